This is an optimization exercise on Yosys and OpenROAD, whose aim is small area, a short achievable clock period and few clock cycles per item, not a production implementation.
The RTL was checked by simulation tests, not by an equivalence proof against the original design.
The runs stand in the order in which they began. Some may have run side by side, so a run need not build on the results above it, and the first need not be the original design.
The series may have gaps, and a smaller design here may also do less where the tests do not look.
Power is estimated from default activity; no workload was simulated.

### design/flow/config.mk
export PLATFORM = sky130hd
export DESIGN_NAME = ad5934_ctrl
export DESIGN_NICKNAME = ad5934_ctrl
export VERILOG_FILES = /design/flow/design.v
export SDC_FILE = /design/flow/constraint.sdc
export NUM_CORES = 4
export LEC_CHECK = 0
export CAP_MARGIN = 20
export CORE_MARGIN = 2
export CORE_UTILIZATION = 40
export PLACE_DENSITY = 0.6
export SLEW_MARGIN = 20
### design/flow/constraint.sdc
create_clock -name core_clock -period 8.0 [get_ports {clk}]
set_input_delay 1.6000 -clock core_clock [delete_from_list [all_inputs] [get_ports {clk}]]
set_output_delay 1.6000 -clock core_clock [all_outputs]
set_load 0.01 [all_outputs]
### design/flow/design.v
module ad5934_freq_encoder (
    input  wire        clk,
    input  wire        rst,         
    input  wire        in_valid,
    output wire        in_ready,
    input  wire [31:0] in_freq,
    input  wire [31:0] in_fclk,
    output reg         out_valid,
    output reg  [23:0] out_code,
    output reg         out_err
);
    localparam [1:0] S_IDLE   = 2'd0,
                     S_DIV    = 2'd1,
                     S_FINISH = 2'd2;
    reg  [1:0]  state;
    reg  [6:0]  count;       
    reg  [64:0] num;         
    reg  [32:0] den;         
    reg  [33:0] rem;         
    reg  [64:0] quo;         
    assign in_ready = (state == S_IDLE);
    wire        accept  = in_valid && in_ready;
    wire [33:0] rem_sh  = {rem[32:0], num[64]};
    wire        rem_ge  = (rem_sh >= {1'b0, den});
    wire [33:0] rem_sub = rem_sh - {1'b0, den};
    always @(posedge clk) begin
        if (rst) begin
            state     <= S_IDLE;
            count     <= 7'd0;
            out_valid <= 1'b0;
            out_err   <= 1'b0;
            out_code  <= 24'd0;
        end else begin
            out_valid <= 1'b0;
            case (state)
                S_IDLE: begin
                    if (accept) begin
                        if (in_fclk == 32'd0) begin
                            out_valid <= 1'b1;
                            out_err   <= 1'b1;
                            out_code  <= 24'd0;
                        end else begin
                            num   <= {1'b0, in_freq, 32'd0} + {33'd0, in_fclk};
                            den   <= {in_fclk, 1'b0};
                            rem   <= 34'd0;
                            quo   <= 65'd0;
                            count <= 7'd65;
                            state <= S_DIV;
                        end
                    end
                end
                S_DIV: begin
                    num <= {num[63:0], 1'b0};
                    if (rem_ge) begin
                        rem <= rem_sub;
                        quo <= {quo[63:0], 1'b1};
                    end else begin
                        rem <= rem_sh;
                        quo <= {quo[63:0], 1'b0};
                    end
                    count <= count - 7'd1;
                    if (count == 7'd1)
                        state <= S_FINISH;
                end
                S_FINISH: begin
                    out_valid <= 1'b1;
                    if (quo[64:24] != 41'd0) begin
                        out_err  <= 1'b1;
                        out_code <= 24'd0;
                    end else begin
                        out_err  <= 1'b0;
                        out_code <= quo[23:0];
                    end
                    state <= S_IDLE;
                end
                default: state <= S_IDLE;
            endcase
        end
    end
endmodule
module ad5934_ctrl (
    input  wire         clk,
    input  wire         rst,           
    input  wire         cmd_valid,
    output wire         cmd_ready,
    input  wire [167:0] cmd,
    output reg          rsp_valid,
    output reg  [209:0] rsp,
    output wire         bus_req,
    output wire         bus_we,
    output wire [7:0]   bus_addr,
    output wire [7:0]   bus_wdata,
    input  wire         bus_ack,
    input  wire [7:0]   bus_rdata,
    input  wire         bus_err,
    input  wire [31:0]  poll_budget
);
    localparam [7:0] OP_ENCODE    = 8'h01,
                     OP_CONFIGURE = 8'h02,
                     OP_SET_RANGE = 8'h03,
                     OP_SET_GAIN  = 8'h04,
                     OP_SET_CLK   = 8'h05,
                     OP_STANDBY   = 8'h10,
                     OP_PWRDOWN   = 8'h11,
                     OP_INIT      = 8'h12,
                     OP_START     = 8'h13,
                     OP_POLL      = 8'h20;
    localparam [2:0] CTL_IDLE     = 3'd0,
                     CTL_STANDBY  = 3'd1,
                     CTL_INITED   = 3'd2,
                     CTL_SWEEPING = 3'd3,
                     CTL_COMPLETE = 3'd4,
                     CTL_FAULTED  = 3'd5;
    localparam [2:0] ST_OK      = 3'd0,
                     ST_IOERR   = 3'd1,
                     ST_FREQ    = 3'd2,
                     ST_TIMEOUT = 3'd3,
                     ST_CONFIG  = 3'd4,
                     ST_ILLEGAL = 3'd5;
    localparam [7:0] PAT_INIT      = 8'h10,
                     PAT_START     = 8'h20,
                     PAT_INCREMENT = 8'h30,
                     PAT_REPEAT    = 8'h40,
                     PAT_PWRDOWN   = 8'hA0,
                     PAT_STANDBY   = 8'hB0;
    localparam [2:0] S_IDLE    = 3'd0,
                     S_CHECK   = 3'd1,
                     S_ENC_REQ = 3'd2,
                     S_ENC_WAIT= 3'd3,
                     S_CFG_CHK = 3'd4,
                     S_BUS     = 3'd5,
                     S_PDEC    = 3'd6;
    reg [2:0]  state;
    reg [2:0]  ctl;
    reg        configured;
    reg [31:0] p_start;
    reg [31:0] p_inc;
    reg [8:0]  p_ninc;
    reg [15:0] p_rep;
    reg [8:0]  idx;
    reg [15:0] rc;
    reg [31:0] sum_re;
    reg [31:0] sum_im;
    reg [31:0] fail_polls;
    reg [7:0]  c_op;
    reg [31:0] c_a, c_b, c_c;
    reg [20:0] c_d;
    reg [15:0] c_e;
    reg        enc_sel;      
    reg [23:0] start_code;
    reg [23:0] inc_code;
    reg [3:0]  step;         
    reg [7:0]  rmw_val;      
    reg [7:0]  status;       
    reg [7:0]  rh, rl, ih;   
    reg [7:0]  il;
    reg        poll_inc;     
    assign cmd_ready = (state == S_IDLE);
    wire        enc_in_valid = (state == S_ENC_REQ);
    wire        enc_in_ready;
    wire [31:0] enc_freq = (c_op == OP_ENCODE) ? c_a : (enc_sel ? c_b : c_a);
    wire [31:0] enc_fclk = (c_op == OP_ENCODE) ? c_b : c_c;
    wire        enc_out_valid;
    wire [23:0] enc_code;
    wire        enc_err;
    ad5934_freq_encoder u_enc (
        .clk(clk), .rst(rst),
        .in_valid(enc_in_valid), .in_ready(enc_in_ready),
        .in_freq(enc_freq), .in_fclk(enc_fclk),
        .out_valid(enc_out_valid), .out_code(enc_code), .out_err(enc_err)
    );
    wire [15:0] ninc_word   = {7'd0, c_d[8:0]};
    wire [15:0] settle_word = {4'd0, c_d[20:19], c_d[18:9]};
    reg  [7:0] cfg_byte;
    always @(*) begin
        case (step)
            4'd0: cfg_byte = start_code[23:16];
            4'd1: cfg_byte = start_code[15:8];
            4'd2: cfg_byte = start_code[7:0];
            4'd3: cfg_byte = inc_code[23:16];
            4'd4: cfg_byte = inc_code[15:8];
            4'd5: cfg_byte = inc_code[7:0];
            4'd6: cfg_byte = ninc_word[15:8];
            4'd7: cfg_byte = ninc_word[7:0];
            4'd8: cfg_byte = settle_word[15:8];
            default: cfg_byte = settle_word[7:0];
        endcase
    end
    reg [7:0] rmw_byte;
    always @(*) begin
        case (c_op)
            OP_SET_RANGE: rmw_byte = (rmw_val & 8'hF9) | {5'd0, c_a[1:0], 1'b0};
            OP_SET_GAIN:  rmw_byte = (rmw_val & 8'hFE) | {7'd0, c_a[0]};
            OP_SET_CLK:   rmw_byte = (rmw_val & 8'hF7) | {4'd0, c_a[0], 3'd0};
            OP_STANDBY:   rmw_byte = (rmw_val & 8'h07) | PAT_STANDBY;
            OP_PWRDOWN:   rmw_byte = (rmw_val & 8'h07) | PAT_PWRDOWN;
            OP_INIT:      rmw_byte = (rmw_val & 8'h07) | PAT_INIT;
            OP_START:     rmw_byte = (rmw_val & 8'h07) | PAT_START;
            default:      rmw_byte = (rmw_val & 8'h07) | (poll_inc ? PAT_INCREMENT : PAT_REPEAT);
        endcase
    end
    reg        b_we;
    reg [7:0]  b_addr;
    reg [7:0]  b_wdata;
    always @(*) begin
        b_we    = 1'b0;
        b_addr  = 8'h80;
        b_wdata = 8'h00;
        case (c_op)
            OP_CONFIGURE: begin
                b_we    = 1'b1;
                b_addr  = 8'h82 + {4'd0, step};
                b_wdata = cfg_byte;
            end
            OP_POLL: begin
                case (step)
                    4'd0: b_addr = 8'h8F;
                    4'd1: b_addr = 8'h94;
                    4'd2: b_addr = 8'h95;
                    4'd3: b_addr = 8'h96;
                    4'd4: b_addr = 8'h97;
                    4'd5: b_addr = 8'h80;
                    default: begin
                        b_addr  = 8'h80;
                        b_we    = 1'b1;
                        b_wdata = rmw_byte;
                    end
                endcase
            end
            default: begin
                b_addr  = (c_op == OP_SET_CLK) ? 8'h81 : 8'h80;
                b_we    = (step != 4'd0);
                b_wdata = rmw_byte;
            end
        endcase
    end
    assign bus_req   = (state == S_BUS);
    assign bus_we    = b_we;
    assign bus_addr  = b_addr;
    assign bus_wdata = b_wdata;
    wire bus_done = bus_req && bus_ack;
    wire [15:0] re16 = {rh, rl};
    wire [15:0] im16 = {ih, il};
    wire [31:0] sr   = sum_re + {{16{re16[15]}}, re16};
    wire [31:0] si   = sum_im + {{16{im16[15]}}, im16};
    wire [16:0] n    = {1'b0, rc} + 17'd1;
    wire [40:0] pt_freq = {9'd0, p_start} + ({32'd0, idx} * {9'd0, p_inc});
    wire [32:0] fail_next = {1'b0, fail_polls} + 33'd1;
    function [209:0] mkrsp(
        input [2:0]  f_status,
        input [2:0]  f_ctl,
        input        f_sv,
        input        f_pv,
        input [15:0] f_info,
        input [23:0] f_code,
        input [15:0] f_re,
        input [15:0] f_im,
        input [8:0]  f_idx,
        input [40:0] f_freq,
        input [31:0] f_sre,
        input [31:0] f_sim,
        input [15:0] f_cnt);
        mkrsp = {f_cnt, f_sim, f_sre, f_freq, f_idx, f_im, f_re, f_code,
                 f_info, f_pv, f_sv, f_ctl, f_status};
    endfunction
    reg legal;
    always @(*) begin
        case (c_op)
            OP_ENCODE:    legal = 1'b1;
            OP_CONFIGURE,
            OP_SET_RANGE,
            OP_SET_GAIN,
            OP_SET_CLK:   legal = (ctl == CTL_IDLE) || (ctl == CTL_STANDBY);
            OP_STANDBY:   legal = 1'b1;
            OP_PWRDOWN:   legal = (ctl != CTL_FAULTED);
            OP_INIT:      legal = (ctl == CTL_STANDBY) && configured;
            OP_START:     legal = (ctl == CTL_INITED);
            OP_POLL:      legal = (ctl == CTL_SWEEPING);
            default:      legal = 1'b0;
        endcase
    end
    always @(posedge clk) begin
        if (rst) begin
            state      <= S_IDLE;
            ctl        <= CTL_IDLE;
            configured <= 1'b0;
            p_start    <= 32'd0;
            p_inc      <= 32'd0;
            p_ninc     <= 9'd0;
            p_rep      <= 16'd0;
            idx        <= 9'd0;
            rc         <= 16'd0;
            sum_re     <= 32'd0;
            sum_im     <= 32'd0;
            fail_polls <= 32'd0;
            rsp_valid  <= 1'b0;
            rsp        <= 210'd0;
        end else begin
            rsp_valid <= 1'b0;
            case (state)
                S_IDLE: begin
                    if (cmd_valid) begin
                        c_op  <= cmd[7:0];
                        c_a   <= cmd[39:8];
                        c_b   <= cmd[71:40];
                        c_c   <= cmd[103:72];
                        c_d   <= cmd[124:104];
                        c_e   <= cmd[151:136];
                        state <= S_CHECK;
                    end
                end
                S_CHECK: begin
                    step    <= 4'd0;
                    enc_sel <= 1'b0;
                    if (!legal) begin
                        rsp_valid <= 1'b1;
                        rsp   <= mkrsp(ST_ILLEGAL, ctl, 1'b0, 1'b0, {5'd0, ctl, c_op},
                                       24'd0, 16'd0, 16'd0, 9'd0, 41'd0, 32'd0, 32'd0, 16'd0);
                        state <= S_IDLE;
                    end else if (c_op == OP_ENCODE || c_op == OP_CONFIGURE) begin
                        state <= S_ENC_REQ;
                    end else begin
                        state <= S_BUS;
                    end
                end
                S_ENC_REQ: begin
                    if (enc_in_ready)
                        state <= S_ENC_WAIT;
                end
                S_ENC_WAIT: begin
                    if (enc_out_valid) begin
                        if (c_op == OP_ENCODE) begin
                            rsp_valid <= 1'b1;
                            if (enc_err)
                                rsp <= mkrsp(ST_FREQ, ctl, 1'b0, 1'b0, 16'd0, 24'd0,
                                             16'd0, 16'd0, 9'd0, 41'd0, 32'd0, 32'd0, 16'd0);
                            else
                                rsp <= mkrsp(ST_OK, ctl, 1'b0, 1'b0, 16'd0, enc_code,
                                             16'd0, 16'd0, 9'd0, 41'd0, 32'd0, 32'd0, 16'd0);
                            state <= S_IDLE;
                        end else if (enc_err) begin
                            rsp_valid <= 1'b1;
                            rsp   <= mkrsp(ST_FREQ, ctl, 1'b0, 1'b0, enc_sel ? 16'd2 : 16'd1,
                                           24'd0, 16'd0, 16'd0, 9'd0, 41'd0, 32'd0, 32'd0, 16'd0);
                            state <= S_IDLE;
                        end else if (!enc_sel) begin
                            start_code <= enc_code;
                            enc_sel    <= 1'b1;
                            state      <= S_ENC_REQ;
                        end else begin
                            inc_code <= enc_code;
                            state    <= S_CFG_CHK;
                        end
                    end
                end
                S_CFG_CHK: begin
                    if (c_d[20:19] == 2'b10) begin
                        rsp_valid <= 1'b1;
                        rsp   <= mkrsp(ST_CONFIG, ctl, 1'b0, 1'b0, 16'd1, 24'd0,
                                       16'd0, 16'd0, 9'd0, 41'd0, 32'd0, 32'd0, 16'd0);
                        state <= S_IDLE;
                    end else if (c_e == 16'd0) begin
                        rsp_valid <= 1'b1;
                        rsp   <= mkrsp(ST_CONFIG, ctl, 1'b0, 1'b0, 16'd2, 24'd0,
                                       16'd0, 16'd0, 9'd0, 41'd0, 32'd0, 32'd0, 16'd0);
                        state <= S_IDLE;
                    end else begin
                        state <= S_BUS;
                    end
                end
                S_BUS: begin
                    if (bus_done) begin
                        if (bus_err) begin
                            ctl <= CTL_FAULTED;
                            if (c_op == OP_CONFIGURE)
                                configured <= 1'b0;
                            rsp_valid <= 1'b1;
                            rsp   <= mkrsp(ST_IOERR, CTL_FAULTED, 1'b0, 1'b0,
                                           {7'd0, bus_we, bus_addr}, 24'd0, 16'd0, 16'd0,
                                           9'd0, 41'd0, 32'd0, 32'd0, 16'd0);
                            state <= S_IDLE;
                        end else begin
                            step <= step + 4'd1;
                            case (c_op)
                                OP_CONFIGURE: begin
                                    if (step == 4'd9) begin
                                        p_start    <= c_a;
                                        p_inc      <= c_b;
                                        p_ninc     <= c_d[8:0];
                                        p_rep      <= c_e;
                                        configured <= 1'b1;
                                        rsp_valid  <= 1'b1;
                                        rsp   <= mkrsp(ST_OK, ctl, 1'b0, 1'b0, 16'd0, 24'd0,
                                                       16'd0, 16'd0, 9'd0, 41'd0, 32'd0, 32'd0, 16'd0);
                                        state <= S_IDLE;
                                    end
                                end
                                OP_POLL: begin
                                    case (step)
                                        4'd0: begin
                                            status <= bus_rdata;
                                            if (!bus_rdata[1]) begin
                                                rsp_valid <= 1'b1;
                                                state     <= S_IDLE;
                                                if (fail_next >= {1'b0, poll_budget}) begin
                                                    ctl <= CTL_FAULTED;
                                                    rsp <= mkrsp(ST_TIMEOUT, CTL_FAULTED, 1'b0, 1'b0,
                                                                 16'd0, 24'd0, 16'd0, 16'd0, 9'd0,
                                                                 41'd0, 32'd0, 32'd0, 16'd0);
                                                end else begin
                                                    fail_polls <= fail_next[31:0];
                                                    rsp <= mkrsp(ST_OK, ctl, 1'b0, 1'b0, 16'd0,
                                                                 24'd0, 16'd0, 16'd0, 9'd0, 41'd0,
                                                                 32'd0, 32'd0, 16'd0);
                                                end
                                            end
                                        end
                                        4'd1: rh <= bus_rdata;
                                        4'd2: rl <= bus_rdata;
                                        4'd3: ih <= bus_rdata;
                                        4'd4: begin
                                            il    <= bus_rdata;
                                            state <= S_PDEC;
                                        end
                                        4'd5: rmw_val <= bus_rdata;
                                        default: begin
                                            rsp_valid  <= 1'b1;
                                            state      <= S_IDLE;
                                            fail_polls <= 32'd0;
                                            if (poll_inc) begin
                                                idx    <= idx + 9'd1;
                                                rc     <= 16'd0;
                                                sum_re <= 32'd0;
                                                sum_im <= 32'd0;
                                                rsp <= mkrsp(ST_OK, ctl, 1'b1, 1'b1, 16'd0, 24'd0,
                                                             re16, im16, idx, pt_freq, sr, si, p_rep);
                                            end else begin
                                                rc     <= n[15:0];
                                                sum_re <= sr;
                                                sum_im <= si;
                                                rsp <= mkrsp(ST_OK, ctl, 1'b1, 1'b0, 16'd0, 24'd0,
                                                             re16, im16, 9'd0, 41'd0, 32'd0, 32'd0, 16'd0);
                                            end
                                        end
                                    endcase
                                end
                                default: begin
                                    if (step == 4'd0) begin
                                        rmw_val <= bus_rdata;
                                    end else begin
                                        rsp_valid <= 1'b1;
                                        state     <= S_IDLE;
                                        case (c_op)
                                            OP_STANDBY: begin
                                                ctl <= CTL_STANDBY;
                                                idx <= 9'd0; rc <= 16'd0;
                                                sum_re <= 32'd0; sum_im <= 32'd0;
                                                fail_polls <= 32'd0;
                                            end
                                            OP_PWRDOWN: begin
                                                ctl <= CTL_IDLE;
                                                idx <= 9'd0; rc <= 16'd0;
                                                sum_re <= 32'd0; sum_im <= 32'd0;
                                                fail_polls <= 32'd0;
                                            end
                                            OP_INIT: begin
                                                ctl <= CTL_INITED;
                                                idx <= 9'd0; rc <= 16'd0;
                                                sum_re <= 32'd0; sum_im <= 32'd0;
                                                fail_polls <= 32'd0;
                                            end
                                            OP_START: begin
                                                ctl <= CTL_SWEEPING;
                                                fail_polls <= 32'd0;
                                            end
                                            default: ;
                                        endcase
                                        rsp <= mkrsp(ST_OK,
                                                     (c_op == OP_STANDBY) ? CTL_STANDBY :
                                                     (c_op == OP_PWRDOWN) ? CTL_IDLE :
                                                     (c_op == OP_INIT)    ? CTL_INITED :
                                                     (c_op == OP_START)   ? CTL_SWEEPING : ctl,
                                                     1'b0, 1'b0, 16'd0, 24'd0, 16'd0, 16'd0,
                                                     9'd0, 41'd0, 32'd0, 32'd0, 16'd0);
                                    end
                                end
                            endcase
                        end
                    end
                end
                S_PDEC: begin
                    if (n < {1'b0, p_rep}) begin
                        poll_inc <= 1'b0;
                        state    <= S_BUS;
                    end else if (!status[2] && (idx != p_ninc)) begin
                        poll_inc <= 1'b1;
                        state    <= S_BUS;
                    end else if (status[2] && (idx == p_ninc)) begin
                        ctl        <= CTL_COMPLETE;
                        rc         <= 16'd0;
                        sum_re     <= 32'd0;
                        sum_im     <= 32'd0;
                        fail_polls <= 32'd0;
                        rsp_valid  <= 1'b1;
                        rsp   <= mkrsp(ST_OK, CTL_COMPLETE, 1'b1, 1'b1, 16'd0, 24'd0,
                                       re16, im16, idx, pt_freq, sr, si, p_rep);
                        state <= S_IDLE;
                    end else begin
                        ctl       <= CTL_FAULTED;
                        rsp_valid <= 1'b1;
                        rsp   <= mkrsp(ST_IOERR, CTL_FAULTED, 1'b0, 1'b0, {8'h02, status},
                                       24'd0, 16'd0, 16'd0, 9'd0, 41'd0, 32'd0, 32'd0, 16'd0);
                        state <= S_IDLE;
                    end
                end
                default: state <= S_IDLE;
            endcase
        end
    end
endmodule
### design/flow/run.sh
#!/bin/bash
# synth_recipe.tcl (not shown) runs the flow's synth.tcl, then flattens the netlist and writes it again
# the make line also repeats each setting of config.mk as NAME=value (left out here)
make -C /OpenROAD-flow-scripts/flow DESIGN_CONFIG=/design/flow/config.mk WORK_HOME=/design/flow/orfs CLKGATE_MAP_FILE= SYNTH_SCRIPT=/design/flow/synth_recipe.tcl finish
==> impl_metrics.ini, run 1 <==
[synth]
synthArstFlopShare_pct = 0
synth-compound-area-share_pct = 13.3
synth_enable_flop_cells = 438
yosysSeqAreaShare_pct = 43.9
syn_avg_cell_area_um2 = 9.60
synth_top_area_share_pct = 25.9
synthTopCellsByArea = edfxtp_1 26%, dfxtp_1 18%, fa_1 9.5%
synth_area_mm2 = 0.0508
synth_xor_area_share_pct = 3.22
synth_mux_area_share_pct = 1.46
synthFlopType = dfxtp_1
synth_comb_area_leader = simple AND/OR/NAND/NOR gates
synth_cell_types = 98
ys_ff_latch = 896
yosys_warnings = 2
yosys.area.top_type = edfxtp_1
synthSimpleGateAreaFrac_pct = 17.6
synthCells = 5293
synth_fa_ha_area_share_pct = 15.1

[finish]
final_util_pct = 47.5
drive_gt1_share_pct = 5.26
multi_input_area_mm2 = 0.0259
area_delta_synth_final_pct = 17.6
n_fill_cell = 11786
seqCellArea_mm2 = 0.0223
instances_no_fill = 7305
final_nets = 6242

[clocking]
cts_made_buffers = 98
cts-root-buf = clkbuf_16
htreeDepth = 3
clk_latency_ps = 700
cts_sinks = 896
post_cts_buffers = 0
ctsResizeCount = 0
cts_hold_buf = 0
cts_tree = built
clockBufferDepth = 3
path_clk_slew_ps = 70

[placed_design]
dp.cells = 7109
gp_congestion = 0.910
pre_cts_ws_ps = 759
port_buffers = 407
hpwl_um = 108000

[global_route]
grt_max_degree = 119
grt_pass1_wl_um = 232000
antenna_found_initial = 14
grt_pass1_vias = 38921
track_usage_pct = 22.7
overflow = 0

[critical_path]
timing.rr.start = idx[6]
rr_worst_depth = 21
r2r-end = rsp[129]
criticalPathCategory = reg -> reg
cp_top_family = adder cells
path_max_fanout = 24
crit_required_ps = 8640
cp.arrival_ps = 7890
critPathSlowestCell = dfxtp_1
cp_slowest_stage_delay_ps = 960
start_kind = flop
path_common_cell = fa_1
crit_chain = and2_1 -> fa_1 -> fa_1 -> fa_1 -> fa_1 -> inv_1 -> fa_1 -> inv_1 -> ha_1 -> nand4_1 -> o21bai_1 -> a211oi_1 -> buf_4 -> or3_1 -> nor4bb_1 -> buf_4 -> o31ai_1 -> a41o_1 -> a21oi_1 -> xnor2_1 -> a22o_1
crit_buf_inv = 4
reg2reg_slack_ps = 760
critPathCaptureType = flop

[hold_path]
hold_path_class = reg -> reg
holdPathStages = 2
min_from = rsp[194]
whs_endpoint = rsp[194]

[timing]
relSlewSlack_pct = 25.8
rsz0062_at_grt = no
hold_viol = 0
finalSetupViolCount = 0
min_period_over_period_pct = 90.5
skew_ps = 39.8
max_freq_mhz = 138
period_needed_ps = 7240
setup_tns_ps = 0
fin_ws_ps = 758
worstMarginPinSlew_ps = 1090
drv_slew = 0

[floorplan]
ioPinCount = 443
fp-row-count = 130
fp.dieW_um = 360
coreArea_mm2 = 0.126
die_area_mm2 = 0.130
initial_core_util_pct = 40.4
die_h_um = 360

[drt]
drtIter0Drc = 3086
m1WireLength_um = 68200
via_per_inst = 5.40
postRouteAntennaNets = 0
wl_met3_um = 9970
drc = 0
finalWirelength_um = 150000
wl_met2_um = 67600
wl_per_cell_um = 20.5
highest_layer = met5
vias = 39412
drt-pass1-iter-count = 6

[run_status]
status = timing/DRC/antenna clean

[power_and_ir_drop]
vdd_drop_max_mv = 0.235
power_density_mw_per_mm2 = 212
leakagePower_nw = 23.8

[job]
drv_cap = 0
==> flip-flops by register name (all words and copies together), names as in the netlist, 32 cells and up <==
| signal | cells |
|---|---|
| u_enc.rem | 33 |
| u_enc.num | 65 |
| p_start | 32 |
| rsp | 205 |
| c_a | 32 |
| p_inc | 32 |
| c_b | 32 |
| sum_re | 32 |
| fail_polls | 32 |
| sum_im | 32 |
| u_enc.den | 32 |
| c_c | 32 |
| u_enc.quo | 65 |
==> synthesized netlist by cell type, types with 13 or more instances <==
cell / instances
xnor2_1: 122
edfxtp_1: 438
inv_1: 373
and2_1: 247
nand2b_1: 25
nand4_1: 56
and3_1: 28
nand2_1: 731
dfxtp_1: 458
o21bai_1: 20
or4_1: 15
buf_1: 47
ha_1: 227
o31ai_1: 13
a21o_1: 101
a21oi_1: 416
nand3_1: 173
buf_2: 63
nor3_1: 65
o21ai_0: 162
nand3b_1: 15
o211ai_1: 14
a22oi_1: 126
a22o_1: 13
or3_1: 14
nor2b_1: 29
nor2_1: 423
xor2_1: 65
a211oi_1: 30
fa_1: 242
a31oi_1: 25
mux2i_1: 66
nor4_1: 41
clkbuf_1: 191
o21a_1: 27
==> worst max-delay path by stage <==
| stage | from | endpoint | cells past startpoint |
|---|---|---|---|
| 3_5_place_dp | idx[6] | rsp[129] | 21 |
| 5_1_grt | idx[6] | rsp[129] | 22 |
| 4_1_cts | idx[6] | rsp[129] | 21 |
| 3_3_place_gp | idx[6] | rsp[129] | 21 |
| 6_report | idx[6] | rsp[129] | 21 |
| 2_1_floorplan | rst | u_enc.num[0] | 4 |
==> routing by layer <==
| layer | vias to the layer above | track usage, % |
|---|---|---|
| li1 | 18770 | - |
| met3 | 203 | 3.72 |
| met4 | 2 | 7.91 |
| met5 | - | 0 |
| met1 | 19231 | 32.2 |
| met2 | 1206 | 35.1 |
==> final cells by class <==
cell class | count | area share (%)
multi-input combinational | 3714 | 43.3
sequential | 896 | 37.3
timing repair buffer | 476 | 7.74
clock buffer | 131 | 4.62
tap | 1650 | 3.45
inverter | 374 | 2.35
clock inverter | 54 | 1.12
antenna | 10 | 0.0419
==> worst min-delay path, delay by kind of cell, from the launching register on <==
kind             cells  cell delay, ps
AO/OA/AOI/OAI        1              50
flip-flops           1             310
AND/OR/NAND/NOR      1              50
==> power breakdown <==
group / switching (mW) / internal (mW) / leakage [nW] / total (mW)
Combinational: 1.64 / 0.692 / 14.4 / 2.33
Sequential: 0.242 / 5.27 / 7.72 / 5.51
Clock: 2.01 / 2.81 / 1.68 / 4.82
==> cell families after synthesis <==
family          after synthesis
mux                          73
xor+xnor                    187
flops                       896
compound gates             1066
buf+inv                     689
simple gates               1911
other cells                   2
fa+ha+maj                   469
==> per-stage QoR <==
step           instance area [um^2]  power, mW  hold WS, ps
6_report                      59800       12.7          452
5_1_grt                       59800       13.2          465
4_1_cts                       59700       12.8          450
3_5_place_dp                  56300       7.94          445
3_3_place_gp                  56300       7.91          439
2_1_floorplan                 50800       7.10          432
==> cells in the final DEF, fill, tap and decap left out, drive strengths merged, types with 227 or more instances in the layout <==
cell           Yosys  routed
a21oi            417     417
and2             247     247
clkdlybuf4s50      0     406
dfxtp            458     458
edfxtp           438     438
fa               242     242
ha               227     227
inv              373     381
nand2            733     733
nor2             425     425
Testbench counts, summed over its fixed seeds: cycles 77,956, commands 4,800.
==> run 2: changes to the inputs <==
==> design/flow/design.v (replaced) <==
module ad5934_freq_encoder (
    input  wire [32:0] rem,
    input  wire        nbit,
    input  wire [31:0] fclk,
    output wire        qbit,
    output wire [32:0] rem_next
);
    wire [33:0] diff = {1'b0, rem} - {2'b00, fclk};
    assign qbit     = ~diff[33];
    assign rem_next = {(qbit ? diff[31:0] : rem[31:0]), nbit};
endmodule
module ad5934_ctrl (
    input  wire         clk,
    input  wire         rst,           
    input  wire         cmd_valid,
    output wire         cmd_ready,
    input  wire [167:0] cmd,
    output reg          rsp_valid,
    output wire [209:0] rsp,
    output wire         bus_req,
    output wire         bus_we,
    output wire [7:0]   bus_addr,
    output wire [7:0]   bus_wdata,
    input  wire         bus_ack,
    input  wire [7:0]   bus_rdata,
    input  wire         bus_err,
    input  wire [31:0]  poll_budget
);
    localparam [2:0] CTL_IDLE     = 3'd0,
                     CTL_STANDBY  = 3'd1,
                     CTL_INITED   = 3'd2,
                     CTL_SWEEPING = 3'd3,
                     CTL_COMPLETE = 3'd4,
                     CTL_FAULTED  = 3'd5;
    reg        rdy;                  
    reg [2:0]  ctl;
    reg        configured;
    reg [2:0]  r_status;
    reg        r_sv, r_pv, r_code;
    reg        r_ill, r_ber, r_stf, r_i1, r_i2;
    reg        c_clr, c_inc, c_cmp, c_rep, c_fz, c_finc;
    reg        breq, bwe;
    reg [4:0]  baddr;                
    reg [7:0]  bwdata;
    reg [7:0]  op;
    reg [32:0] S;                    
    reg [23:0] Q;                    
    reg [31:0] Creg;                 
    reg [11:0] t_set;                
    reg        fA, fB;               
    reg [24:0] tB;
    reg [8:0]  t_ninc;
    reg [15:0] t_rep;
    reg        dv_run, dv_sec, chk, pend, cfg_ok, cmp_pend, add;
    reg [4:0]  dv_cnt;
    reg [7:0]  st, rh, rl, ih, il;
    reg        to_flag;
    reg [24:0] p_start, p_inc;
    reg [8:0]  p_ninc;
    reg [15:0] p_rep;
    reg [8:0]  idx;
    reg [15:0] cnt;                  
    reg [31:0] sum_re, sum_im;
    reg [31:0] fail_polls;
    reg [33:0] pf;                   
    wire [7:0] cop = cmd[7:0];
    wire       ctl_cfgok = (ctl == CTL_IDLE) || (ctl == CTL_STANDBY);
    reg        c_legal, c_bus, c_div;
    always @(*) begin
        c_bus = 1'b0;
        c_div = 1'b0;
        case (cop)
            8'h01: begin c_legal = 1'b1; c_div = 1'b1; end
            8'h02: begin c_legal = ctl_cfgok; c_div = 1'b1; end
            8'h03, 8'h04, 8'h05: begin c_legal = ctl_cfgok; c_bus = 1'b1; end
            8'h10: begin c_legal = 1'b1; c_bus = 1'b1; end
            8'h11: begin c_legal = (ctl != CTL_FAULTED); c_bus = 1'b1; end
            8'h12: begin c_legal = (ctl == CTL_STANDBY) && configured; c_bus = 1'b1; end
            8'h13: begin c_legal = (ctl == CTL_INITED); c_bus = 1'b1; end
            8'h20: begin c_legal = (ctl == CTL_SWEEPING); c_bus = 1'b1; end
            default: c_legal = 1'b0;
        endcase
    end
    wire       accept = rdy && cmd_valid;
    wire [31:0] c_clk = cmd[1] ? cmd[103:72] : cmd[71:40];    
    wire is_enc  = (op == 8'h01);
    wire is_cfg  = (op == 8'h02);
    wire is_poll = (op == 8'h20);
    wire is_stby = (op == 8'h10);
    wire is_pd   = (op == 8'h11);
    wire is_init = (op == 8'h12);
    wire is_strt = (op == 8'h13);
    wire        q;
    wire [32:0] S_it;
    ad5934_freq_encoder u_enc (.rem(S), .nbit(Q[23]), .fclk(Creg), .qbit(q), .rem_next(S_it));
    wire ovfA = fA || (S[32:1] >= Creg);
    wire ovfB = fB || ({tB, Creg[31:25]} >= Creg);
    wire ack  = breq && bus_ack;
    wire okk  = ack && !bus_err;
    wire berr = ack && bus_err;
    wire p_more = (cnt != 16'd1);
    wire p_last = (idx == p_ninc);
    wire p_done = st[2];
    wire p_inc_d = !p_more && !p_done && !p_last;
    wire p_cmp_d = !p_more && p_done && p_last;
    wire p_flt_d = !p_more && (p_done ^ p_last);
    reg [7:0] rmw_mask, rmw_or;
    always @(*) begin
        rmw_mask = 8'h07;
        case (op)
            8'h03: begin rmw_mask = 8'hF9; rmw_or = {5'd0, S[9:8], 1'b0}; end
            8'h04: begin rmw_mask = 8'hFE; rmw_or = {7'd0, S[8]}; end
            8'h05: begin rmw_mask = 8'hF7; rmw_or = {4'd0, S[8], 3'd0}; end
            8'h10: rmw_or = 8'hB0;
            8'h11: rmw_or = 8'hA0;
            8'h12: rmw_or = 8'h10;
            8'h13: rmw_or = 8'h20;
            default: rmw_or = p_inc_d ? 8'h30 : 8'h40;
        endcase
    end
    wire [4:0] nb     = baddr + 5'd1;
    wire       fixed  = (baddr[3:0] >= 4'd7);
    wire       cfg_free = cfg_ok && (!breq || okk) && !(baddr[3:0] == 4'hB);
    wire       take   = cfg_free && (fixed || pend);
    reg  [7:0] fixbyte;
    always @(*) begin
        case (nb[1:0])
            2'd0: fixbyte = {7'd0, p_ninc[8]};
            2'd1: fixbyte = p_ninc[7:0];
            2'd2: fixbyte = {4'd0, t_set[11:8]};
            default: fixbyte = t_set[7:0];
        endcase
    end
    wire dv_step  = dv_run && (dv_cnt != 5'd24) && (!pend || take);
    wire dv_byte  = (dv_cnt[2:0] == 3'd7);      
    wire [32:0] fail_next = {1'b0, fail_polls} + 33'd1;
    always @(posedge clk) begin
        rsp_valid <= 1'b0;
        c_clr <= 1'b0; c_inc <= 1'b0; c_cmp <= 1'b0;
        c_rep <= 1'b0; c_fz  <= 1'b0; c_finc <= 1'b0;
        add   <= 1'b0;
        chk   <= 1'b0;
        cmp_pend <= 1'b0;
        fA     <= |cmd[39:33];
        fB     <= |cmd[71:65];
        tB     <= cmd[64:40];
        t_ninc <= cmd[112:104];
        t_rep  <= cmd[151:136];
        to_flag <= (fail_next >= {1'b0, poll_budget});
        if (rdy) begin
            op    <= cop;
            S     <= {cmd[32:8], c_clk[31:24]};
            Q     <= c_clk[23:0];
            Creg  <= c_clk;
            t_set <= cmd[124:113];
            bwe   <= 1'b0;
            baddr <= (cop == 8'h20) ? 5'h0F : {4'd0, (cop == 8'h05) || (cop == 8'h02)};
            dv_cnt <= 5'd0;
            dv_sec <= 1'b0;
            pend   <= 1'b0;
            cfg_ok <= 1'b0;
        end
        if (accept) begin
            rdy    <= 1'b0;
            breq   <= c_legal && c_bus;
            dv_run <= c_legal && c_div;
            chk    <= c_legal && c_div;
            if (!c_legal) begin
                rsp_valid <= 1'b1;
                r_status <= 3'd5;
                r_sv <= 1'b0; r_pv <= 1'b0; r_code <= 1'b0;
                r_ill <= 1'b1; r_ber <= 1'b0; r_stf <= 1'b0; r_i1 <= 1'b0; r_i2 <= 1'b0;
            end
        end
        if (rsp_valid) begin
            rdy <= 1'b1;
            if (c_clr || c_inc || c_cmp || c_rep || c_fz)
                fail_polls <= 32'd0;
            if (c_finc)
                fail_polls <= fail_next[31:0];
            if (c_clr || c_inc || c_cmp) begin
                cnt    <= p_rep;
                sum_re <= 32'd0;
                sum_im <= 32'd0;
            end
            if (c_rep)
                cnt <= cnt - 16'd1;
            if (c_clr) begin
                idx <= 9'd0;
                pf  <= {9'd0, p_start};
            end
            if (c_inc) begin
                idx <= idx + 9'd1;
                pf  <= pf + {9'd0, p_inc};
            end
        end
        if (add) begin
            sum_re <= sum_re + {{16{rh[7]}}, rh, rl};
            sum_im <= sum_im + {{16{ih[7]}}, ih, il};
        end
        if (dv_step) begin
            S      <= S_it;
            Q      <= {Q[22:0], q};
            dv_cnt <= dv_cnt + 5'd1;
            if (dv_byte && is_cfg)
                pend <= 1'b1;
            if (dv_cnt == 5'd23 && is_enc) begin
                dv_run    <= 1'b0;
                rsp_valid <= 1'b1;
                r_status <= 3'd0;
                r_sv <= 1'b0; r_pv <= 1'b0; r_code <= 1'b1;
                r_ill <= 1'b0; r_ber <= 1'b0; r_stf <= 1'b0; r_i1 <= 1'b0; r_i2 <= 1'b0;
            end
        end
        if (chk) begin
            if (ovfA || (is_cfg && (ovfB || (t_set[11:10] == 2'b10) || (t_rep == 16'd0)))) begin
                dv_run    <= 1'b0;
                rsp_valid <= 1'b1;
                r_status <= (!ovfA && !ovfB) ? 3'd4 : 3'd2;
                r_sv <= 1'b0; r_pv <= 1'b0; r_code <= 1'b0;
                r_ill <= 1'b0; r_ber <= 1'b0; r_stf <= 1'b0;
                r_i1 <= is_cfg && (ovfA || (!ovfB && (t_set[11:10] == 2'b10)));
                r_i2 <= is_cfg && !ovfA && (ovfB || (t_set[11:10] != 2'b10));
            end else if (is_cfg) begin
                cfg_ok  <= 1'b1;
                p_start <= S[32:8];
                p_inc   <= tB;
                p_ninc  <= t_ninc;
                p_rep   <= t_rep;
            end
        end
        if (take) begin
            breq   <= 1'b1;
            bwe    <= 1'b1;
            baddr  <= nb;
            bwdata <= fixed ? fixbyte : Q[7:0];
            if (!fixed) begin
                pend <= 1'b0;
                if (dv_cnt == 5'd24) begin
                    if (!dv_sec) begin
                        S      <= {p_inc, Creg[31:24]};
                        Q      <= Creg[23:0];
                        dv_cnt <= 5'd0;
                        dv_sec <= 1'b1;
                    end else begin
                        dv_run <= 1'b0;
                    end
                end
            end
        end
        if (cmp_pend) begin
            rsp_valid <= 1'b1;
            ctl      <= CTL_COMPLETE;
            c_cmp    <= 1'b1;
            r_status <= 3'd0;
            r_sv <= 1'b1; r_pv <= 1'b1; r_code <= 1'b0;
            r_ill <= 1'b0; r_ber <= 1'b0; r_stf <= 1'b0; r_i1 <= 1'b0; r_i2 <= 1'b0;
        end
        if (okk) begin
            if (is_cfg) begin
                if (baddr[3:0] == 4'hB) begin
                    breq       <= 1'b0;
                    cfg_ok     <= 1'b0;
                    configured <= 1'b1;
                    rsp_valid  <= 1'b1;
                    r_status <= 3'd0;
                    r_sv <= 1'b0; r_pv <= 1'b0; r_code <= 1'b0;
                    r_ill <= 1'b0; r_ber <= 1'b0; r_stf <= 1'b0; r_i1 <= 1'b0; r_i2 <= 1'b0;
                end else if (!take) begin
                    breq <= 1'b0;
                end
            end else if (is_poll && baddr[3]) begin
                case (baddr[2:0])
                    3'd7: begin
                        st <= bus_rdata;
                        if (bus_rdata[1]) begin
                            baddr <= 5'h14;
                        end else begin
                            breq      <= 1'b0;
                            rsp_valid <= 1'b1;
                            r_status <= to_flag ? 3'd3 : 3'd0;
                            r_sv <= 1'b0; r_pv <= 1'b0; r_code <= 1'b0;
                            r_ill <= 1'b0; r_ber <= 1'b0; r_stf <= 1'b0; r_i1 <= 1'b0; r_i2 <= 1'b0;
                            if (to_flag) ctl <= CTL_FAULTED;
                            c_finc <= !to_flag;
                        end
                    end
                    default: ;
                endcase
            end else if (is_poll && baddr[4]) begin
                baddr <= baddr + 5'd1;
                case (baddr[1:0])
                    2'd0: rh <= bus_rdata;
                    2'd1: rl <= bus_rdata;
                    2'd2: ih <= bus_rdata;
                    default: begin
                        il  <= bus_rdata;
                        add <= 1'b1;
                        if (p_cmp_d) begin
                            breq     <= 1'b0;
                            cmp_pend <= 1'b1;
                        end else if (p_flt_d) begin
                            breq      <= 1'b0;
                            rsp_valid <= 1'b1;
                            ctl       <= CTL_FAULTED;
                            r_status <= 3'd1;
                            r_sv <= 1'b0; r_pv <= 1'b0; r_code <= 1'b0;
                            r_ill <= 1'b0; r_ber <= 1'b0; r_stf <= 1'b1; r_i1 <= 1'b0; r_i2 <= 1'b0;
                        end else begin
                            baddr <= 5'h00;
                        end
                    end
                endcase
            end else if (!bwe) begin
                bwe    <= 1'b1;
                bwdata <= (bus_rdata & rmw_mask) | rmw_or;
            end else begin
                breq      <= 1'b0;
                rsp_valid <= 1'b1;
                r_status <= 3'd0;
                r_sv <= is_poll; r_pv <= is_poll && p_inc_d; r_code <= 1'b0;
                r_ill <= 1'b0; r_ber <= 1'b0; r_stf <= 1'b0; r_i1 <= 1'b0; r_i2 <= 1'b0;
                if (is_stby) ctl <= CTL_STANDBY;
                if (is_pd)   ctl <= CTL_IDLE;
                if (is_init) ctl <= CTL_INITED;
                if (is_strt) ctl <= CTL_SWEEPING;
                c_clr <= is_stby || is_pd || is_init;
                c_fz  <= is_strt;
                c_inc <= is_poll && p_inc_d;
                c_rep <= is_poll && !p_inc_d;
            end
        end
        if (berr) begin
            breq      <= 1'b0;
            dv_run    <= 1'b0;
            cfg_ok    <= 1'b0;
            ctl       <= CTL_FAULTED;
            if (is_cfg) configured <= 1'b0;
            rsp_valid <= 1'b1;
            r_status <= 3'd1;
            r_sv <= 1'b0; r_pv <= 1'b0; r_code <= 1'b0;
            r_ill <= 1'b0; r_ber <= 1'b1; r_stf <= 1'b0; r_i1 <= 1'b0; r_i2 <= 1'b0;
        end
        if (rst) begin
            rdy        <= 1'b1;
            rsp_valid  <= 1'b0;
            breq       <= 1'b0;
            ctl        <= CTL_IDLE;
            configured <= 1'b0;
            dv_run     <= 1'b0;
            chk        <= 1'b0;
            pend       <= 1'b0;
            cfg_ok     <= 1'b0;
            cmp_pend   <= 1'b0;
            add        <= 1'b0;
            c_clr <= 1'b0; c_inc <= 1'b0; c_cmp <= 1'b0;
            c_rep <= 1'b0; c_fz  <= 1'b0; c_finc <= 1'b0;
        end
    end
    assign cmd_ready = rdy;
    assign bus_req   = breq;
    assign bus_we    = bwe;
    assign bus_addr  = {3'b100, baddr};
    assign bus_wdata = bwdata;
    wire [15:0] info = r_ill ? {5'd0, ctl, op} :
                       r_ber ? {7'd0, bwe, 3'b100, baddr} :
                       r_stf ? {8'h02, st} :
                               {14'd0, r_i2, r_i1};
    assign rsp[2:0]     = r_status;
    assign rsp[5:3]     = ctl;
    assign rsp[6]       = r_sv;
    assign rsp[7]       = r_pv;
    assign rsp[23:8]    = info;
    assign rsp[47:24]   = r_code ? Q : 24'd0;
    assign rsp[63:48]   = r_sv ? {rh, rl} : 16'd0;
    assign rsp[79:64]   = r_sv ? {ih, il} : 16'd0;
    assign rsp[88:80]   = r_pv ? idx : 9'd0;
    assign rsp[129:89]  = r_pv ? {7'd0, pf} : 41'd0;
    assign rsp[161:130] = r_pv ? sum_re : 32'd0;
    assign rsp[193:162] = r_pv ? sum_im : 32'd0;
    assign rsp[209:194] = r_pv ? p_rep : 16'd0;
endmodule
==> run 2 against run 1 <==
Still clean. Cell count is 42% lower. Cell area is 40% lower. Sequential power is 49% lower. Setup slack better by 2800 ps. Sequential share of layout area is 1.5 points lower. Global-route usage is 0.85 points higher. Sequential cell count is 414 lower. Die area is 42% lower. Non-clock buffer count is 59 lower. Clock skew is 1.8 ps lower. Critical path type is now reg -> out.
==> impl_metrics.ini, run 2 <==
[synth]
synth_cell_types = 88
synthSimpleGateAreaFrac_pct = 17.5
synth_xor_area_share_pct = 4.78
synth_area_mm2 = 0.0291
yosys-top-cells-count = 322 x edfxtp_1, 275 x and2_1, 230 x ha_1, 188 x nand2_1, 183 x a21oi_1
synth_enable_flop_cells = 322
synth_fa_ha_area_share_pct = 10.1
synth_top_area_share_pct = 33.2
synthTopCellsByArea = edfxtp_1 33%, dfxtp_1 11%, ha_1 9.9%
synth_comb_area_leader = simple AND/OR/NAND/NOR gates
yosys_warnings = 1
synthArstFlopShare_pct = 0
synth_mux_area_share_pct = 5.21
syn_avg_cell_area_um2 = 10.1
synth-compound-area-share_pct = 14.8
ys_ff_latch = 482
yosysSeqAreaShare_pct = 44.2
yosys.area.top_type = edfxtp_1
synthCells = 2887
synthFlopType = edfxtp_1
synth_most_common_cell = edfxtp_1

[finish]
final_cell_area_mm2 = 0.0359
reg_top3 = pf (34), S (33)
final_util_pct = 50.0
top_register = pf
drive_gt1_share_pct = 6.75
layout_commonest_cell = clkdlybuf4s50_1
mostFrequentLayoutCells = 399 x clkdlybuf4s50_1, 322 x edfxtp_1, 275 x and2_1
area_delta_synth_final_pct = 23.3
instances_no_fill = 4262
largest_reg_flops = 34
final_nets = 3706

[drt]
drc = 0
drt-pass1-iter-count = 6
postRouteAntennaNets = 0
via_per_inst = 5.50
vias = 23421
wl_per_cell_um = 21.4
finalWirelength_um = 91000
drtIter0Drc = 1796

[hold_path]
hold_path_class = reg -> reg

[global_route]
grt_max_degree = 109
grt_pass1_vias = 22934
overflow = 0
grt_pass1_wl_um = 137000
antenna_found_initial = 11
track_usage_pct = 23.6

[clocking]
ctsResizeCount = 0
cts-root-buf = clkbuf_16
path_clk_slew_ps = 60
cts_tree = built
post_cts_buffers = 0
clockBufferDepth = 3
cts_hold_buf = 0
clk_latency_ps = 620
cts_sinks = 482
htreeDepth = 2
cts_made_buffers = 55

[timing]
hold_viol = 0
worstMarginPinSlew_ps = 1080
worst_hold_slack_ps = 401
finalSetupViolCount = 0
min_period_over_period_pct = 55.2
fin_ws_ps = 3580
rsz0062_at_grt = no
drv_slew = 0
max_freq_mhz = 226
setup_tns_ps = 0
relSlewSlack_pct = 28.1
skew_ps = 38.0
period_needed_ps = 4420

[placed_design]
gp_congestion = 0.913
place_area_mm2 = 0.0340
dp.cells = 4152
hpwl_um = 69300
pre_cts_ws_ps = 3060
port_buffers = 400

[critical_path]
criticalPathCategory = reg -> out
crit_required_ps = 6400
start_kind = flop
path_max_fanout = 108
crit_chain = buf_4 -> and2_1 -> clkdlybuf4s50_1
critPathSlowestCell = buf_4
crit_buf_inv = 2
cp.arrival_ps = 2820
cp_slowest_stage_delay_ps = 710
cp_top_family = buffers and inverters
critPathCaptureType = output port

[job]
drv_cap = 0

[power_and_ir_drop]
vdd_drop_max_mv = 0.180
leakagePower_nw = 14.1
internal-power_mw = 4.68
power_density_mw_per_mm2 = 173
finalPower_mw = 6.23
clock_power_share_pct = 42.5
p_sw_share_pct = 24.9
power.share.combinational_pct = 12.2
power.switching_mw = 1.55
power_frac_seq_pct = 45.2

[floorplan]
coreArea_mm2 = 0.0719
initial_core_util_pct = 40.6
fp.dieW_um = 274
fp-row-count = 98
die_h_um = 274
ioPinCount = 443
die_area_mm2 = 0.0750

[run_status]
status = timing/DRC/antenna clean
## run 2: power groups by stage
stage	clock network (mW)	registers, mW	logic [mW]
4_1_cts	2.70	2.82	0.755
5_1_grt	2.79	2.83	0.839
2_1_floorplan	0	2.83	0.503
6_report	2.65	2.82	0.763
3_5_place_dp	0	2.87	0.749
3_3_place_gp	0	2.87	0.730
## run 2: area by class of cell
| type | count | area [um^2] |
|---|---|---|
| diodes | 9 | 22.5 |
| clock buffers | 71 | 1470 |
| clock inverters | 30 | 408 |
| fillers | 6563 | 35900 |
| inverters | 122 | 458 |
| multi-input cells | 2181 | 15400 |
| flip-flops and latches | 482 | 12900 |
| well taps | 950 | 1190 |
| repair buffers | 417 | 4130 |
## run 2: worst register-to-register path: stages, from the launching register on
cell and delay (ps):
edfxtp_1 450, inv_1 130, ha_1 290, nor2b_1 180, o2111ai_1 140, nor4b_1 210
o31ai_1 540, a21o_1 270, a21o_1 180, o32a_1 880, buf_4 450, nand2_1 270
o221ai_1 290
## run 2: cells by family after synthesis
family	Yosys count
other	2
multiplexers	142
XOR/XNOR	159
flip-flops	482
buffers and inverters	237
AND/OR/NAND/NOR	958
AO/OA/AOI/OAI	673
adder cells (fa/ha/maj)	234
## run 2: final timing paths
path / cells after the start / end / startpoint / slack (ps)
max: 3 / rsp[109] / r_pv / 3580
min: 0 / p_ninc[2] / t_ninc[2] / 400
max reg2reg: 12 / S[27] / Creg[1] / 3610
min reg2reg: 0 / p_ninc[2] / t_ninc[2] / 400
## run 2: layer usage
metal | vias to the layer above | GRT usage (%) | wire length (um)
li1 | 11272 | - | -
met1 | 11283 | 32.9 | 41300
met2 | 727 | 36.9 | 40600
met3 | 135 | 4.18 | 6250
met4 | 4 | 7.78 | 2860
met5 | - | 0 | 23
Testbench counts for the RTL of run 2, summed over its fixed seeds: cycles 51,817, commands 4,800.
==> run 3: changes to the inputs <==
==> design/flow/design.v (replaced) <==
module ad5934_freq_encoder (
    input  wire [32:0] rem,
    input  wire [33:0] diff,
    input  wire        nbit,
    output wire        qbit,
    output wire [32:0] rem_next
);
    assign qbit     = ~diff[33];
    assign rem_next = {(qbit ? diff[31:0] : rem[31:0]), nbit};
endmodule
module ad5934_ctrl (
    input  wire         clk,
    input  wire         rst,           
    input  wire         cmd_valid,
    output wire         cmd_ready,
    input  wire [167:0] cmd,
    output reg          rsp_valid,
    output wire [209:0] rsp,
    output wire         bus_req,
    output wire         bus_we,
    output wire [7:0]   bus_addr,
    output wire [7:0]   bus_wdata,
    input  wire         bus_ack,
    input  wire [7:0]   bus_rdata,
    input  wire         bus_err,
    input  wire [31:0]  poll_budget
);
    localparam [2:0] CTL_IDLE     = 3'd0,
                     CTL_STANDBY  = 3'd1,
                     CTL_INITED   = 3'd2,
                     CTL_SWEEPING = 3'd3,
                     CTL_COMPLETE = 3'd4,
                     CTL_FAULTED  = 3'd5;
    reg        rdy;                  
    reg [2:0]  ctl;
    reg        configured;
    reg [2:0]  r_status;
    reg        r_sv, r_pv, r_code;
    reg        r_ill, r_ber, r_stf, r_i1, r_i2;
    reg        c_clr, c_inc, c_cmp, c_rep, c_fz, c_finc, c_cfg;
    reg        breq, bwe;
    reg [4:0]  baddr;                
    reg [7:0]  bwdata;
    reg [7:0]  op;
    reg [32:0] S;                    
    reg [23:0] Q;                    
    reg [31:0] Creg;                 
    reg        fA;                   
    reg        chk1, chk2, ovfA;
    reg        dv_run, dv_sec, pend, cfg_ok, cmp_pend, add_re, add_im;
    reg [4:0]  dv_cnt;
    reg [24:0] p_start, p_inc;
    reg [8:0]  p_ninc;
    reg [15:0] p_rep;
    reg [8:0]  idx;                  
    reg [15:0] cnt;                  
    reg [31:0] sum_re;               
    reg [31:0] sum_im;               
    reg [31:0] fail_polls;
    reg [33:0] pf;                   
    wire [7:0] cop = cmd[7:0];
    wire       ctl_is = (ctl == CTL_IDLE) || (ctl == CTL_STANDBY);
    reg        c_legal, c_bus, c_div;
    always @(*) begin
        c_bus = 1'b0;
        c_div = 1'b0;
        case (cop)
            8'h01: begin c_legal = 1'b1; c_div = 1'b1; end
            8'h02: begin c_legal = ctl_is; c_div = 1'b1; end
            8'h03, 8'h04, 8'h05: begin c_legal = ctl_is; c_bus = 1'b1; end
            8'h10: begin c_legal = 1'b1; c_bus = 1'b1; end
            8'h11: begin c_legal = (ctl != CTL_FAULTED); c_bus = 1'b1; end
            8'h12: begin c_legal = (ctl == CTL_STANDBY) && configured; c_bus = 1'b1; end
            8'h13: begin c_legal = (ctl == CTL_INITED); c_bus = 1'b1; end
            8'h20: begin c_legal = (ctl == CTL_SWEEPING); c_bus = 1'b1; end
            default: c_legal = 1'b0;
        endcase
    end
    wire        accept = rdy && cmd_valid;
    wire [31:0] c_clk  = cmd[1] ? cmd[103:72] : cmd[71:40];    
    wire [31:0] c_creg = (cop == 8'h20) ? poll_budget : c_clk;
    wire is_enc  = (op == 8'h01);
    wire is_cfg  = (op == 8'h02);
    wire is_poll = (op == 8'h20);
    wire is_stby = (op == 8'h10);
    wire is_pd   = (op == 8'h11);
    wire is_init = (op == 8'h12);
    wire is_strt = (op == 8'h13);
    wire ack  = breq && bus_ack;
    wire okk  = ack && !bus_err;
    wire berr = ack && bus_err;
    wire a_st   = (baddr == 5'h0F);      
    wire a_smp  = baddr[4];              
    wire a_rmw  = (baddr[4:1] == 4'd0);  
    wire p_more  = (cnt != 16'd1);
    wire p_last  = (idx == p_ninc);
    wire p_done  = Q[10];                
    wire p_inc_d = !p_more && !p_done && !p_last;
    wire p_cmp_d = !p_more && p_done && p_last;
    wire p_flt_d = !p_more && (p_done ^ p_last);
    reg [7:0] rmw_mask, rmw_or;
    always @(*) begin
        rmw_mask = 8'h07;
        case (op)
            8'h03: begin rmw_mask = 8'hF9; rmw_or = {5'd0, S[8:7], 1'b0}; end    
            8'h04: begin rmw_mask = 8'hFE; rmw_or = {7'd0, S[7]}; end
            8'h05: begin rmw_mask = 8'hF7; rmw_or = {4'd0, S[7], 3'd0}; end
            8'h10: rmw_or = 8'hB0;
            8'h11: rmw_or = 8'hA0;
            8'h12: rmw_or = 8'h10;
            8'h13: rmw_or = 8'h20;
            default: rmw_or = p_inc_d ? 8'h30 : 8'h40;
        endcase
    end
    wire [4:0] nb      = baddr + 5'd1;
    wire       fixed   = (baddr[3:0] >= 4'd7);
    wire       c_last  = (baddr[3:0] == 4'hB);
    wire       take    = cfg_ok && (!breq || okk) && !c_last && (fixed || pend);
    wire       bus_idle_cfg = cfg_ok && !breq;
    reg  [7:0] fixbyte;
    always @(*) begin
        case (nb[1:0])
            2'd0: fixbyte = {7'd0, idx[8]};
            2'd1: fixbyte = idx[7:0];
            2'd2: fixbyte = {4'd0, sum_im[11:8]};
            default: fixbyte = sum_im[7:0];
        endcase
    end
    wire dv_go   = dv_run && !chk1 && !(chk2 && is_cfg) && (!pend || bus_idle_cfg);
    wire dv_step = dv_go && (dv_cnt != 5'd24);
    wire dv_rein = dv_go && (dv_cnt == 5'd24) && !dv_sec;
    wire m_ovb = chk2 && is_cfg;                  
    wire m_div = dv_run && !m_ovb;                
    wire m_tof = is_poll && a_st && breq;         
    wire m_pfi = rsp_valid && c_inc;              
    wire m_fin = rsp_valid && c_finc;             
    wire m_sub = m_div || m_ovb || m_tof;
    wire [33:0] ax = ({34{m_div}} & {1'b0, S})
                   | ({34{m_ovb}} & {2'b00, pf[24:0], Creg[31:25]})
                   | ({34{m_tof || m_fin}} & {2'b00, fail_polls})
                   | ({34{add_re}} & {2'b00, sum_re})
                   | ({34{add_im}} & {2'b00, sum_im})
                   | ({34{m_pfi}} & pf);
    wire [33:0] ay = ({34{m_sub}} & {2'b11, ~Creg})
                   | ({34{add_re}} & {{18{Creg[31]}}, Creg[31:16]})
                   | ({34{add_im}} & {{18{Creg[15]}}, Creg[15:0]})
                   | ({34{m_pfi}} & {9'd0, p_inc});
    wire [33:0] as = ax + ay + {33'd0, m_sub || m_fin};
    wire        q;
    wire [32:0] S_it;
    ad5934_freq_encoder u_enc (.rem(S), .diff(as), .nbit(chk1 ? Creg[24] : Q[23]),
                               .qbit(q), .rem_next(S_it));
    wire ovfB = pf[25] || q;
    wire to_flag = !as[33] || (&as[32:0]);
    always @(posedge clk) begin
        rsp_valid <= 1'b0;
        c_clr <= 1'b0; c_inc <= 1'b0; c_cmp <= 1'b0; c_rep <= 1'b0;
        c_fz  <= 1'b0; c_finc <= 1'b0; c_cfg <= 1'b0;
        add_re   <= 1'b0;
        add_im   <= 1'b0;
        chk1     <= 1'b0;
        chk2     <= 1'b0;
        cmp_pend <= 1'b0;
        fA      <= |cmd[39:33];
        if (rdy) begin
            op     <= cop;
            S      <= {1'b0, cmd[32:8], c_clk[31:25]};
            Q      <= c_clk[23:0];
            Creg   <= c_creg;
            bwe    <= 1'b0;
            baddr  <= (cop == 8'h20) ? 5'h0F : {4'd0, (cop == 8'h05) || (cop == 8'h02)};
            dv_cnt <= 5'd0;
            dv_sec <= 1'b0;
            pend   <= 1'b0;
            cfg_ok <= 1'b0;
            if (ctl_is) begin
                sum_re[24:0] <= cmd[32:8];
                pf[25:0]     <= {|cmd[71:65], cmd[64:40]};
                idx          <= cmd[112:104];
                sum_im[11:0] <= cmd[124:113];
                cnt          <= cmd[151:136];
            end
        end
        if (accept) begin
            rdy    <= 1'b0;
            breq   <= c_legal && c_bus;
            dv_run <= c_legal && c_div;
            chk1   <= c_legal && c_div;
            if (!c_legal) begin
                rsp_valid <= 1'b1;
                r_status <= 3'd5;
                r_sv <= 1'b0; r_pv <= 1'b0; r_code <= 1'b0;
                r_ill <= 1'b1; r_ber <= 1'b0; r_stf <= 1'b0; r_i1 <= 1'b0; r_i2 <= 1'b0;
            end
        end
        if (rsp_valid) begin
            rdy    <= 1'b1;
            dv_run <= 1'b0;
            if (c_clr || c_inc || c_cmp || c_rep || c_fz)
                fail_polls <= 32'd0;
            if (c_finc)
                fail_polls <= as[31:0];
            if (c_clr || c_inc || c_cmp) begin
                cnt    <= p_rep;
                sum_re <= 32'd0;
                sum_im <= 32'd0;
            end
            if (c_rep)
                cnt <= cnt - 16'd1;
            if (c_clr) begin
                idx <= 9'd0;
                pf  <= {9'd0, p_start};
            end
            if (c_inc) begin
                idx <= idx + 9'd1;
                pf  <= as;
            end
            if (c_cfg) begin
                p_start <= sum_re[24:0];
                p_inc   <= pf[24:0];
                p_ninc  <= idx;
                p_rep   <= cnt;
            end
        end
        if (add_re)
            sum_re <= as[31:0];
        if (add_im)
            sum_im <= as[31:0];
        if (chk1) begin
            S    <= S_it;
            ovfA <= fA || q;
            chk2 <= 1'b1;
        end
        if (chk2) begin
            if (ovfA || (is_cfg && (ovfB || (sum_im[11:10] == 2'b10) || (cnt == 16'd0)))) begin
                dv_run    <= 1'b0;
                rsp_valid <= 1'b1;
                r_status <= (!ovfA && !ovfB) ? 3'd4 : 3'd2;
                r_sv <= 1'b0; r_pv <= 1'b0; r_code <= 1'b0;
                r_ill <= 1'b0; r_ber <= 1'b0; r_stf <= 1'b0;
                r_i1 <= is_cfg && (ovfA || (!ovfB && (sum_im[11:10] == 2'b10)));
                r_i2 <= is_cfg && !ovfA && (ovfB || (sum_im[11:10] != 2'b10));
            end else begin
                cfg_ok <= is_cfg;
            end
        end
        if (dv_step) begin
            S      <= S_it;
            Q      <= {Q[22:0], q};
            dv_cnt <= dv_cnt + 5'd1;
            if (dv_cnt[2:0] == 3'd7 && is_cfg)
                pend <= 1'b1;
            if (dv_cnt == 5'd23 && is_enc) begin
                rsp_valid <= 1'b1;
                r_status <= 3'd0;
                r_sv <= 1'b0; r_pv <= 1'b0; r_code <= 1'b1;
                r_ill <= 1'b0; r_ber <= 1'b0; r_stf <= 1'b0; r_i1 <= 1'b0; r_i2 <= 1'b0;
            end
        end
        if (dv_rein) begin
            S      <= {pf[24:0], Creg[31:24]};
            Q      <= Creg[23:0];
            dv_cnt <= 5'd0;
            dv_sec <= 1'b1;
        end
        if (take) begin
            breq   <= 1'b1;
            bwe    <= 1'b1;
            baddr  <= nb;
            bwdata <= fixed ? fixbyte : Q[7:0];
            if (!fixed)
                pend <= 1'b0;
        end
        if (breq && a_st)
            Q[15:8] <= bus_rdata;
        if (breq && a_smp) begin
            case (baddr[1:0])
                2'd0: Creg[31:24] <= bus_rdata;
                2'd1: Creg[23:16] <= bus_rdata;
                2'd2: Creg[15:8]  <= bus_rdata;
                default: Creg[7:0] <= bus_rdata;
            endcase
        end
        if (breq && !bwe && a_rmw)
            bwdata <= (bus_rdata & rmw_mask) | rmw_or;
        if (cmp_pend) begin
            rsp_valid <= 1'b1;
            ctl      <= CTL_COMPLETE;
            c_cmp    <= 1'b1;
            r_status <= 3'd0;
            r_sv <= 1'b1; r_pv <= 1'b1; r_code <= 1'b0;
            r_ill <= 1'b0; r_ber <= 1'b0; r_stf <= 1'b0; r_i1 <= 1'b0; r_i2 <= 1'b0;
        end
        if (okk) begin
            if (is_cfg) begin
                if (c_last) begin
                    breq       <= 1'b0;
                    configured <= 1'b1;
                    c_cfg      <= 1'b1;
                    rsp_valid  <= 1'b1;
                    r_status <= 3'd0;
                    r_sv <= 1'b0; r_pv <= 1'b0; r_code <= 1'b0;
                    r_ill <= 1'b0; r_ber <= 1'b0; r_stf <= 1'b0; r_i1 <= 1'b0; r_i2 <= 1'b0;
                end else if (!take) begin
                    breq <= 1'b0;
                end
            end else if (a_st) begin
                if (bus_rdata[1]) begin
                    baddr <= 5'h14;
                end else begin
                    breq      <= 1'b0;
                    rsp_valid <= 1'b1;
                    r_status <= to_flag ? 3'd3 : 3'd0;
                    r_sv <= 1'b0; r_pv <= 1'b0; r_code <= 1'b0;
                    r_ill <= 1'b0; r_ber <= 1'b0; r_stf <= 1'b0; r_i1 <= 1'b0; r_i2 <= 1'b0;
                    if (to_flag) ctl <= CTL_FAULTED;
                    c_finc <= !to_flag;
                end
            end else if (a_smp) begin
                baddr <= nb;
                if (baddr[1:0] == 2'd1)
                    add_re <= 1'b1;
                if (baddr[1:0] == 2'd3) begin
                    add_im <= 1'b1;
                    if (p_cmp_d) begin
                        breq     <= 1'b0;
                        cmp_pend <= 1'b1;
                    end else if (p_flt_d) begin
                        breq      <= 1'b0;
                        rsp_valid <= 1'b1;
                        ctl       <= CTL_FAULTED;
                        r_status <= 3'd1;
                        r_sv <= 1'b0; r_pv <= 1'b0; r_code <= 1'b0;
                        r_ill <= 1'b0; r_ber <= 1'b0; r_stf <= 1'b1; r_i1 <= 1'b0; r_i2 <= 1'b0;
                    end else begin
                        baddr <= 5'h00;
                    end
                end
            end else if (!bwe) begin
                bwe <= 1'b1;
            end else begin
                breq      <= 1'b0;
                rsp_valid <= 1'b1;
                r_status <= 3'd0;
                r_sv <= is_poll; r_pv <= is_poll && p_inc_d; r_code <= 1'b0;
                r_ill <= 1'b0; r_ber <= 1'b0; r_stf <= 1'b0; r_i1 <= 1'b0; r_i2 <= 1'b0;
                if (is_stby) ctl <= CTL_STANDBY;
                if (is_pd)   ctl <= CTL_IDLE;
                if (is_init) ctl <= CTL_INITED;
                if (is_strt) ctl <= CTL_SWEEPING;
                c_clr <= is_stby || is_pd || is_init;
                c_fz  <= is_strt;
                c_inc <= is_poll && p_inc_d;
                c_rep <= is_poll && !p_inc_d;
            end
        end
        if (berr) begin
            breq      <= 1'b0;
            dv_run    <= 1'b0;
            cfg_ok    <= 1'b0;
            ctl       <= CTL_FAULTED;
            if (is_cfg) configured <= 1'b0;
            rsp_valid <= 1'b1;
            r_status <= 3'd1;
            r_sv <= 1'b0; r_pv <= 1'b0; r_code <= 1'b0;
            r_ill <= 1'b0; r_ber <= 1'b1; r_stf <= 1'b0; r_i1 <= 1'b0; r_i2 <= 1'b0;
        end
        if (rst) begin
            rdy        <= 1'b1;
            rsp_valid  <= 1'b0;
            breq       <= 1'b0;
            ctl        <= CTL_IDLE;
            configured <= 1'b0;
            dv_run     <= 1'b0;
            chk1       <= 1'b0;
            chk2       <= 1'b0;
            pend       <= 1'b0;
            cfg_ok     <= 1'b0;
            cmp_pend   <= 1'b0;
            add_re     <= 1'b0;
            add_im     <= 1'b0;
            c_clr <= 1'b0; c_inc <= 1'b0; c_cmp <= 1'b0; c_rep <= 1'b0;
            c_fz  <= 1'b0; c_finc <= 1'b0; c_cfg <= 1'b0;
        end
    end
    assign cmd_ready = rdy;
    assign bus_req   = breq;
    assign bus_we    = bwe;
    assign bus_addr  = {3'b100, baddr};
    assign bus_wdata = bwdata;
    wire [15:0] info = r_ill ? {5'd0, ctl, op} :
                       r_ber ? {7'd0, bwe, 3'b100, baddr} :
                       r_stf ? {8'h02, Q[15:8]} :
                               {14'd0, r_i2, r_i1};
    assign rsp[2:0]     = r_status;
    assign rsp[5:3]     = ctl;
    assign rsp[6]       = r_sv;
    assign rsp[7]       = r_pv;
    assign rsp[23:8]    = info;
    assign rsp[47:24]   = r_code ? Q : 24'd0;
    assign rsp[79:48]   = r_sv ? {Creg[15:0], Creg[31:16]} : 32'd0;
    assign rsp[88:80]   = r_pv ? idx : 9'd0;
    assign rsp[129:89]  = r_pv ? {7'd0, pf} : 41'd0;
    assign rsp[161:130] = r_pv ? sum_re : 32'd0;
    assign rsp[193:162] = r_pv ? sum_im : 32'd0;
    assign rsp[209:194] = r_pv ? p_rep : 16'd0;
endmodule
==> design/flow/flow/run.sh (new file) <==
#!/bin/bash
# Standard layout, with the port buffers made of the smallest buffer cell.
set -euo pipefail
bash standard.sh 'BUFFER_PORTS_ARGS=-buffer_cell sky130_fd_sc_hd__buf_1' finish > orfs_make.log 2>&1
==> design/flow/standard.sh (new file) <==
#!/bin/bash
# synth_recipe.tcl (not shown) runs the flow's synth.tcl, then flattens the netlist and writes it again
# the make line also repeats each setting of config.mk as NAME=value (left out here)
make -C /OpenROAD-flow-scripts/flow DESIGN_CONFIG=/design/flow/config.mk WORK_HOME=/design/flow/orfs CLKGATE_MAP_FILE= SYNTH_SCRIPT=/design/flow/synth_recipe.tcl "${@:-finish}"
--- a/design/flow/config.mk
+++ b/design/flow/config.mk
@@ -8,5 +8,5 @@
 export CAP_MARGIN = 20
 export CORE_MARGIN = 2
-export CORE_UTILIZATION = 40
-export PLACE_DENSITY = 0.6
+export CORE_UTILIZATION = 55
+export PLACE_DENSITY = 0.7
 export SLEW_MARGIN = 20
removed: design/flow/run.sh
==> run 3 against run 2 <==
Sequential share of layout area is 0.79 points higher. Cell count shrank 16%. Cell area is 25% lower. Non-clock buffer count increased by 71. Fmax decreased by 34%. Global-route usage grew 19 points. Register-to-register slack got worse by 2300 ps. Critical path type is now reg -> reg.
==> impl_metrics.ini, run 3 <==
[run_status]
status = timing/DRC/antenna clean

[clocking]
ctsResizeCount = 0
cts_hold_buf = 0
htreeDepth = 2
cts-root-buf = clkbuf_16
clockBufferDepth = 3
post_cts_buffers = 0
path_clk_slew_ps = 60
clk_latency_ps = 590
cts_made_buffers = 43
cts_sinks = 382
cts_tree = built

[global_route]
grt_max_degree = 126
overflow = 0
antenna_found_initial = 3
track_usage_pct = 42.2
grt_pass1_vias = 21840
grt_pass1_wl_um = 139000

[drt]
drt-pass1-iter-count = 9
wl_per_cell_um = 27.1
finalWirelength_um = 96900
postRouteAntennaNets = 0
drtIter0Drc = 3248
vias = 23658
drc = 0
via_per_inst = 6.61

[finish]
layout_commonest_cell = buf_1
n_fill_cell = 3685
area_delta_synth_final_pct = 14.8
largest_reg_flops = 34
mostFrequentLayoutCells = 399 x buf_1, 370 x nand2_1, 251 x and2_1
final_util_pct = 63.9
final_nets = 3269
top_register = pf
reg_top3 = pf (34), S (33)
drive_gt1_share_pct = 6.94

[timing]
drv_slew = 0
relSlewSlack_pct = 27.7
setup_tns_ps = 0
hold_viol = 0
rsz0062_at_grt = no
max_freq_mhz = 149
finalSetupViolCount = 0
period_needed_ps = 6690
min_period_over_period_pct = 83.7
worstMarginPinSlew_ps = 1090
skew_ps = 21.2
fin_ws_ps = 1310

[synth]
ys_ff_latch = 382
synth_most_common_cell = nand2_1
synth_area_mm2 = 0.0234
synth_cell_types = 86
yosysSeqAreaShare_pct = 42.0
synthArstFlopShare_pct = 0
synthCells = 2672
yosys.area.top_type = edfxtp_1
yosys_warnings = 1
synthFlopType = edfxtp_1
syn_avg_cell_area_um2 = 8.74
synthTopCellsByArea = edfxtp_1 28%, dfxtp_1 14%, and2_1 6.8%
yosys-top-cells-count = 373 x nand2_1, 253 x and2_1, 217 x edfxtp_1, 206 x a21oi_1, 198 x nor2_1
synth_enable_flop_cells = 217
synth_top_area_share_pct = 27.9

[hold_path]
hold_path_class = reg -> reg

[job]
drv_cap = 0

[placed_design]
pre_cts_ws_ps = 1470
hpwl_um = 69600
gp_congestion = 0.996
port_buffers = 400

[floorplan]
die_area_mm2 = 0.0441
fp-row-count = 75
initial_core_util_pct = 55.7
coreArea_mm2 = 0.0419
fp.dieW_um = 210
ioPinCount = 443
die_h_um = 210

[critical_path]
criticalPathCategory = reg -> reg
path_common_cell = buf_4
start_kind = flop
critPathSlowestCell = dfxtp_1
cp_slowest_stage_delay_ps = 560
path_max_fanout = 18
crit_required_ps = 8410
critPathCaptureType = flop
cp.arrival_ps = 7100

[power_and_ir_drop]
leakagePower_nw = 10.5
power_frac_seq_pct = 50.1
p_sw_share_pct = 26.8
power_density_mw_per_mm2 = 178
vdd_drop_max_mv = 0.161
internal-power_mw = 3.49
clock_power_share_pct = 42.0
power.share.combinational_pct = 7.8
power.switching_mw = 1.28
finalPower_mw = 4.77
run 3: cell count changes after synthesis, moves of 74 or more:
cell	change
xnor2_1	-74
nand2_1	+185
inv_1	-94
mux2i_1	+79
ha_1	-184
edfxtp_1	-105
run 3: stage by stage:
step           hold WS, ps  cells  cell area (um^2)
4_1_cts                473   3579             26800
3_3_place_gp           453   3500             25400
6_report               471   3581             26800
5_1_grt                492   3580             26800
2_1_floorplan          437   2685             23400
3_5_place_dp           467   3501             25400
run 3: layer usage:
layer | track usage, % | routed length (um) | vias up | share of wire [%]
met3 | 8.92 | 11500 | 322 | 12
li1 | - | - | 10400 | -
met1 | 55.4 | 36300 | 11250 | 37
met4 | 22.3 | 5600 | 6 | 5.8
met2 | 65.9 | 43400 | 1680 | 45
met5 | 0 | 46 | - | 0.047
run 3: layout make-up:
type | count | area, um^2 | area share (%)
Antenna cell | 1 | 2.50 | 0.00933
Clock buffer | 65 | 1330 | 4.97
Clock inverter | 13 | 88.8 | 0.331
Inverter | 29 | 109 | 0.406
Multi-Input combinational cell | 2064 | 12600 | 47.1
Sequential cell | 382 | 9830 | 36.6
Tap cell | 539 | 674 | 2.51
Timing Repair Buffer | 488 | 2160 | 8.07
run 3: logic make-up after synthesis:
| logic type | Yosys count | share of synthesized area (%) |
|---|---|---|
| XOR/XNOR | 49 | 1.98 |
| adder cells (fa/ha/maj) | 48 | 2.64 |
| other | 2 | 0.0321 |
| flip-flops | 382 | 42.0 |
| multiplexers | 152 | 6.56 |
| buffers and inverters | 239 | 4.33 |
| AO/OA/AOI/OAI | 685 | 18.9 |
| AND/OR/NAND/NOR | 1115 | 23.5 |
run 3: power groups by stage:
stage	sequential (mW)	combinational [mW]	clock, mW
6_report	2.39	0.372	2.00
5_1_grt	2.39	0.397	2.07
4_1_cts	2.38	0.361	2.00
3_5_place_dp	2.42	0.358	0
3_3_place_gp	2.41	0.349	0
2_1_floorplan	2.30	0.231	0
run 3: critical path, delay by kind of cell, from the launching register on:
| kind | cells | cell delay, ps |
|---|---|---|
| AO/OA/AOI/OAI | 4 | 920 |
| AND/OR/NAND/NOR | 12 | 2570 |
| buffers and inverters | 5 | 930 |
| flip-flops | 1 | 560 |
| adder cells (fa/ha/maj) | 4 | 1560 |
run 3: final timing paths:
check	startpoint	endpoint	slack (ps)	cells past startpoint
worst max-delay path	baddr[1]	c_finc	1310	25
worst min-delay path	sum_re[19]	p_start[19]	470	0
worst max register to register	baddr[1]	c_finc	1310	25
worst min register to register	sum_re[19]	p_start[19]	470	0
Testbench counts for the RTL of run 3, summed over its fixed seeds: cycles 52,207, commands 4,800.
==> run 4: changes to the inputs <==
==> design/flow/run.sh (new file) <==
#!/bin/bash
# synth_recipe.tcl (not shown) runs the flow's synth.tcl, then flattens the netlist and writes it again
# the make line also repeats each setting of config.mk as NAME=value (left out here)
make -C /OpenROAD-flow-scripts/flow DESIGN_CONFIG=/design/flow/config.mk WORK_HOME=/design/flow/orfs CLKGATE_MAP_FILE= SYNTH_SCRIPT=/design/flow/synth_recipe.tcl finish
removed: design/flow/flow/run.sh
removed: design/flow/standard.sh
==> run 4 against run 3 <==
Fmax down 1.3%. Register-to-register slack worse by 90 ps. Global-route usage up 0.88 points. Cell count down 0.22%. Clock-buffer cell count down 11. Sequential power about the same. Setup slack worse by 89 ps. Combinational power up 18%. Core utilization up 6.0 points. Non-clock buffer count down 9. Hold slack better by 18 ps. Cell area up 9.3%. Largest cell class unchanged. Highest routed layer is now met4.
==> impl_metrics.ini, run 4 <==
[run_status]
status = timing/DRC/antenna clean

[critical_path]
r2r-end = c_finc
cp.arrival_ps = 7210
criticalPathCategory = reg -> reg
path_max_fanout = 15
critPathCaptureType = flop
crit_required_ps = 8430
timing.rr.start = baddr[1]
rr_worst_depth = 26
reg2reg_slack_ps = 1220
start_kind = flop

[timing]
skew_ps = 29.1
fin_ws_ps = 1220
setup_tns_ps = 0
worstMarginPinSlew_ps = 1090
period_needed_ps = 6780
rsz0062_at_grt = no
relSlewSlack_pct = 27.4
min_period_over_period_pct = 84.8
finalSetupViolCount = 0
max_freq_mhz = 147
worst_hold_slack_ps = 489
drv_slew = 0
hold_viol = 0

[synth]
synth_mux_area_share_pct = 6.56
synth_most_common_cell = nand2_1
synth_top_area_share_pct = 27.9
synthFlopType = edfxtp_1
synthCells = 2672
yosys-top-cells-count = 373 x nand2_1, 253 x and2_1, 217 x edfxtp_1, 206 x a21oi_1, 198 x nor2_1
synth_comb_area_leader = simple AND/OR/NAND/NOR gates
synth-compound-area-share_pct = 18.9
synth_xor_area_share_pct = 1.98
synth_enable_flop_cells = 217
synth_area_mm2 = 0.0234
yosys.area.top_type = edfxtp_1
synthTopCellsByArea = edfxtp_1 28%, dfxtp_1 14%, and2_1 6.8%
yosys_warnings = 1
ys_ff_latch = 382
synthSimpleGateAreaFrac_pct = 23.5
synth_fa_ha_area_share_pct = 2.64
yosysSeqAreaShare_pct = 42.0
syn_avg_cell_area_um2 = 8.74
synth_cell_types = 86
synthArstFlopShare_pct = 0

[global_route]
track_usage_pct = 43.1
antenna_found_initial = 0
grt_pass1_vias = 22196
overflow = 0
grt_max_degree = 126
grt_pass1_wl_um = 142000

[placed_design]
dp.cells = 3492
port_buffers = 400
gp_congestion = 0.981
pre_cts_ws_ps = 1380
place_area_mm2 = 0.0278
hpwl_um = 69900

[finish]
top_register = pf
final_util_pct = 69.9
final_cell_area_mm2 = 0.0293
mostFrequentLayoutCells = 399 x clkdlybuf4s50_1, 371 x nand2_1, 251 x and2_1
instances_no_fill = 3573
final_nets = 3260
area_delta_synth_final_pct = 25.5
reg_top3 = pf (34), S (33)
drive_gt1_share_pct = 6.82
layout_commonest_cell = clkdlybuf4s50_1
diodes = 0
largest_reg_flops = 34

[floorplan]
die_h_um = 210
ioPinCount = 443
die_area_mm2 = 0.0441
fp.dieW_um = 210
fp-row-count = 75
coreArea_mm2 = 0.0419
initial_core_util_pct = 55.7

[drt]
drt-pass1-iter-count = 10
finalWirelength_um = 98900
via_per_inst = 6.71
postRouteAntennaNets = 0
vias = 23964
drtIter0Drc = 3645
drc = 0
wl_per_cell_um = 27.7

[hold_path]
holdPathStages = 1
hold_path_class = reg -> reg
min_from = dv_cnt[4]
whs_endpoint = dv_cnt[4]

[job]
drv_cap = 0

[clocking]
post_cts_buffers = 0
cts-root-buf = clkbuf_16
clockBufferDepth = 3
clk_latency_ps = 600
cts_tree = built
ctsResizeCount = 0
cts_hold_buf = 0
htreeDepth = 2
path_clk_slew_ps = 60
cts_sinks = 382
cts_made_buffers = 43

[power_and_ir_drop]
leakagePower_nw = 11.4
vdd_drop_max_mv = 0.196
finalPower_mw = 4.90
power_density_mw_per_mm2 = 167
## run 4: worst max-delay path by stage
stage	cells after the start	from	endpoint
finish	26	baddr[1]	c_finc
global route	26	baddr[1]	ctl[1]
CTS	25	baddr[1]	c_finc
detailed placement	25	baddr[1]	c_finc
global placement	25	baddr[1]	c_finc
floorplan	21	baddr[0]	ctl[1]
## run 4: area by class of cell
class                      instances  area [um^2]
clock buffer                      54         1210
clock inverter                    26          255
fill                            3323        12600
inverter                          29          109
multi-input combinational       2064        12600
sequential                       382         9830
tap                              539          674
timing repair buffer             479         4610
## run 4: logic make-up after synthesis
family                     after synthesis
DFF                                    382
and+or+nand+nor                       1115
buffers and inverters                  239
xor gates and xnor gates                49
adders and majority gates               48
muxes                                  152
AOI/OAI and AO/OA                      685
other                                    2
## run 4: worst max-delay path, cell delays in order, from the launching register on
cell	delay [ps]
dfxtp_1	310
buf_4	160
ha_1	430
and3_1	250
ha_1	500
nand2_1	140
nor4bb_1	320
buf_4	210
a211o_2	120
nor2_1	40
a21oi_1	120
a221oi_1	80
fa_1	530
fa_1	480
nor2b_1	200
o2111ai_1	280
buf_4	240
a21oi_1	260
nor3_1	140
xnor2_1	220
nand3_1	110
or4_1	610
nor4_1	310
buf_4	160
a21oi_1	70
buf_4	200
nor3b_1	140
## run 4: where the power goes
| group | switching (mW) | internal [mW] |
|---|---|---|
| Combinational | 0.226 | 0.211 |
| Clock | 0.866 | 1.21 |
| Sequential | 0.203 | 2.19 |
| Total | 1.30 | 3.61 |
## run 4: per-layer routing
metal  routed length [um]  up-vias  GRT usage [%]
met4                 6010        0           22.7
met3                12800      358           9.48
met1                36000    11301           56.0
li1                     -    10382              -
met2                44100     1923           67.7
met5                    0        -              0
==> run 5: changes to the inputs <==
--- a/design/flow/design.v
+++ b/design/flow/design.v
@@ -57,5 +57,5 @@
     reg [31:0] sum_re;               
     reg [31:0] sum_im;               
-    reg [31:0] fail_polls;
+    reg [31:0] fp1;                  
     reg [33:0] pf;                   
     wire [7:0] cop = cmd[7:0];
@@ -80,11 +80,6 @@
     wire [31:0] c_clk  = cmd[1] ? cmd[103:72] : cmd[71:40];    
     wire [31:0] c_creg = (cop == 8'h20) ? poll_budget : c_clk;
-    wire is_enc  = (op == 8'h01);
-    wire is_cfg  = (op == 8'h02);
-    wire is_poll = (op == 8'h20);
-    wire is_stby = (op == 8'h10);
-    wire is_pd   = (op == 8'h11);
-    wire is_init = (op == 8'h12);
-    wire is_strt = (op == 8'h13);
+    reg  is_enc, is_cfg, is_poll, is_stby, is_pd, is_init, is_strt;
+    reg  tof, ovb;                   
     wire ack  = breq && bus_ack;
     wire okk  = ack && !bus_err;
@@ -127,24 +122,25 @@
         endcase
     end
-    wire dv_go   = dv_run && !chk1 && !(chk2 && is_cfg) && (!pend || bus_idle_cfg);
+    wire dv_go   = dv_run && !chk1 && !ovb && (!pend || bus_idle_cfg);
     wire dv_step = dv_go && (dv_cnt != 5'd24);
     wire dv_rein = dv_go && (dv_cnt == 5'd24) && !dv_sec;
-    wire m_ovb = chk2 && is_cfg;                  
-    wire m_div = dv_run && !m_ovb;                
-    wire m_tof = is_poll && a_st && breq;         
-    wire m_pfi = rsp_valid && c_inc;              
-    wire m_fin = rsp_valid && c_finc;             
+    wire m_ovb = ovb;                             
+    wire m_div = dv_run && !ovb;                  
+    wire m_tof = tof;                             
+    wire m_pfi = c_inc;                           
+    wire m_fin = c_finc;                          
     wire m_sub = m_div || m_ovb || m_tof;
+    wire m_cin = m_sub || m_fin;
     wire [33:0] ax = ({34{m_div}} & {1'b0, S})
                    | ({34{m_ovb}} & {2'b00, pf[24:0], Creg[31:25]})
-                   | ({34{m_tof || m_fin}} & {2'b00, fail_polls})
+                   | ({34{m_tof || m_fin}} & {2'b00, fp1})
                    | ({34{add_re}} & {2'b00, sum_re})
                    | ({34{add_im}} & {2'b00, sum_im})
                    | ({34{m_pfi}} & pf);
     wire [33:0] ay = ({34{m_sub}} & {2'b11, ~Creg})
-                   | ({34{add_re}} & {{18{Creg[31]}}, Creg[31:16]})
-                   | ({34{add_im}} & {{18{Creg[15]}}, Creg[15:0]})
+                   | ({34{add_re || add_im}} & {{18{Creg[31]}}, Creg[31:16]})
                    | ({34{m_pfi}} & {9'd0, p_inc});
-    wire [33:0] as = ax + ay + {33'd0, m_sub || m_fin};
+    wire [34:0] as_c = {ax, m_cin} + {ay, m_cin};
+    wire [33:0] as   = as_c[34:1];             
     wire        q;
     wire [32:0] S_it;
@@ -152,5 +148,5 @@
                                .qbit(q), .rem_next(S_it));
     wire ovfB = pf[25] || q;
-    wire to_flag = !as[33] || (&as[32:0]);
+    wire to_flag = !as[33];
     always @(posedge clk) begin
         rsp_valid <= 1'b0;
@@ -163,6 +159,16 @@
         cmp_pend <= 1'b0;
         fA      <= |cmd[39:33];
+        ovb <= chk1 && is_cfg;
+        if (breq && bus_ack)
+            tof <= 1'b0;
         if (rdy) begin
-            op     <= cop;
+            op      <= cop;
+            is_enc  <= (cop == 8'h01);
+            is_cfg  <= (cop == 8'h02);
+            is_poll <= (cop == 8'h20);
+            is_stby <= (cop == 8'h10);
+            is_pd   <= (cop == 8'h11);
+            is_init <= (cop == 8'h12);
+            is_strt <= (cop == 8'h13);
             S      <= {1'b0, cmd[32:8], c_clk[31:25]};
             Q      <= c_clk[23:0];
@@ -187,4 +193,5 @@
             dv_run <= c_legal && c_div;
             chk1   <= c_legal && c_div;
+            tof    <= c_legal && (cop == 8'h20);
             if (!c_legal) begin
                 rsp_valid <= 1'b1;
@@ -198,7 +205,7 @@
             dv_run <= 1'b0;
             if (c_clr || c_inc || c_cmp || c_rep || c_fz)
-                fail_polls <= 32'd0;
+                fp1 <= 32'd1;
             if (c_finc)
-                fail_polls <= as[31:0];
+                fp1 <= as[31:0];
             if (c_clr || c_inc || c_cmp) begin
                 cnt    <= p_rep;
@@ -223,6 +230,8 @@
             end
         end
-        if (add_re)
-            sum_re <= as[31:0];
+        if (add_re) begin
+            sum_re      <= as[31:0];
+            Creg[15:0]  <= Creg[31:16];
+        end
         if (add_im)
             sum_im <= as[31:0];
@@ -275,10 +284,8 @@
             Q[15:8] <= bus_rdata;
         if (breq && a_smp) begin
-            case (baddr[1:0])
-                2'd0: Creg[31:24] <= bus_rdata;
-                2'd1: Creg[23:16] <= bus_rdata;
-                2'd2: Creg[15:8]  <= bus_rdata;
-                default: Creg[7:0] <= bus_rdata;
-            endcase
+            if (baddr[0])
+                Creg[23:16] <= bus_rdata;
+            else
+                Creg[31:24] <= bus_rdata;
         end
         if (breq && !bwe && a_rmw)
@@ -380,4 +387,6 @@
             add_re     <= 1'b0;
             add_im     <= 1'b0;
+            tof        <= 1'b0;
+            ovb        <= 1'b0;
             c_clr <= 1'b0; c_inc <= 1'b0; c_cmp <= 1'b0; c_rep <= 1'b0;
             c_fz  <= 1'b0; c_finc <= 1'b0; c_cfg <= 1'b0;
@@ -399,5 +408,5 @@
     assign rsp[23:8]    = info;
     assign rsp[47:24]   = r_code ? Q : 24'd0;
-    assign rsp[79:48]   = r_sv ? {Creg[15:0], Creg[31:16]} : 32'd0;
+    assign rsp[79:48]   = r_sv ? Creg : 32'd0;
     assign rsp[88:80]   = r_pv ? idx : 9'd0;
     assign rsp[129:89]  = r_pv ? {7'd0, pf} : 41'd0;
==> design/flow/flow/run.sh (new file) <==
#!/bin/bash
# Standard layout, with the port buffers made of the smallest buffer cell.
set -euo pipefail
bash standard.sh 'BUFFER_PORTS_ARGS=-buffer_cell sky130_fd_sc_hd__buf_1' finish > orfs_make.log 2>&1
==> design/flow/standard.sh (new file) <==
#!/bin/bash
# synth_recipe.tcl (not shown) runs the flow's synth.tcl, then flattens the netlist and writes it again
# the make line also repeats each setting of config.mk as NAME=value (left out here)
make -C /OpenROAD-flow-scripts/flow DESIGN_CONFIG=/design/flow/config.mk WORK_HOME=/design/flow/orfs CLKGATE_MAP_FILE= SYNTH_SCRIPT=/design/flow/synth_recipe.tcl "${@:-finish}"
removed: design/flow/run.sh
==> run 5 against run 4 <==
Sequential power is 3% higher. Wire length decreased by 6.9%. Fmax increased by 15%. Clock power hardly changed. Combinational power down 8.7%. Sequential cell count grew 9. Cell count shrank 5.6%. Clock skew down 0.96 ps. Largest power group unchanged.
==> impl_metrics.ini, run 5 <==
[synth]
ys_ff_latch = 391
synthTopCellsByArea = edfxtp_1 31%, dfxtp_1 13%, mux2i_1 6.5%
yosys.area.top_type = edfxtp_1
synth_cell_types = 93
yosysSeqAreaShare_pct = 44.5
synth_most_common_cell = nand2_1
synthArstFlopShare_pct = 0
yosys-top-cells-count = 244 x nand2_1, 240 x edfxtp_1, 239 x and2_1, 232 x o21ai_0, 177 x a21oi_1
syn_avg_cell_area_um2 = 9.20
synthCells = 2497
yosys_warnings = 1
synth_top_area_share_pct = 31.4
synth_area_mm2 = 0.0230
synthFlopType = edfxtp_1
synth_enable_flop_cells = 240

[critical_path]
path_max_fanout = 36
critPathCaptureType = flop
crit_required_ps = 8310
criticalPathCategory = reg -> reg
cp.arrival_ps = 6230
start_kind = flop

[timing]
rsz0062_at_grt = no
finalSetupViolCount = 0
skew_ps = 28.2
max_freq_mhz = 169
worstMarginPinSlew_ps = 1100
period_needed_ps = 5920
drv_slew = 0
relSlewSlack_pct = 26.3
fin_ws_ps = 2080
min_period_over_period_pct = 73.9
setup_tns_ps = 0
hold_viol = 0

[drt]
postRouteAntennaNets = 0
vias = 22078
drc = 0
drtIter0Drc = 3152
wl_per_cell_um = 27.3
drt-pass1-iter-count = 6
via_per_inst = 6.55
finalWirelength_um = 92100

[power_and_ir_drop]
finalPower_mw = 4.95
power_density_mw_per_mm2 = 189
vdd_drop_max_mv = 0.192
leakagePower_nw = 10.2

[placed_design]
place_area_mm2 = 0.0247
port_buffers = 400
gp_congestion = 0.972
pre_cts_ws_ps = 2230
dp.cells = 3291
hpwl_um = 64700

[finish]
top_register = pf
layout_commonest_cell = buf_1
largest_reg_flops = 34
final_nets = 3065
mostFrequentLayoutCells = 399 x buf_1, 242 x nand2_1, 240 x edfxtp_1
instances_no_fill = 3373
reg_top3 = pf (34), S (33)
final_cell_area_mm2 = 0.0262
area_delta_synth_final_pct = 13.8
drive_gt1_share_pct = 4.97

[global_route]
antenna_found_initial = 0
track_usage_pct = 41.3
grt_pass1_vias = 20779
overflow = 0
grt_pass1_wl_um = 135000
grt_max_degree = 126

[clocking]
clockBufferDepth = 3
post_cts_buffers = 0
path_clk_slew_ps = 70
htreeDepth = 2
cts_made_buffers = 44
cts_hold_buf = 0
cts-root-buf = clkbuf_16
cts_sinks = 391
clk_latency_ps = 590
cts_tree = built
ctsResizeCount = 0

[run_status]
status = timing/DRC/antenna clean

[floorplan]
ioPinCount = 443
coreArea_mm2 = 0.0410
die_area_mm2 = 0.0434
fp.dieW_um = 208
die_h_um = 208
fp-row-count = 74
initial_core_util_pct = 56.0

[hold_path]
hold_path_class = reg -> reg

[job]
drv_cap = 0
[run 5: cell count changes after synthesis, moves of 15 or more]
cell / delta
nand2_1: -129
o21ai_0: +98
a22oi_1: +97
nand4_1: -39
nor2_1: -35
a222oi_1: -31
a21oi_1: -29
a32oi_1: -26
edfxtp_1: +23
o21ai_1: -21
clkbuf_1: -20
a21o_1: +19
or3_1: +15
[run 5: path summary, 6_finish.rpt]
check	slack, ps	from	depth (start not counted)	end
max	2080	add_re	15	S[4]
min	480	chk2	1	cfg_ok
max reg2reg	2080	add_re	15	S[4]
min reg2reg	480	chk2	1	cfg_ok
[run 5: cells by family (layout without fill, tap and decap cells)]
family,count (synthesis),after routing,share of synthesized area [%]
AND/OR/NAND/NOR,886,886,19.6
flip-flops,391,391,44.5
multiplexers,153,153,6.68
buffers and inverters,215,544,4.12
adder cells (fa/ha/maj),47,47,2.59
XOR/XNOR,48,48,1.86
AO/OA/AOI/OAI,755,755,20.6
other,2,17,0.0327
[run 5: per-stage QoR]
step,utilization (%),hold WS [ps]
floorplan,-,422
global placement,60.1,449
detailed placement,60.2,461
CTS,63.8,476
global route,63.8,503
finish,63.8,480
[run 5: metal layers]
metal	track usage [%]	vias to the layer above	wire length, um
li1	-	9784	-
met1	56.1	10564	35500
met2	63.4	1478	40900
met3	7.91	252	10500
met4	20.8	0	5140
met5	0	-	0
[run 5: area by class of cell]
cell class / count / area, um^2
Fill cell: 3566 / 14900
Multi-Input combinational cell: 1904 / 11900
Sequential cell: 391 / 10200
Timing Repair Buffer: 433 / 1760
Clock buffer: 71 / 1400
Tap cell: 532 / 666
Inverter: 31 / 116
Clock inverter: 9 / 76.3
Antenna cell: 2 / 5.00
[run 5: power breakdown]
group / switching, mW / internal (mW)
Combinational: 0.244 / 0.156
Sequential: 0.209 / 2.25
Clock: 0.864 / 1.23
Total: 1.32 / 3.64
[run 5: worst max-delay path, cell delays in order (launching register included)]
cell      delay [ps]
dfxtp_2          640
inv_1            370
nand2_1          660
and2_1           530
a21oi_1           80
o21ai_0          120
ha_1             320
a21o_1           250
o21a_1           200
a311oi_1         390
a211oi_1         260
or4b_4           550
nand3_4          500
buf_4            430
mux2i_1          260
a21oi_1           90
Testbench counts for the RTL of run 5, summed over its fixed seeds: cycles 52,207, commands 4,800.
==> run 6: changes to the inputs <==
--- a/design/flow/config.mk
+++ b/design/flow/config.mk
@@ -10,3 +10,4 @@
 export CORE_UTILIZATION = 55
 export PLACE_DENSITY = 0.7
+export SETUP_SLACK_MARGIN = 4.5
 export SLEW_MARGIN = 20
==> run 6 against run 5 <==
Still clean on timing, DRC and antenna. First-iteration DRC count increased by 10%. Via count grew 6.4%. Register-to-register slack improved by 1700 ps. Sequential power barely moved. Critical path type unchanged. Critical endpoint is now r_i2.
==> impl_metrics.ini, run 6 <==
[drt]
drc = 0
wl_per_cell_um = 28.6
via_per_inst = 6.72
drt-pass1-iter-count = 7
highest_layer = met5
wl_met3_um = 13600
postRouteAntennaNets = 0
drtIter0Drc = 3482
wl_met2_um = 42400
vias = 23487
m1WireLength_um = 36000
finalWirelength_um = 99800

[global_route]
grt_pass1_wl_um = 142000
grt_pass1_vias = 21718
overflow = 0
antenna_found_initial = 1
track_usage_pct = 43.9
grt_max_degree = 82

[critical_path]
critPathCaptureType = flop
start_kind = flop
cp.arrival_ps = 4730
rr_worst_depth = 19
path_max_fanout = 7
criticalPathCategory = reg -> reg
crit_required_ps = 8530

[finish]
area_delta_synth_final_pct = 24.9
mostFrequentLayoutCells = 399 x buf_1, 240 x edfxtp_1, 237 x nand2_1, 237 x and2_1, 208 x o21ai_0
largest_reg_flops = 34
final_nets = 3186
instances_no_fill = 3493
reg_top3 = pf (34), S (33)
drive_gt1_share_pct = 14.6
layout_commonest_cell = buf_1
top_register = pf

[floorplan]
die_area_mm2 = 0.0434
initial_core_util_pct = 56.0
fp.dieW_um = 208
fp-row-count = 74
die_h_um = 208
ioPinCount = 443
coreArea_mm2 = 0.0410

[placed_design]
port_buffers = 400
pre_cts_ws_ps = 2460
gp_congestion = 1.00
hpwl_um = 63800
dp.cells = 3288

[timing]
finalSetupViolCount = 0
relSlewSlack_pct = 33.0
worst_hold_slack_ps = 491
period_needed_ps = 4200
min_period_over_period_pct = 52.5
skew_ps = 31.1
max_freq_mhz = 238
drv_slew = 0
setup_tns_ps = 0
rsz0062_at_grt = yes
worstMarginPinSlew_ps = 1000
hold_viol = 0
fin_ws_ps = 3800

[power_and_ir_drop]
vdd_drop_max_mv = 0.154
leakagePower_nw = 11.2
finalPower_mw = 4.94
power_density_mw_per_mm2 = 172

[synth]
synth_xor_area_share_pct = 1.86
synth_comb_area_leader = compound AO/OA/AOI/OAI gates
synthSimpleGateAreaFrac_pct = 19.6
synthFlopType = edfxtp_1
synth_enable_flop_cells = 240
synth_area_mm2 = 0.0230
ys_ff_latch = 391
synth-compound-area-share_pct = 20.6
synthTopCellsByArea = edfxtp_1 31%, dfxtp_1 13%, mux2i_1 6.5%
syn_avg_cell_area_um2 = 9.20
yosys_warnings = 1
synth_cell_types = 93
synth_mux_area_share_pct = 6.68
synth_most_common_cell = nand2_1
synth_top_area_share_pct = 31.4
yosys.area.top_type = edfxtp_1
yosys-top-cells-count = 244 x nand2_1, 240 x edfxtp_1, 239 x and2_1, 232 x o21ai_0, 177 x a21oi_1
synthArstFlopShare_pct = 0
yosysSeqAreaShare_pct = 44.5
synth_fa_ha_area_share_pct = 2.59
synthCells = 2497

[clocking]
clockBufferDepth = 3
clk_latency_ps = 610
cts_made_buffers = 43
cts_tree = built
htreeDepth = 2
cts_sinks = 391
path_clk_slew_ps = 60
cts-root-buf = clkbuf_16

[hold_path]
hold_path_class = reg -> reg
holdPathStages = 0

[run_status]
status = timing/DRC/antenna clean

[job]
drv_cap = 0
-- run 6: cell counts after synthesis --
Identical to the previous run, type by type.
-- run 6: area by class of cell --
| cell class | count | area, um^2 |
|---|---|---|
| sequential | 391 | 10300 |
| clock buffer | 68 | 1370 |
| multi-input combinational | 1907 | 13100 |
| timing repair buffer | 552 | 3100 |
| clock inverter | 11 | 77.6 |
| tap | 532 | 666 |
| antenna | 1 | 2.50 |
| inverter | 31 | 134 |
| fill | 3183 | 12300 |
-- run 6: routing by layer --
layer	vias up	global-route usage [%]
li1	10025	-
met2	1917	63.8
met4	2	28.4
met1	11104	57.4
met3	439	12.3
met5	-	0
-- run 6: critical path, cell delays in order (launching register included) --
cell      delay, ps
dfxtp_4         360
buf_12          140
or2_4           360
a22oi_2         230
nand3_2         140
ha_4            280
buf_4           140
nand2_1         120
o21ai_2          90
a221o_1         400
a22o_1          260
o211ai_1        170
buf_4           160
nand3_4         130
buf_6           160
buf_6           110
o31ai_4         310
buf_4           180
mux2_4          300
nor2_2           70
-- run 6: logic make-up (layout without fill, tap and decap cells) --
kind of cell / count (synthesis) / count (layout)
buffers and inverters: 215 / 662
AO/OA/AOI/OAI: 755 / 755
XOR/XNOR: 48 / 48
adder cells (fa/ha/maj): 47 / 47
other: 2 / 16
multiplexers: 153 / 153
flip-flops: 391 / 391
AND/OR/NAND/NOR: 886 / 889
-- run 6: through the flow --
stage	utilization (%)	area (um^2)
floorplan	-	23200
global placement	60.4	24800
detailed placement	60.5	24800
CTS	67.9	27900
global route	70.0	28700
finish	70.0	28700
-- run 6: power by group --
part           internal (mW)  switching (mW)  total (mW)  leakage, nW
clock network           1.20           0.866        2.07        0.710
logic                  0.157           0.247       0.404         6.93
registers               2.25           0.220        2.47         3.54
-- run 6: final timing paths --
check	from	to	slack, ps
min reg2reg	sum_re[2]	p_start[2]	490
max reg2reg	c_finc	r_i2	3800
min	sum_re[2]	p_start[2]	490
max	c_finc	r_i2	3800
-- run 6: repair_timing --
action                     CTS  global route
cloned                       7             0
pin swaps                   66            49
hold buffers                 0             0
setup endpoints to repair  340           228
gates resized for setup    165           105
setup buffers               77            40
==> run 7: changes to the inputs <==
--- a/design/flow/design.v
+++ b/design/flow/design.v
@@ -35,19 +35,28 @@
     reg [2:0]  ctl;
     reg        configured;
-    reg [2:0]  r_status;
-    reg        r_sv, r_pv, r_code;
-    reg        r_ill, r_ber, r_stf, r_i1, r_i2;
-    reg        c_clr, c_inc, c_cmp, c_rep, c_fz, c_finc, c_cfg;
+    reg        rs_ill;               
+    reg        rs_ber;               
+    reg        rs_flt;               
+    reg        rs_emp;               
+    reg        rs_enc;               
+    reg        rs_f0, rs_f1, rs_f2;  
+    reg        rs_c1, rs_c2;         
+    reg        rs_cfg;               
+    reg        rs_rmw;               
+    reg        rs_rep, rs_inc, rs_cmp;   
+    reg        r_sv, r_pv;           
     reg        breq, bwe;
     reg [4:0]  baddr;                
     reg [7:0]  bwdata;
     reg [7:0]  op;
+    reg        is_enc, is_cfg, is_poll, is_stby, is_pd, is_init, is_strt;
     reg [32:0] S;                    
     reg [23:0] Q;                    
     reg [31:0] Creg;                 
     reg        fA;                   
-    reg        chk1, chk2, ovfA;
+    reg        chk1, chk2, chk3, ovb, ovfA, ovfB;
     reg        dv_run, dv_sec, pend, cfg_ok, cmp_pend, add_re, add_im;
     reg [4:0]  dv_cnt;
+    reg        tof, to_r;
     reg [24:0] p_start, p_inc;
     reg [8:0]  p_ninc;
@@ -80,6 +89,4 @@
     wire [31:0] c_clk  = cmd[1] ? cmd[103:72] : cmd[71:40];    
     wire [31:0] c_creg = (cop == 8'h20) ? poll_budget : c_clk;
-    reg  is_enc, is_cfg, is_poll, is_stby, is_pd, is_init, is_strt;
-    reg  tof, ovb;                   
     wire ack  = breq && bus_ack;
     wire okk  = ack && !bus_err;
@@ -125,20 +132,19 @@
     wire dv_step = dv_go && (dv_cnt != 5'd24);
     wire dv_rein = dv_go && (dv_cnt == 5'd24) && !dv_sec;
-    wire m_ovb = ovb;                             
+    wire c_clr  = rs_rmw && (is_stby || is_pd || is_init);
+    wire c_fz   = rs_rmw && is_strt;
+    wire c_finc = rs_emp && !to_r;
     wire m_div = dv_run && !ovb;                  
-    wire m_tof = tof;                             
-    wire m_pfi = c_inc;                           
-    wire m_fin = c_finc;                          
-    wire m_sub = m_div || m_ovb || m_tof;
-    wire m_cin = m_sub || m_fin;
+    wire m_sub = m_div || ovb || tof;
+    wire m_cin = m_sub || c_finc;
     wire [33:0] ax = ({34{m_div}} & {1'b0, S})
-                   | ({34{m_ovb}} & {2'b00, pf[24:0], Creg[31:25]})
-                   | ({34{m_tof || m_fin}} & {2'b00, fp1})
+                   | ({34{ovb}} & {2'b00, pf[24:0], Creg[31:25]})     
+                   | ({34{tof || c_finc}} & {2'b00, fp1})              
                    | ({34{add_re}} & {2'b00, sum_re})
                    | ({34{add_im}} & {2'b00, sum_im})
-                   | ({34{m_pfi}} & pf);
+                   | ({34{rs_inc}} & pf);                              
     wire [33:0] ay = ({34{m_sub}} & {2'b11, ~Creg})
                    | ({34{add_re || add_im}} & {{18{Creg[31]}}, Creg[31:16]})
-                   | ({34{m_pfi}} & {9'd0, p_inc});
+                   | ({34{rs_inc}} & {9'd0, p_inc});
     wire [34:0] as_c = {ax, m_cin} + {ay, m_cin};
     wire [33:0] as   = as_c[34:1];             
@@ -147,18 +153,47 @@
     ad5934_freq_encoder u_enc (.rem(S), .diff(as), .nbit(chk1 ? Creg[24] : Q[23]),
                                .qbit(q), .rem_next(S_it));
-    wire ovfB = pf[25] || q;
-    wire to_flag = !as[33];
+    wire e_ill = accept && !c_legal;
+    wire e_emp = okk && tof && !bus_rdata[1];
+    wire e_flt = okk && a_smp && (baddr[1:0] == 2'd3) && p_flt_d;
+    wire e_cfg = okk && is_cfg && c_last;
+    wire e_wr  = okk && bwe && !is_cfg;           
+    wire e_enc = dv_step && is_enc && (dv_cnt == 5'd23);
+    wire e_fa  = chk2 && is_enc && ovfA;
+    wire c_bad = chk3 && (ovfA || ovfB || (sum_im[11:10] == 2'b10) || (cnt == 16'd0));
     always @(posedge clk) begin
-        rsp_valid <= 1'b0;
-        c_clr <= 1'b0; c_inc <= 1'b0; c_cmp <= 1'b0; c_rep <= 1'b0;
-        c_fz  <= 1'b0; c_finc <= 1'b0; c_cfg <= 1'b0;
+        rsp_valid <= e_ill || berr || e_emp || e_flt || e_cfg || e_wr || e_enc || e_fa
+                     || c_bad || cmp_pend;
+        rs_ill <= e_ill;
+        rs_ber <= berr;
+        rs_flt <= e_flt;
+        rs_emp <= e_emp;
+        rs_enc <= e_enc;
+        rs_f0  <= e_fa;
+        rs_f1  <= c_bad && ovfA;
+        rs_f2  <= c_bad && !ovfA && ovfB;
+        rs_c1  <= c_bad && !ovfA && !ovfB && (sum_im[11:10] == 2'b10);
+        rs_c2  <= c_bad && !ovfA && !ovfB && (sum_im[11:10] != 2'b10);
+        rs_cfg <= e_cfg;
+        rs_rmw <= e_wr && !is_poll;
+        rs_rep <= e_wr && is_poll && !p_inc_d;
+        rs_inc <= e_wr && is_poll && p_inc_d;
+        rs_cmp <= cmp_pend;
+        r_sv   <= (e_wr && is_poll) || cmp_pend;
+        r_pv   <= (e_wr && is_poll && p_inc_d) || cmp_pend;
         add_re   <= 1'b0;
         add_im   <= 1'b0;
         chk1     <= 1'b0;
-        chk2     <= 1'b0;
+        chk2     <= chk1;
+        chk3     <= chk2 && is_cfg;
+        ovb      <= chk1 && is_cfg;
         cmp_pend <= 1'b0;
-        fA      <= |cmd[39:33];
-        ovb <= chk1 && is_cfg;
-        if (breq && bus_ack)
+        fA <= |cmd[39:33];
+        if (chk1)
+            ovfA <= fA || q;
+        if (ovb)
+            ovfB <= pf[25] || q;
+        if (tof)
+            to_r <= !as[33];                      
+        if (ack)
             tof <= 1'b0;
         if (rdy) begin
@@ -194,24 +229,20 @@
             chk1   <= c_legal && c_div;
             tof    <= c_legal && (cop == 8'h20);
-            if (!c_legal) begin
-                rsp_valid <= 1'b1;
-                r_status <= 3'd5;
-                r_sv <= 1'b0; r_pv <= 1'b0; r_code <= 1'b0;
-                r_ill <= 1'b1; r_ber <= 1'b0; r_stf <= 1'b0; r_i1 <= 1'b0; r_i2 <= 1'b0;
-            end
         end
         if (rsp_valid) begin
             rdy    <= 1'b1;
             dv_run <= 1'b0;
-            if (c_clr || c_inc || c_cmp || c_rep || c_fz)
+            if (rs_emp && to_r)
+                ctl <= CTL_FAULTED;
+            if (c_clr || rs_inc || rs_cmp || rs_rep || c_fz)
                 fp1 <= 32'd1;
             if (c_finc)
                 fp1 <= as[31:0];
-            if (c_clr || c_inc || c_cmp) begin
+            if (c_clr || rs_inc || rs_cmp) begin
                 cnt    <= p_rep;
                 sum_re <= 32'd0;
                 sum_im <= 32'd0;
             end
-            if (c_rep)
+            if (rs_rep)
                 cnt <= cnt - 16'd1;
             if (c_clr) begin
@@ -219,9 +250,9 @@
                 pf  <= {9'd0, p_start};
             end
-            if (c_inc) begin
+            if (rs_inc) begin
                 idx <= idx + 9'd1;
                 pf  <= as;
             end
-            if (c_cfg) begin
+            if (rs_cfg) begin
                 p_start <= sum_re[24:0];
                 p_inc   <= pf[24:0];
@@ -231,27 +262,16 @@
         end
         if (add_re) begin
-            sum_re      <= as[31:0];
-            Creg[15:0]  <= Creg[31:16];
+            sum_re     <= as[31:0];
+            Creg[15:0] <= Creg[31:16];
         end
         if (add_im)
             sum_im <= as[31:0];
         if (chk1) begin
-            S    <= S_it;
-            ovfA <= fA || q;
-            chk2 <= 1'b1;
-        end
-        if (chk2) begin
-            if (ovfA || (is_cfg && (ovfB || (sum_im[11:10] == 2'b10) || (cnt == 16'd0)))) begin
-                dv_run    <= 1'b0;
-                rsp_valid <= 1'b1;
-                r_status <= (!ovfA && !ovfB) ? 3'd4 : 3'd2;
-                r_sv <= 1'b0; r_pv <= 1'b0; r_code <= 1'b0;
-                r_ill <= 1'b0; r_ber <= 1'b0; r_stf <= 1'b0;
-                r_i1 <= is_cfg && (ovfA || (!ovfB && (sum_im[11:10] == 2'b10)));
-                r_i2 <= is_cfg && !ovfA && (ovfB || (sum_im[11:10] != 2'b10));
-            end else begin
-                cfg_ok <= is_cfg;
-            end
+            S <= S_it;
         end
+        if (e_fa || c_bad)
+            dv_run <= 1'b0;
+        if (chk3 && !c_bad)
+            cfg_ok <= 1'b1;
         if (dv_step) begin
             S      <= S_it;
@@ -260,10 +280,4 @@
             if (dv_cnt[2:0] == 3'd7 && is_cfg)
                 pend <= 1'b1;
-            if (dv_cnt == 5'd23 && is_enc) begin
-                rsp_valid <= 1'b1;
-                r_status <= 3'd0;
-                r_sv <= 1'b0; r_pv <= 1'b0; r_code <= 1'b1;
-                r_ill <= 1'b0; r_ber <= 1'b0; r_stf <= 1'b0; r_i1 <= 1'b0; r_i2 <= 1'b0;
-            end
         end
         if (dv_rein) begin
@@ -291,12 +305,6 @@
         if (breq && !bwe && a_rmw)
             bwdata <= (bus_rdata & rmw_mask) | rmw_or;
-        if (cmp_pend) begin
-            rsp_valid <= 1'b1;
-            ctl      <= CTL_COMPLETE;
-            c_cmp    <= 1'b1;
-            r_status <= 3'd0;
-            r_sv <= 1'b1; r_pv <= 1'b1; r_code <= 1'b0;
-            r_ill <= 1'b0; r_ber <= 1'b0; r_stf <= 1'b0; r_i1 <= 1'b0; r_i2 <= 1'b0;
-        end
+        if (cmp_pend)
+            ctl <= CTL_COMPLETE;
         if (okk) begin
             if (is_cfg) begin
@@ -304,24 +312,12 @@
                     breq       <= 1'b0;
                     configured <= 1'b1;
-                    c_cfg      <= 1'b1;
-                    rsp_valid  <= 1'b1;
-                    r_status <= 3'd0;
-                    r_sv <= 1'b0; r_pv <= 1'b0; r_code <= 1'b0;
-                    r_ill <= 1'b0; r_ber <= 1'b0; r_stf <= 1'b0; r_i1 <= 1'b0; r_i2 <= 1'b0;
                 end else if (!take) begin
                     breq <= 1'b0;
                 end
             end else if (a_st) begin
-                if (bus_rdata[1]) begin
+                if (bus_rdata[1])
                     baddr <= 5'h14;
-                end else begin
-                    breq      <= 1'b0;
-                    rsp_valid <= 1'b1;
-                    r_status <= to_flag ? 3'd3 : 3'd0;
-                    r_sv <= 1'b0; r_pv <= 1'b0; r_code <= 1'b0;
-                    r_ill <= 1'b0; r_ber <= 1'b0; r_stf <= 1'b0; r_i1 <= 1'b0; r_i2 <= 1'b0;
-                    if (to_flag) ctl <= CTL_FAULTED;
-                    c_finc <= !to_flag;
-                end
+                else
+                    breq <= 1'b0;
             end else if (a_smp) begin
                 baddr <= nb;
@@ -334,10 +330,6 @@
                         cmp_pend <= 1'b1;
                     end else if (p_flt_d) begin
-                        breq      <= 1'b0;
-                        rsp_valid <= 1'b1;
-                        ctl       <= CTL_FAULTED;
-                        r_status <= 3'd1;
-                        r_sv <= 1'b0; r_pv <= 1'b0; r_code <= 1'b0;
-                        r_ill <= 1'b0; r_ber <= 1'b0; r_stf <= 1'b1; r_i1 <= 1'b0; r_i2 <= 1'b0;
+                        breq <= 1'b0;
+                        ctl  <= CTL_FAULTED;
                     end else begin
                         baddr <= 5'h00;
@@ -347,29 +339,17 @@
                 bwe <= 1'b1;
             end else begin
-                breq      <= 1'b0;
-                rsp_valid <= 1'b1;
-                r_status <= 3'd0;
-                r_sv <= is_poll; r_pv <= is_poll && p_inc_d; r_code <= 1'b0;
-                r_ill <= 1'b0; r_ber <= 1'b0; r_stf <= 1'b0; r_i1 <= 1'b0; r_i2 <= 1'b0;
+                breq <= 1'b0;
                 if (is_stby) ctl <= CTL_STANDBY;
                 if (is_pd)   ctl <= CTL_IDLE;
                 if (is_init) ctl <= CTL_INITED;
                 if (is_strt) ctl <= CTL_SWEEPING;
-                c_clr <= is_stby || is_pd || is_init;
-                c_fz  <= is_strt;
-                c_inc <= is_poll && p_inc_d;
-                c_rep <= is_poll && !p_inc_d;
             end
         end
         if (berr) begin
-            breq      <= 1'b0;
-            dv_run    <= 1'b0;
-            cfg_ok    <= 1'b0;
-            ctl       <= CTL_FAULTED;
+            breq   <= 1'b0;
+            dv_run <= 1'b0;
+            cfg_ok <= 1'b0;
+            ctl    <= CTL_FAULTED;
             if (is_cfg) configured <= 1'b0;
-            rsp_valid <= 1'b1;
-            r_status <= 3'd1;
-            r_sv <= 1'b0; r_pv <= 1'b0; r_code <= 1'b0;
-            r_ill <= 1'b0; r_ber <= 1'b1; r_stf <= 1'b0; r_i1 <= 1'b0; r_i2 <= 1'b0;
         end
         if (rst) begin
@@ -382,4 +362,6 @@
             chk1       <= 1'b0;
             chk2       <= 1'b0;
+            chk3       <= 1'b0;
+            ovb        <= 1'b0;
             pend       <= 1'b0;
             cfg_ok     <= 1'b0;
@@ -388,7 +370,8 @@
             add_im     <= 1'b0;
             tof        <= 1'b0;
-            ovb        <= 1'b0;
-            c_clr <= 1'b0; c_inc <= 1'b0; c_cmp <= 1'b0; c_rep <= 1'b0;
-            c_fz  <= 1'b0; c_finc <= 1'b0; c_cfg <= 1'b0;
+            rs_ill <= 1'b0; rs_ber <= 1'b0; rs_flt <= 1'b0; rs_emp <= 1'b0;
+            rs_enc <= 1'b0; rs_f0  <= 1'b0; rs_f1  <= 1'b0; rs_f2  <= 1'b0;
+            rs_c1  <= 1'b0; rs_c2  <= 1'b0; rs_cfg <= 1'b0; rs_rmw <= 1'b0;
+            rs_rep <= 1'b0; rs_inc <= 1'b0; rs_cmp <= 1'b0;
         end
     end
@@ -398,14 +381,17 @@
     assign bus_addr  = {3'b100, baddr};
     assign bus_wdata = bwdata;
-    wire [15:0] info = r_ill ? {5'd0, ctl, op} :
-                       r_ber ? {7'd0, bwe, 3'b100, baddr} :
-                       r_stf ? {8'h02, Q[15:8]} :
-                               {14'd0, r_i2, r_i1};
-    assign rsp[2:0]     = r_status;
-    assign rsp[5:3]     = ctl;
+    wire to_rsp = rs_emp && to_r;
+    wire [15:0] info = rs_ill ? {5'd0, ctl, op} :
+                       rs_ber ? {7'd0, bwe, 3'b100, baddr} :
+                       rs_flt ? {8'h02, Q[15:8]} :
+                                {14'd0, rs_f2 || rs_c2, rs_f1 || rs_c1};
+    assign rsp[0]       = rs_ill || rs_ber || rs_flt || to_rsp;
+    assign rsp[1]       = rs_f0 || rs_f1 || rs_f2 || to_rsp;
+    assign rsp[2]       = rs_ill || rs_c1 || rs_c2;
+    assign rsp[5:3]     = to_rsp ? CTL_FAULTED : ctl;
     assign rsp[6]       = r_sv;
     assign rsp[7]       = r_pv;
     assign rsp[23:8]    = info;
-    assign rsp[47:24]   = r_code ? Q : 24'd0;
+    assign rsp[47:24]   = rs_enc ? Q : 24'd0;
     assign rsp[79:48]   = r_sv ? Creg : 32'd0;
     assign rsp[88:80]   = r_pv ? idx : 9'd0;
==> run 7 against run 6 <==
Register-to-register slack improved by 90 ps. Wire length rose by 11%. Via count is 6.4% higher. Largest cell class unchanged. Die area up 1.3%. Cell count rose by 3.5%. Largest power group unchanged.
==> impl_metrics.ini, run 7 <==
[timing]
skew_ps = 21.9
hold_viol = 0
max_freq_mhz = 243
min_period_over_period_pct = 51.3
worstMarginPinSlew_ps = 1280
relSlewSlack_pct = 14.8
period_needed_ps = 4110
drv_slew = 0
worst_hold_slack_ps = 439
rsz0062_at_grt = yes
setup_tns_ps = 0
finalSetupViolCount = 0

[floorplan]
fp.dieW_um = 210
fp-row-count = 75
initial_core_util_pct = 55.7
ioPinCount = 443
die_area_mm2 = 0.0440
die_h_um = 210
coreArea_mm2 = 0.0419

[finish]
largest_reg_flops = 34
layout_commonest_cell = buf_1
n_fill_cell = 3195
final_nets = 3295
drive_gt1_share_pct = 16.0
area_delta_synth_final_pct = 27.4
reg_top3 = pf (34), S (33)
multi_input_area_mm2 = 0.0133
instances_no_fill = 3614
seqCellArea_mm2 = 0.0103
top_register = pf
mostFrequentLayoutCells = 395 x buf_1, 297 x nand2_1, 242 x edfxtp_1

[clocking]
cts-root-buf = clkbuf_16
cts_sinks = 393
clockBufferDepth = 3
htreeDepth = 2
cts_hold_buf = 0
clk_latency_ps = 620
path_clk_slew_ps = 60
cts_tree = built
cts_made_buffers = 44

[power_and_ir_drop]
vdd_drop_max_mv = 0.182
leakagePower_nw = 11.3
power_density_mw_per_mm2 = 168

[critical_path]
critPathSlowestCell = dfxtp_4
critPathCaptureType = flop
path_common_cell = buf_12
crit_required_ps = 8350
rr_worst_depth = 19
cp_slowest_stage_delay_ps = 410
crit_chain = buf_12 -> a22oi_2 -> nand2_1 -> a221o_1 -> ha_4 -> a21o_1 -> a31oi_2 -> and3_1 -> o21ai_2 -> buf_4 -> buf_6 -> a31o_4 -> nand2_4 -> nor3_4 -> buf_12 -> nor2_4 -> buf_12 -> inv_16 -> o311a_1
criticalPathCategory = reg -> reg
cp.arrival_ps = 4460
path_max_fanout = 11
start_kind = flop

[placed_design]
hpwl_um = 71200
dp.cells = 3368
port_buffers = 400
gp_congestion = 0.978

[hold_path]
hold_path_class = reg -> reg
holdPathStages = 1

[drt]
drt-pass1-iter-count = 9
wl_per_cell_um = 30.7
drc = 0
finalWirelength_um = 111000
drtIter0Drc = 4027
via_per_inst = 6.91
vias = 24987
postRouteAntennaNets = 0

[global_route]
antenna_found_initial = 8
grt_pass1_wl_um = 155000
grt_pass1_vias = 23013
grt_max_degree = 70
overflow = 0
track_usage_pct = 48.5

[synth]
synthTopCellsByArea = edfxtp_1 31%, dfxtp_1 13%, and2_1 5.9%
synth_top_area_share_pct = 31.2
yosys_warnings = 1
yosys.area.top_type = edfxtp_1
synthCells = 2595
synthArstFlopShare_pct = 0
synth_most_common_cell = nand2_1
synthFlopType = edfxtp_1
ys_ff_latch = 393
yosysSeqAreaShare_pct = 44.2
synth_area_mm2 = 0.0233
syn_avg_cell_area_um2 = 8.98
synth_cell_types = 85
synth_enable_flop_cells = 242
yosys-top-cells-count = 304 x nand2_1, 242 x edfxtp_1, 224 x nor2_1, 218 x and2_1, 215 x o21ai_0

[job]
drv_cap = 0

[run_status]
status = timing/DRC/antenna clean
[run 7: changes by cell type in the layout (fill, tap and decap cells not counted), moves of 17 or more]
cell	before	now
o22ai_1	29	47
mux2i_1	143	104
a21o_1	38	21
o311a_1	1	20
a221o_1	11	46
and2_1	237	212
o21ai_0	208	175
nand2_1	237	297
nor2_1	157	210
a22oi_1	97	63
[run 7: power breakdown]
group	switching [mW]	internal, mW	leakage (nW)
sequential	0.227	2.26	3.45
clock	0.917	1.16	0.710
combinational	0.253	0.156	7.10
total	1.40	3.58	11.3
[run 7: metrics by stage]
step                power [mW]  setup WS, ps  util, %  area (um^2)
floorplan                 2.62          4500        -        23400
finish                    4.97          3890     70.9        29700
CTS                       4.90          4140     68.9        28800
detailed placement        2.88          2750     59.6        24900
global route              5.05          3890     70.9        29700
global placement          2.87          2800     59.6        24900
[run 7: final cells by class]
type / instances / area share [%]
multi-input combinational: 1975 / 44.8
sequential: 393 / 34.8
timing repair buffer: 587 / 12.6
clock buffer: 59 / 4.17
tap: 539 / 2.27
clock inverter: 22 / 0.679
inverter: 32 / 0.518
timing repair inverter: 2 / 0.0927
antenna: 5 / 0.0421
[run 7: critical path, delay by kind of cell (launching register included)]
family / cells / cell delay [ps]
AO/OA/AOI/OAI: 7 / 1710
buffers and inverters: 6 / 840
AND/OR/NAND/NOR: 5 / 600
flip-flops: 1 / 410
adder cells (fa/ha/maj): 1 / 270
[run 7: cells by family after synthesis]
kind of cell / Yosys count / synth area share (%)
AND/OR/NAND/NOR: 975 / 20.5
AO/OA/AOI/OAI: 777 / 21.7
flip-flops: 393 / 44.2
buffers and inverters: 241 / 4.41
multiplexers: 107 / 4.61
XOR/XNOR: 53 / 1.99
adder cells (fa/ha/maj): 47 / 2.56
other: 2 / 0.0322
[run 7: per-layer routing]
layer	up-vias	GRT usage (%)	part of all wire [%]	routed length (um)
met4	8	36.2	9.7	10800
li1	10396	-	-	-
met1	11706	59.2	34	38200
met5	-	0	0.050	56
met3	624	14.6	14	15100
met2	2253	72.6	42	47000
[run 7: final timing paths]
path,slack [ps],startpoint,to
worst max-delay path,3890,add_re,S[8]
worst min-delay path,440,is_poll,rs_rmw
worst max register to register,3890,add_re,S[8]
worst min register to register,440,is_poll,rs_rmw
[run 7: what timing repair did]
| item | CTS | global route |
|---|---|---|
| pin swaps | 60 | 66 |
| endpoints found under the hold margin | 0 | 0 |
| endpoints found under the setup margin | 323 | 131 |
| resized for setup | 263 | 118 |
| gates cloned | 16 | 2 |
| setup buffers | 110 | 32 |
Testbench counts for the RTL of run 7, summed over its fixed seeds: cycles 52,207, commands 4,800.
==> run 8: changes to the inputs <==
--- a/design/flow/design.v
+++ b/design/flow/design.v
@@ -59,4 +59,5 @@
     reg [4:0]  dv_cnt;
     reg        tof, to_r;
+    reg        x_S, x_fp1, y_C, y_sx, a_cin;
     reg [24:0] p_start, p_inc;
     reg [8:0]  p_ninc;
@@ -135,17 +136,14 @@
     wire c_fz   = rs_rmw && is_strt;
     wire c_finc = rs_emp && !to_r;
-    wire m_div = dv_run && !ovb;                  
-    wire m_sub = m_div || ovb || tof;
-    wire m_cin = m_sub || c_finc;
-    wire [33:0] ax = ({34{m_div}} & {1'b0, S})
-                   | ({34{ovb}} & {2'b00, pf[24:0], Creg[31:25]})     
-                   | ({34{tof || c_finc}} & {2'b00, fp1})              
+    wire [33:0] ax = ({34{x_S}} & {1'b0, S})
+                   | ({34{ovb}} & {2'b00, pf[24:0], Creg[31:25]})
+                   | ({34{x_fp1}} & {2'b00, fp1})
                    | ({34{add_re}} & {2'b00, sum_re})
                    | ({34{add_im}} & {2'b00, sum_im})
-                   | ({34{rs_inc}} & pf);                              
-    wire [33:0] ay = ({34{m_sub}} & {2'b11, ~Creg})
-                   | ({34{add_re || add_im}} & {{18{Creg[31]}}, Creg[31:16]})
+                   | ({34{rs_inc}} & pf);
+    wire [33:0] ay = ({34{y_C}} & {2'b11, ~Creg})
+                   | ({34{y_sx}} & {{18{Creg[31]}}, Creg[31:16]})
                    | ({34{rs_inc}} & {9'd0, p_inc});
-    wire [34:0] as_c = {ax, m_cin} + {ay, m_cin};
+    wire [34:0] as_c = {ax, a_cin} + {ay, a_cin};
     wire [33:0] as   = as_c[34:1];             
     wire        q;
@@ -161,4 +159,15 @@
     wire e_fa  = chk2 && is_enc && ovfA;
     wire c_bad = chk3 && (ovfA || ovfB || (sum_im[11:10] == 2'b10) || (cnt == 16'd0));
+    wire e_wr_inc = e_wr && is_poll && p_inc_d;
+    wire dv_run_d = !rst && !berr && !(e_fa || c_bad) && !rsp_valid
+                    && (accept ? (c_legal && c_div) : dv_run);
+    wire tof_d    = !rst && (accept ? (c_legal && (cop == 8'h20)) : (tof && !ack));
+    wire ovb_d    = !rst && chk1 && is_cfg;
+    wire add_re_d = !rst && okk && a_smp && (baddr[1:0] == 2'd1);
+    wire add_im_d = !rst && okk && a_smp && (baddr[1:0] == 2'd3);
+    wire to_r_d   = tof ? !as[33] : to_r;     
+    wire finc_d   = !rst && e_emp && !to_r_d;
+    wire x_S_d    = dv_run_d && !ovb_d;
+    wire y_C_d    = x_S_d || ovb_d || tof_d;
     always @(posedge clk) begin
         rsp_valid <= e_ill || berr || e_emp || e_flt || e_cfg || e_wr || e_enc || e_fa
@@ -181,10 +190,18 @@
         r_sv   <= (e_wr && is_poll) || cmp_pend;
         r_pv   <= (e_wr && is_poll && p_inc_d) || cmp_pend;
-        add_re   <= 1'b0;
-        add_im   <= 1'b0;
+        add_re   <= add_re_d;
+        add_im   <= add_im_d;
         chk1     <= 1'b0;
         chk2     <= chk1;
         chk3     <= chk2 && is_cfg;
-        ovb      <= chk1 && is_cfg;
+        ovb      <= ovb_d;
+        dv_run   <= dv_run_d;
+        tof      <= tof_d;
+        to_r     <= to_r_d;
+        x_S      <= x_S_d;
+        x_fp1    <= tof_d || finc_d;
+        y_C      <= y_C_d;
+        y_sx     <= add_re_d || add_im_d;
+        a_cin    <= y_C_d || finc_d;
         cmp_pend <= 1'b0;
         fA <= |cmd[39:33];
@@ -193,8 +210,4 @@
         if (ovb)
             ovfB <= pf[25] || q;
-        if (tof)
-            to_r <= !as[33];                      
-        if (ack)
-            tof <= 1'b0;
         if (rdy) begin
             op      <= cop;
@@ -226,11 +239,8 @@
             rdy    <= 1'b0;
             breq   <= c_legal && c_bus;
-            dv_run <= c_legal && c_div;
             chk1   <= c_legal && c_div;
-            tof    <= c_legal && (cop == 8'h20);
         end
         if (rsp_valid) begin
             rdy    <= 1'b1;
-            dv_run <= 1'b0;
             if (rs_emp && to_r)
                 ctl <= CTL_FAULTED;
@@ -270,6 +280,4 @@
             S <= S_it;
         end
-        if (e_fa || c_bad)
-            dv_run <= 1'b0;
         if (chk3 && !c_bad)
             cfg_ok <= 1'b1;
@@ -322,8 +330,5 @@
             end else if (a_smp) begin
                 baddr <= nb;
-                if (baddr[1:0] == 2'd1)
-                    add_re <= 1'b1;
                 if (baddr[1:0] == 2'd3) begin
-                    add_im <= 1'b1;
                     if (p_cmp_d) begin
                         breq     <= 1'b0;
@@ -348,5 +353,4 @@
         if (berr) begin
             breq   <= 1'b0;
-            dv_run <= 1'b0;
             cfg_ok <= 1'b0;
             ctl    <= CTL_FAULTED;
@@ -359,15 +363,10 @@
             ctl        <= CTL_IDLE;
             configured <= 1'b0;
-            dv_run     <= 1'b0;
             chk1       <= 1'b0;
             chk2       <= 1'b0;
             chk3       <= 1'b0;
-            ovb        <= 1'b0;
             pend       <= 1'b0;
             cfg_ok     <= 1'b0;
             cmp_pend   <= 1'b0;
-            add_re     <= 1'b0;
-            add_im     <= 1'b0;
-            tof        <= 1'b0;
             rs_ill <= 1'b0; rs_ber <= 1'b0; rs_flt <= 1'b0; rs_emp <= 1'b0;
             rs_enc <= 1'b0; rs_f0  <= 1'b0; rs_f1  <= 1'b0; rs_f2  <= 1'b0;
--- a/design/flow/config.mk
+++ b/design/flow/config.mk
@@ -8,6 +8,6 @@
 export CAP_MARGIN = 20
 export CORE_MARGIN = 2
-export CORE_UTILIZATION = 55
-export PLACE_DENSITY = 0.7
+export CORE_UTILIZATION = 50
+export PLACE_DENSITY = 0.65
 export SETUP_SLACK_MARGIN = 4.5
 export SLEW_MARGIN = 20
==> run 8 against run 7 <==
Global-route usage shrank 6.4 points. Setup slack gained 250 ps. Via count shrank 6.2%. Clock skew grew 5.4 ps. Power shrank 0.74%. Sequential share of layout area grew 2.3 points. Critical path depth shrank 5. Hold slack gained 23 ps. Clock-buffer cell count grew 4. Sequential power is essentially flat. Sequential cell count grew 5. First-iteration DRC count shrank 13%. Critical path type unchanged. Critical endpoint is now S[26]. Largest cell class unchanged. Largest power group unchanged. Highest routed layer is now met4.
==> impl_metrics.ini, run 8 <==
[synth]
synth_area_mm2 = 0.0230
synth_enable_flop_cells = 241
syn_avg_cell_area_um2 = 9.08
yosysSeqAreaShare_pct = 45.2
yosys-top-cells-count = 290 x nand2_1, 241 x edfxtp_1, 240 x and2_1, 191 x o21ai_0, 185 x a21oi_1
ys_ff_latch = 398
synthCells = 2530
synthArstFlopShare_pct = 0
synthFlopType = edfxtp_1
synthTopCellsByArea = edfxtp_1 31%, dfxtp_1 14%, and2_1 6.5%
yosys_warnings = 1
yosys.area.top_type = edfxtp_1
synth_most_common_cell = nand2_1
synth_top_area_share_pct = 31.5
synth_cell_types = 80

[finish]
layout_commonest_cell = buf_1
mostFrequentLayoutCells = 398 x buf_1, 267 x nand2_1, 241 x edfxtp_1
top_register = pf
final_nets = 3188
instances_no_fill = 3566
reg_top3 = pf (34), S (33)
drive_gt1_share_pct = 12.7
multi_input_area_mm2 = 0.0126
n_fill_cell = 3978
final_util_pct = 62.0
area_delta_synth_final_pct = 22.5
seqCellArea_mm2 = 0.0104
largest_reg_flops = 34

[drt]
via_per_inst = 6.57
drtIter0Drc = 3514
drc = 0
postRouteAntennaNets = 0
wl_per_cell_um = 29.2
finalWirelength_um = 104000
vias = 23435
drt-pass1-iter-count = 6

[clocking]
path_clk_slew_ps = 70
clockBufferDepth = 3
cts_sinks = 398
clk_latency_ps = 610
cts-root-buf = clkbuf_16
cts_made_buffers = 44
cts_tree = built
cts_hold_buf = 0
htreeDepth = 2

[timing]
worst_hold_slack_ps = 462
fin_ws_ps = 4150
hold_viol = 0
drv_slew = 0
period_needed_ps = 3850
setup_tns_ps = 0
min_period_over_period_pct = 48.2
worstMarginPinSlew_ps = 1100
skew_ps = 27.3
finalSetupViolCount = 0
max_freq_mhz = 260
rsz0062_at_grt = yes
relSlewSlack_pct = 26.6

[critical_path]
cp.arrival_ps = 4190
crit_buf_inv = 2
path_max_fanout = 6
crit_required_ps = 8340
critPathCaptureType = flop
rr_worst_depth = 14
cp_top_family = compound AO/OA/AOI/OAI gates
cp_slowest_stage_delay_ps = 790
cp-startpoint = Creg[24]
start_kind = flop
critPathSlowestCell = dfxtp_1
crit_chain = a22oi_1 -> o21ai_0 -> ha_1 -> a21oi_2 -> o22ai_1 -> or2_2 -> o211a_4 -> nor2_8 -> o211a_4 -> buf_12 -> xnor2_4 -> buf_12 -> and2_4 -> o31a_1
criticalPathCategory = reg -> reg
timing.rr.start = Creg[24]
crit_cells = 14

[hold_path]
min_from = is_poll
hold_path_class = reg -> reg
holdPathStages = 1

[power_and_ir_drop]
power.switching_mw = 1.39
vdd_drop_max_mv = 0.175
internal-power_mw = 3.54
leakagePower_nw = 11.1
power_density_mw_per_mm2 = 175
power.share.combinational_pct = 8.3
clock_power_share_pct = 40.8
p_sw_share_pct = 28.2
power_frac_seq_pct = 50.9

[floorplan]
initial_core_util_pct = 50.6
die_area_mm2 = 0.0477
fp.dieW_um = 218
ioPinCount = 443
fp-row-count = 78
coreArea_mm2 = 0.0454
die_h_um = 218

[global_route]
grt_pass1_wl_um = 146000
overflow = 0
grt_pass1_vias = 21691
antenna_found_initial = 2
grt_max_degree = 63
track_usage_pct = 42.1

[placed_design]
gp_congestion = 1.00
hpwl_um = 69300
dp.cells = 3389
port_buffers = 400
pre_cts_ws_ps = 2810

[run_status]
status = timing/DRC/antenna clean

[job]
drv_cap = 0
==> run 8: cell types whose count changed after synthesis, sizes merged, moves of 15 or more <==
cell,delta
a22oi,+35
a221o,-37
o22ai,+17
o21ai,-20
and2,+21
a21o,+15
nand3,+24
nor2,-39
o311a,-20
==> run 8: worst paths after layout <==
check                           slack, ps  endpoint
worst max-delay path                 4150     S[26]
worst min-delay path                  460    rs_rmw
worst max register to register       4150     S[26]
worst min register to register        460    rs_rmw
==> run 8: worst register-to-register path: stages (launching register included) <==
cell and delay, ps:
dfxtp_1 790, a22oi_1 190, o21ai_0 150, ha_1 350
a21oi_2 220, o22ai_1 100, or2_2 340, o211a_4 300
nor2_8 120, o211a_4 240, buf_12 130, xnor2_4 110
buf_12 180, and2_4 150, o31a_1 230
==> run 8: repair_timing <==
item,CTS,global route
setup endpoints to repair,334,120
pin swaps,60,41
gates resized for setup,142,85
setup buffers,60,27
cloned,6,0
endpoints found under the hold margin,0,0
==> run 8: per-stage QoR <==
step	area (um^2)	total power [mW]
2_1_floorplan	23000	2.65
3_3_place_gp	24800	2.91
3_5_place_dp	24800	2.92
4_1_cts	27500	4.90
5_1_grt	28100	5.03
6_report	28100	4.94
==> run 8: area by class of cell <==
type                            instances  share of cell area [%]
Inverter                               34                   0.480
Sequential cell                       398                    37.1
Clock inverter                         19                   0.431
Tap cell                              600                    2.67
Timing Repair Buffer                  522                    10.2
Antenna cell                            2                  0.0178
Clock buffer                           63                    4.46
Multi-Input combinational cell       1928                    44.7
==> run 8: kinds of logic after synthesis <==
family | count (synthesis) | synth area share, %
compound gates | 747 | 20.4
xor+xnor | 62 | 2.56
fa+ha+maj | 47 | 2.59
buf+inv | 219 | 3.96
flops | 398 | 45.2
mux | 118 | 5.22
other cells | 2 | 0.0327
simple gates | 937 | 20.1
==> run 8: metal layers <==
layer / up-vias / track usage (%) / routed length, um
li1: 10004 / - / -
met1: 11249 / 54.5 / 38800
met2: 1773 / 63.6 / 46000
met3: 409 / 9.12 / 12100
met4: 0 / 27.2 / 7080
met5: - / 0 / 0
==> run 8: power groups by stage <==
stage	logic, mW	clock network [mW]	registers (mW)
after floorplan	0.244	0	2.40
after global placement	0.378	0	2.54
after detailed placement	0.386	0	2.54
after CTS	0.393	2.01	2.49
after global routing	0.433	2.09	2.51
final	0.410	2.01	2.51
Testbench counts for the RTL of run 8, summed over its fixed seeds: cycles 52,207, commands 4,800.
==> run 9: changes to the inputs <==
--- a/design/flow/design.v
+++ b/design/flow/design.v
@@ -1,11 +1,13 @@
 module ad5934_freq_encoder (
-    input  wire [32:0] rem,
-    input  wire [33:0] diff,
-    input  wire        nbit,
-    output wire        qbit,
-    output wire [32:0] rem_next
+    input  wire [33:0] rem,          
+    input  wire        nbit,         
+    input  wire [33:0] sum,          
+    output wire [33:0] xop,          
+    output wire        add_clk,      
+    output wire        qbit
 );
-    assign qbit     = ~diff[33];
-    assign rem_next = {(qbit ? diff[31:0] : rem[31:0]), nbit};
+    assign xop     = {rem[32:0], nbit};
+    assign add_clk = rem[33];
+    assign qbit    = ~sum[33];
 endmodule
 module ad5934_ctrl (
@@ -51,5 +53,5 @@
     reg [7:0]  op;
     reg        is_enc, is_cfg, is_poll, is_stby, is_pd, is_init, is_strt;
-    reg [32:0] S;                    
+    reg [33:0] S;                    
     reg [23:0] Q;                    
     reg [31:0] Creg;                 
@@ -59,5 +61,6 @@
     reg [4:0]  dv_cnt;
     reg        tof, to_r;
-    reg        x_S, x_fp1, y_C, y_sx, a_cin;
+    reg        x_S, x_fp1, y_Cn, y_Cp, y_sx, a_cin;
+    reg        it0b;                 
     reg [24:0] p_start, p_inc;
     reg [8:0]  p_ninc;
@@ -106,7 +109,7 @@
         rmw_mask = 8'h07;
         case (op)
-            8'h03: begin rmw_mask = 8'hF9; rmw_or = {5'd0, S[8:7], 1'b0}; end    
-            8'h04: begin rmw_mask = 8'hFE; rmw_or = {7'd0, S[7]}; end
-            8'h05: begin rmw_mask = 8'hF7; rmw_or = {4'd0, S[7], 3'd0}; end
+            8'h03: begin rmw_mask = 8'hF9; rmw_or = {5'd0, S[7:6], 1'b0}; end    
+            8'h04: begin rmw_mask = 8'hFE; rmw_or = {7'd0, S[6]}; end
+            8'h05: begin rmw_mask = 8'hF7; rmw_or = {4'd0, S[6], 3'd0}; end
             8'h10: rmw_or = 8'hB0;
             8'h11: rmw_or = 8'hA0;
@@ -130,5 +133,5 @@
         endcase
     end
-    wire dv_go   = dv_run && !chk1 && !ovb && (!pend || bus_idle_cfg);
+    wire dv_go   = dv_run && !chk1 && !ovb && !it0b && (!pend || bus_idle_cfg);
     wire dv_step = dv_go && (dv_cnt != 5'd24);
     wire dv_rein = dv_go && (dv_cnt == 5'd24) && !dv_sec;
@@ -136,5 +139,8 @@
     wire c_fz   = rs_rmw && is_strt;
     wire c_finc = rs_emp && !to_r;
-    wire [33:0] ax = ({34{x_S}} & {1'b0, S})
+    wire        q;
+    wire [33:0] xop;
+    wire        add_clk;
+    wire [33:0] ax = ({34{x_S}} & xop)
                    | ({34{ovb}} & {2'b00, pf[24:0], Creg[31:25]})
                    | ({34{x_fp1}} & {2'b00, fp1})
@@ -142,13 +148,12 @@
                    | ({34{add_im}} & {2'b00, sum_im})
                    | ({34{rs_inc}} & pf);
-    wire [33:0] ay = ({34{y_C}} & {2'b11, ~Creg})
+    wire [33:0] ay = ({34{y_Cn}} & {2'b11, ~Creg})
+                   | ({34{y_Cp}} & {2'b00, Creg})
                    | ({34{y_sx}} & {{18{Creg[31]}}, Creg[31:16]})
                    | ({34{rs_inc}} & {9'd0, p_inc});
     wire [34:0] as_c = {ax, a_cin} + {ay, a_cin};
     wire [33:0] as   = as_c[34:1];             
-    wire        q;
-    wire [32:0] S_it;
-    ad5934_freq_encoder u_enc (.rem(S), .diff(as), .nbit(chk1 ? Creg[24] : Q[23]),
-                               .qbit(q), .rem_next(S_it));
+    ad5934_freq_encoder u_enc (.rem(S), .nbit((chk1 || it0b) ? Creg[25] : Q[23]), .sum(as),
+                               .xop(xop), .add_clk(add_clk), .qbit(q));
     wire e_ill = accept && !c_legal;
     wire e_emp = okk && tof && !bus_rdata[1];
@@ -169,5 +174,8 @@
     wire finc_d   = !rst && e_emp && !to_r_d;
     wire x_S_d    = dv_run_d && !ovb_d;
-    wire y_C_d    = x_S_d || ovb_d || tof_d;
+    wire s_step   = chk1 || it0b || dv_step;
+    wire t_d      = s_step ? as[33] : ((rdy || dv_rein) ? 1'b0 : add_clk);    
+    wire y_Cp_d   = x_S_d && t_d;
+    wire y_Cn_d   = (x_S_d && !t_d) || ovb_d || tof_d;
     always @(posedge clk) begin
         rsp_valid <= e_ill || berr || e_emp || e_flt || e_cfg || e_wr || e_enc || e_fa
@@ -201,7 +209,9 @@
         x_S      <= x_S_d;
         x_fp1    <= tof_d || finc_d;
-        y_C      <= y_C_d;
+        y_Cn     <= y_Cn_d;
+        y_Cp     <= y_Cp_d;
         y_sx     <= add_re_d || add_im_d;
-        a_cin    <= y_C_d || finc_d;
+        a_cin    <= y_Cn_d || finc_d;
+        it0b     <= dv_rein && !rst;
         cmp_pend <= 1'b0;
         fA <= |cmd[39:33];
@@ -219,6 +229,6 @@
             is_init <= (cop == 8'h12);
             is_strt <= (cop == 8'h13);
-            S      <= {1'b0, cmd[32:8], c_clk[31:25]};
-            Q      <= c_clk[23:0];
+            S      <= {3'b000, cmd[32:8], c_clk[31:26]};
+            Q      <= c_clk[24:1];
             Creg   <= c_creg;
             bwe    <= 1'b0;
@@ -277,11 +287,11 @@
         if (add_im)
             sum_im <= as[31:0];
-        if (chk1) begin
-            S <= S_it;
+        if (chk1 || it0b) begin
+            S <= as;
         end
         if (chk3 && !c_bad)
             cfg_ok <= 1'b1;
         if (dv_step) begin
-            S      <= S_it;
+            S      <= as;
             Q      <= {Q[22:0], q};
             dv_cnt <= dv_cnt + 5'd1;
@@ -290,6 +300,6 @@
         end
         if (dv_rein) begin
-            S      <= {pf[24:0], Creg[31:24]};
-            Q      <= Creg[23:0];
+            S      <= {3'b000, pf[24:0], Creg[31:26]};
+            Q      <= Creg[24:1];
             dv_cnt <= 5'd0;
             dv_sec <= 1'b1;
==> run 9 against run 8 <==
Hold slack improved by 22 ps. Clock power is 12% higher. Register-to-register slack improved by 310 ps. Cell count increased by 1.2%. Sequential share of layout area up 0.20 points. Cell area hardly changed. Synthesized cell count up 4.3%. Power is 4.4% higher. Clock skew shrank 7.5 ps. Critical path depth unchanged. Wire length is 3.2% lower. Still clean. Global-route usage is 3.2 points lower.
==> impl_metrics.ini, run 9 <==
[run_status]
status = timing/DRC/antenna clean

[synth]
synth_cell_types = 97
synthFlopType = edfxtp_1
synth_top_area_share_pct = 30.4
synthTopCellsByArea = edfxtp_1 30%, dfxtp_1 14%, and2_1 6.1%
synth_most_common_cell = nand2_1
yosys_warnings = 1
syn_avg_cell_area_um2 = 8.94
synthCells = 2638
yosys-top-cells-count = 373 x nand2_1, 239 x edfxtp_1, 230 x and2_1, 186 x nor2_1, 170 x o21ai_0
yosysSeqAreaShare_pct = 44.2
ys_ff_latch = 401
synth_enable_flop_cells = 239
yosys.area.top_type = edfxtp_1
synthArstFlopShare_pct = 0
synth_area_mm2 = 0.0236

[global_route]
grt_max_degree = 69
track_usage_pct = 38.9
overflow = 0
grt_pass1_wl_um = 143000
antenna_found_initial = 3
grt_pass1_vias = 21695

[floorplan]
fp.dieW_um = 221
coreArea_mm2 = 0.0466
ioPinCount = 443
fp-row-count = 79
die_h_um = 221
initial_core_util_pct = 50.7
die_area_mm2 = 0.0489

[hold_path]
hold_path_class = reg -> reg

[timing]
relSlewSlack_pct = 27.0
worst_hold_slack_ps = 484
finalSetupViolCount = 0
max_freq_mhz = 282
min_period_over_period_pct = 44.3
hold_viol = 0
worstMarginPinSlew_ps = 1090
setup_tns_ps = 0
period_needed_ps = 3540
skew_ps = 19.8
drv_slew = 0
rsz0062_at_grt = yes

[clocking]
path_clk_slew_ps = 60
cts_hold_buf = 0
htreeDepth = 2
cts_made_buffers = 46
cts_sinks = 401
clockBufferDepth = 3
clk_latency_ps = 600
cts_tree = built
cts-root-buf = clkbuf_16

[finish]
layout_commonest_cell = buf_1
reg_top3 = S (34), pf (34)
n_fill_cell = 4133
drive_gt1_share_pct = 11.2
mostFrequentLayoutCells = 399 x buf_1, 366 x nand2_1, 239 x edfxtp_1
final_nets = 3224
final_util_pct = 60.4
area_delta_synth_final_pct = 19.2

[drt]
vias = 23267
drt-pass1-iter-count = 6
postRouteAntennaNets = 0
via_per_inst = 6.45
finalWirelength_um = 101000
drc = 0
wl_per_cell_um = 27.9
drtIter0Drc = 2705

[critical_path]
path_max_fanout = 5
critPathCaptureType = flop
crit_required_ps = 8440
start_kind = flop
cp.arrival_ps = 3990
criticalPathCategory = reg -> reg

[power_and_ir_drop]
finalPower_mw = 5.15
vdd_drop_max_mv = 0.203
power_density_mw_per_mm2 = 183
leakagePower_nw = 10.9

[placed_design]
hpwl_um = 68500
port_buffers = 400
gp_congestion = 0.960

[job]
drv_cap = 0
run 9: cell count changes in the layout (fill, tap and decap cells not counted), sizes merged, moves of 9 or more:
cell,delta
buf,-52
o221a,+15
nand2,+84
a21o,-24
a31oi,-12
o21ai,-24
xor2,-11
a21oi,-13
mux2i,+15
inv,+9
o22ai,-15
a221oi,-12
nand3,+19
run 9: layer usage:
layer / wire, um / global-route usage (%) / up-vias
met5: 12 / 0 / -
met4: 5100 / 19.4 / 2
met3: 10800 / 8.34 / 241
met2: 46100 / 61.0 / 1546
met1: 38500 / 51.0 / 11304
li1: - / - / 10174
run 9: stage by stage:
stage	setup WS (ps)	instance area (um^2)	instances
after global routing	4400	28100	3610
after CTS	4410	27500	3592
after global placement	3250	25300	3486
after detailed placement	3270	25300	3487
after floorplan	4550	23600	2651
final	4460	28100	3610
run 9: path summary, 6_finish.rpt:
kind	cells past startpoint	end	slack [ps]	startpoint
worst max-delay path	14	S[28]	4460	chk1
worst min register to register	1	rs_rmw	480	is_poll
worst max register to register	14	S[28]	4460	chk1
worst min-delay path	1	rs_rmw	480	is_poll
run 9: where the power goes:
group | internal, mW | switching [mW]
Combinational | 0.159 | 0.243
Clock | 1.32 | 0.925
Sequential | 2.30 | 0.205
Total | 3.78 | 1.37
run 9: kinds of logic (layout without fill, tap and decap cells):
kind of cell | count (synthesis) | count (layout) | share of synthesized area [%]
xor+xnor | 44 | 44 | 1.63
fa+ha+maj | 47 | 47 | 2.52
mux | 135 | 135 | 5.78
buf+inv | 247 | 597 | 4.37
simple gates | 1078 | 1078 | 22.6
flops | 401 | 401 | 44.2
other cells | 2 | 17 | 0.0318
compound gates | 684 | 684 | 18.9
run 9: critical path: stages (launching register included):
cell and delay (ps):
dfxtp_4 360, or2_4 240, mux2_4 310, nand2_2 60, and4_4 220, inv_2 50, ha_4 210, a21oi_4 160
o2111ai_4 150, and4_4 210, o41a_1 460, or4b_4 580, o211ai_4 150, nand2_2 90, a21oi_2 140
run 9: timing repair:
item / in CTS / in global routing
setup endpoints to repair: 384 / 123
resized for setup: 95 / 101
cloned: 1 / 3
setup buffers: 19 / 13
hold endpoints to repair: 0 / 0
pin swaps: 19 / 40
run 9: final cells by class:
cell class	count	area, um^2	area share (%)
Tap cell	607	759	2.70
Inverter	43	166	0.592
Clock buffer	57	1260	4.50
Clock inverter	28	307	1.09
Timing Repair Buffer	469	2230	7.94
Antenna cell	2	5.00	0.0178
Sequential cell	401	10500	37.2
Multi-Input combinational cell	2003	12900	45.9
Testbench counts for the RTL of run 9, summed over its fixed seeds: cycles 52,357, commands 4,800.
==> run 10: changes to the inputs <==
--- a/design/flow/config.mk
+++ b/design/flow/config.mk
@@ -9,4 +9,5 @@
 export CORE_MARGIN = 2
 export CORE_UTILIZATION = 50
+export CTS_BUF_LIST = sky130_fd_sc_hd__clkbuf_8
 export PLACE_DENSITY = 0.65
 export SETUP_SLACK_MARGIN = 4.5
==> run 10 against run 9 <==
Still clean. Setup slack lost 120 ps. Power shrank 5.3%. Global-route usage grew 0.70 points. Clock skew grew 21 ps. Sequential share of layout area grew 0.12 points. Wire length grew 0.19%. Die area is the same. Critical path type unchanged. Critical endpoint is now sum_im[19]. Largest power group unchanged. Highest routed layer unchanged.
==> impl_metrics.ini, run 10 <==
[run_status]
status = timing/DRC/antenna clean

[synth]
synth_most_common_cell = nand2_1
synth_top_area_share_pct = 30.4
ys_ff_latch = 401
synthCells = 2638
yosys-top-cells-count = 373 x nand2_1, 239 x edfxtp_1, 230 x and2_1, 186 x nor2_1, 170 x o21ai_0
synthFlopType = edfxtp_1
synth_enable_flop_cells = 239
synthArstFlopShare_pct = 0
synth_area_mm2 = 0.0236
yosys_warnings = 1
yosys.area.top_type = edfxtp_1
synthTopCellsByArea = edfxtp_1 30%, dfxtp_1 14%, and2_1 6.1%
yosysSeqAreaShare_pct = 44.2
syn_avg_cell_area_um2 = 8.94
synth_cell_types = 97

[finish]
mostFrequentLayoutCells = 399 x buf_1, 368 x nand2_1, 239 x edfxtp_1
area_delta_synth_final_pct = 18.8
n_fill_cell = 4176
layout_commonest_cell = buf_1
final_nets = 3263
drive_gt1_share_pct = 11.8
instances_no_fill = 3670
seqCellArea_mm2 = 0.0105
final_util_pct = 60.2
multi_input_area_mm2 = 0.0129
reg_top3 = S (34), pf (34)

[job]
drv_cap = 0

[global_route]
track_usage_pct = 39.6
antenna_found_initial = 5
overflow = 0
grt_max_degree = 63
grt_pass1_wl_um = 145000
grt_pass1_vias = 21990

[drt]
drtIter0Drc = 2870
postRouteAntennaNets = 0
wl_per_cell_um = 27.5
drc = 0
vias = 23412
via_per_inst = 6.38
finalWirelength_um = 101000
drt-pass1-iter-count = 8

[timing]
worstMarginPinSlew_ps = 1150
skew_ps = 40.9
fin_ws_ps = 4330
min_period_over_period_pct = 45.8
setup_tns_ps = 0
drv_slew = 0
period_needed_ps = 3670
rsz0062_at_grt = yes
finalSetupViolCount = 0
hold_viol = 0
max_freq_mhz = 273
relSlewSlack_pct = 23.5

[floorplan]
fp.dieW_um = 221
coreArea_mm2 = 0.0466
die_area_mm2 = 0.0489
fp-row-count = 79
ioPinCount = 443
die_h_um = 221
initial_core_util_pct = 50.7

[placed_design]
gp_congestion = 0.960
hpwl_um = 68500
dp.cells = 3487
port_buffers = 400
pre_cts_ws_ps = 3270

[critical_path]
criticalPathCategory = reg -> reg
crit_required_ps = 8400
path_common_cell = mux2_4
start_kind = flop
cp_slowest_stage_delay_ps = 360
cp.arrival_ps = 4070
critPathSlowestCell = dfxtp_4
crit_chain = or2_4 -> mux2_4 -> nand2_2 -> and4_4 -> fa_2 -> and2b_2 -> o2111ai_4 -> buf_4 -> buf_6 -> nand3_2 -> a21oi_4 -> o21ai_2 -> mux2_4 -> or3_4 -> and2_1
critPathCaptureType = flop
path_max_fanout = 3

[clocking]
path_clk_slew_ps = 60
cts_made_buffers = 73
cts_tree = built
cts-root-buf = clkbuf_8
cts_sinks = 401
clk_latency_ps = 680
htreeDepth = 3
clockBufferDepth = 3
cts_hold_buf = 0

[power_and_ir_drop]
power_density_mw_per_mm2 = 174
finalPower_mw = 4.88
leakagePower_nw = 11.1
vdd_drop_max_mv = 0.124

[hold_path]
hold_path_class = reg -> reg
==> run 10: cell count changes in the layout (fill, tap and decap cells not counted), moves of 7 or more <==
cell       before  now
a22oi_1       106  113
inv_1          38   70
ha_1           26   34
clkbuf_8        3   87
buf_4          50   60
clkbuf_16      50    1
a22oi_2         8    1
==> run 10: stage by stage <==
step,cell area [um^2],hold slack [ps]
global route,28000,515
global placement,25300,454
detailed placement,25300,466
floorplan,23600,406
finish,28000,488
CTS,27500,482
==> run 10: logic make-up after synthesis <==
group	count (synthesis)	synth area share [%]
other	2	0.0318
multiplexers	135	5.78
AO/OA/AOI/OAI	684	18.9
flip-flops	401	44.2
AND/OR/NAND/NOR	1078	22.6
XOR/XNOR	44	1.63
adder cells (fa/ha/maj)	47	2.52
buffers and inverters	247	4.37
==> run 10: critical path, delay by kind of cell, from the launching register on <==
family / cells / cell delay (ps)
adder cells (fa/ha/maj): 1 / 200
buffers and inverters: 2 / 230
flip-flops: 1 / 360
AND/OR/NAND/NOR: 7 / 1450
multiplexers: 2 / 640
AO/OA/AOI/OAI: 3 / 520
==> run 10: area by class of cell <==
cell class	count	share of cell area, %
timing repair buffer	481	8.30
sequential	401	37.4
antenna	2	0.0179
multi-input combinational	2003	45.9
inverter	43	0.585
clock buffer	86	4.22
tap	607	2.71
clock inverter	47	0.924
==> run 10: what timing repair did <==
action / in CTS / in global routing
setup buffers: 23 / 22
pin swaps: 17 / 27
endpoints found under the hold margin: 0 / 0
gates resized for setup: 100 / 85
gates cloned: 2 / 1
setup endpoints to repair: 394 / 175
==> run 10: worst paths after layout <==
check	startpoint	slack, ps	cells after the start	to
setup / recovery	chk1	4330	15	sum_im[19]
hold / removal	S[31]	490	2	S[31]
setup reg to reg	chk1	4330	15	sum_im[19]
hold reg to reg	S[31]	490	2	S[31]
==> run 10: per-layer routing <==
metal	GRT usage (%)	part of all wire (%)	vias up
met5	0	0.013	-
met4	21.1	5.3	2
met3	8.82	11	275
met2	61.2	45	1542
met1	52.0	39	11335
li1	-	-	10258
==> run 10: report_power, final <==
group	internal [mW]	switching (mW)	total [mW]
clock network	1.04	0.925	1.97
logic	0.161	0.247	0.408
registers	2.30	0.205	2.50
==> run 11: changes to the inputs <==
--- a/design/flow/design.v
+++ b/design/flow/design.v
@@ -92,5 +92,5 @@
     wire        accept = rdy && cmd_valid;
     wire [31:0] c_clk  = cmd[1] ? cmd[103:72] : cmd[71:40];    
-    wire [31:0] c_creg = (cop == 8'h20) ? poll_budget : c_clk;
+    wire [31:0] c_creg = cmd[5] ? poll_budget : c_clk;             
     wire ack  = breq && bus_ack;
     wire okk  = ack && !bus_err;
@@ -154,5 +154,5 @@
     wire [34:0] as_c = {ax, a_cin} + {ay, a_cin};
     wire [33:0] as   = as_c[34:1];             
-    ad5934_freq_encoder u_enc (.rem(S), .nbit((chk1 || it0b) ? Creg[25] : Q[23]), .sum(as),
+    ad5934_freq_encoder u_enc (.rem(S), .nbit(Q[23]), .sum(as),
                                .xop(xop), .add_clk(add_clk), .qbit(q));
     wire e_ill = accept && !c_legal;
@@ -164,8 +164,8 @@
     wire e_fa  = chk2 && is_enc && ovfA;
     wire c_bad = chk3 && (ovfA || ovfB || (sum_im[11:10] == 2'b10) || (cnt == 16'd0));
-    wire e_wr_inc = e_wr && is_poll && p_inc_d;
-    wire dv_run_d = !rst && !berr && !(e_fa || c_bad) && !rsp_valid
-                    && (accept ? (c_legal && c_div) : dv_run);
-    wire tof_d    = !rst && (accept ? (c_legal && (cop == 8'h20)) : (tof && !ack));
+    wire dv_run_n = dv_run && !berr && !(e_fa || c_bad) && !rsp_valid;
+    wire tof_n    = tof && !ack && !rsp_valid;
+    wire dv_run_d = !rst && (accept ? (c_legal && c_div) : dv_run_n);
+    wire tof_d    = !rst && (accept ? cmd[5] : tof_n);
     wire ovb_d    = !rst && chk1 && is_cfg;
     wire add_re_d = !rst && okk && a_smp && (baddr[1:0] == 2'd1);
@@ -173,9 +173,10 @@
     wire to_r_d   = tof ? !as[33] : to_r;     
     wire finc_d   = !rst && e_emp && !to_r_d;
-    wire x_S_d    = dv_run_d && !ovb_d;
+    wire x_S_n    = dv_run_n && !ovb_d;
+    wire x_S_d    = !rst && (accept ? !cmd[5] : x_S_n);
     wire s_step   = chk1 || it0b || dv_step;
-    wire t_d      = s_step ? as[33] : ((rdy || dv_rein) ? 1'b0 : add_clk);    
-    wire y_Cp_d   = x_S_d && t_d;
-    wire y_Cn_d   = (x_S_d && !t_d) || ovb_d || tof_d;
+    wire t_d      = s_step ? as[33] : (dv_rein ? 1'b0 : add_clk);    
+    wire y_Cp_d   = !rst && !accept && x_S_n && t_d;
+    wire y_Cn_d   = !rst && (accept || (x_S_n && !t_d) || ovb_d || tof_n);
     always @(posedge clk) begin
         rsp_valid <= e_ill || berr || e_emp || e_flt || e_cfg || e_wr || e_enc || e_fa
@@ -230,8 +231,8 @@
             is_strt <= (cop == 8'h13);
             S      <= {3'b000, cmd[32:8], c_clk[31:26]};
-            Q      <= c_clk[24:1];
+            Q      <= c_clk[25:2];
             Creg   <= c_creg;
             bwe    <= 1'b0;
-            baddr  <= (cop == 8'h20) ? 5'h0F : {4'd0, (cop == 8'h05) || (cop == 8'h02)};
+            baddr  <= cmd[5] ? 5'h0F : {4'd0, (cmd[2:0] == 3'd5) || ((cmd[2:0] == 3'd2) && !cmd[4])};
             dv_cnt <= 5'd0;
             dv_sec <= 1'b0;
@@ -289,4 +290,5 @@
         if (chk1 || it0b) begin
             S <= as;
+            Q <= {Q[22:0], Creg[1]};
         end
         if (chk3 && !c_bad)
@@ -301,5 +303,5 @@
         if (dv_rein) begin
             S      <= {3'b000, pf[24:0], Creg[31:26]};
-            Q      <= Creg[24:1];
+            Q      <= Creg[25:2];
             dv_cnt <= 5'd0;
             dv_sec <= 1'b1;
--- a/design/flow/config.mk
+++ b/design/flow/config.mk
@@ -9,5 +9,4 @@
 export CORE_MARGIN = 2
 export CORE_UTILIZATION = 50
-export CTS_BUF_LIST = sky130_fd_sc_hd__clkbuf_8
 export PLACE_DENSITY = 0.65
 export SETUP_SLACK_MARGIN = 4.5
==> run 11 against run 10 <==
Cell area decreased by 2.0%. Power grew 10%. Highest routed layer is now met4. Cell count shrank 5.9%. Fmax grew 4.4%. Register-to-register slack improved by 150 ps. Still clean on timing, DRC and antenna. Non-clock buffer count down 6. Global-route usage is 0.31 points lower. Die area down 2.4%. Clock-buffer cell count shrank 20.
==> impl_metrics.ini, run 11 <==
[placed_design]
hpwl_um = 68000
port_buffers = 400
place_area_mm2 = 0.0249
pre_cts_ws_ps = 3470
gp_congestion = 0.965

[critical_path]
path_common_cell = buf_4
r2r-end = S[30]
reg2reg_slack_ps = 4490
criticalPathCategory = reg -> reg
crit_required_ps = 8330
start_kind = flop
crit_buf_inv = 3
cp.arrival_ps = 3840
critPathCaptureType = flop
path_max_fanout = 29
cp_top_family = compound AO/OA/AOI/OAI gates
cp_slowest_stage_delay_ps = 400
timing.rr.start = add_re
critPathSlowestCell = dfxtp_4
rr_worst_depth = 14
crit_chain = buf_16 -> a22oi_1 -> nand3_2 -> ha_4 -> a211o_1 -> a221oi_4 -> nand2_2 -> a31oi_4 -> o211ai_1 -> buf_4 -> a311oi_2 -> xor2_1 -> buf_4 -> o21ai_2

[timing]
drv_slew = 0
hold_viol = 0
setup_tns_ps = 0
min_period_over_period_pct = 43.9
finalSetupViolCount = 0
skew_ps = 16.7
period_needed_ps = 3510
rsz0062_at_grt = yes
fin_ws_ps = 4490
relSlewSlack_pct = 25.6
max_freq_mhz = 285
worstMarginPinSlew_ps = 1110

[global_route]
antenna_found_initial = 2
grt_pass1_vias = 20727
overflow = 0
grt_pass1_wl_um = 138000
track_usage_pct = 39.3
grt_max_degree = 76

[drt]
vias = 22716
finalWirelength_um = 98800
wl_per_cell_um = 28.6
drt-pass1-iter-count = 6
via_per_inst = 6.58
drtIter0Drc = 2960
postRouteAntennaNets = 0
drc = 0

[synth]
yosys-top-cells-count = 269 x nand2_1, 239 x edfxtp_1, 208 x and2_1, 162 x dfxtp_1
synth_area_mm2 = 0.0230
yosysSeqAreaShare_pct = 45.3
synthArstFlopShare_pct = 0
synthTopCellsByArea = edfxtp_1 31%, dfxtp_1 14%, mux2i_1 5.8%
yosys_warnings = 1
synthFlopType = edfxtp_1
syn_avg_cell_area_um2 = 9.33
synth_most_common_cell = nand2_1
synth_enable_flop_cells = 239
yosys.area.top_type = edfxtp_1
ys_ff_latch = 401
synth_top_area_share_pct = 31.2
synthCells = 2466
synth_cell_types = 75

[power_and_ir_drop]
leakagePower_nw = 10.7
power.share.combinational_pct = 12.9
p_sw_share_pct = 29.6
power_density_mw_per_mm2 = 196
clock_power_share_pct = 39.1
vdd_drop_max_mv = 0.178
internal-power_mw = 3.79
power_frac_seq_pct = 48.0
power.switching_mw = 1.59
finalPower_mw = 5.39

[finish]
reg_top3 = S (34), pf (34)
area_delta_synth_final_pct = 19.4
drive_gt1_share_pct = 10.5
n_fill_cell = 4022
layout_commonest_cell = buf_1
seqCellArea_mm2 = 0.0105
final_cell_area_mm2 = 0.0275
mostFrequentLayoutCells = 398 x buf_1, 265 x nand2_1, 239 x edfxtp_1
multi_input_area_mm2 = 0.0123
final_nets = 3070

[clocking]
cts_made_buffers = 46
clockBufferDepth = 3
path_clk_slew_ps = 60
cts-root-buf = clkbuf_16
cts_sinks = 401
cts_tree = built
htreeDepth = 2
clk_latency_ps = 590
cts_hold_buf = 0

[hold_path]
holdPathStages = 2
hold_path_class = reg -> reg
min_from = S[32]
whs_endpoint = S[32]

[floorplan]
die_h_um = 219
die_area_mm2 = 0.0477
ioPinCount = 443
initial_core_util_pct = 50.7
coreArea_mm2 = 0.0454
fp-row-count = 78
fp.dieW_um = 219

[run_status]
status = timing/DRC/antenna clean

[job]
drv_cap = 0
[run 11: layout make-up]
| class | instances | share of cell area (%) |
|---|---|---|
| diodes | 5 | 0.0456 |
| clock buffers | 66 | 5.03 |
| clock inverters | 19 | 0.378 |
| inverters | 40 | 0.551 |
| multi-input cells | 1846 | 44.8 |
| flip-flops and latches | 401 | 38.1 |
| well taps | 600 | 2.73 |
| repair buffers | 475 | 8.42 |
[run 11: metrics by stage]
stage / hold WS [ps] / utilization [%] / std cells
3_5_place_dp: 447 / 54.9 / 3332
6_report: 466 / 60.5 / 3452
3_3_place_gp: 433 / 54.9 / 3332
5_1_grt: 507 / 60.5 / 3448
2_1_floorplan: 419 / - / 2479
4_1_cts: 463 / 59.3 / 3428
[run 11: timing repair]
action / CTS / global route
endpoints found under the setup margin: 346 / 149
gates resized for setup: 83 / 80
cloned: 1 / 4
setup buffers: 10 / 15
pin swaps: 10 / 18
[run 11: cells by family (layout without fill, tap and decap cells)]
kind of cell / Yosys count / after routing / share of synthesized area, %
muxes: 151 / 151 / 6.67
buffers and inverters: 232 / 600 / 4.10
and+or+nand+nor: 878 / 878 / 19.2
adders and majority gates: 47 / 47 / 2.59
other: 2 / 20 / 0.0326
DFF: 401 / 401 / 45.3
AOI/OAI and AO/OA: 704 / 704 / 20.2
xor gates and xnor gates: 51 / 51 / 1.94
[run 11: power by group through the flow]
stage	clock network, mW	logic, mW	registers, mW
final	2.11	0.696	2.58
after detailed placement	0	0.639	2.61
after global routing	2.18	0.737	2.58
after floorplan	0	0.421	2.47
after CTS	2.10	0.658	2.57
after global placement	0	0.630	2.61
[run 11: worst max path at each step]
stage / start / to / slack [ps] / cells past startpoint
4_1_cts: add_re / S[18] / 4480 / 12
6_report: add_re / S[30] / 4490 / 14
3_5_place_dp: rs_inc / S[22] / 3470 / 12
2_1_floorplan: rs_inc / S[22] / 4580 / 14
5_1_grt: rs_inc / S[30] / 4430 / 15
3_3_place_gp: rs_inc / S[22] / 3520 / 12
[run 11: worst register-to-register path, stage by stage, from the launching register on]
cell and delay [ps]:
dfxtp_4 400, buf_16 210, a22oi_1 240, nand3_2 130, ha_4 280, a211o_1 330
a221oi_4 390, nand2_2 130, a31oi_4 220, o211ai_1 120, buf_4 160, a311oi_2 250
xor2_1 180, buf_4 170, o21ai_2 50
[run 11: per-layer routing]
layer  track usage, %  routed length [um]  share of wire [%]
met1             52.0               37700                 38
met2             61.7               44700                 45
met3             7.18               10700                 11
met4             20.0                5690                5.8
met5                0                   0                  0
Testbench counts for the RTL of run 11, summed over its fixed seeds: cycles 52,357, commands 4,800.
==> run 12: changes to the inputs <==
--- a/design/flow/config.mk
+++ b/design/flow/config.mk
@@ -10,4 +10,4 @@
 export CORE_UTILIZATION = 50
 export PLACE_DENSITY = 0.65
-export SETUP_SLACK_MARGIN = 4.5
+export SETUP_SLACK_MARGIN = 4.8
 export SLEW_MARGIN = 20
==> run 12 against run 11 <==
Critical path type unchanged. Setup slack improved by 100 ps. First-iteration DRC count rose by 12%. Cell count rose by 3.1%. Critical path depth rose by 1. Die area did not move.
==> impl_metrics.ini, run 12 <==
[run_status]
status = timing/DRC/antenna clean

[timing]
skew_ps = 18.6
period_needed_ps = 3410
min_period_over_period_pct = 42.7
rsz0062_at_grt = yes
worstMarginPinSlew_ps = 1070
drv_slew = 0
relSlewSlack_pct = 28.8
setup_tns_ps = 0
hold_viol = 0
finalSetupViolCount = 0
max_freq_mhz = 293

[drt]
postRouteAntennaNets = 0
wl_per_cell_um = 29.9
drc = 0
drtIter0Drc = 3311
finalWirelength_um = 106000
via_per_inst = 6.63
drt-pass1-iter-count = 6
vias = 23605

[synth]
yosysSeqAreaShare_pct = 45.3
yosys.area.top_type = edfxtp_1
yosys-top-cells-count = 269 x nand2_1, 239 x edfxtp_1, 208 x and2_1, 162 x dfxtp_1
synth_enable_flop_cells = 239
ys_ff_latch = 401
synthCells = 2466
synth_area_mm2 = 0.0230
syn_avg_cell_area_um2 = 9.33
synth_top_area_share_pct = 31.2
synthTopCellsByArea = edfxtp_1 31%, dfxtp_1 14%, mux2i_1 5.8%
yosys_warnings = 1
synthFlopType = edfxtp_1
synthArstFlopShare_pct = 0
synth_cell_types = 75
synth_most_common_cell = nand2_1

[finish]
reg_top3 = S (34), pf (34)
drive_gt1_share_pct = 25.9
n_fill_cell = 3584
mostFrequentLayoutCells = 273 x buf_1, 256 x nand2_1, 239 x edfxtp_1
final_nets = 3181
instances_no_fill = 3559
layout_commonest_cell = buf_1
area_delta_synth_final_pct = 34.6

[job]
drv_cap = 0

[clocking]
clockBufferDepth = 3
clk_latency_ps = 600
cts_tree = built
cts_hold_buf = 0
cts_made_buffers = 46
cts_sinks = 401
path_clk_slew_ps = 60
htreeDepth = 2
cts-root-buf = clkbuf_16

[global_route]
grt_max_degree = 76
grt_pass1_vias = 21794
grt_pass1_wl_um = 145000
track_usage_pct = 41.7
antenna_found_initial = 8
overflow = 0

[critical_path]
critPathCaptureType = flop
path_common_cell = buf_4
path_max_fanout = 7
crit_chain = buf_12 -> buf_16 -> a22oi_2 -> nand3_2 -> ha_4 -> a211o_1 -> a221oi_4 -> nand2_2 -> a31oi_4 -> o211ai_1 -> buf_4 -> a311oi_2 -> xor2_1 -> buf_4 -> o21ai_2
crit_required_ps = 8340
start_kind = flop
critPathSlowestCell = dfxtp_4
criticalPathCategory = reg -> reg
cp_slowest_stage_delay_ps = 360
cp.arrival_ps = 3750

[floorplan]
die_area_mm2 = 0.0477
die_h_um = 219
fp.dieW_um = 219
ioPinCount = 443
initial_core_util_pct = 50.7
fp-row-count = 78
coreArea_mm2 = 0.0454

[power_and_ir_drop]
leakagePower_nw = 12.4
vdd_drop_max_mv = 0.149
power_density_mw_per_mm2 = 178

[placed_design]
port_buffers = 400
dp.cells = 3327
hpwl_um = 67700
gp_congestion = 0.990

[hold_path]
hold_path_class = reg -> reg
[run 12: cell counts after synthesis]
No cell type changed its count.
[run 12: logic make-up (layout without fill, tap and decap cells)]
kind of cell,Yosys count,after routing,share of synthesized area [%]
XOR/XNOR,51,51,1.94
other,2,16,0.0326
multiplexers,151,151,6.67
flip-flops,401,401,45.3
AO/OA/AOI/OAI,704,704,20.2
adder cells (fa/ha/maj),47,47,2.59
buffers and inverters,232,711,4.10
AND/OR/NAND/NOR,878,878,19.2
[run 12: through the flow]
stage / instance area (um^2) / hold slack (ps) / total power [mW] / setup slack (ps) / utilization [%]
3_5_place_dp: 24900 / 442 / 3.24 / 3640 / 54.9
5_1_grt: 31000 / 482 / 5.62 / 4440 / 68.2
4_1_cts: 28600 / 448 / 5.39 / 4610 / 63.1
6_report: 31000 / 447 / 5.50 / 4590 / 68.2
2_1_floorplan: 23200 / 419 / 2.89 / 4790 / -
3_3_place_gp: 24900 / 431 / 3.23 / 3720 / 54.9
[run 12: critical path, delay by kind of cell, from the launching register on]
| kind | cells | cell delay (ps) |
|---|---|---|
| AO/OA/AOI/OAI | 7 | 1490 |
| XOR/XNOR | 1 | 170 |
| adder cells (fa/ha/maj) | 1 | 240 |
| buffers and inverters | 4 | 640 |
| flip-flops | 1 | 360 |
| AND/OR/NAND/NOR | 2 | 240 |
[run 12: layout make-up]
class                           instances  area, um^2  share of cell area [%]
Clock inverter                         20         164                   0.529
Clock buffer                           65        1320                    4.25
Inverter                               40         155                   0.501
Multi-Input combinational cell       1846       13600                    43.8
Sequential cell                       401       10500                    33.9
Timing Repair Buffer                  586        4540                    14.6
Tap cell                              600         751                    2.42
Antenna cell                            1        2.50                 0.00808
[run 12: layer usage]
layer	part of all wire, %	track usage [%]	wire (um)	up-vias
met1	37	54.4	39100	11446
met5	0.038	0	40	-
li1	-	-	-	10013
met3	12	9.23	13000	399
met2	44	64.2	47100	1741
met4	6.7	22.9	7150	6
[run 12: where the power goes]
group	internal, mW	switching [mW]	total [mW]
registers	2.33	0.276	2.61
logic	0.318	0.461	0.779
clock network	1.21	0.905	2.12
total	3.86	1.64	5.50
[run 12: repair_timing]
| item | CTS | global route |
|---|---|---|
| setup buffers | 62 | 63 |
| endpoints found under the setup margin | 426 | 337 |
| pin swaps | 60 | 104 |
| gates cloned | 12 | 9 |
| resized for setup | 313 | 522 |
[run 12: worst paths after layout]
| path | from | endpoint | slack (ps) | depth (start not counted) |
|---|---|---|---|---|
| setup / recovery | rs_inc | S[30] | 4590 | 15 |
| hold / removal | S[32] | S[32] | 450 | 2 |
| setup reg to reg | rs_inc | S[30] | 4590 | 15 |
| hold reg to reg | S[32] | S[32] | 450 | 2 |
==> run 13: changes to the inputs <==
--- a/design/flow/config.mk
+++ b/design/flow/config.mk
@@ -8,6 +8,7 @@
 export CAP_MARGIN = 20
 export CORE_MARGIN = 2
-export CORE_UTILIZATION = 50
-export PLACE_DENSITY = 0.65
-export SETUP_SLACK_MARGIN = 4.8
+export CORE_UTILIZATION = 60
+export CTS_CLUSTER_SIZE = 20
+export PLACE_DENSITY = 0.72
+export SETUP_SLACK_MARGIN = 4.5
 export SLEW_MARGIN = 20
==> run 13 against run 12 <==
Clock power is 3% lower. Register-to-register slack lost 95 ps. Critical endpoint is now S[27]. Fmax decreased by 2.7%. Area after synthesis unchanged. Die area is 16% lower. Largest cell class unchanged. Synthesized cell count unchanged. Wire length shrank 9.9%. Via count fell by 2.0%. Critical path type unchanged. Non-clock buffer count shrank 123. Sequential share of layout area grew 4.9 points. Sequential cell count is the same. Largest power group unchanged. Cell area down 13%.
==> impl_metrics.ini, run 13 <==
[run_status]
status = timing/DRC/antenna clean

[global_route]
grt_pass1_vias = 21403
antenna_found_initial = 2
grt_pass1_wl_um = 135000
grt_max_degree = 76
track_usage_pct = 46.4
overflow = 0

[synth]
yosys.area.top_type = edfxtp_1
synth_top_area_share_pct = 31.2
yosysSeqAreaShare_pct = 45.3
synth_enable_flop_cells = 239
synthArstFlopShare_pct = 0
yosys-top-cells-count = 269 x nand2_1, 239 x edfxtp_1, 208 x and2_1, 162 x dfxtp_1
synth_most_common_cell = nand2_1
synth_cell_types = 75
synthTopCellsByArea = edfxtp_1 31%, dfxtp_1 14%, mux2i_1 5.8%
yosys_warnings = 1
syn_avg_cell_area_um2 = 9.33
ys_ff_latch = 401
synth_area_mm2 = 0.0230
synthFlopType = edfxtp_1
synthCells = 2466

[finish]
area_delta_synth_final_pct = 17.2
n_fill_cell = 2959
final_cell_area_mm2 = 0.0270
drive_gt1_share_pct = 8.94
seqCellArea_mm2 = 0.0105
instances_no_fill = 3344
layout_commonest_cell = buf_1
multi_input_area_mm2 = 0.0121
reg_top3 = S (34), pf (34)
mostFrequentLayoutCells = 398 x buf_1, 266 x nand2_1, 239 x edfxtp_1
final_nets = 3055

[critical_path]
critPathCaptureType = flop
criticalPathCategory = reg -> reg
crit_required_ps = 8360
r2r-end = S[27]
rr_worst_depth = 13
reg2reg_slack_ps = 4490
cp.arrival_ps = 3870
path_max_fanout = 16
start_kind = flop
timing.rr.start = y_Cp

[power_and_ir_drop]
power_density_mw_per_mm2 = 197
vdd_drop_max_mv = 0.195
finalPower_mw = 5.32
leakagePower_nw = 10.6

[hold_path]
whs_endpoint = S[32]
holdPathStages = 2
min_from = S[32]
hold_path_class = reg -> reg

[timing]
max_freq_mhz = 285
relSlewSlack_pct = 28.5
drv_slew = 0
min_period_over_period_pct = 43.8
finalSetupViolCount = 0
period_needed_ps = 3510
worstMarginPinSlew_ps = 1070
setup_tns_ps = 0
hold_viol = 0
skew_ps = 30.7
rsz0062_at_grt = yes
worst_hold_slack_ps = 458

[floorplan]
ioPinCount = 443
fp.dieW_um = 200
die_h_um = 200
coreArea_mm2 = 0.0378
die_area_mm2 = 0.0399
fp-row-count = 71
initial_core_util_pct = 60.9

[drt]
drtIter0Drc = 3175
via_per_inst = 6.92
vias = 23129
postRouteAntennaNets = 0
wl_per_cell_um = 28.7
finalWirelength_um = 95800
drt-pass1-iter-count = 6
drc = 0

[clocking]
cts_hold_buf = 0
clockBufferDepth = 3
cts-root-buf = clkbuf_16
cts_sinks = 401
path_clk_slew_ps = 60
cts_tree = built
clk_latency_ps = 610
cts_made_buffers = 43
htreeDepth = 2

[placed_design]
hpwl_um = 64200
gp_congestion = 0.982
dp.cells = 3234
place_area_mm2 = 0.0247
port_buffers = 400

[job]
drv_cap = 0
-- run 13: cell counts after synthesis --
Identical to the previous run, type by type.
-- run 13: logic make-up after synthesis --
kind of cell             synth area share [%]
multiplexers                             6.67
XOR/XNOR                                 1.94
other                                  0.0326
AND/OR/NAND/NOR                          19.2
adder cells (fa/ha/maj)                  2.59
AO/OA/AOI/OAI                            20.2
flip-flops                               45.3
buffers and inverters                    4.10
-- run 13: area by class of cell --
| class | instances | area share, % |
|---|---|---|
| clock inverter | 12 | 0.283 |
| clock buffer | 68 | 4.99 |
| antenna | 3 | 0.0278 |
| timing repair buffer | 463 | 8.15 |
| sequential | 401 | 38.8 |
| inverter | 40 | 0.571 |
| multi-input combinational | 1846 | 44.8 |
| tap | 511 | 2.37 |
-- run 13: where the power goes --
| part | total [mW] | switching, mW | internal, mW |
|---|---|---|---|
| Sequential | 2.60 | 0.272 | 2.33 |
| Clock | 2.05 | 0.890 | 1.16 |
| Combinational | 0.674 | 0.418 | 0.256 |
| Total | 5.32 | 1.58 | 3.74 |
-- run 13: worst max path at each step --
| stage | startpoint | endpoint | slack [ps] | cells past startpoint |
|---|---|---|---|---|
| after global placement | cmd[5] | breq | 3680 | 8 |
| after floorplan | rs_inc | S[22] | 4580 | 14 |
| after detailed placement | cmd[5] | breq | 3650 | 8 |
| after CTS | y_Cp | sum_re[30] | 4450 | 14 |
| after global routing | y_Cp | S[21] | 4360 | 13 |
| final | y_Cp | S[27] | 4490 | 13 |
-- run 13: per-layer routing --
layer  up-vias  GRT usage (%)  share of wire, %
met5         -              0                 0
met4         0           29.5               7.2
met3       394           13.6                14
met2      1966           70.0                44
met1     11020           58.4                35
li1       9749              -                 -
-- run 13: repair_timing --
item	in CTS	in global routing
setup buffers	10	16
pin swaps	4	6
gates resized for setup	56	64
setup endpoints to repair	368	140
-- run 13: metrics by stage --
step           util [%]  setup WS (ps)
3_5_place_dp       65.5           3650
4_1_cts            70.3           4450
5_1_grt            71.4           4360
2_1_floorplan         -           4580
3_3_place_gp       65.5           3680
6_report           71.4           4490
-- run 13: critical path, stage by stage, from the launching register on --
cell and delay [ps]:
dfxtp_4 410, buf_8 180, mux2i_1 320, nand2_1 110
ha_2 410, and2_2 240, a21boi_0 240, o21ai_2 110
a31oi_2 320, a21oi_2 160, o31ai_2 310, xor2_1 110
buf_4 160, a21o_1 170
==> run 14: changes to the inputs <==
--- a/design/flow/config.mk
+++ b/design/flow/config.mk
@@ -8,7 +8,6 @@
 export CAP_MARGIN = 20
 export CORE_MARGIN = 2
-export CORE_UTILIZATION = 60
-export CTS_CLUSTER_SIZE = 20
-export PLACE_DENSITY = 0.72
-export SETUP_SLACK_MARGIN = 4.5
+export CORE_UTILIZATION = 50
+export PLACE_DENSITY = 0.65
+export SETUP_SLACK_MARGIN = 4.2
 export SLEW_MARGIN = 20
==> run 14 against run 13 <==
Non-clock buffer count decreased by 12. First-iteration DRC count decreased by 6.8%. Largest power group unchanged. Area after synthesis unchanged. Combinational power decreased by 2%. Hold slack about the same. Clock power about the same. Sequential power about the same. Setup slack got worse by 190 ps. Critical path depth decreased by 11. Still clean. Clock-buffer cell count increased by 6. Cell area decreased by 0.90%.
==> impl_metrics.ini, run 14 <==
[critical_path]
crit_buf_inv = 1
critPathCaptureType = output port
path_max_fanout = 33
criticalPathCategory = reg -> out
start_kind = flop
cp_top_family = flip-flops
crit_required_ps = 6400
critPathSlowestCell = dfxtp_1
crit_chain = and2_1 -> buf_1
cp_slowest_stage_delay_ps = 990
cp.arrival_ps = 2100

[floorplan]
fp-row-count = 78
die_h_um = 219
coreArea_mm2 = 0.0454
die_area_mm2 = 0.0477
initial_core_util_pct = 50.7
ioPinCount = 443
fp.dieW_um = 219

[synth]
yosysSeqAreaShare_pct = 45.3
yosys_warnings = 1
syn_avg_cell_area_um2 = 9.33
synthCells = 2466
synth_top_area_share_pct = 31.2
yosys.area.top_type = edfxtp_1
yosys-top-cells-count = 269 x nand2_1, 239 x edfxtp_1, 208 x and2_1, 162 x dfxtp_1
synthArstFlopShare_pct = 0
synth_area_mm2 = 0.0230
ys_ff_latch = 401
synth_cell_types = 75
synthTopCellsByArea = edfxtp_1 31%, dfxtp_1 14%, mux2i_1 5.8%
synth_enable_flop_cells = 239
synth_most_common_cell = nand2_1
synthFlopType = edfxtp_1

[global_route]
antenna_found_initial = 0
grt_pass1_vias = 20753
overflow = 0
grt_max_degree = 64
grt_pass1_wl_um = 139000
track_usage_pct = 39.6

[hold_path]
hold_path_class = reg -> reg

[drt]
vias = 22417
drt-pass1-iter-count = 6
via_per_inst = 6.55
drtIter0Drc = 2959
drc = 0
postRouteAntennaNets = 0
wl_per_cell_um = 28.7
finalWirelength_um = 98100

[placed_design]
gp_congestion = 0.986
dp.cells = 3323
hpwl_um = 68200
place_area_mm2 = 0.0248
port_buffers = 400

[power_and_ir_drop]
internal-power_mw = 3.75
finalPower_mw = 5.33
vdd_drop_max_mv = 0.153
p_sw_share_pct = 29.5
power_frac_seq_pct = 48.7
power.switching_mw = 1.57
clock_power_share_pct = 38.9
power_density_mw_per_mm2 = 199
power.share.combinational_pct = 12.4
leakagePower_nw = 10.5

[timing]
skew_ps = 15.3
rsz0062_at_grt = no
setup_tns_ps = 0
period_needed_ps = 3700
drv_slew = 0
min_period_over_period_pct = 46.2
finalSetupViolCount = 0
hold_viol = 0
relSlewSlack_pct = 25.7
worstMarginPinSlew_ps = 1110
max_freq_mhz = 270

[finish]
drive_gt1_share_pct = 7.12
final_nets = 3045
area_delta_synth_final_pct = 16.1
seqCellArea_mm2 = 0.0105
final_util_pct = 58.9
mostFrequentLayoutCells = 398 x buf_1, 267 x nand2_1, 239 x edfxtp_1
final_cell_area_mm2 = 0.0267
reg_top3 = S (34), pf (34)
multi_input_area_mm2 = 0.0119
n_fill_cell = 4129
instances_no_fill = 3423
layout_commonest_cell = buf_1

[clocking]
cts_made_buffers = 45
clockBufferDepth = 3
path_clk_slew_ps = 60
cts_sinks = 401
clk_latency_ps = 600
cts_tree = built
htreeDepth = 2
cts-root-buf = clkbuf_16

[job]
drv_cap = 0

[run_status]
status = timing/DRC/antenna clean
==> run 14: final timing paths <==
kind	start	slack, ps	to	cells after the start
max	r_sv	4300	rsp[48]	2
min	S[33]	460	S[33]	2
max reg2reg	ovb	4320	Q[6]	9
min reg2reg	S[33]	460	S[33]	2
==> run 14: area by class of cell <==
class                           count  area share, %
Multi-Input combinational cell   1846           44.6
Timing Repair Buffer              451           7.52
Inverter                           40          0.562
Antenna cell                        1        0.00937
Sequential cell                   401           39.1
Tap cell                          600           2.81
Clock inverter                     10          0.389
Clock buffer                       74           5.00
==> run 14: worst reg2reg max path, stage by stage (launching register included) <==
cell and delay, ps:
dfxtp_4 420, buf_6 220, nand2b_1 180, a21oi_1 470
nand2_1 110, buf_4 330, nand2_1 500, nor2_1 250
inv_2 340, buf_6 470
==> run 14: stage by stage <==
| step | setup WS [ps] | hold slack, ps |
|---|---|---|
| finish | 4300 | 458 |
| global route | 4200 | 491 |
| floorplan | 4380 | 419 |
| global placement | 3510 | 432 |
| CTS | 4210 | 455 |
| detailed placement | 3410 | 446 |
==> run 14: logic make-up after synthesis <==
family	count (synthesis)	share of synthesized area, %
AOI/OAI and AO/OA	704	20.2
xor gates and xnor gates	51	1.94
adders and majority gates	47	2.59
buffers and inverters	232	4.10
DFF	401	45.3
muxes	151	6.67
other	2	0.0326
and+or+nand+nor	878	19.2
==> run 14: per-layer routing <==
metal	wire length [um]	share of wire [%]	GRT usage, %	vias to the layer above
li1	-	-	-	9723
met1	38500	39	53.1	10932
met2	43500	44	60.9	1472
met3	10200	10	7.25	290
met4	5900	6.0	21.0	0
met5	0	0	0	-
==> run 14: what timing repair did <==
| action | CTS | global route |
|---|---|---|
| endpoints found under the setup margin | 174 | 153 |
| gates resized for setup | 26 | 28 |
| hold buffers | 0 | 0 |
| pin swaps | 2 | 5 |
| setup buffers | 4 | 11 |
| hold endpoints to repair | 0 | 0 |
==> run 14: power groups by stage <==
stage / sequential, mW / clock (mW) / combinational (mW)
detailed placement: 2.62 / 0 / 0.629
global route: 2.59 / 2.15 / 0.707
floorplan: 2.47 / 0 / 0.421
global placement: 2.61 / 0 / 0.620
CTS: 2.57 / 2.07 / 0.638
finish: 2.59 / 2.07 / 0.663
==> run 15: changes to the inputs <==
--- a/design/flow/design.v
+++ b/design/flow/design.v
@@ -62,5 +62,4 @@
     reg        tof, to_r;
     reg        x_S, x_fp1, y_Cn, y_Cp, y_sx, a_cin;
-    reg        it0b;                 
     reg [24:0] p_start, p_inc;
     reg [8:0]  p_ninc;
@@ -133,5 +132,5 @@
         endcase
     end
-    wire dv_go   = dv_run && !chk1 && !ovb && !it0b && (!pend || bus_idle_cfg);
+    wire dv_go   = dv_run && !chk1 && !ovb && (!pend || bus_idle_cfg);
     wire dv_step = dv_go && (dv_cnt != 5'd24);
     wire dv_rein = dv_go && (dv_cnt == 5'd24) && !dv_sec;
@@ -175,6 +174,6 @@
     wire x_S_n    = dv_run_n && !ovb_d;
     wire x_S_d    = !rst && (accept ? !cmd[5] : x_S_n);
-    wire s_step   = chk1 || it0b || dv_step;
-    wire t_d      = s_step ? as[33] : (dv_rein ? 1'b0 : add_clk);    
+    wire s_step   = chk1 || dv_step;
+    wire t_d      = s_step ? as[33] : (dv_rein || add_clk);    
     wire y_Cp_d   = !rst && !accept && x_S_n && t_d;
     wire y_Cn_d   = !rst && (accept || (x_S_n && !t_d) || ovb_d || tof_n);
@@ -214,11 +213,12 @@
         y_sx     <= add_re_d || add_im_d;
         a_cin    <= y_Cn_d || finc_d;
-        it0b     <= dv_rein && !rst;
         cmp_pend <= 1'b0;
         fA <= |cmd[39:33];
         if (chk1)
             ovfA <= fA || q;
-        if (ovb)
+        if (ovb) begin
             ovfB <= pf[25] || q;
+            fp1  <= as[31:0];
+        end
         if (rdy) begin
             op      <= cop;
@@ -288,5 +288,5 @@
         if (add_im)
             sum_im <= as[31:0];
-        if (chk1 || it0b) begin
+        if (chk1) begin
             S <= as;
             Q <= {Q[22:0], Creg[1]};
@@ -302,6 +302,6 @@
         end
         if (dv_rein) begin
-            S      <= {3'b000, pf[24:0], Creg[31:26]};
-            Q      <= Creg[25:2];
+            S      <= {2'b11, fp1};
+            Q      <= Creg[24:1];
             dv_cnt <= 5'd0;
             dv_sec <= 1'b1;
--- a/design/flow/config.mk
+++ b/design/flow/config.mk
@@ -10,4 +10,4 @@
 export CORE_UTILIZATION = 50
 export PLACE_DENSITY = 0.65
-export SETUP_SLACK_MARGIN = 4.2
+export SETUP_SLACK_MARGIN = 4.5
 export SLEW_MARGIN = 20
==> run 15 against run 14 <==
Clock-buffer cell count is 15 lower. Largest cell class unchanged. Combinational power increased by 11%. Non-clock buffer count is 35 higher. Critical endpoint is now a_cin. Still clean on timing, DRC and antenna.
==> impl_metrics.ini, run 15 <==
[run_status]
status = timing/DRC/antenna clean

[finish]
layout_commonest_cell = buf_1
area_delta_synth_final_pct = 21.6
reg_top3 = S (34), pf (34)
n_fill_cell = 4010
multi_input_area_mm2 = 0.0131
drive_gt1_share_pct = 12.3
instances_no_fill = 3527
final_nets = 3152
seqCellArea_mm2 = 0.0101
mostFrequentLayoutCells = 396 x buf_1, 275 x nand2_1, 221 x and2_1
final_util_pct = 61.7

[synth]
yosys-top-cells-count = 285 x nand2_1, 222 x and2_1, 208 x edfxtp_1, 192 x dfxtp_1, 177 x nor2_1
ys_ff_latch = 400
yosys_warnings = 1
synth_area_mm2 = 0.0231
synthCells = 2540
yosys.area.top_type = edfxtp_1
synthTopCellsByArea = edfxtp_1 27%, dfxtp_1 17%, mux2i_1 7.2%
yosysSeqAreaShare_pct = 43.7
synth_top_area_share_pct = 27.1
synth_cell_types = 83
synth_enable_flop_cells = 208
syn_avg_cell_area_um2 = 9.08
synthArstFlopShare_pct = 0
synth_most_common_cell = nand2_1
synthFlopType = edfxtp_1

[drt]
via_per_inst = 6.48
vias = 22847
drc = 0
wl_per_cell_um = 28.6
postRouteAntennaNets = 0
drt-pass1-iter-count = 6
finalWirelength_um = 101000
drtIter0Drc = 2739

[clocking]
clk_latency_ps = 590
cts-root-buf = clkbuf_16
cts_sinks = 400
clockBufferDepth = 3
cts_tree = built
htreeDepth = 2
path_clk_slew_ps = 60
cts_hold_buf = 0
cts_made_buffers = 44

[critical_path]
path_max_fanout = 37
crit_buf_inv = 4
reg2reg_slack_ps = 4470
crit_required_ps = 8460
cp.arrival_ps = 3990
path_common_cell = buf_4
start_kind = flop
criticalPathCategory = reg -> reg
rr_worst_depth = 16
cp_top_family = compound AO/OA/AOI/OAI gates
r2r-end = a_cin
cp_slowest_stage_delay_ps = 390
critPathCaptureType = flop
timing.rr.start = rs_inc
critPathSlowestCell = dfxtp_4
crit_chain = buf_12 -> a22oi_1 -> nand3_2 -> ha_4 -> a21oi_4 -> o211ai_1 -> a221oi_2 -> buf_4 -> nand2_4 -> o22ai_4 -> o21ai_4 -> buf_6 -> buf_4 -> a2111o_1 -> a41o_1 -> o21bai_1

[hold_path]
min_from = fp1[23]
hold_path_class = reg -> reg
whs_endpoint = fp1[23]
holdPathStages = 2

[power_and_ir_drop]
leakagePower_nw = 11.1
power_density_mw_per_mm2 = 192
vdd_drop_max_mv = 0.180

[timing]
finalSetupViolCount = 0
skew_ps = 18.7
drv_slew = 0
max_freq_mhz = 283
setup_tns_ps = 0
hold_viol = 0
min_period_over_period_pct = 44.1
rsz0062_at_grt = yes
period_needed_ps = 3530
relSlewSlack_pct = 30.2
worstMarginPinSlew_ps = 1040

[global_route]
track_usage_pct = 40.1
grt_pass1_vias = 21144
overflow = 0
grt_max_degree = 77
antenna_found_initial = 5
grt_pass1_wl_um = 140000

[placed_design]
port_buffers = 400
gp_congestion = 0.975
hpwl_um = 68600
dp.cells = 3389

[floorplan]
die_area_mm2 = 0.0479
fp.dieW_um = 219
fp-row-count = 78
coreArea_mm2 = 0.0455
ioPinCount = 443
die_h_um = 219
initial_core_util_pct = 50.7

[job]
drv_cap = 0
-- run 15: cell types whose count changed in the layout (fill, tap and decap cells not counted), sizes merged, moves of 30 or more --
cell    change
dfxtp      +30
edfxtp     -31
mux2i      +33
o21ai      +48
o22ai      -46
-- run 15: what timing repair did --
action                                  4_1_cts  5_1_grt
endpoints found under the setup margin      300      104
resized for setup                           109      132
pin swaps                                    22       50
setup buffers                                24       24
cloned                                        4        5
endpoints found under the hold margin         0        0
-- run 15: tightest hold or removal path, delay by kind of cell (launching register included) --
family / cells / cell delay (ps)
compound gates: 1 / 50
flops: 1 / 330
simple gates: 1 / 60
-- run 15: layer usage --
layer | global-route usage, % | part of all wire, % | up-vias
li1 | - | - | 9917
met2 | 62.1 | 44 | 1507
met3 | 7.71 | 11 | 339
met1 | 53.2 | 39 | 11080
met4 | 21.2 | 6.2 | 4
met5 | 0 | 0.023 | -
-- run 15: cell families (layout without fill, tap and decap cells) --
kind of cell	count (synthesis)	count (layout)	share of synthesized area (%)
xor+xnor	58	59	2.23
mux	189	189	8.32
flops	400	400	43.7
buf+inv	231	601	4.13
simple gates	928	930	19.9
other cells	2	16	0.0326
compound gates	685	685	19.1
fa+ha+maj	47	47	2.58
-- run 15: metrics by stage --
stage | hold WS (ps) | cell area [um^2] | power (mW) | setup WS (ps)
floorplan | 415 | 23100 | 2.89 | 4370
global placement | 461 | 24800 | 3.24 | 3290
detailed placement | 466 | 24800 | 3.25 | 3250
CTS | 475 | 27100 | 5.31 | 4470
global route | 509 | 28000 | 5.50 | 4340
finish | 477 | 28100 | 5.39 | 4470
-- run 15: area by class of cell --
type | instances | share of cell area [%]
multi-input combinational | 1925 | 46.7
sequential | 400 | 36.1
timing repair buffer | 486 | 8.87
clock buffer | 59 | 4.53
tap | 600 | 2.68
clock inverter | 21 | 0.584
inverter | 35 | 0.486
antenna | 1 | 0.00892
-- run 15: where the power goes --
group	internal [mW]	total (mW)	leakage, nW	switching [mW]
Sequential	2.31	2.58	3.67	0.274
Clock	1.18	2.07	0.693	0.889
Combinational	0.291	0.734	6.78	0.444
-- run 15: worst max-delay path by stage --
stage,start,to,cells past startpoint
2_1_floorplan,cmd[2],breq,10
3_3_place_gp,y_sx,Q[0],12
3_5_place_dp,add_re,Q[0],14
4_1_cts,y_Cn,Q[0],13
5_1_grt,rs_inc,a_cin,16
6_report,rs_inc,a_cin,16
Testbench counts for the RTL of run 15, summed over its fixed seeds: cycles 52,207, commands 4,800.
==> run 16: changes to the inputs <==
--- a/design/flow/config.mk
+++ b/design/flow/config.mk
@@ -8,6 +8,7 @@
 export CAP_MARGIN = 20
 export CORE_MARGIN = 2
-export CORE_UTILIZATION = 50
-export PLACE_DENSITY = 0.65
+export CORE_UTILIZATION = 60
+export CTS_CLUSTER_SIZE = 20
+export PLACE_DENSITY = 0.72
 export SETUP_SLACK_MARGIN = 4.5
 export SLEW_MARGIN = 20
==> run 16 against run 15 <==
Wire length shrank 4.2%. Combinational power decreased by 4.1%. Sequential cell count unchanged. Via count increased by 1.7%. Cell count is 2.8% lower. Sequential power barely moved. Still clean on timing, DRC and antenna. Register-to-register slack worse by 20 ps. Critical path type unchanged. Highest routed layer unchanged. Fmax is 0.63% lower. Setup slack got worse by 22 ps. Clock skew is 6.8 ps higher. Area after synthesis unchanged. Largest cell class unchanged.
==> impl_metrics.ini, run 16 <==
[global_route]
antenna_found_initial = 3
overflow = 0
grt_pass1_vias = 20794
grt_max_degree = 77
grt_pass1_wl_um = 134000
track_usage_pct = 46.2

[critical_path]
crit_buf_inv = 1
crit_required_ps = 8340
cp_slowest_stage_delay_ps = 430
r2r-end = Q[0]
reg2reg_slack_ps = 4450
start_kind = flop
crit_chain = buf_12 -> a22oi_2 -> nand3_2 -> ha_4 -> nand4_1 -> or3_4 -> or3b_4 -> nand2_4 -> o22ai_4 -> o21ai_4 -> a31oi_4 -> xnor2_4 -> o221a_1
critPathCaptureType = flop
path_max_fanout = 7
rr_worst_depth = 13
criticalPathCategory = reg -> reg
cp.arrival_ps = 3890
timing.rr.start = rs_inc
critPathSlowestCell = dfxtp_4
cp_top_family = simple AND/OR/NAND/NOR gates

[synth]
syn_avg_cell_area_um2 = 9.08
yosysSeqAreaShare_pct = 43.7
yosys-top-cells-count = 285 x nand2_1, 222 x and2_1, 208 x edfxtp_1, 192 x dfxtp_1, 177 x nor2_1
synth_most_common_cell = nand2_1
synth_area_mm2 = 0.0231
synth_cell_types = 83
synthTopCellsByArea = edfxtp_1 27%, dfxtp_1 17%, mux2i_1 7.2%
yosys.area.top_type = edfxtp_1
synthArstFlopShare_pct = 0
synth_enable_flop_cells = 208
yosys_warnings = 1
synthFlopType = edfxtp_1
synthCells = 2540
synth_top_area_share_pct = 27.1
ys_ff_latch = 400

[floorplan]
die_area_mm2 = 0.0400
initial_core_util_pct = 61.1
fp-row-count = 71
coreArea_mm2 = 0.0378
ioPinCount = 443
fp.dieW_um = 200
die_h_um = 200

[drt]
finalWirelength_um = 96700
postRouteAntennaNets = 0
wl_per_cell_um = 28.2
drc = 0
vias = 23231
drtIter0Drc = 3274
drt-pass1-iter-count = 8
via_per_inst = 6.78

[clocking]
cts_tree = built
cts_hold_buf = 0
cts-root-buf = clkbuf_16
cts_sinks = 400
cts_made_buffers = 43
htreeDepth = 2
clk_latency_ps = 600
clockBufferDepth = 3
path_clk_slew_ps = 60

[timing]
finalSetupViolCount = 0
skew_ps = 25.5
worstMarginPinSlew_ps = 1220
max_freq_mhz = 281
relSlewSlack_pct = 18.9
hold_viol = 0
min_period_over_period_pct = 44.4
setup_tns_ps = 0
drv_slew = 0
period_needed_ps = 3550
rsz0062_at_grt = yes

[placed_design]
gp_congestion = 1.00
port_buffers = 400
hpwl_um = 63800

[finish]
drive_gt1_share_pct = 10.6
mostFrequentLayoutCells = 396 x buf_1, 276 x nand2_1, 221 x and2_1
seqCellArea_mm2 = 0.0101
final_nets = 3138
final_util_pct = 72.8
reg_top3 = S (34), pf (34)
layout_commonest_cell = buf_1
area_delta_synth_final_pct = 19.2
multi_input_area_mm2 = 0.0128
n_fill_cell = 2881

[hold_path]
min_from = fp1[23]
hold_path_class = reg -> reg
holdPathStages = 2
whs_endpoint = fp1[23]

[power_and_ir_drop]
power_density_mw_per_mm2 = 193
vdd_drop_max_mv = 0.167
leakagePower_nw = 11.0

[job]
drv_cap = 0

[run_status]
status = timing/DRC/antenna clean
-- run 16: worst max path at each step --
stage           start     to  slack (ps)  cells past startpoint
3_5_place_dp   rs_inc  S[23]        3370                     13
4_1_cts        rs_inc   Q[0]        4490                     13
6_report       rs_inc   Q[0]        4450                     13
3_3_place_gp   rs_inc  S[23]        3390                     13
2_1_floorplan  cmd[2]   breq        4370                     10
5_1_grt        rs_inc   Q[0]        4320                     13
-- run 16: final cells by class --
type                    count  share of cell area [%]
diodes                      3                  0.0273
clock buffers              61                    4.50
clock inverters            19                   0.569
inverters                  35                   0.496
multi-input cells        1924                    46.6
flip-flops and latches    400                    36.9
well taps                 511                    2.33
repair buffers            474                    8.60
-- run 16: worst reg2reg max path: cells and delay by family, from the launching register on --
kind / cells / cell delay [ps]
adder cells (fa/ha/maj): 1 / 300
AO/OA/AOI/OAI: 5 / 1010
flip-flops: 1 / 430
XOR/XNOR: 1 / 230
buffers and inverters: 1 / 190
AND/OR/NAND/NOR: 5 / 1160
-- run 16: per-stage QoR --
stage,std cells,setup slack [ps],cell area (um^2),total power [mW],hold WS [ps]
2_1_floorplan,2553,4370,23100,2.89,415
3_3_place_gp,3295,3390,24700,3.21,452
3_5_place_dp,3295,3370,24700,3.23,468
4_1_cts,3393,4490,26800,5.21,478
5_1_grt,3424,4320,27500,5.41,518
6_report,3427,4450,27500,5.30,490
-- run 16: layer usage --
| metal | GRT usage, % | routed length, um |
|---|---|---|
| met1 | 58.0 | 34200 |
| met2 | 69.5 | 41700 |
| met3 | 14.1 | 13400 |
| met4 | 29.3 | 7410 |
| met5 | 0 | 31 |
-- run 16: timing repair --
action	4_1_cts	5_1_grt
cloned	3	4
pin swaps	7	39
endpoints found under the setup margin	293	114
setup buffers	15	26
resized for setup	86	88
-- run 16: logic make-up (layout without fill, tap and decap cells) --
family / after synthesis / after routing / share of synthesized area [%]
other: 2 / 18 / 0.0326
XOR/XNOR: 58 / 59 / 2.23
adder cells (fa/ha/maj): 47 / 47 / 2.58
multiplexers: 189 / 189 / 8.32
buffers and inverters: 231 / 589 / 4.13
AO/OA/AOI/OAI: 685 / 685 / 19.1
AND/OR/NAND/NOR: 928 / 929 / 19.9
flip-flops: 400 / 400 / 43.7
-- run 16: report_power, final --
group | switching, mW | total, mW | leakage, nW | internal (mW)
logic | 0.425 | 0.704 | 6.61 | 0.279
clock network | 0.867 | 2.01 | 0.693 | 1.15
registers | 0.277 | 2.59 | 3.67 | 2.31
total | 1.57 | 5.30 | 11.0 | 3.73
==> run 17: changes to the inputs <==
--- a/design/flow/design.v
+++ b/design/flow/design.v
@@ -62,4 +62,5 @@
     reg        tof, to_r;
     reg        x_S, x_fp1, y_Cn, y_Cp, y_sx, a_cin;
+    reg        it0b;                 
     reg [24:0] p_start, p_inc;
     reg [8:0]  p_ninc;
@@ -132,5 +133,5 @@
         endcase
     end
-    wire dv_go   = dv_run && !chk1 && !ovb && (!pend || bus_idle_cfg);
+    wire dv_go   = dv_run && !chk1 && !ovb && !it0b && (!pend || bus_idle_cfg);
     wire dv_step = dv_go && (dv_cnt != 5'd24);
     wire dv_rein = dv_go && (dv_cnt == 5'd24) && !dv_sec;
@@ -174,6 +175,6 @@
     wire x_S_n    = dv_run_n && !ovb_d;
     wire x_S_d    = !rst && (accept ? !cmd[5] : x_S_n);
-    wire s_step   = chk1 || dv_step;
-    wire t_d      = s_step ? as[33] : (dv_rein || add_clk);    
+    wire s_step   = chk1 || it0b || dv_step;
+    wire t_d      = s_step ? as[33] : (dv_rein ? 1'b0 : add_clk);    
     wire y_Cp_d   = !rst && !accept && x_S_n && t_d;
     wire y_Cn_d   = !rst && (accept || (x_S_n && !t_d) || ovb_d || tof_n);
@@ -213,12 +214,11 @@
         y_sx     <= add_re_d || add_im_d;
         a_cin    <= y_Cn_d || finc_d;
+        it0b     <= dv_rein && !rst;
         cmp_pend <= 1'b0;
         fA <= |cmd[39:33];
         if (chk1)
             ovfA <= fA || q;
-        if (ovb) begin
+        if (ovb)
             ovfB <= pf[25] || q;
-            fp1  <= as[31:0];
-        end
         if (rdy) begin
             op      <= cop;
@@ -288,5 +288,5 @@
         if (add_im)
             sum_im <= as[31:0];
-        if (chk1) begin
+        if (chk1 || it0b) begin
             S <= as;
             Q <= {Q[22:0], Creg[1]};
@@ -302,6 +302,6 @@
         end
         if (dv_rein) begin
-            S      <= {2'b11, fp1};
-            Q      <= Creg[24:1];
+            S      <= {3'b000, pf[24:0], Creg[31:26]};
+            Q      <= Creg[25:2];
             dv_cnt <= 5'd0;
             dv_sec <= 1'b1;
--- a/design/flow/config.mk
+++ b/design/flow/config.mk
@@ -8,7 +8,8 @@
 export CAP_MARGIN = 20
 export CORE_MARGIN = 2
-export CORE_UTILIZATION = 60
+export CORE_UTILIZATION = 66
+export CTS_CLUSTER_DIAMETER = 100
 export CTS_CLUSTER_SIZE = 20
-export PLACE_DENSITY = 0.72
+export PLACE_DENSITY = 0.78
 export SETUP_SLACK_MARGIN = 4.5
 export SLEW_MARGIN = 20
==> run 17 against run 16 <==
Clock power shrank 34%. Die area shrank 9.2%. First-iteration DRC count grew 16%. Combinational power shrank 3.1%. Cell count shrank 5.0%. Cell area shrank 4.7%. Clock skew grew 10 ps. Register-to-register slack gained 60 ps. Core utilization grew 3.2 points. Largest power group unchanged.
==> impl_metrics.ini, run 17 <==
[global_route]
grt_pass1_wl_um = 133000
track_usage_pct = 49.0
grt_max_degree = 76
overflow = 0
grt_pass1_vias = 21473
antenna_found_initial = 4

[drt]
wl_per_cell_um = 28.5
drt-pass1-iter-count = 9
drtIter0Drc = 3798
finalWirelength_um = 92800
postRouteAntennaNets = 0
vias = 23471
drc = 0
via_per_inst = 7.21

[timing]
worstMarginPinSlew_ps = 1190
drv_slew = 0
period_needed_ps = 3490
relSlewSlack_pct = 20.4
skew_ps = 35.7
hold_viol = 0
setup_tns_ps = 0
worst_hold_slack_ps = 459
max_freq_mhz = 286
min_period_over_period_pct = 43.7
fin_ws_ps = 4510
finalSetupViolCount = 0
rsz0062_at_grt = yes

[synth]
synth_comb_area_leader = compound AO/OA/AOI/OAI gates
synth-compound-area-share_pct = 20.2
synth_fa_ha_area_share_pct = 2.59
synth_mux_area_share_pct = 6.67
yosys_warnings = 1
yosysSeqAreaShare_pct = 45.3
synth_top_area_share_pct = 31.2
synth_enable_flop_cells = 239
synthSimpleGateAreaFrac_pct = 19.2
synth_cell_types = 75
synth_most_common_cell = nand2_1
synthFlopType = edfxtp_1
synth_xor_area_share_pct = 1.94
synth_area_mm2 = 0.0230
ys_ff_latch = 401
synthArstFlopShare_pct = 0
yosys-top-cells-count = 269 x nand2_1, 239 x edfxtp_1, 208 x and2_1, 162 x dfxtp_1
synthTopCellsByArea = edfxtp_1 31%, dfxtp_1 14%, mux2i_1 5.8%
yosys.area.top_type = edfxtp_1
syn_avg_cell_area_um2 = 9.33
synthCells = 2466

[hold_path]
hold_path_class = reg -> reg

[finish]
final_util_pct = 76.1
reg_top3 = S (34), pf (34)
mostFrequentLayoutCells = 398 x buf_1, 266 x nand2_1, 239 x edfxtp_1
layout_commonest_cell = buf_1
drive_gt1_share_pct = 7.66
area_delta_synth_final_pct = 13.9
final_nets = 3035

[placed_design]
gp_congestion = 1.03
hpwl_um = 62600
port_buffers = 400
pre_cts_ws_ps = 3640

[clocking]
cts_made_buffers = 24
clockBufferDepth = 3
clk_latency_ps = 580
cts-root-buf = clkbuf_16
cts_tree = built
cts_hold_buf = 0
path_clk_slew_ps = 90
cts_sinks = 401
htreeDepth = 1

[critical_path]
start_kind = flop
crit_required_ps = 8330
critPathCaptureType = flop
cp.arrival_ps = 3820
criticalPathCategory = reg -> reg
path_max_fanout = 11

[power_and_ir_drop]
finalPower_mw = 4.60
power_density_mw_per_mm2 = 176
leakagePower_nw = 10.3
vdd_drop_max_mv = 0.207

[floorplan]
die_area_mm2 = 0.0364
coreArea_mm2 = 0.0345
die_h_um = 191
ioPinCount = 443
fp-row-count = 68
fp.dieW_um = 191
initial_core_util_pct = 66.8

[run_status]
status = timing/DRC/antenna clean

[job]
drv_cap = 0
==> run 17: changes by cell type in the layout (fill, tap and decap cells not counted), moves of 23 or more <==
cell,previous run,this run
dfxtp_1,169,144
clkbuf_16,48,25
o21ai_1,41,6
a22oi_1,97,138
a22o_1,32,5
o22ai_1,37,84
mux2i_1,163,131
edfxtp_1,208,239
==> run 17: path summary, 6_finish.rpt <==
check	start	endpoint	slack, ps	depth (start not counted)
max	rs_inc	S[29]	4510	13
min	S[32]	S[32]	460	2
max reg2reg	rs_inc	S[29]	4510	13
min reg2reg	S[32]	S[32]	460	2
==> run 17: metrics by stage <==
step                      instance area (um^2)  cells
after detailed placement                 24600   3176
final                                    26200   3255
after global placement                   24600   3176
after CTS                                25700   3229
after global routing                     26200   3249
after floorplan                          23100   2479
==> run 17: area by class of cell <==
type	instances	area, um^2
clock buffers	43	693
multi-input cells	1846	12100
well taps	455	569
flip-flops and latches	401	10500
clock inverters	1	20.0
inverters	40	151
fillers	2468	8250
repair buffers	462	2180
diodes	7	17.5
==> run 17: repair_timing <==
action,in CTS,in global routing
pin swaps,3,11
gates cloned,0,0
setup buffers,9,19
resized for setup,41,78
setup endpoints to repair,354,171
==> run 17: where the power goes <==
group	leakage, nW	internal [mW]	total (mW)	switching (mW)
sequential	3.80	2.33	2.59	0.266
clock	0.339	0.597	1.33	0.733
combinational	6.12	0.258	0.682	0.424
==> run 17: kinds of logic (layout without fill, tap and decap cells) <==
kind of cell | Yosys count | in the layout
flip-flops | 401 | 401
adder cells (fa/ha/maj) | 47 | 47
AO/OA/AOI/OAI | 704 | 704
AND/OR/NAND/NOR | 878 | 878
other | 2 | 22
XOR/XNOR | 51 | 51
buffers and inverters | 232 | 546
multiplexers | 151 | 151
==> run 17: routing by layer <==
metal	vias up	global-route usage, %	wire length (um)
li1	9714	-	-
met1	10952	62.3	31100
met2	2269	73.7	40000
met3	534	12.6	13700
met4	2	33.6	7970
met5	-	0	18
==> run 17: critical path, stage by stage (launching register included) <==
cell and delay (ps):
dfxtp_4 450, buf_6 200, a22oi_1 180, nand2_1 150, ha_1 380, and2_2 260
a21boi_0 150, o21ai_1 260, nand3_2 250, o31ai_2 280, o21ai_0 160, xor2_1 180
buf_4 170, a21o_1 170
Testbench counts for the RTL of run 17, summed over its fixed seeds: cycles 52,357, commands 4,800.
==> run 18: changes to the inputs <==
--- a/design/flow/config.mk
+++ b/design/flow/config.mk
@@ -8,8 +8,8 @@
 export CAP_MARGIN = 20
 export CORE_MARGIN = 2
-export CORE_UTILIZATION = 66
+export CORE_UTILIZATION = 60
 export CTS_CLUSTER_DIAMETER = 100
 export CTS_CLUSTER_SIZE = 20
-export PLACE_DENSITY = 0.78
+export PLACE_DENSITY = 0.72
 export SETUP_SLACK_MARGIN = 4.5
 export SLEW_MARGIN = 20
==> run 18 against run 17 <==
Synthesized cell count unchanged. Sequential power about the same. Hold slack better by 18 ps. Sequential cell count unchanged. Clock power about the same. First-iteration DRC count down 19%. Core utilization down 6.6 points. Clock skew up 8.1 ps. Cell area up 0.13%. Sequential share of layout area down 0.070 points. Setup slack worse by 1.3 ps. Largest cell class unchanged. Clock-buffer cell count down 2.
==> impl_metrics.ini, run 18 <==
[critical_path]
criticalPathCategory = reg -> reg
path_max_fanout = 17
crit_required_ps = 8330
start_kind = flop
critPathCaptureType = flop
cp.arrival_ps = 3820

[finish]
drive_gt1_share_pct = 7.78
instances_no_fill = 3305
area_delta_synth_final_pct = 14.1
layout_commonest_cell = buf_1
reg_top3 = S (34), pf (34)
mostFrequentLayoutCells = 398 x buf_1, 266 x nand2_1, 239 x edfxtp_1
final_nets = 3033
n_fill_cell = 3034

[synth]
syn_avg_cell_area_um2 = 9.33
synth_cell_types = 75
synthFlopType = edfxtp_1
synthTopCellsByArea = edfxtp_1 31%, dfxtp_1 14%, mux2i_1 5.8%
synth_enable_flop_cells = 239
yosysSeqAreaShare_pct = 45.3
synth_most_common_cell = nand2_1
ys_ff_latch = 401
yosys-top-cells-count = 269 x nand2_1, 239 x edfxtp_1, 208 x and2_1, 162 x dfxtp_1
yosys.area.top_type = edfxtp_1
synth_top_area_share_pct = 31.2
synth_area_mm2 = 0.0230
synthCells = 2466
synthArstFlopShare_pct = 0
yosys_warnings = 1

[placed_design]
port_buffers = 400
dp.cells = 3234
hpwl_um = 64200
gp_congestion = 0.982

[floorplan]
fp.dieW_um = 200
coreArea_mm2 = 0.0378
die_area_mm2 = 0.0399
ioPinCount = 443
fp-row-count = 71
die_h_um = 200
initial_core_util_pct = 60.9

[timing]
period_needed_ps = 3500
max_freq_mhz = 286
relSlewSlack_pct = 23.3
rsz0062_at_grt = yes
skew_ps = 43.7
drv_slew = 0
min_period_over_period_pct = 43.7
setup_tns_ps = 0
worstMarginPinSlew_ps = 1150
hold_viol = 0
finalSetupViolCount = 0

[global_route]
grt_max_degree = 76
grt_pass1_vias = 21115
overflow = 0
antenna_found_initial = 3
track_usage_pct = 45.8
grt_pass1_wl_um = 134000

[drt]
via_per_inst = 6.93
wl_per_cell_um = 28.6
drtIter0Drc = 3075
vias = 22910
drc = 0
postRouteAntennaNets = 0
finalWirelength_um = 94600
drt-pass1-iter-count = 6

[clocking]
path_clk_slew_ps = 90
htreeDepth = 1
cts_tree = built
cts_made_buffers = 24
cts_sinks = 401
clk_latency_ps = 590
cts-root-buf = clkbuf_16
clockBufferDepth = 3
cts_hold_buf = 0

[power_and_ir_drop]
leakagePower_nw = 10.2
power_density_mw_per_mm2 = 175
finalPower_mw = 4.60
vdd_drop_max_mv = 0.164

[hold_path]
hold_path_class = reg -> reg

[job]
drv_cap = 0

[run_status]
status = timing/DRC/antenna clean
-- run 18: layer usage --
metal	global-route usage [%]	wire length, um	vias to the layer above
met2	69.0	40900	1961
met5	0.988	55	-
met4	29.0	7210	2
li1	-	-	9682
met3	11.2	12700	387
met1	59.2	33700	10878
-- run 18: final timing paths --
kind | cells past startpoint | from | endpoint | slack (ps)
setup reg to reg | 13 | x_fp1 | S[27] | 4500
hold / removal | 2 | S[32] | S[32] | 480
setup / recovery | 13 | x_fp1 | S[27] | 4500
hold reg to reg | 2 | S[32] | S[32] | 480
-- run 18: cells by family (layout without fill, tap and decap cells) --
kind of cell,Yosys count,count (layout),synth area share [%]
and+or+nand+nor,878,878,19.2
xor gates and xnor gates,51,51,1.94
DFF,401,401,45.3
muxes,151,151,6.67
buffers and inverters,232,543,4.10
adders and majority gates,47,47,2.59
other,2,19,0.0326
AOI/OAI and AO/OA,704,704,20.2
-- run 18: power by group --
| part | internal [mW] | total [mW] | switching [mW] |
|---|---|---|---|
| registers | 2.33 | 2.60 | 0.270 |
| clock network | 0.592 | 1.33 | 0.741 |
| logic | 0.255 | 0.671 | 0.416 |
-- run 18: repair_timing --
action / 4_1_cts / 5_1_grt
setup endpoints to repair: 363 / 131
endpoints found under the hold margin: 0 / 0
resized for setup: 51 / 74
pin swaps: 5 / 11
setup buffers: 11 / 13
-- run 18: critical path: stages, from the launching register on --
cell and delay, ps:
dfxtp_4 460, buf_16 230, a22oi_1 240, nand3_1 120, ha_1 380, o21ai_0 140
o21ai_2 220, nand3_1 180, a31oi_2 390, a21oi_2 170, o31ai_2 300, xor2_1 110
buf_4 160, a21o_1 170
-- run 18: area by class of cell --
type / count / area (um^2) / area share, %
antenna: 4 / 10.0 / 0.0381
clock buffer: 41 / 686 / 2.61
clock inverter: 2 / 20.0 / 0.0763
inverter: 40 / 154 / 0.586
multi-input combinational: 1846 / 12100 / 46.2
sequential: 401 / 10500 / 39.9
tap: 511 / 639 / 2.44
timing repair buffer: 460 / 2140 / 8.17
-- run 18: metrics by stage --
stage / setup slack, ps / area [um^2] / hold WS (ps) / util (%)
after floorplan: 4580 / 23100 / 419 / -
after global placement: 3680 / 24700 / 432 / 65.5
after detailed placement: 3650 / 24700 / 445 / 65.5
after CTS: 4420 / 25800 / 465 / 68.4
after global routing: 4430 / 26200 / 508 / 69.5
final: 4500 / 26200 / 477 / 69.5
==> run 19: changes to the inputs <==
--- a/design/flow/config.mk
+++ b/design/flow/config.mk
@@ -12,4 +12,4 @@
 export CTS_CLUSTER_SIZE = 20
 export PLACE_DENSITY = 0.72
-export SETUP_SLACK_MARGIN = 4.5
+export SETUP_SLACK_MARGIN = 4.65
 export SLEW_MARGIN = 20
==> run 19 against run 18 <==
Cell area grew 2.5%. Still clean on timing, DRC and antenna. Core utilization grew 1.7 points. Cell count grew 1.1%. Critical path depth shrank 8. Wire length shrank 2.3%. Clock skew shrank 8.9 ps. Register-to-register slack gained 150 ps. Setup slack gained 150 ps.
==> impl_metrics.ini, run 19 <==
[run_status]
status = timing/DRC/antenna clean

[finish]
reg_top3 = S (34), pf (34)
layout_commonest_cell = buf_1
final_util_pct = 71.2
instances_no_fill = 3340
final_nets = 3068
n_fill_cell = 3035
area_delta_synth_final_pct = 16.9
mostFrequentLayoutCells = 398 x buf_1, 263 x nand2_1, 239 x edfxtp_1
drive_gt1_share_pct = 10.4

[synth]
yosysSeqAreaShare_pct = 45.3
yosys.area.top_type = edfxtp_1
synth_most_common_cell = nand2_1
yosys-top-cells-count = 269 x nand2_1, 239 x edfxtp_1, 208 x and2_1, 162 x dfxtp_1
ys_ff_latch = 401
yosys_warnings = 1
synthArstFlopShare_pct = 0
synth_top_area_share_pct = 31.2
syn_avg_cell_area_um2 = 9.33
synthTopCellsByArea = edfxtp_1 31%, dfxtp_1 14%, mux2i_1 5.8%
synth_cell_types = 75
synth_enable_flop_cells = 239
synth_area_mm2 = 0.0230
synthCells = 2466
synthFlopType = edfxtp_1

[critical_path]
reg2reg_slack_ps = 4660
cp-startpoint = Q[8]
cp_slowest_stage_delay_ps = 550
crit_path_end = rsp[8]
critPathCaptureType = output port
cp_top_family = flip-flops
start_kind = flop
crit_buf_inv = 1
path_max_fanout = 3
criticalPathCategory = reg -> out
timing.rr.start = rs_inc
r2r-end = pf[30]
cp.arrival_ps = 1740
crit_required_ps = 6400
critPathSlowestCell = edfxtp_1
crit_chain = a21oi_2 -> nor2_1 -> a211oi_2 -> a21oi_1 -> buf_1
rr_worst_depth = 14
crit_cells = 5

[timing]
period_needed_ps = 3340
finalSetupViolCount = 0
drv_slew = 0
skew_ps = 34.8
setup_tns_ps = 0
worst_hold_slack_ps = 460
min_period_over_period_pct = 41.8
max_freq_mhz = 299
hold_viol = 0
worstMarginPinSlew_ps = 1230
rsz0062_at_grt = yes
relSlewSlack_pct = 17.7

[power_and_ir_drop]
power.share.combinational_pct = 15.1
power_density_mw_per_mm2 = 172
vdd_drop_max_mv = 0.181
power.switching_mw = 1.42
internal-power_mw = 3.20
p_sw_share_pct = 30.7
clock_power_share_pct = 28.8
leakagePower_nw = 10.5
power_frac_seq_pct = 56.1

[placed_design]
dp.cells = 3235
hpwl_um = 62800
port_buffers = 400
gp_congestion = 1.02

[global_route]
overflow = 0
grt_pass1_wl_um = 130000
grt_pass1_vias = 20830
track_usage_pct = 44.4
grt_max_degree = 63
antenna_found_initial = 3

[drt]
via_per_inst = 6.81
finalWirelength_um = 92400
drtIter0Drc = 3031
postRouteAntennaNets = 0
vias = 22754
drc = 0
drt-pass1-iter-count = 7
wl_per_cell_um = 27.7

[floorplan]
coreArea_mm2 = 0.0378
die_area_mm2 = 0.0399
fp.dieW_um = 200
die_h_um = 200
ioPinCount = 443
initial_core_util_pct = 60.9
fp-row-count = 71

[clocking]
clk_latency_ps = 590
path_clk_slew_ps = 90
cts_sinks = 401
cts_made_buffers = 24
htreeDepth = 1
cts-root-buf = clkbuf_16
clockBufferDepth = 3
cts_tree = built

[job]
drv_cap = 0

[hold_path]
hold_path_class = reg -> reg
[run 19: cells by family after synthesis]
group	after synthesis	share of synthesized area, %
XOR/XNOR	51	1.94
adder cells (fa/ha/maj)	47	2.59
flip-flops	401	45.3
buffers and inverters	232	4.10
AND/OR/NAND/NOR	878	19.2
multiplexers	151	6.67
other	2	0.0326
AO/OA/AOI/OAI	704	20.2
[run 19: cell type report]
| type | instances | area, um^2 | share of cell area [%] |
|---|---|---|---|
| sequential | 401 | 10500 | 39.0 |
| inverter | 40 | 150 | 0.558 |
| clock buffer | 43 | 693 | 2.58 |
| timing repair buffer | 495 | 2470 | 9.19 |
| tap | 511 | 639 | 2.38 |
| clock inverter | 1 | 20.0 | 0.0745 |
| antenna | 3 | 7.51 | 0.0279 |
| multi-input combinational | 1846 | 12400 | 46.2 |
[run 19: per-stage QoR]
stage,instance area [um^2],worst slack [ps],power [mW]
3_3_place_gp,24700,3410,3.21
4_1_cts,26100,4650,4.52
6_report,26900,4660,4.61
2_1_floorplan,23100,4650,2.89
3_5_place_dp,24700,3390,3.22
5_1_grt,26900,4510,4.70
[run 19: repair_timing]
item,4_1_cts,5_1_grt
hold buffers,0,0
endpoints found under the setup margin,352,170
setup buffers,25,31
pin swaps,10,24
gates cloned,1,1
gates resized for setup,84,105
[run 19: power by group through the flow]
stage	combinational (mW)	sequential [mW]	clock, mW
floorplan	0.421	2.47	0
detailed placement	0.612	2.61	0
global route	0.736	2.59	1.38
global placement	0.597	2.61	0
CTS	0.640	2.56	1.31
finish	0.697	2.59	1.33
[run 19: metal layers]
metal,vias to the layer above,share of wire (%),global-route usage (%)
li1,9774,-,-
met1,10779,36,57.9
met2,1816,43,66.3
met3,385,14,11.6
met4,0,7.1,27.4
met5,-,0,0
[run 19: worst register-to-register path, stage by stage (launching register included)]
cell and delay [ps]:
dfxtp_4 400, buf_12 180, a22oi_2 240, nand3_2 130
ha_4 190, a211o_1 300, a221oi_2 310, nand2_1 170
a31oi_4 190, o211ai_1 100, buf_4 160, a311oi_2 250
xor2_1 240, buf_4 170, nor2_1 40
[run 19: worst min path at each step]
stage	start	to	depth (start not counted)
3_3_place_gp	S[33]	S[33]	2
2_1_floorplan	is_poll	rs_rmw	1
4_1_cts	S[33]	S[33]	2
6_report	S[33]	S[33]	2
3_5_place_dp	S[33]	S[33]	2
5_1_grt	is_poll	rs_rmw	1
==> run 20: changes to the inputs <==
--- a/design/flow/config.mk
+++ b/design/flow/config.mk
@@ -11,5 +11,5 @@
 export CTS_CLUSTER_DIAMETER = 100
 export CTS_CLUSTER_SIZE = 20
-export PLACE_DENSITY = 0.72
-export SETUP_SLACK_MARGIN = 4.65
+export PLACE_DENSITY = 0.65
+export SETUP_SLACK_MARGIN = 4.4
 export SLEW_MARGIN = 20
==> run 20 against run 19 <==
Fmax fell by 6.5%. Sequential power about the same. Clock-buffer cell count is 1 lower. Critical path type is now reg -> reg. Sequential share of layout area up 1.1 points. Wire length rose by 0.26%. Register-to-register slack got worse by 230 ps. Die area did not move.
==> impl_metrics.ini, run 20 <==
[clocking]
path_clk_slew_ps = 90
clk_latency_ps = 580
clockBufferDepth = 3
cts_tree = built
cts_sinks = 401
htreeDepth = 1
cts_made_buffers = 24
cts-root-buf = clkbuf_16
cts_hold_buf = 0

[synth]
synthCells = 2466
yosys-top-cells-count = 269 x nand2_1, 239 x edfxtp_1, 208 x and2_1, 162 x dfxtp_1
synth_area_mm2 = 0.0230
ys_ff_latch = 401
synth_cell_types = 75
synth_top_area_share_pct = 31.2
synth_enable_flop_cells = 239
synth_most_common_cell = nand2_1
yosys_warnings = 1
syn_avg_cell_area_um2 = 9.33
synthFlopType = edfxtp_1
synthTopCellsByArea = edfxtp_1 31%, dfxtp_1 14%, mux2i_1 5.8%
yosysSeqAreaShare_pct = 45.3
synthArstFlopShare_pct = 0
yosys.area.top_type = edfxtp_1

[critical_path]
start_kind = flop
critPathCaptureType = flop
cp.arrival_ps = 3900
timing.rr.start = Creg[17]
crit_required_ps = 8320
criticalPathCategory = reg -> reg
r2r-end = S[30]
rr_worst_depth = 12
reg2reg_slack_ps = 4430
path_max_fanout = 6

[hold_path]
min_from = S[33]
hold_path_class = reg -> reg
whs_endpoint = S[33]
holdPathStages = 2

[timing]
period_needed_ps = 3570
setup_tns_ps = 0
min_period_over_period_pct = 44.7
rsz0062_at_grt = no
relSlewSlack_pct = 32.1
skew_ps = 20.4
drv_slew = 0
hold_viol = 0
worstMarginPinSlew_ps = 1020
max_freq_mhz = 280
finalSetupViolCount = 0

[placed_design]
dp.cells = 3237
port_buffers = 400
hpwl_um = 63400
place_area_mm2 = 0.0247
gp_congestion = 1.05

[power_and_ir_drop]
power_density_mw_per_mm2 = 175
vdd_drop_max_mv = 0.162
leakagePower_nw = 10.2

[floorplan]
die_area_mm2 = 0.0399
ioPinCount = 443
coreArea_mm2 = 0.0378
fp-row-count = 71
initial_core_util_pct = 60.9
fp.dieW_um = 200
die_h_um = 200

[drt]
drc = 0
vias = 22682
wl_per_cell_um = 28.0
postRouteAntennaNets = 0
via_per_inst = 6.86
drtIter0Drc = 2860
drt-pass1-iter-count = 6
finalWirelength_um = 92700

[finish]
final_cell_area_mm2 = 0.0261
mostFrequentLayoutCells = 398 x buf_1, 266 x nand2_1, 239 x edfxtp_1
multi_input_area_mm2 = 0.0120
final_nets = 3034
instances_no_fill = 3305
layout_commonest_cell = buf_1
n_fill_cell = 3101
seqCellArea_mm2 = 0.0105
reg_top3 = S (34), pf (34)
area_delta_synth_final_pct = 13.6
drive_gt1_share_pct = 6.91

[global_route]
grt_pass1_vias = 20542
track_usage_pct = 44.5
grt_pass1_wl_um = 130000
grt_max_degree = 76
overflow = 0
antenna_found_initial = 2

[run_status]
status = timing/DRC/antenna clean

[job]
drv_cap = 0
==> run 20: cell counts after synthesis <==
No cell type changed its count.
==> run 20: where the power goes <==
group / internal, mW / total [mW] / switching (mW) / leakage, nW
Sequential: 2.33 / 2.59 / 0.268 / 3.79
Combinational: 0.249 / 0.655 / 0.406 / 6.08
Clock: 0.612 / 1.33 / 0.723 / 0.348
==> run 20: worst max path at each step <==
stage / from / to / slack [ps] / cells after the start
2_1_floorplan: rs_inc / S[22] / 4430 / 14
3_3_place_gp: rs_inc / S[22] / 3510 / 11
5_1_grt: rs_inc / S[30] / 4300 / 13
4_1_cts: rs_inc / pf[33] / 4390 / 12
3_5_place_dp: rs_inc / S[22] / 3530 / 11
6_report: Creg[17] / S[30] / 4430 / 12
==> run 20: logic make-up after synthesis <==
logic type / Yosys count / share of synthesized area, %
compound gates: 704 / 20.2
xor+xnor: 51 / 1.94
fa+ha+maj: 47 / 2.59
buf+inv: 232 / 4.10
flops: 401 / 45.3
mux: 151 / 6.67
other cells: 2 / 0.0326
simple gates: 878 / 19.2
==> run 20: per-layer routing <==
| layer | part of all wire (%) | track usage [%] | vias up |
|---|---|---|---|
| li1 | - | - | 9693 |
| met2 | 43 | 67.5 | 1819 |
| met3 | 14 | 10.2 | 405 |
| met5 | 0 | 0 | - |
| met4 | 7.4 | 27.6 | 0 |
| met1 | 35 | 58.0 | 10765 |
==> run 20: area by class of cell <==
type / count / area share, %
clock buffer: 42 / 2.72
timing repair buffer: 461 / 8.22
inverter: 40 / 0.584
antenna: 2 / 0.0192
sequential: 401 / 40.0
multi-input combinational: 1846 / 45.9
tap: 511 / 2.45
clock inverter: 2 / 0.0670
==> run 20: per-stage QoR <==
step | total power, mW | setup WS (ps) | util (%) | hold slack [ps]
after global routing | 4.67 | 4300 | 69.2 | 488
final | 4.58 | 4430 | 69.2 | 453
after detailed placement | 3.22 | 3530 | 65.6 | 438
after CTS | 4.51 | 4390 | 68.1 | 452
after floorplan | 2.89 | 4430 | - | 419
after global placement | 3.20 | 3510 | 65.6 | 431
==> run 20: what timing repair did <==
action,in CTS,in global routing
gates resized for setup,33,58
pin swaps,4,7
setup endpoints to repair,270,171
hold endpoints to repair,0,0
cloned,0,1
setup buffers,7,12
==> run 20: critical path, cell delays in order, from the launching register on <==
cell and delay [ps]:
dfxtp_1 660, mux2i_1 330, nand3_1 110, ha_1 360
inv_1 130, nor4_2 390, o2111a_1 310, nand2_1 90
o211ai_1 340, a311oi_1 180, xor2_1 180, buf_4 160
o21ai_0 70
==> run 21: changes to the inputs <==
--- a/design/flow/config.mk
+++ b/design/flow/config.mk
@@ -11,5 +11,5 @@
 export CTS_CLUSTER_DIAMETER = 100
 export CTS_CLUSTER_SIZE = 20
-export PLACE_DENSITY = 0.65
-export SETUP_SLACK_MARGIN = 4.4
+export PLACE_DENSITY = 0.72
+export SETUP_SLACK_MARGIN = 4.75
 export SLEW_MARGIN = 20
==> run 21 against run 20 <==
Still clean on timing, DRC and antenna. Sequential share of layout area shrank 2.7 points. Via count grew 3.1%. Cell area grew 7.5%. Wire length grew 7.5%. Cell count grew 1.9%. Clock-buffer cell count shrank 1. Critical path depth grew 1. Area after synthesis is the same. Non-clock buffer count grew 65. Largest power group unchanged. Highest routed layer is now met5.
==> impl_metrics.ini, run 21 <==
[run_status]
status = timing/DRC/antenna clean

[floorplan]
ioPinCount = 443
coreArea_mm2 = 0.0378
die_h_um = 200
fp-row-count = 71
initial_core_util_pct = 60.9
die_area_mm2 = 0.0399
fp.dieW_um = 200

[finish]
final_nets = 3099
mostFrequentLayoutCells = 390 x buf_1, 257 x nand2_1, 239 x edfxtp_1
area_delta_synth_final_pct = 22.0
layout_commonest_cell = buf_1
final_util_pct = 74.4
reg_top3 = S (34), pf (34)
drive_gt1_share_pct = 15.1

[power_and_ir_drop]
power.share.combinational_pct = 16.1
vdd_drop_max_mv = 0.217
clock_power_share_pct = 28.4
power_frac_seq_pct = 55.5
p_sw_share_pct = 31.2
power_density_mw_per_mm2 = 166
power.switching_mw = 1.46
internal-power_mw = 3.21
leakagePower_nw = 10.8

[synth]
synth_enable_flop_cells = 239
synth_area_mm2 = 0.0230
yosys_warnings = 1
ys_ff_latch = 401
yosys-top-cells-count = 269 x nand2_1, 239 x edfxtp_1, 208 x and2_1, 162 x dfxtp_1
synth_mux_area_share_pct = 6.67
synthSimpleGateAreaFrac_pct = 19.2
yosysSeqAreaShare_pct = 45.3
synthArstFlopShare_pct = 0
synthTopCellsByArea = edfxtp_1 31%, dfxtp_1 14%, mux2i_1 5.8%
synth_comb_area_leader = compound AO/OA/AOI/OAI gates
synthFlopType = edfxtp_1
synthCells = 2466
synth_cell_types = 75
synth_top_area_share_pct = 31.2
synth_fa_ha_area_share_pct = 2.59
synth-compound-area-share_pct = 20.2
syn_avg_cell_area_um2 = 9.33
synth_xor_area_share_pct = 1.94
yosys.area.top_type = edfxtp_1
synth_most_common_cell = nand2_1

[clocking]
cts_sinks = 401
clockBufferDepth = 3
cts-root-buf = clkbuf_16
htreeDepth = 1
cts_tree = built
cts_made_buffers = 24
path_clk_slew_ps = 110
clk_latency_ps = 610

[critical_path]
cp_top_family = compound AO/OA/AOI/OAI gates
path_max_fanout = 17
reg2reg_slack_ps = 4530
critPathCaptureType = flop
start_kind = flop
rr_worst_depth = 13
path_common_cell = a21o_1
crit_buf_inv = 2
crit_required_ps = 8340
r2r-end = pf[32]
criticalPathCategory = reg -> reg
critPathSlowestCell = dfxtp_4
timing.rr.start = x_S
crit_cells = 13
cp.arrival_ps = 3810
cp_slowest_stage_delay_ps = 360
crit_chain = buf_4 -> clkbuf_16 -> a22oi_1 -> nand3_1 -> ha_4 -> a21o_1 -> a21o_1 -> a21o_1 -> a211o_1 -> a21o_1 -> a221o_1 -> xnor2_2 -> nor2_1

[timing]
relSlewSlack_pct = 25.1
drv_slew = 0
hold_viol = 0
finalSetupViolCount = 0
min_period_over_period_pct = 43.4
max_freq_mhz = 288
setup_tns_ps = 0
period_needed_ps = 3470
rsz0062_at_grt = yes
worstMarginPinSlew_ps = 1120
skew_ps = 51.1
worst_hold_slack_ps = 471

[global_route]
overflow = 0
grt_pass1_wl_um = 134000
track_usage_pct = 45.8
grt_max_degree = 76
grt_pass1_vias = 20897
antenna_found_initial = 3

[drt]
wl_per_cell_um = 29.6
vias = 23396
finalWirelength_um = 99600
drc = 0
drt-pass1-iter-count = 6
drtIter0Drc = 3202
postRouteAntennaNets = 0
via_per_inst = 6.95

[hold_path]
whs_endpoint = S[32]
min_from = S[32]
hold_path_class = reg -> reg
holdPathStages = 2

[placed_design]
hpwl_um = 63600
gp_congestion = 1.01
port_buffers = 400

[job]
drv_cap = 0
-- run 21: worst max-delay path by stage --
stage,end,start,slack [ps]
finish,pf[32],x_S,4530
global route,pf[32],x_S,4470
CTS,rsp[8],rs_c1,4640
detailed placement,S[30],add_re,3520
global placement,breq,cmd[5],3600
floorplan,S[30],rs_inc,4750
-- run 21: repair_timing --
| item | in CTS | in global routing |
|---|---|---|
| hold endpoints to repair | 0 | 0 |
| setup endpoints to repair | 400 | 158 |
| gates cloned | 2 | 11 |
| hold buffers | 0 | 0 |
| setup buffers | 30 | 48 |
| pin swaps | 23 | 85 |
| resized for setup | 152 | 192 |
-- run 21: power groups by stage --
stage                     Clock, mW  Sequential, mW  Combinational, mW
after detailed placement          0            2.61              0.616
after global placement            0            2.61              0.603
after global routing           1.37            2.59              0.787
final                          1.33            2.59              0.750
after floorplan                   0            2.47              0.422
after CTS                      1.31            2.56              0.660
-- run 21: through the flow --
step                power, mW  worst slack, ps  std cells  area (um^2)
global route             4.75             4470       3367        28100
CTS                      4.53             4640       3307        26500
floorplan                2.89             4750       2479        23100
finish                   4.67             4530       3368        28100
detailed placement       3.23             3520       3233        24700
global placement         3.21             3600       3233        24700
-- run 21: kinds of logic (layout without fill, tap and decap cells) --
family | Yosys count | in the layout
compound gates | 704 | 704
fa+ha+maj | 47 | 47
simple gates | 878 | 878
mux | 151 | 151
buf+inv | 232 | 608
flops | 401 | 401
other cells | 2 | 17
xor+xnor | 51 | 51
-- run 21: layout make-up --
type                            count  area [um^2]
Multi-Input combinational cell   1846        13100
Sequential cell                   401        10500
Fill cell                        2718         9680
Timing Repair Buffer              526         2950
Clock buffer                       41          686
Tap cell                          511          639
Inverter                           40          150
Clock inverter                      1         20.0
Antenna cell                        2         5.00
-- run 21: worst min-delay path, stage by stage, from the launching register on --
cell     delay (ps)
dfxtp_1         330
nand2_1          50
o21ai_1          50
-- run 21: per-layer routing --
metal	share of wire [%]	GRT usage, %	up-vias
li1	-	-	9813
met1	35	59.5	11020
met2	42	68.3	2045
met3	14	11.7	516
met4	8.6	29.4	2
met5	0.010	0	-

-- re-timing with driven ports --
The flow's constraints put no driver on any port. The routed layouts listed below were extracted and timed again, unchanged, in two steps.
Step 1 sets driving cells, clkbuf_16 on the clock port and buf_2 on the other inputs (assumed; they add their load-dependent delay and slew).
Step 2 also shifts input and output timing later by t, the mid clock arrival at the registers, as if the neighbouring blocks saw the same clock.
a / b / c = ideal ports / drivers / drivers and shift; a / b = the first two.
run	t, ns	slack for setup (ns)	worst setup path after step 2	latest minus earliest clock arrival (ns)	worst slew at a driven data input, ns
run 1	0.753	0.758 / 0.758 / 0.758	register to register	0.040 / 0.040	0.16
run 2	0.661	3.584 / 3.525 / 3.002	input to register	0.038 / 0.039	0.14
run 3	0.636	1.307 / 1.307 / 1.307	register to register	0.021 / 0.022	0.10
run 4	0.639	1.218 / 1.218 / 1.218	register to register	0.029 / 0.029	0.11
run 5	0.633	2.084 / 2.084 / 2.084	register to register	0.028 / 0.028	0.08
run 6	0.649	3.803 / 3.803 / 3.606	input to register	0.031 / 0.031	0.07
run 7	0.669	3.892 / 3.892 / 3.892	register to register	0.021 / 0.022	0.07
run 8	0.661	4.147 / 4.147 / 4.058	input to register	0.027 / 0.028	0.06
run 9	0.649	4.458 / 4.458 / 3.977	input to register	0.020 / 0.020	0.08
run 10	0.716	4.334 / 4.334 / 3.998	input to register	0.043 / 0.044	0.08
run 11	0.641	4.488 / 4.484 / 4.136	input to register	0.016 / 0.016	0.08
run 12	0.651	4.588 / 4.588 / 4.201	input to register	0.021 / 0.020	0.09
run 13	0.653	4.493 / 4.493 / 4.082	input to register	0.031 / 0.031	0.08
run 14	0.651	4.303 / 4.242 / 3.744	input to register	0.015 / 0.015	0.10
run 15	0.644	4.469 / 4.462 / 3.921	input to register	0.021 / 0.022	0.06
run 16	0.653	4.447 / 4.412 / 3.960	input to register	0.025 / 0.026	0.05
run 17	0.615	4.505 / 4.481 / 4.144	input to register	0.036 / 0.036	0.08
run 18	0.628	4.504 / 4.504 / 4.014	input to register	0.045 / 0.044	0.07
run 19	0.636	4.658 / 4.599 / 4.142	input to register	0.034 / 0.034	0.08
run 20	0.628	4.426 / 4.424 / 3.945	input to register	0.022 / 0.022	0.08
run 21	0.637	4.527 / 4.527 / 4.233	input to register	0.051 / 0.051	0.08
After both steps every run listed still meets setup and hold. The setup slack of run 2, which loses most, moves by -0.059 ns with the drivers and by -0.582 ns with both steps.
